This design comes from an exercise in tuning for small area, a short achievable clock period and few clock cycles per item on the open sky130 flow, not from production work. Only simulation tests tie the RTL to the original design; equivalence was not proved. The runs stand in the order in which they began. Some may have run side by side, so a run need not build on the results above it, and the first need not be the original design. Not every run is shown, and edits may drop behaviour that the tests do not exercise.

==> flow/design.v <==
module fxm16_norm (
  input  wire [15:0] x,
  output wire [3:0]  s,
  output wire [15:0] m
);
  wire        z8 = (x[15:8] == 8'd0);
  wire [15:0] x8 = z8 ? {x[7:0], 8'd0} : x;
  wire        z4 = (x8[15:12] == 4'd0);
  wire [15:0] x4 = z4 ? {x8[11:0], 4'd0} : x8;
  wire        z2 = (x4[15:14] == 2'd0);
  wire [15:0] x2 = z2 ? {x4[13:0], 2'd0} : x4;
  wire        z1 = ~x2[15];
  assign m = z1 ? {x2[14:0], 1'b0} : x2;
  assign s = {z8, z4, z2, z1};
endmodule
module fxm16_recip_rom (
  input  wire [6:0]  idx,
  output reg  [15:0] data
);
  always @(*) begin
    case (idx)
      7'd0: data = 16'hFFFF;
      7'd1: data = 16'hFE04;
      7'd2: data = 16'hFC10;
      7'd3: data = 16'hFA23;
      7'd4: data = 16'hF83E;
      7'd5: data = 16'hF660;
      7'd6: data = 16'hF48A;
      7'd7: data = 16'hF2BA;
      7'd8: data = 16'hF0F1;
      7'd9: data = 16'hEF2F;
      7'd10: data = 16'hED73;
      7'd11: data = 16'hEBBE;
      7'd12: data = 16'hEA0F;
      7'd13: data = 16'hE866;
      7'd14: data = 16'hE6C3;
      7'd15: data = 16'hE526;
      7'd16: data = 16'hE38E;
      7'd17: data = 16'hE1FC;
      7'd18: data = 16'hE070;
      7'd19: data = 16'hDEE9;
      7'd20: data = 16'hDD68;
      7'd21: data = 16'hDBEB;
      7'd22: data = 16'hDA74;
      7'd23: data = 16'hD902;
      7'd24: data = 16'hD794;
      7'd25: data = 16'hD62C;
      7'd26: data = 16'hD4C7;
      7'd27: data = 16'hD368;
      7'd28: data = 16'hD20D;
      7'd29: data = 16'hD0B7;
      7'd30: data = 16'hCF64;
      7'd31: data = 16'hCE17;
      7'd32: data = 16'hCCCD;
      7'd33: data = 16'hCB87;
      7'd34: data = 16'hCA46;
      7'd35: data = 16'hC908;
      7'd36: data = 16'hC7CE;
      7'd37: data = 16'hC698;
      7'd38: data = 16'hC566;
      7'd39: data = 16'hC437;
      7'd40: data = 16'hC30C;
      7'd41: data = 16'hC1E5;
      7'd42: data = 16'hC0C1;
      7'd43: data = 16'hBFA0;
      7'd44: data = 16'hBE83;
      7'd45: data = 16'hBD69;
      7'd46: data = 16'hBC52;
      7'd47: data = 16'hBB3F;
      7'd48: data = 16'hBA2F;
      7'd49: data = 16'hB921;
      7'd50: data = 16'hB817;
      7'd51: data = 16'hB710;
      7'd52: data = 16'hB60B;
      7'd53: data = 16'hB50A;
      7'd54: data = 16'hB40B;
      7'd55: data = 16'hB30F;
      7'd56: data = 16'hB216;
      7'd57: data = 16'hB120;
      7'd58: data = 16'hB02C;
      7'd59: data = 16'hAF3B;
      7'd60: data = 16'hAE4C;
      7'd61: data = 16'hAD60;
      7'd62: data = 16'hAC77;
      7'd63: data = 16'hAB8F;
      7'd64: data = 16'hAAAB;
      7'd65: data = 16'hA9C8;
      7'd66: data = 16'hA8E8;
      7'd67: data = 16'hA80B;
      7'd68: data = 16'hA72F;
      7'd69: data = 16'hA656;
      7'd70: data = 16'hA57F;
      7'd71: data = 16'hA4AA;
      7'd72: data = 16'hA3D7;
      7'd73: data = 16'hA306;
      7'd74: data = 16'hA238;
      7'd75: data = 16'hA16B;
      7'd76: data = 16'hA0A1;
      7'd77: data = 16'h9FD8;
      7'd78: data = 16'h9F11;
      7'd79: data = 16'h9E4D;
      7'd80: data = 16'h9D8A;
      7'd81: data = 16'h9CC9;
      7'd82: data = 16'h9C0A;
      7'd83: data = 16'h9B4C;
      7'd84: data = 16'h9A91;
      7'd85: data = 16'h99D7;
      7'd86: data = 16'h991F;
      7'd87: data = 16'h9869;
      7'd88: data = 16'h97B4;
      7'd89: data = 16'h9701;
      7'd90: data = 16'h9650;
      7'd91: data = 16'h95A0;
      7'd92: data = 16'h94F2;
      7'd93: data = 16'h9446;
      7'd94: data = 16'h939B;
      7'd95: data = 16'h92F1;
      7'd96: data = 16'h9249;
      7'd97: data = 16'h91A3;
      7'd98: data = 16'h90FE;
      7'd99: data = 16'h905A;
      7'd100: data = 16'h8FB8;
      7'd101: data = 16'h8F17;
      7'd102: data = 16'h8E78;
      7'd103: data = 16'h8DDA;
      7'd104: data = 16'h8D3E;
      7'd105: data = 16'h8CA3;
      7'd106: data = 16'h8C09;
      7'd107: data = 16'h8B70;
      7'd108: data = 16'h8AD9;
      7'd109: data = 16'h8A43;
      7'd110: data = 16'h89AE;
      7'd111: data = 16'h891B;
      7'd112: data = 16'h8889;
      7'd113: data = 16'h87F8;
      7'd114: data = 16'h8768;
      7'd115: data = 16'h86D9;
      7'd116: data = 16'h864C;
      7'd117: data = 16'h85BF;
      7'd118: data = 16'h8534;
      7'd119: data = 16'h84AA;
      7'd120: data = 16'h8421;
      7'd121: data = 16'h8399;
      7'd122: data = 16'h8312;
      7'd123: data = 16'h828D;
      7'd124: data = 16'h8208;
      7'd125: data = 16'h8185;
      7'd126: data = 16'h8102;
      7'd127: data = 16'h8081;
      default: data = 16'h0000;
    endcase
  end
endmodule
module fxm16_rsqrt_rom (
  input  wire [6:0] idx,
  output reg  [7:0] data
);
  always @(*) begin
    case (idx)
      7'd0: data = 8'hFF;
      7'd1: data = 8'hFC;
      7'd2: data = 8'hF8;
      7'd3: data = 8'hF5;
      7'd4: data = 8'hF1;
      7'd5: data = 8'hEE;
      7'd6: data = 8'hEB;
      7'd7: data = 8'hE8;
      7'd8: data = 8'hE5;
      7'd9: data = 8'hE2;
      7'd10: data = 8'hDF;
      7'd11: data = 8'hDD;
      7'd12: data = 8'hDA;
      7'd13: data = 8'hD8;
      7'd14: data = 8'hD6;
      7'd15: data = 8'hD3;
      7'd16: data = 8'hD1;
      7'd17: data = 8'hCF;
      7'd18: data = 8'hCD;
      7'd19: data = 8'hCB;
      7'd20: data = 8'hC9;
      7'd21: data = 8'hC7;
      7'd22: data = 8'hC5;
      7'd23: data = 8'hC3;
      7'd24: data = 8'hC2;
      7'd25: data = 8'hC0;
      7'd26: data = 8'hBE;
      7'd27: data = 8'hBD;
      7'd28: data = 8'hBB;
      7'd29: data = 8'hB9;
      7'd30: data = 8'hB8;
      7'd31: data = 8'hB6;
      7'd32: data = 8'hB5;
      7'd33: data = 8'hB4;
      7'd34: data = 8'hB2;
      7'd35: data = 8'hB1;
      7'd36: data = 8'hB0;
      7'd37: data = 8'hAE;
      7'd38: data = 8'hAD;
      7'd39: data = 8'hAC;
      7'd40: data = 8'hAB;
      7'd41: data = 8'hA9;
      7'd42: data = 8'hA8;
      7'd43: data = 8'hA7;
      7'd44: data = 8'hA6;
      7'd45: data = 8'hA5;
      7'd46: data = 8'hA4;
      7'd47: data = 8'hA3;
      7'd48: data = 8'hA2;
      7'd49: data = 8'hA1;
      7'd50: data = 8'hA0;
      7'd51: data = 8'h9F;
      7'd52: data = 8'h9E;
      7'd53: data = 8'h9D;
      7'd54: data = 8'h9C;
      7'd55: data = 8'h9B;
      7'd56: data = 8'h9A;
      7'd57: data = 8'h9A;
      7'd58: data = 8'h99;
      7'd59: data = 8'h98;
      7'd60: data = 8'h97;
      7'd61: data = 8'h96;
      7'd62: data = 8'h95;
      7'd63: data = 8'h95;
      7'd64: data = 8'h94;
      7'd65: data = 8'h93;
      7'd66: data = 8'h92;
      7'd67: data = 8'h92;
      7'd68: data = 8'h91;
      7'd69: data = 8'h90;
      7'd70: data = 8'h8F;
      7'd71: data = 8'h8F;
      7'd72: data = 8'h8E;
      7'd73: data = 8'h8D;
      7'd74: data = 8'h8D;
      7'd75: data = 8'h8C;
      7'd76: data = 8'h8B;
      7'd77: data = 8'h8B;
      7'd78: data = 8'h8A;
      7'd79: data = 8'h89;
      7'd80: data = 8'h89;
      7'd81: data = 8'h88;
      7'd82: data = 8'h88;
      7'd83: data = 8'h87;
      7'd84: data = 8'h86;
      7'd85: data = 8'h86;
      7'd86: data = 8'h85;
      7'd87: data = 8'h85;
      7'd88: data = 8'h84;
      7'd89: data = 8'h84;
      7'd90: data = 8'h83;
      7'd91: data = 8'h83;
      7'd92: data = 8'h82;
      7'd93: data = 8'h82;
      7'd94: data = 8'h81;
      7'd95: data = 8'h81;
      default: data = 8'h00;
    endcase
  end
endmodule
module fxm16_mul (
  input  wire [16:0] x,
  input  wire [16:0] y,
  output wire [15:0] ph
);
  wire pp1 = x[0] & y[0];
  wire pp2 = x[0] & y[1];
  wire pp3 = x[0] & y[2];
  wire pp4 = x[0] & y[3];
  wire pp5 = x[0] & y[4];
  wire pp6 = x[0] & y[5];
  wire pp7 = x[0] & y[6];
  wire pp8 = x[0] & y[7];
  wire pp9 = x[0] & y[8];
  wire pp10 = x[0] & y[9];
  wire pp11 = x[0] & y[10];
  wire pp12 = x[0] & y[11];
  wire pp13 = x[0] & y[12];
  wire pp14 = x[0] & y[13];
  wire pp15 = x[0] & y[14];
  wire pp16 = x[0] & y[15];
  wire pp17 = ~(x[0] & y[16]);
  wire pp18 = x[1] & y[0];
  wire pp19 = x[1] & y[1];
  wire pp20 = x[1] & y[2];
  wire pp21 = x[1] & y[3];
  wire pp22 = x[1] & y[4];
  wire pp23 = x[1] & y[5];
  wire pp24 = x[1] & y[6];
  wire pp25 = x[1] & y[7];
  wire pp26 = x[1] & y[8];
  wire pp27 = x[1] & y[9];
  wire pp28 = x[1] & y[10];
  wire pp29 = x[1] & y[11];
  wire pp30 = x[1] & y[12];
  wire pp31 = x[1] & y[13];
  wire pp32 = x[1] & y[14];
  wire pp33 = x[1] & y[15];
  wire pp34 = ~(x[1] & y[16]);
  wire pp35 = x[2] & y[0];
  wire pp36 = x[2] & y[1];
  wire pp37 = x[2] & y[2];
  wire pp38 = x[2] & y[3];
  wire pp39 = x[2] & y[4];
  wire pp40 = x[2] & y[5];
  wire pp41 = x[2] & y[6];
  wire pp42 = x[2] & y[7];
  wire pp43 = x[2] & y[8];
  wire pp44 = x[2] & y[9];
  wire pp45 = x[2] & y[10];
  wire pp46 = x[2] & y[11];
  wire pp47 = x[2] & y[12];
  wire pp48 = x[2] & y[13];
  wire pp49 = x[2] & y[14];
  wire pp50 = x[2] & y[15];
  wire pp51 = ~(x[2] & y[16]);
  wire pp52 = x[3] & y[0];
  wire pp53 = x[3] & y[1];
  wire pp54 = x[3] & y[2];
  wire pp55 = x[3] & y[3];
  wire pp56 = x[3] & y[4];
  wire pp57 = x[3] & y[5];
  wire pp58 = x[3] & y[6];
  wire pp59 = x[3] & y[7];
  wire pp60 = x[3] & y[8];
  wire pp61 = x[3] & y[9];
  wire pp62 = x[3] & y[10];
  wire pp63 = x[3] & y[11];
  wire pp64 = x[3] & y[12];
  wire pp65 = x[3] & y[13];
  wire pp66 = x[3] & y[14];
  wire pp67 = x[3] & y[15];
  wire pp68 = ~(x[3] & y[16]);
  wire pp69 = x[4] & y[0];
  wire pp70 = x[4] & y[1];
  wire pp71 = x[4] & y[2];
  wire pp72 = x[4] & y[3];
  wire pp73 = x[4] & y[4];
  wire pp74 = x[4] & y[5];
  wire pp75 = x[4] & y[6];
  wire pp76 = x[4] & y[7];
  wire pp77 = x[4] & y[8];
  wire pp78 = x[4] & y[9];
  wire pp79 = x[4] & y[10];
  wire pp80 = x[4] & y[11];
  wire pp81 = x[4] & y[12];
  wire pp82 = x[4] & y[13];
  wire pp83 = x[4] & y[14];
  wire pp84 = x[4] & y[15];
  wire pp85 = ~(x[4] & y[16]);
  wire pp86 = x[5] & y[0];
  wire pp87 = x[5] & y[1];
  wire pp88 = x[5] & y[2];
  wire pp89 = x[5] & y[3];
  wire pp90 = x[5] & y[4];
  wire pp91 = x[5] & y[5];
  wire pp92 = x[5] & y[6];
  wire pp93 = x[5] & y[7];
  wire pp94 = x[5] & y[8];
  wire pp95 = x[5] & y[9];
  wire pp96 = x[5] & y[10];
  wire pp97 = x[5] & y[11];
  wire pp98 = x[5] & y[12];
  wire pp99 = x[5] & y[13];
  wire pp100 = x[5] & y[14];
  wire pp101 = x[5] & y[15];
  wire pp102 = ~(x[5] & y[16]);
  wire pp103 = x[6] & y[0];
  wire pp104 = x[6] & y[1];
  wire pp105 = x[6] & y[2];
  wire pp106 = x[6] & y[3];
  wire pp107 = x[6] & y[4];
  wire pp108 = x[6] & y[5];
  wire pp109 = x[6] & y[6];
  wire pp110 = x[6] & y[7];
  wire pp111 = x[6] & y[8];
  wire pp112 = x[6] & y[9];
  wire pp113 = x[6] & y[10];
  wire pp114 = x[6] & y[11];
  wire pp115 = x[6] & y[12];
  wire pp116 = x[6] & y[13];
  wire pp117 = x[6] & y[14];
  wire pp118 = x[6] & y[15];
  wire pp119 = ~(x[6] & y[16]);
  wire pp120 = x[7] & y[0];
  wire pp121 = x[7] & y[1];
  wire pp122 = x[7] & y[2];
  wire pp123 = x[7] & y[3];
  wire pp124 = x[7] & y[4];
  wire pp125 = x[7] & y[5];
  wire pp126 = x[7] & y[6];
  wire pp127 = x[7] & y[7];
  wire pp128 = x[7] & y[8];
  wire pp129 = x[7] & y[9];
  wire pp130 = x[7] & y[10];
  wire pp131 = x[7] & y[11];
  wire pp132 = x[7] & y[12];
  wire pp133 = x[7] & y[13];
  wire pp134 = x[7] & y[14];
  wire pp135 = x[7] & y[15];
  wire pp136 = ~(x[7] & y[16]);
  wire pp137 = x[8] & y[0];
  wire pp138 = x[8] & y[1];
  wire pp139 = x[8] & y[2];
  wire pp140 = x[8] & y[3];
  wire pp141 = x[8] & y[4];
  wire pp142 = x[8] & y[5];
  wire pp143 = x[8] & y[6];
  wire pp144 = x[8] & y[7];
  wire pp145 = x[8] & y[8];
  wire pp146 = x[8] & y[9];
  wire pp147 = x[8] & y[10];
  wire pp148 = x[8] & y[11];
  wire pp149 = x[8] & y[12];
  wire pp150 = x[8] & y[13];
  wire pp151 = x[8] & y[14];
  wire pp152 = x[8] & y[15];
  wire pp153 = ~(x[8] & y[16]);
  wire pp154 = x[9] & y[0];
  wire pp155 = x[9] & y[1];
  wire pp156 = x[9] & y[2];
  wire pp157 = x[9] & y[3];
  wire pp158 = x[9] & y[4];
  wire pp159 = x[9] & y[5];
  wire pp160 = x[9] & y[6];
  wire pp161 = x[9] & y[7];
  wire pp162 = x[9] & y[8];
  wire pp163 = x[9] & y[9];
  wire pp164 = x[9] & y[10];
  wire pp165 = x[9] & y[11];
  wire pp166 = x[9] & y[12];
  wire pp167 = x[9] & y[13];
  wire pp168 = x[9] & y[14];
  wire pp169 = x[9] & y[15];
  wire pp170 = ~(x[9] & y[16]);
  wire pp171 = x[10] & y[0];
  wire pp172 = x[10] & y[1];
  wire pp173 = x[10] & y[2];
  wire pp174 = x[10] & y[3];
  wire pp175 = x[10] & y[4];
  wire pp176 = x[10] & y[5];
  wire pp177 = x[10] & y[6];
  wire pp178 = x[10] & y[7];
  wire pp179 = x[10] & y[8];
  wire pp180 = x[10] & y[9];
  wire pp181 = x[10] & y[10];
  wire pp182 = x[10] & y[11];
  wire pp183 = x[10] & y[12];
  wire pp184 = x[10] & y[13];
  wire pp185 = x[10] & y[14];
  wire pp186 = x[10] & y[15];
  wire pp187 = ~(x[10] & y[16]);
  wire pp188 = x[11] & y[0];
  wire pp189 = x[11] & y[1];
  wire pp190 = x[11] & y[2];
  wire pp191 = x[11] & y[3];
  wire pp192 = x[11] & y[4];
  wire pp193 = x[11] & y[5];
  wire pp194 = x[11] & y[6];
  wire pp195 = x[11] & y[7];
  wire pp196 = x[11] & y[8];
  wire pp197 = x[11] & y[9];
  wire pp198 = x[11] & y[10];
  wire pp199 = x[11] & y[11];
  wire pp200 = x[11] & y[12];
  wire pp201 = x[11] & y[13];
  wire pp202 = x[11] & y[14];
  wire pp203 = x[11] & y[15];
  wire pp204 = ~(x[11] & y[16]);
  wire pp205 = x[12] & y[0];
  wire pp206 = x[12] & y[1];
  wire pp207 = x[12] & y[2];
  wire pp208 = x[12] & y[3];
  wire pp209 = x[12] & y[4];
  wire pp210 = x[12] & y[5];
  wire pp211 = x[12] & y[6];
  wire pp212 = x[12] & y[7];
  wire pp213 = x[12] & y[8];
  wire pp214 = x[12] & y[9];
  wire pp215 = x[12] & y[10];
  wire pp216 = x[12] & y[11];
  wire pp217 = x[12] & y[12];
  wire pp218 = x[12] & y[13];
  wire pp219 = x[12] & y[14];
  wire pp220 = x[12] & y[15];
  wire pp221 = ~(x[12] & y[16]);
  wire pp222 = x[13] & y[0];
  wire pp223 = x[13] & y[1];
  wire pp224 = x[13] & y[2];
  wire pp225 = x[13] & y[3];
  wire pp226 = x[13] & y[4];
  wire pp227 = x[13] & y[5];
  wire pp228 = x[13] & y[6];
  wire pp229 = x[13] & y[7];
  wire pp230 = x[13] & y[8];
  wire pp231 = x[13] & y[9];
  wire pp232 = x[13] & y[10];
  wire pp233 = x[13] & y[11];
  wire pp234 = x[13] & y[12];
  wire pp235 = x[13] & y[13];
  wire pp236 = x[13] & y[14];
  wire pp237 = x[13] & y[15];
  wire pp238 = ~(x[13] & y[16]);
  wire pp239 = x[14] & y[0];
  wire pp240 = x[14] & y[1];
  wire pp241 = x[14] & y[2];
  wire pp242 = x[14] & y[3];
  wire pp243 = x[14] & y[4];
  wire pp244 = x[14] & y[5];
  wire pp245 = x[14] & y[6];
  wire pp246 = x[14] & y[7];
  wire pp247 = x[14] & y[8];
  wire pp248 = x[14] & y[9];
  wire pp249 = x[14] & y[10];
  wire pp250 = x[14] & y[11];
  wire pp251 = x[14] & y[12];
  wire pp252 = x[14] & y[13];
  wire pp253 = x[14] & y[14];
  wire pp254 = x[14] & y[15];
  wire pp255 = ~(x[14] & y[16]);
  wire pp256 = x[15] & y[0];
  wire pp257 = x[15] & y[1];
  wire pp258 = x[15] & y[2];
  wire pp259 = x[15] & y[3];
  wire pp260 = x[15] & y[4];
  wire pp261 = x[15] & y[5];
  wire pp262 = x[15] & y[6];
  wire pp263 = x[15] & y[7];
  wire pp264 = x[15] & y[8];
  wire pp265 = x[15] & y[9];
  wire pp266 = x[15] & y[10];
  wire pp267 = x[15] & y[11];
  wire pp268 = x[15] & y[12];
  wire pp269 = x[15] & y[13];
  wire pp270 = x[15] & y[14];
  wire pp271 = x[15] & y[15];
  wire pp272 = ~(x[15] & y[16]);
  wire pp273 = ~(x[16] & y[0]);
  wire pp274 = ~(x[16] & y[1]);
  wire pp275 = ~(x[16] & y[2]);
  wire pp276 = ~(x[16] & y[3]);
  wire pp277 = ~(x[16] & y[4]);
  wire pp278 = ~(x[16] & y[5]);
  wire pp279 = ~(x[16] & y[6]);
  wire pp280 = ~(x[16] & y[7]);
  wire pp281 = ~(x[16] & y[8]);
  wire pp282 = ~(x[16] & y[9]);
  wire pp283 = ~(x[16] & y[10]);
  wire pp284 = ~(x[16] & y[11]);
  wire pp285 = ~(x[16] & y[12]);
  wire pp286 = ~(x[16] & y[13]);
  wire pp287 = ~(x[16] & y[14]);
  wire pp288 = ~(x[16] & y[15]);
  wire s289 = pp14 ^ pp30;
  wire c290 = pp14 & pp30;
  wire s291 = pp15 ^ pp31 ^ pp47;
  wire c292 = (pp15 & pp31) | (pp15 & pp47) | (pp31 & pp47);
  wire s293 = pp63 ^ pp79;
  wire c294 = pp63 & pp79;
  wire s295 = pp16 ^ pp32 ^ pp48;
  wire c296 = (pp16 & pp32) | (pp16 & pp48) | (pp32 & pp48);
  wire s297 = pp64 ^ pp80 ^ pp96;
  wire c298 = (pp64 & pp80) | (pp64 & pp96) | (pp80 & pp96);
  wire s299 = pp112 ^ pp128;
  wire c300 = pp112 & pp128;
  wire s301 = pp17 ^ pp33 ^ pp49;
  wire c302 = (pp17 & pp33) | (pp17 & pp49) | (pp33 & pp49);
  wire s303 = pp65 ^ pp81 ^ pp97;
  wire c304 = (pp65 & pp81) | (pp65 & pp97) | (pp81 & pp97);
  wire s305 = pp113 ^ pp129 ^ pp145;
  wire c306 = (pp113 & pp129) | (pp113 & pp145) | (pp129 & pp145);
  wire s307 = pp161 ^ pp177;
  wire c308 = pp161 & pp177;
  wire s309 = pp34 ^ pp50 ^ pp66;
  wire c310 = (pp34 & pp50) | (pp34 & pp66) | (pp50 & pp66);
  wire s311 = pp82 ^ pp98 ^ pp114;
  wire c312 = (pp82 & pp98) | (pp82 & pp114) | (pp98 & pp114);
  wire s313 = pp130 ^ pp146 ^ pp162;
  wire c314 = (pp130 & pp146) | (pp130 & pp162) | (pp146 & pp162);
  wire s315 = pp178 ^ pp194 ^ pp210;
  wire c316 = (pp178 & pp194) | (pp178 & pp210) | (pp194 & pp210);
  wire s317 = pp51 ^ pp67 ^ pp83;
  wire c318 = (pp51 & pp67) | (pp51 & pp83) | (pp67 & pp83);
  wire s319 = pp99 ^ pp115 ^ pp131;
  wire c320 = (pp99 & pp115) | (pp99 & pp131) | (pp115 & pp131);
  wire s321 = pp147 ^ pp163 ^ pp179;
  wire c322 = (pp147 & pp163) | (pp147 & pp179) | (pp163 & pp179);
  wire s323 = pp68 ^ pp84 ^ pp100;
  wire c324 = (pp68 & pp84) | (pp68 & pp100) | (pp84 & pp100);
  wire s325 = pp116 ^ pp132 ^ pp148;
  wire c326 = (pp116 & pp132) | (pp116 & pp148) | (pp132 & pp148);
  wire s327 = pp85 ^ pp101 ^ pp117;
  wire c328 = (pp85 & pp101) | (pp85 & pp117) | (pp101 & pp117);
  wire s329 = pp10 ^ pp26;
  wire c330 = pp10 & pp26;
  wire s331 = pp11 ^ pp27 ^ pp43;
  wire c332 = (pp11 & pp27) | (pp11 & pp43) | (pp27 & pp43);
  wire s333 = pp59 ^ pp75;
  wire c334 = pp59 & pp75;
  wire s335 = pp12 ^ pp28 ^ pp44;
  wire c336 = (pp12 & pp28) | (pp12 & pp44) | (pp28 & pp44);
  wire s337 = pp60 ^ pp76 ^ pp92;
  wire c338 = (pp60 & pp76) | (pp60 & pp92) | (pp76 & pp92);
  wire s339 = pp108 ^ pp124;
  wire c340 = pp108 & pp124;
  wire s341 = pp13 ^ pp29 ^ pp45;
  wire c342 = (pp13 & pp29) | (pp13 & pp45) | (pp29 & pp45);
  wire s343 = pp61 ^ pp77 ^ pp93;
  wire c344 = (pp61 & pp77) | (pp61 & pp93) | (pp77 & pp93);
  wire s345 = pp109 ^ pp125 ^ pp141;
  wire c346 = (pp109 & pp125) | (pp109 & pp141) | (pp125 & pp141);
  wire s347 = pp157 ^ pp173;
  wire c348 = pp157 & pp173;
  wire s349 = pp46 ^ pp62 ^ pp78;
  wire c350 = (pp46 & pp62) | (pp46 & pp78) | (pp62 & pp78);
  wire s351 = pp94 ^ pp110 ^ pp126;
  wire c352 = (pp94 & pp110) | (pp94 & pp126) | (pp110 & pp126);
  wire s353 = pp142 ^ pp158 ^ pp174;
  wire c354 = (pp142 & pp158) | (pp142 & pp174) | (pp158 & pp174);
  wire s355 = pp190 ^ pp206 ^ pp222;
  wire c356 = (pp190 & pp206) | (pp190 & pp222) | (pp206 & pp222);
  wire s357 = pp95 ^ pp111 ^ pp127;
  wire c358 = (pp95 & pp111) | (pp95 & pp127) | (pp111 & pp127);
  wire s359 = pp143 ^ pp159 ^ pp175;
  wire c360 = (pp143 & pp159) | (pp143 & pp175) | (pp159 & pp175);
  wire s361 = pp191 ^ pp207 ^ pp223;
  wire c362 = (pp191 & pp207) | (pp191 & pp223) | (pp207 & pp223);
  wire s363 = pp239 ^ c290 ^ s291;
  wire c364 = (pp239 & c290) | (pp239 & s291) | (c290 & s291);
  wire s365 = pp144 ^ pp160 ^ pp176;
  wire c366 = (pp144 & pp160) | (pp144 & pp176) | (pp160 & pp176);
  wire s367 = pp192 ^ pp208 ^ pp224;
  wire c368 = (pp192 & pp208) | (pp192 & pp224) | (pp208 & pp224);
  wire s369 = pp240 ^ pp256 ^ c292;
  wire c370 = (pp240 & pp256) | (pp240 & c292) | (pp256 & c292);
  wire s371 = c294 ^ s295 ^ s297;
  wire c372 = (c294 & s295) | (c294 & s297) | (s295 & s297);
  wire s373 = pp193 ^ pp209 ^ pp225;
  wire c374 = (pp193 & pp209) | (pp193 & pp225) | (pp209 & pp225);
  wire s375 = pp241 ^ pp257 ^ pp273;
  wire c376 = (pp241 & pp257) | (pp241 & pp273) | (pp257 & pp273);
  wire s377 = c296 ^ c298 ^ c300;
  wire c378 = (c296 & c298) | (c296 & c300) | (c298 & c300);
  wire s379 = s301 ^ s303 ^ s305;
  wire c380 = (s301 & s303) | (s301 & s305) | (s303 & s305);
  wire s381 = pp226 ^ pp242 ^ pp258;
  wire c382 = (pp226 & pp242) | (pp226 & pp258) | (pp242 & pp258);
  wire s383 = pp274 ^ 1'b1 ^ c302;
  wire c384 = (pp274 & 1'b1) | (pp274 & c302) | (1'b1 & c302);
  wire s385 = c304 ^ c306 ^ c308;
  wire c386 = (c304 & c306) | (c304 & c308) | (c306 & c308);
  wire s387 = s309 ^ s311 ^ s313;
  wire c388 = (s309 & s311) | (s309 & s313) | (s311 & s313);
  wire s389 = pp195 ^ pp211 ^ pp227;
  wire c390 = (pp195 & pp211) | (pp195 & pp227) | (pp211 & pp227);
  wire s391 = pp243 ^ pp259 ^ pp275;
  wire c392 = (pp243 & pp259) | (pp243 & pp275) | (pp259 & pp275);
  wire s393 = c310 ^ c312 ^ c314;
  wire c394 = (c310 & c312) | (c310 & c314) | (c312 & c314);
  wire s395 = c316 ^ s317 ^ s319;
  wire c396 = (c316 & s317) | (c316 & s319) | (s317 & s319);
  wire s397 = pp164 ^ pp180 ^ pp196;
  wire c398 = (pp164 & pp180) | (pp164 & pp196) | (pp180 & pp196);
  wire s399 = pp212 ^ pp228 ^ pp244;
  wire c400 = (pp212 & pp228) | (pp212 & pp244) | (pp228 & pp244);
  wire s401 = pp260 ^ pp276 ^ c318;
  wire c402 = (pp260 & pp276) | (pp260 & c318) | (pp276 & c318);
  wire s403 = c320 ^ c322 ^ s323;
  wire c404 = (c320 & c322) | (c320 & s323) | (c322 & s323);
  wire s405 = pp133 ^ pp149 ^ pp165;
  wire c406 = (pp133 & pp149) | (pp133 & pp165) | (pp149 & pp165);
  wire s407 = pp181 ^ pp197 ^ pp213;
  wire c408 = (pp181 & pp197) | (pp181 & pp213) | (pp197 & pp213);
  wire s409 = pp229 ^ pp245 ^ pp261;
  wire c410 = (pp229 & pp245) | (pp229 & pp261) | (pp245 & pp261);
  wire s411 = pp277 ^ c324 ^ c326;
  wire c412 = (pp277 & c324) | (pp277 & c326) | (c324 & c326);
  wire s413 = pp102 ^ pp118 ^ pp134;
  wire c414 = (pp102 & pp118) | (pp102 & pp134) | (pp118 & pp134);
  wire s415 = pp150 ^ pp166 ^ pp182;
  wire c416 = (pp150 & pp166) | (pp150 & pp182) | (pp166 & pp182);
  wire s417 = pp198 ^ pp214 ^ pp230;
  wire c418 = (pp198 & pp214) | (pp198 & pp230) | (pp214 & pp230);
  wire s419 = pp246 ^ pp262 ^ pp278;
  wire c420 = (pp246 & pp262) | (pp246 & pp278) | (pp262 & pp278);
  wire s421 = pp119 ^ pp135 ^ pp151;
  wire c422 = (pp119 & pp135) | (pp119 & pp151) | (pp135 & pp151);
  wire s423 = pp167 ^ pp183 ^ pp199;
  wire c424 = (pp167 & pp183) | (pp167 & pp199) | (pp183 & pp199);
  wire s425 = pp215 ^ pp231 ^ pp247;
  wire c426 = (pp215 & pp231) | (pp215 & pp247) | (pp231 & pp247);
  wire s427 = pp136 ^ pp152 ^ pp168;
  wire c428 = (pp136 & pp152) | (pp136 & pp168) | (pp152 & pp168);
  wire s429 = pp184 ^ pp200 ^ pp216;
  wire c430 = (pp184 & pp200) | (pp184 & pp216) | (pp200 & pp216);
  wire s431 = pp153 ^ pp169 ^ pp185;
  wire c432 = (pp153 & pp169) | (pp153 & pp185) | (pp169 & pp185);
  wire s433 = pp7 ^ pp23;
  wire c434 = pp7 & pp23;
  wire s435 = pp8 ^ pp24 ^ pp40;
  wire c436 = (pp8 & pp24) | (pp8 & pp40) | (pp24 & pp40);
  wire s437 = pp56 ^ pp72;
  wire c438 = pp56 & pp72;
  wire s439 = pp9 ^ pp25 ^ pp41;
  wire c440 = (pp9 & pp25) | (pp9 & pp41) | (pp25 & pp41);
  wire s441 = pp57 ^ pp73 ^ pp89;
  wire c442 = (pp57 & pp73) | (pp57 & pp89) | (pp73 & pp89);
  wire s443 = pp105 ^ pp121;
  wire c444 = pp105 & pp121;
  wire s445 = pp42 ^ pp58 ^ pp74;
  wire c446 = (pp42 & pp58) | (pp42 & pp74) | (pp58 & pp74);
  wire s447 = pp90 ^ pp106 ^ pp122;
  wire c448 = (pp90 & pp106) | (pp90 & pp122) | (pp106 & pp122);
  wire s449 = pp138 ^ pp154 ^ s329;
  wire c450 = (pp138 & pp154) | (pp138 & s329) | (pp154 & s329);
  wire s451 = pp91 ^ pp107 ^ pp123;
  wire c452 = (pp91 & pp107) | (pp91 & pp123) | (pp107 & pp123);
  wire s453 = pp139 ^ pp155 ^ pp171;
  wire c454 = (pp139 & pp155) | (pp139 & pp171) | (pp155 & pp171);
  wire s455 = c330 ^ s331 ^ s333;
  wire c456 = (c330 & s331) | (c330 & s333) | (s331 & s333);
  wire s457 = pp140 ^ pp156 ^ pp172;
  wire c458 = (pp140 & pp156) | (pp140 & pp172) | (pp156 & pp172);
  wire s459 = pp188 ^ c332 ^ c334;
  wire c460 = (pp188 & c332) | (pp188 & c334) | (c332 & c334);
  wire s461 = s335 ^ s337 ^ s339;
  wire c462 = (s335 & s337) | (s335 & s339) | (s337 & s339);
  wire s463 = pp189 ^ pp205 ^ c336;
  wire c464 = (pp189 & pp205) | (pp189 & c336) | (pp205 & c336);
  wire s465 = c338 ^ c340 ^ s341;
  wire c466 = (c338 & c340) | (c338 & s341) | (c340 & s341);
  wire s467 = s343 ^ s345 ^ s347;
  wire c468 = (s343 & s345) | (s343 & s347) | (s345 & s347);
  wire s469 = s289 ^ c342 ^ c344;
  wire c470 = (s289 & c342) | (s289 & c344) | (c342 & c344);
  wire s471 = c346 ^ c348 ^ s349;
  wire c472 = (c346 & c348) | (c346 & s349) | (c348 & s349);
  wire s473 = s351 ^ s353 ^ s355;
  wire c474 = (s351 & s353) | (s351 & s355) | (s353 & s355);
  wire s475 = s293 ^ c350 ^ c352;
  wire c476 = (s293 & c350) | (s293 & c352) | (c350 & c352);
  wire s477 = c354 ^ c356 ^ s357;
  wire c478 = (c354 & c356) | (c354 & s357) | (c356 & s357);
  wire s479 = s359 ^ s361 ^ s363;
  wire c480 = (s359 & s361) | (s359 & s363) | (s361 & s363);
  wire s481 = s299 ^ c358 ^ c360;
  wire c482 = (s299 & c358) | (s299 & c360) | (c358 & c360);
  wire s483 = c362 ^ c364 ^ s365;
  wire c484 = (c362 & c364) | (c362 & s365) | (c364 & s365);
  wire s485 = s367 ^ s369 ^ s371;
  wire c486 = (s367 & s369) | (s367 & s371) | (s369 & s371);
  wire s487 = s307 ^ c366 ^ c368;
  wire c488 = (s307 & c366) | (s307 & c368) | (c366 & c368);
  wire s489 = c370 ^ c372 ^ s373;
  wire c490 = (c370 & c372) | (c370 & s373) | (c372 & s373);
  wire s491 = s375 ^ s377 ^ s379;
  wire c492 = (s375 & s377) | (s375 & s379) | (s377 & s379);
  wire s493 = s315 ^ c374 ^ c376;
  wire c494 = (s315 & c374) | (s315 & c376) | (c374 & c376);
  wire s495 = c378 ^ c380 ^ s381;
  wire c496 = (c378 & c380) | (c378 & s381) | (c380 & s381);
  wire s497 = s383 ^ s385 ^ s387;
  wire c498 = (s383 & s385) | (s383 & s387) | (s385 & s387);
  wire s499 = s321 ^ c382 ^ c384;
  wire c500 = (s321 & c382) | (s321 & c384) | (c382 & c384);
  wire s501 = c386 ^ c388 ^ s389;
  wire c502 = (c386 & c388) | (c386 & s389) | (c388 & s389);
  wire s503 = s391 ^ s393 ^ s395;
  wire c504 = (s391 & s393) | (s391 & s395) | (s393 & s395);
  wire s505 = s325 ^ c390 ^ c392;
  wire c506 = (s325 & c390) | (s325 & c392) | (c390 & c392);
  wire s507 = c394 ^ c396 ^ s397;
  wire c508 = (c394 & c396) | (c394 & s397) | (c396 & s397);
  wire s509 = s399 ^ s401 ^ s403;
  wire c510 = (s399 & s401) | (s399 & s403) | (s401 & s403);
  wire s511 = s327 ^ c398 ^ c400;
  wire c512 = (s327 & c398) | (s327 & c400) | (c398 & c400);
  wire s513 = c402 ^ c404 ^ s405;
  wire c514 = (c402 & c404) | (c402 & s405) | (c404 & s405);
  wire s515 = s407 ^ s409 ^ s411;
  wire c516 = (s407 & s409) | (s407 & s411) | (s409 & s411);
  wire s517 = c328 ^ c406 ^ c408;
  wire c518 = (c328 & c406) | (c328 & c408) | (c406 & c408);
  wire s519 = c410 ^ c412 ^ s413;
  wire c520 = (c410 & c412) | (c410 & s413) | (c412 & s413);
  wire s521 = s415 ^ s417 ^ s419;
  wire c522 = (s415 & s417) | (s415 & s419) | (s417 & s419);
  wire s523 = pp263 ^ pp279 ^ c414;
  wire c524 = (pp263 & pp279) | (pp263 & c414) | (pp279 & c414);
  wire s525 = c416 ^ c418 ^ c420;
  wire c526 = (c416 & c418) | (c416 & c420) | (c418 & c420);
  wire s527 = s421 ^ s423 ^ s425;
  wire c528 = (s421 & s423) | (s421 & s425) | (s423 & s425);
  wire s529 = pp232 ^ pp248 ^ pp264;
  wire c530 = (pp232 & pp248) | (pp232 & pp264) | (pp248 & pp264);
  wire s531 = pp280 ^ c422 ^ c424;
  wire c532 = (pp280 & c422) | (pp280 & c424) | (c422 & c424);
  wire s533 = c426 ^ s427 ^ s429;
  wire c534 = (c426 & s427) | (c426 & s429) | (s427 & s429);
  wire s535 = pp201 ^ pp217 ^ pp233;
  wire c536 = (pp201 & pp217) | (pp201 & pp233) | (pp217 & pp233);
  wire s537 = pp249 ^ pp265 ^ pp281;
  wire c538 = (pp249 & pp265) | (pp249 & pp281) | (pp265 & pp281);
  wire s539 = c428 ^ c430 ^ s431;
  wire c540 = (c428 & c430) | (c428 & s431) | (c430 & s431);
  wire s541 = pp170 ^ pp186 ^ pp202;
  wire c542 = (pp170 & pp186) | (pp170 & pp202) | (pp186 & pp202);
  wire s543 = pp218 ^ pp234 ^ pp250;
  wire c544 = (pp218 & pp234) | (pp218 & pp250) | (pp234 & pp250);
  wire s545 = pp266 ^ pp282 ^ c432;
  wire c546 = (pp266 & pp282) | (pp266 & c432) | (pp282 & c432);
  wire s547 = pp187 ^ pp203 ^ pp219;
  wire c548 = (pp187 & pp203) | (pp187 & pp219) | (pp203 & pp219);
  wire s549 = pp235 ^ pp251 ^ pp267;
  wire c550 = (pp235 & pp251) | (pp235 & pp267) | (pp251 & pp267);
  wire s551 = pp204 ^ pp220 ^ pp236;
  wire c552 = (pp204 & pp220) | (pp204 & pp236) | (pp220 & pp236);
  wire s553 = pp5 ^ pp21;
  wire c554 = pp5 & pp21;
  wire s555 = pp6 ^ pp22 ^ pp38;
  wire c556 = (pp6 & pp22) | (pp6 & pp38) | (pp22 & pp38);
  wire s557 = pp54 ^ pp70;
  wire c558 = pp54 & pp70;
  wire s559 = pp39 ^ pp55 ^ pp71;
  wire c560 = (pp39 & pp55) | (pp39 & pp71) | (pp55 & pp71);
  wire s561 = pp87 ^ pp103 ^ s433;
  wire c562 = (pp87 & pp103) | (pp87 & s433) | (pp103 & s433);
  wire s563 = pp88 ^ pp104 ^ pp120;
  wire c564 = (pp88 & pp104) | (pp88 & pp120) | (pp104 & pp120);
  wire s565 = c434 ^ s435 ^ s437;
  wire c566 = (c434 & s435) | (c434 & s437) | (s435 & s437);
  wire s567 = pp137 ^ c436 ^ c438;
  wire c568 = (pp137 & c436) | (pp137 & c438) | (c436 & c438);
  wire s569 = s439 ^ s441 ^ s443;
  wire c570 = (s439 & s441) | (s439 & s443) | (s441 & s443);
  wire s571 = c440 ^ c442 ^ c444;
  wire c572 = (c440 & c442) | (c440 & c444) | (c442 & c444);
  wire s573 = s445 ^ s447 ^ s449;
  wire c574 = (s445 & s447) | (s445 & s449) | (s447 & s449);
  wire s575 = c446 ^ c448 ^ c450;
  wire c576 = (c446 & c448) | (c446 & c450) | (c448 & c450);
  wire s577 = s451 ^ s453 ^ s455;
  wire c578 = (s451 & s453) | (s451 & s455) | (s453 & s455);
  wire s579 = c452 ^ c454 ^ c456;
  wire c580 = (c452 & c454) | (c452 & c456) | (c454 & c456);
  wire s581 = s457 ^ s459 ^ s461;
  wire c582 = (s457 & s459) | (s457 & s461) | (s459 & s461);
  wire s583 = c458 ^ c460 ^ c462;
  wire c584 = (c458 & c460) | (c458 & c462) | (c460 & c462);
  wire s585 = s463 ^ s465 ^ s467;
  wire c586 = (s463 & s465) | (s463 & s467) | (s465 & s467);
  wire s587 = c464 ^ c466 ^ c468;
  wire c588 = (c464 & c466) | (c464 & c468) | (c466 & c468);
  wire s589 = s469 ^ s471 ^ s473;
  wire c590 = (s469 & s471) | (s469 & s473) | (s471 & s473);
  wire s591 = c470 ^ c472 ^ c474;
  wire c592 = (c470 & c472) | (c470 & c474) | (c472 & c474);
  wire s593 = s475 ^ s477 ^ s479;
  wire c594 = (s475 & s477) | (s475 & s479) | (s477 & s479);
  wire s595 = c476 ^ c478 ^ c480;
  wire c596 = (c476 & c478) | (c476 & c480) | (c478 & c480);
  wire s597 = s481 ^ s483 ^ s485;
  wire c598 = (s481 & s483) | (s481 & s485) | (s483 & s485);
  wire s599 = c482 ^ c484 ^ c486;
  wire c600 = (c482 & c484) | (c482 & c486) | (c484 & c486);
  wire s601 = s487 ^ s489 ^ s491;
  wire c602 = (s487 & s489) | (s487 & s491) | (s489 & s491);
  wire s603 = c488 ^ c490 ^ c492;
  wire c604 = (c488 & c490) | (c488 & c492) | (c490 & c492);
  wire s605 = s493 ^ s495 ^ s497;
  wire c606 = (s493 & s495) | (s493 & s497) | (s495 & s497);
  wire s607 = c494 ^ c496 ^ c498;
  wire c608 = (c494 & c496) | (c494 & c498) | (c496 & c498);
  wire s609 = s499 ^ s501 ^ s503;
  wire c610 = (s499 & s501) | (s499 & s503) | (s501 & s503);
  wire s611 = c500 ^ c502 ^ c504;
  wire c612 = (c500 & c502) | (c500 & c504) | (c502 & c504);
  wire s613 = s505 ^ s507 ^ s509;
  wire c614 = (s505 & s507) | (s505 & s509) | (s507 & s509);
  wire s615 = c506 ^ c508 ^ c510;
  wire c616 = (c506 & c508) | (c506 & c510) | (c508 & c510);
  wire s617 = s511 ^ s513 ^ s515;
  wire c618 = (s511 & s513) | (s511 & s515) | (s513 & s515);
  wire s619 = c512 ^ c514 ^ c516;
  wire c620 = (c512 & c514) | (c512 & c516) | (c514 & c516);
  wire s621 = s517 ^ s519 ^ s521;
  wire c622 = (s517 & s519) | (s517 & s521) | (s519 & s521);
  wire s623 = c518 ^ c520 ^ c522;
  wire c624 = (c518 & c520) | (c518 & c522) | (c520 & c522);
  wire s625 = s523 ^ s525 ^ s527;
  wire c626 = (s523 & s525) | (s523 & s527) | (s525 & s527);
  wire s627 = c524 ^ c526 ^ c528;
  wire c628 = (c524 & c526) | (c524 & c528) | (c526 & c528);
  wire s629 = s529 ^ s531 ^ s533;
  wire c630 = (s529 & s531) | (s529 & s533) | (s531 & s533);
  wire s631 = c530 ^ c532 ^ c534;
  wire c632 = (c530 & c532) | (c530 & c534) | (c532 & c534);
  wire s633 = s535 ^ s537 ^ s539;
  wire c634 = (s535 & s537) | (s535 & s539) | (s537 & s539);
  wire s635 = c536 ^ c538 ^ c540;
  wire c636 = (c536 & c538) | (c536 & c540) | (c538 & c540);
  wire s637 = s541 ^ s543 ^ s545;
  wire c638 = (s541 & s543) | (s541 & s545) | (s543 & s545);
  wire s639 = pp283 ^ c542 ^ c544;
  wire c640 = (pp283 & c542) | (pp283 & c544) | (c542 & c544);
  wire s641 = c546 ^ s547 ^ s549;
  wire c642 = (c546 & s547) | (c546 & s549) | (s547 & s549);
  wire s643 = pp252 ^ pp268 ^ pp284;
  wire c644 = (pp252 & pp268) | (pp252 & pp284) | (pp268 & pp284);
  wire s645 = c548 ^ c550 ^ s551;
  wire c646 = (c548 & c550) | (c548 & s551) | (c550 & s551);
  wire s647 = pp221 ^ pp237 ^ pp253;
  wire c648 = (pp221 & pp237) | (pp221 & pp253) | (pp237 & pp253);
  wire s649 = pp269 ^ pp285 ^ c552;
  wire c650 = (pp269 & pp285) | (pp269 & c552) | (pp285 & c552);
  wire s651 = pp238 ^ pp254 ^ pp270;
  wire c652 = (pp238 & pp254) | (pp238 & pp270) | (pp254 & pp270);
  wire s653 = pp4 ^ pp20;
  wire c654 = pp4 & pp20;
  wire s655 = pp37 ^ pp53 ^ pp69;
  wire c656 = (pp37 & pp53) | (pp37 & pp69) | (pp53 & pp69);
  wire s657 = pp86 ^ c554 ^ s555;
  wire c658 = (pp86 & c554) | (pp86 & s555) | (c554 & s555);
  wire s659 = c556 ^ c558 ^ s559;
  wire c660 = (c556 & c558) | (c556 & s559) | (c558 & s559);
  wire s661 = c560 ^ c562 ^ s563;
  wire c662 = (c560 & c562) | (c560 & s563) | (c562 & s563);
  wire s663 = c564 ^ c566 ^ s567;
  wire c664 = (c564 & c566) | (c564 & s567) | (c566 & s567);
  wire s665 = c568 ^ c570 ^ s571;
  wire c666 = (c568 & c570) | (c568 & s571) | (c570 & s571);
  wire s667 = c572 ^ c574 ^ s575;
  wire c668 = (c572 & c574) | (c572 & s575) | (c574 & s575);
  wire s669 = c576 ^ c578 ^ s579;
  wire c670 = (c576 & c578) | (c576 & s579) | (c578 & s579);
  wire s671 = c580 ^ c582 ^ s583;
  wire c672 = (c580 & c582) | (c580 & s583) | (c582 & s583);
  wire s673 = c584 ^ c586 ^ s587;
  wire c674 = (c584 & c586) | (c584 & s587) | (c586 & s587);
  wire s675 = c588 ^ c590 ^ s591;
  wire c676 = (c588 & c590) | (c588 & s591) | (c590 & s591);
  wire s677 = c592 ^ c594 ^ s595;
  wire c678 = (c592 & c594) | (c592 & s595) | (c594 & s595);
  wire s679 = c596 ^ c598 ^ s599;
  wire c680 = (c596 & c598) | (c596 & s599) | (c598 & s599);
  wire s681 = c600 ^ c602 ^ s603;
  wire c682 = (c600 & c602) | (c600 & s603) | (c602 & s603);
  wire s683 = c604 ^ c606 ^ s607;
  wire c684 = (c604 & c606) | (c604 & s607) | (c606 & s607);
  wire s685 = c608 ^ c610 ^ s611;
  wire c686 = (c608 & c610) | (c608 & s611) | (c610 & s611);
  wire s687 = c612 ^ c614 ^ s615;
  wire c688 = (c612 & c614) | (c612 & s615) | (c614 & s615);
  wire s689 = c616 ^ c618 ^ s619;
  wire c690 = (c616 & c618) | (c616 & s619) | (c618 & s619);
  wire s691 = c620 ^ c622 ^ s623;
  wire c692 = (c620 & c622) | (c620 & s623) | (c622 & s623);
  wire s693 = c624 ^ c626 ^ s627;
  wire c694 = (c624 & c626) | (c624 & s627) | (c626 & s627);
  wire s695 = c628 ^ c630 ^ s631;
  wire c696 = (c628 & c630) | (c628 & s631) | (c630 & s631);
  wire s697 = c632 ^ c634 ^ s635;
  wire c698 = (c632 & c634) | (c632 & s635) | (c634 & s635);
  wire s699 = c636 ^ c638 ^ s639;
  wire c700 = (c636 & c638) | (c636 & s639) | (c638 & s639);
  wire s701 = c640 ^ c642 ^ s643;
  wire c702 = (c640 & c642) | (c640 & s643) | (c642 & s643);
  wire s703 = c644 ^ c646 ^ s647;
  wire c704 = (c644 & c646) | (c644 & s647) | (c646 & s647);
  wire s705 = pp286 ^ c648 ^ c650;
  wire c706 = (pp286 & c648) | (pp286 & c650) | (c648 & c650);
  wire s707 = pp255 ^ pp271 ^ pp287;
  wire c708 = (pp255 & pp271) | (pp255 & pp287) | (pp271 & pp287);
  wire s709 = pp3 ^ pp19;
  wire c710 = pp3 & pp19;
  wire s711 = pp36 ^ pp52 ^ s653;
  wire c712 = (pp36 & pp52) | (pp36 & s653) | (pp52 & s653);
  wire s713 = s553 ^ c654 ^ s655;
  wire c714 = (s553 & c654) | (s553 & s655) | (c654 & s655);
  wire s715 = s557 ^ c656 ^ s657;
  wire c716 = (s557 & c656) | (s557 & s657) | (c656 & s657);
  wire s717 = s561 ^ c658 ^ s659;
  wire c718 = (s561 & c658) | (s561 & s659) | (c658 & s659);
  wire s719 = s565 ^ c660 ^ s661;
  wire c720 = (s565 & c660) | (s565 & s661) | (c660 & s661);
  wire s721 = s569 ^ c662 ^ s663;
  wire c722 = (s569 & c662) | (s569 & s663) | (c662 & s663);
  wire s723 = s573 ^ c664 ^ s665;
  wire c724 = (s573 & c664) | (s573 & s665) | (c664 & s665);
  wire s725 = s577 ^ c666 ^ s667;
  wire c726 = (s577 & c666) | (s577 & s667) | (c666 & s667);
  wire s727 = s581 ^ c668 ^ s669;
  wire c728 = (s581 & c668) | (s581 & s669) | (c668 & s669);
  wire s729 = s585 ^ c670 ^ s671;
  wire c730 = (s585 & c670) | (s585 & s671) | (c670 & s671);
  wire s731 = s589 ^ c672 ^ s673;
  wire c732 = (s589 & c672) | (s589 & s673) | (c672 & s673);
  wire s733 = s593 ^ c674 ^ s675;
  wire c734 = (s593 & c674) | (s593 & s675) | (c674 & s675);
  wire s735 = s597 ^ c676 ^ s677;
  wire c736 = (s597 & c676) | (s597 & s677) | (c676 & s677);
  wire s737 = s601 ^ c678 ^ s679;
  wire c738 = (s601 & c678) | (s601 & s679) | (c678 & s679);
  wire s739 = s605 ^ c680 ^ s681;
  wire c740 = (s605 & c680) | (s605 & s681) | (c680 & s681);
  wire s741 = s609 ^ c682 ^ s683;
  wire c742 = (s609 & c682) | (s609 & s683) | (c682 & s683);
  wire s743 = s613 ^ c684 ^ s685;
  wire c744 = (s613 & c684) | (s613 & s685) | (c684 & s685);
  wire s745 = s617 ^ c686 ^ s687;
  wire c746 = (s617 & c686) | (s617 & s687) | (c686 & s687);
  wire s747 = s621 ^ c688 ^ s689;
  wire c748 = (s621 & c688) | (s621 & s689) | (c688 & s689);
  wire s749 = s625 ^ c690 ^ s691;
  wire c750 = (s625 & c690) | (s625 & s691) | (c690 & s691);
  wire s751 = s629 ^ c692 ^ s693;
  wire c752 = (s629 & c692) | (s629 & s693) | (c692 & s693);
  wire s753 = s633 ^ c694 ^ s695;
  wire c754 = (s633 & c694) | (s633 & s695) | (c694 & s695);
  wire s755 = s637 ^ c696 ^ s697;
  wire c756 = (s637 & c696) | (s637 & s697) | (c696 & s697);
  wire s757 = s641 ^ c698 ^ s699;
  wire c758 = (s641 & c698) | (s641 & s699) | (c698 & s699);
  wire s759 = s645 ^ c700 ^ s701;
  wire c760 = (s645 & c700) | (s645 & s701) | (c700 & s701);
  wire s761 = s649 ^ c702 ^ s703;
  wire c762 = (s649 & c702) | (s649 & s703) | (c702 & s703);
  wire s763 = s651 ^ c704 ^ s705;
  wire c764 = (s651 & c704) | (s651 & s705) | (c704 & s705);
  wire s765 = c652 ^ c706 ^ s707;
  wire c766 = (c652 & c706) | (c652 & s707) | (c706 & s707);
  wire s767 = pp272 ^ pp288 ^ c708;
  wire c768 = (pp272 & pp288) | (pp272 & c708) | (pp288 & c708);
  wire [31:0] ra = {c766, c764, c762, c760, c758, c756, c754, c752, c750, c748, c746, c744, c742, c740, c738, c736, c734, c732, c730, c728, c726, c724, c722, c720, c718, c716, c714, c712, c710, pp35, pp2, pp1};
  wire [31:0] rb = {s767, s765, s763, s761, s759, s757, s755, s753, s751, s749, s747, s745, s743, s741, s739, s737, s735, s733, s731, s729, s727, s725, s723, s721, s719, s717, s715, s713, s711, s709, pp18, 1'b0};
  wire [31:0] sum = ra + rb;
  assign ph = sum[31:16];
endmodule
module fxm16_core (
  input  wire [3:0]  op,
  input  wire [2:0]  step,
  input  wire [15:0] a,
  input  wire [15:0] b,
  input  wire [15:0] w0,
  input  wire [15:0] w1,
  input  wire        f_a15,       
  input  wire        f_b15,
  input  wire        f_ygt,
  output reg  [2:0]  last,
  output reg  [15:0] r0,
  output reg  [15:0] r1,
  output reg         w0_we,
  output reg  [15:0] w0_d,
  output reg         w1_we,
  output wire [15:0] w1_d,
  output reg         a_we,
  output wire [15:0] a_d,
  output wire        ygt,
  output reg         b_we,
  output reg  [15:0] b_d
);
  localparam [3:0] OP_MULHI    = 4'h0;
  localparam [3:0] OP_UMULHI   = 4'h1;
  localparam [3:0] OP_NORM     = 4'h2;
  localparam [3:0] OP_RECIP    = 4'h3;
  localparam [3:0] OP_RSQRT    = 4'h4;
  localparam [3:0] OP_UDIVHI   = 4'h5;
  localparam [3:0] OP_LOG2     = 4'h6;
  localparam [3:0] OP_EXP2     = 4'h7;
  localparam [3:0] OP_SINCOSPI = 4'h8;
  localparam [3:0] OP_ATAN2PI  = 4'h9;
  localparam [15:0] LOG2_C3 = 16'd10836;
  localparam [15:0] LOG2_C2 = 16'd0 - 16'd19305;
  localparam [15:0] LOG2_C1 = 16'd23341;
  localparam [15:0] EXP2_C3 = 16'd20486;
  localparam [15:0] EXP2_C2 = 16'd29639;
  localparam [15:0] EXP2_C1 = 16'd45588;
  localparam [15:0] SIN_A5  = 16'd636;
  localparam [15:0] SIN_A3  = 16'd0 - 16'd10579;
  localparam [15:0] SIN_A1H = 16'd18704;
  localparam [15:0] COS_B4  = 16'd2020;
  localparam [15:0] COS_B2  = 16'd0 - 16'd20203;
  localparam [15:0] ATAN_C4 = 16'd23483;
  localparam [15:0] ATAN_C3 = 16'd0 - 16'd28709;
  localparam [15:0] ATAN_C2 = 16'd0 - 16'd576;
  localparam [15:0] ATAN_C1 = 16'd20919;
  wire is_rsqrt = (op == OP_RSQRT);
  wire is_udiv  = (op == OP_UDIVHI);
  wire is_log   = (op == OP_LOG2);
  wire is_exp   = (op == OP_EXP2);
  wire is_sc    = (op == OP_SINCOSPI);
  wire is_atan  = (op == OP_ATAN2PI);
  always @(*) begin
    case (op)
      OP_RSQRT, OP_UDIVHI, OP_LOG2, OP_EXP2: last = 3'd2;
      OP_SINCOSPI: last = 3'd5;
      OP_ATAN2PI:  last = 3'd7;
      default:     last = 3'd0;
    endcase
  end
  wire [15:0] ay  = a[15] ? (16'd0 - a) : a;
  wire [15:0] ax  = b[15] ? (16'd0 - b) : b;
  assign      ygt = (ay > ax);
  wire [15:0] mn  = ygt ? ax : ay;
  wire [15:0] mx  = ygt ? ay : ax;
  assign a_d = mn;
  wire        a_ge_b = (a >= b);
  wire [15:0] nin = (is_udiv | is_atan) ? b : a;
  wire [3:0]  ns_s;
  wire [15:0] nm;
  fxm16_norm u_norm (.x(nin), .s(ns_s), .m(nm));
  wire [3:0]  lsh = is_sc ? 4'd2 : ns_s;
  wire [15:0] ns  = a << lsh;
  wire [15:0] rt;
  fxm16_recip_rom u_recip_rom (.idx(nm[14:8]), .data(rt));
  wire [15:0] r0v = rt - {9'd0, rt[15:9]};
  wire [15:0] rs_m = ns_s[0] ? {1'b0, nm[15:1]} : nm;
  wire [6:0]  rs_j = rs_m[15:9] - 7'd32;
  wire [7:0]  rs_g;
  fxm16_rsqrt_rom u_rsqrt_rom (.idx(rs_j), .data(rs_g));
  wire [15:0] g0 = {rs_g, 8'd0};
  wire [15:0] nmv = is_exp ? {1'b0, a[10:0], 4'd0} :
                    is_log ? {1'b0, nm[14:0]} :
                    is_sc  ? {a[13:0], 2'd0} :
                    is_rsqrt ? rs_m : nm;
  reg  [2:0]  xsel;
  reg  [1:0]  ysel;
  reg         xs, ys;           
  reg  [15:0] xc;               
  reg         sh, inv;          
  reg  [15:0] cadd;             
  localparam [2:0] X_A = 3'd0, X_G = 3'd1, X_NM = 3'd2, X_R0 = 3'd3,
                   X_NS = 3'd4, X_C = 3'd5, X_W1 = 3'd6;
  localparam [1:0] Y_B = 2'd0, Y_G = 2'd1, Y_W0 = 2'd2, Y_NM = 2'd3;
  wire [15:0] sc_qa = a + 16'h2000;
  wire [1:0]  sc_q  = sc_qa[15:14];
  wire        sc_ncp = sc_q[1];
  wire        sc_nsp = sc_q[1] ^ sc_q[0];
  reg  [15:0] at_k;
  wire        at_neg = f_ygt ^ f_b15 ^ f_a15;
  always @(*) begin
    case ({f_ygt, f_b15, f_a15})
      3'b000: at_k = 16'h0000;
      3'b001: at_k = 16'h0000 + 16'd1;
      3'b010: at_k = 16'h8000 + 16'd1;
      3'b011: at_k = 16'h8000;
      3'b100: at_k = 16'h4000 + 16'd1;
      3'b101: at_k = 16'hC000;
      3'b110: at_k = 16'h4000;
      default: at_k = 16'hC000 + 16'd1;
    endcase
  end
  wire [2:0] dstep = is_atan ? step - 3'd1 : step;
  always @(*) begin
    xsel = X_A; ysel = Y_B; xs = 1'b0; ys = 1'b0; xc = 16'd0;
    sh = 1'b0; inv = 1'b0; cadd = 16'd0;
    case (op)
      OP_MULHI:  begin xs = 1'b1; ys = 1'b1; end
      OP_RSQRT: begin
        case (step)
          3'd0: begin xsel = X_G; ysel = Y_G; end
          3'd1: begin xsel = X_NM; ysel = Y_W0; inv = 1'b1; cadd = 16'hC001; end
          default: begin xsel = X_G; ysel = Y_W0; sh = 1'b1; end
        endcase
      end
      OP_UDIVHI, OP_ATAN2PI: begin
        case (dstep)
          3'd0: begin xsel = X_R0; ysel = Y_NM; inv = 1'b1; end
          3'd1: begin xsel = X_R0; ysel = Y_W0; sh = 1'b1; end
          3'd2: begin xsel = X_NS; ysel = Y_W0; sh = 1'b1; end
          3'd3: begin xsel = X_C; xc = ATAN_C4; ysel = Y_W0; xs = 1'b1; ys = 1'b1; cadd = ATAN_C3; end
          3'd4: begin xsel = X_W1; ysel = Y_W0; xs = 1'b1; ys = 1'b1; cadd = ATAN_C2; end
          3'd5: begin xsel = X_W1; ysel = Y_W0; xs = 1'b1; ys = 1'b1; cadd = ATAN_C1; end
          default: begin xsel = X_W1; ysel = Y_W0; xs = 1'b1; ys = 1'b1; inv = at_neg; cadd = at_k; end
        endcase
      end
      OP_LOG2: begin
        xs = 1'b1; ys = 1'b1; ysel = Y_NM;
        case (step)
          3'd0: begin xsel = X_C; xc = LOG2_C3; cadd = LOG2_C2; end
          3'd1: begin xsel = X_W1; cadd = LOG2_C1; end
          default: begin xsel = X_W1; cadd = 16'd2; end
        endcase
      end
      OP_EXP2: begin
        ysel = Y_NM;
        case (step)
          3'd0: begin xsel = X_C; xc = EXP2_C3; cadd = EXP2_C2; end
          3'd1: begin xsel = X_W1; cadd = EXP2_C1; end
          default: begin xsel = X_W1; cadd = 16'h8000; end
        endcase
      end
      OP_SINCOSPI: begin
        xs = 1'b1; ys = 1'b1; ysel = Y_W0;
        case (step)
          3'd0: begin xsel = X_NS; ysel = Y_NM; sh = 1'b1; end                  
          3'd1: begin xsel = X_C; xc = COS_B4; cadd = COS_B2; end               
          3'd2: begin xsel = X_W1; inv = sc_ncp;                                
                      cadd = sc_ncp ? 16'h8001 : 16'h8000; end
          3'd3: begin xsel = X_C; xc = SIN_A5; cadd = SIN_A3; end               
          3'd4: begin xsel = X_W1; cadd = SIN_A1H + 16'h8000; end               
          default: begin xsel = X_W1; xs = 1'b0; ysel = Y_NM;                   
                      inv = sc_nsp; cadd = {15'd0, sc_nsp}; end
        endcase
      end
      default: ;
    endcase
  end
  reg [15:0] xv, yv;
  always @(*) begin
    case (xsel)
      X_A:  xv = a;
      X_G:  xv = g0;
      X_NM: xv = nmv;
      X_R0: xv = r0v;
      X_NS: xv = ns;
      X_C:  xv = xc;
      default: xv = w1;
    endcase
    case (ysel)
      Y_B:  yv = b;
      Y_G:  yv = g0;
      Y_W0: yv = w0;
      default: yv = nmv;
    endcase
  end
  wire [16:0] xm = {xs & xv[15], xv};
  wire [16:0] ym = {ys & yv[15], yv};
  wire [15:0] p_hi;
  fxm16_mul u_mul (.x(xm), .y(ym), .ph(p_hi));
  wire [15:0] ph  = sh ? {p_hi[14:0], 1'b0} : p_hi;
  wire [15:0] s   = (ph ^ {16{inv}}) + cadd;
  reg  [15:0] shin;
  reg  [3:0]  shamt;
  always @(*) begin
    case (op)
      OP_RECIP: begin shin = rt; shamt = ~ns_s; end
      OP_RSQRT: begin shin = s;  shamt = {1'b0, ~ns_s[3:1]}; end
      default:  begin shin = s;  shamt = ~a[14:11]; end
    endcase
  end
  wire [15:0] shout = shin >> shamt;
  wire [13:0] lg_frac = s[15:2];
  wire [4:0]  lg_e    = {1'b0, ns_s} + 5'd1;
  wire signed [17:0] lg_v = $signed({4'd0, lg_frac}) - $signed({2'd0, lg_e, 11'd0});
  wire [15:0] lg_res  = (lg_v > 18'sd0) ? 16'd0 : lg_v[15:0];
  wire ph_zero = (ph == 16'd0);
  wire [15:0] cp_v = ph_zero ? (sc_ncp ? 16'h8001 : 16'h7FFF) : s;
  wire [15:0] at_r = a_ge_b ? 16'h7FFF : {1'b0, s[15:1]};
  wire        sc_fix = (a[13:0] == 14'h2000);    
  assign w1_d = s;
  always @(*) begin
    w0_we = 1'b0; w1_we = 1'b0; a_we = 1'b0; b_we = 1'b0;
    w0_d = s; b_d = cp_v;
    case (op)
      OP_RSQRT, OP_UDIVHI: w0_we = 1'b1;
      OP_ATAN2PI: begin
        a_we  = (step == 3'd0);
        b_we  = (step == 3'd0);
        b_d   = mx;
        w0_we = (step != 3'd0) & (step <= 3'd3);
        w1_we = (step >= 3'd4);
        if (step == 3'd3) w0_d = at_r;
      end
      OP_LOG2, OP_EXP2: w1_we = 1'b1;
      OP_SINCOSPI: begin
        w0_we = (step == 3'd0);
        b_we  = (step == 3'd2);
        w1_we = ~w0_we & ~b_we;
      end
      default: ;
    endcase
  end
  always @(*) begin
    r0 = 16'd0;
    r1 = 16'd0;
    case (op)
      OP_MULHI, OP_UMULHI: r0 = s;
      OP_NORM:    begin r0 = nm; r1 = {12'd0, ns_s}; end
      OP_RECIP:   r0 = (a == 16'd0) ? 16'hFFFF : shout;
      OP_RSQRT:   r0 = (a[15:1] == 15'd0) ? 16'hFFFF : shout;
      OP_UDIVHI:  r0 = a_ge_b ? 16'hFFFF : s;
      OP_LOG2:    r0 = (a == 16'd0) ? 16'h8000 : lg_res;
      OP_EXP2:    r0 = a[15] ? shout : 16'hFFFF;
      OP_SINCOSPI: begin
        if (sc_fix) begin
          case (a[15:14])
            2'd0: begin r0 = 16'h5A83; r1 = 16'h5A83; end
            2'd1: begin r0 = 16'h5A83; r1 = 16'hA57D; end
            2'd2: begin r0 = 16'hA57D; r1 = 16'hA57D; end
            default: begin r0 = 16'hA57D; r1 = 16'h5A83; end
          endcase
        end else begin
          r0 = sc_q[0] ? b : s;
          r1 = sc_q[0] ? s : b;
        end
      end
      OP_ATAN2PI: r0 = (b == 16'd0) ? 16'h2000 : s;
      default: ;
    endcase
  end
endmodule
module fxm16 (
  input  wire        clk,
  input  wire        rst,
  input  wire        in_valid,
  output reg         in_ready,
  input  wire [3:0]  in_op,
  input  wire [15:0] in_a,
  input  wire [15:0] in_b,
  output reg         out_valid,
  input  wire        out_ready,
  output reg  [15:0] out_r0,
  output reg  [15:0] out_r1
);
  reg  [3:0]  op;
  reg  [15:0] a, b;
  reg  [15:0] w0, w1;
  reg  [2:0]  step;
  reg         busy;
  reg         skid;
  reg         f_a15, f_b15, f_ygt;
  wire [15:0] res_r0, res_r1;
  wire [15:0] w0_d, w1_d, a_d, b_d;
  wire        w0_we, w1_we, a_we, b_we;
  wire        ygt;
  wire [2:0]  last;
  fxm16_core u_core (
    .op(op), .step(step), .a(a), .b(b), .w0(w0), .w1(w1),
    .f_a15(f_a15), .f_b15(f_b15), .f_ygt(f_ygt),
    .last(last),
    .r0(res_r0), .r1(res_r1),
    .w0_we(w0_we), .w0_d(w0_d), .w1_we(w1_we), .w1_d(w1_d),
    .a_we(a_we), .a_d(a_d), .ygt(ygt), .b_we(b_we), .b_d(b_d)
  );
  wire in_single = (in_op == 4'd0) | (in_op == 4'd1) | (in_op == 4'd2) |
                   (in_op == 4'd3) | (in_op[3] & (in_op[2] | in_op[1]));
  wire acc      = in_valid & in_ready;
  wire out_free = ~out_valid | out_ready;
  wire at_last  = (step == last);
  wire fin      = busy & ~skid & at_last;
  wire adv      = busy & ~skid & ~at_last;
  wire       skid_n = ~out_free & (skid | fin);
  wire       busy_n = acc | (busy & ~fin);
  wire       last_n = acc ? in_single : (adv ? (step + 3'd1 == last) : at_last);
  always @(posedge clk) begin
    if (rst) begin
      busy      <= 1'b0;
      skid      <= 1'b0;
      out_valid <= 1'b0;
      in_ready  <= 1'b1;
      step      <= 3'd0;
    end else begin
      skid     <= skid_n;
      busy     <= busy_n;
      in_ready <= ~skid_n & (~busy_n | last_n);
      if (skid | fin)
        out_valid <= 1'b1;
      else if (out_ready)
        out_valid <= 1'b0;
      if (acc | fin)
        step <= 3'd0;
      else if (adv)
        step <= step + 3'd1;
    end
  end
  always @(posedge clk) begin
    if (in_ready)
      op <= in_op;
  end
  always @(posedge clk) begin
    if (in_ready)
      a <= in_a;
    else if (adv & a_we)
      a <= a_d;
  end
  always @(posedge clk) begin
    if (adv & a_we) begin
      f_a15 <= a[15];
      f_b15 <= b[15];
      f_ygt <= ygt;
    end
  end
  always @(posedge clk) begin
    if (in_ready)
      b <= in_b;
    else if (adv & b_we)
      b <= b_d;
  end
  wire to_skid = fin & ~out_free;
  always @(posedge clk) begin
    if (to_skid)
      w0 <= res_r0;
    else if (adv & w0_we)
      w0 <= w0_d;
  end
  always @(posedge clk) begin
    if (to_skid)
      w1 <= res_r1;
    else if (adv & w1_we)
      w1 <= w1_d;
  end
  always @(posedge clk) begin
    if (skid & out_free) begin
      out_r0 <= w0;
      out_r1 <= w1;
    end else if (fin & out_free) begin
      out_r0 <= res_r0;
      out_r1 <= res_r1;
    end
  end
endmodule
==> flow/run.sh <==
#!/bin/bash
# synth_recipe.tcl (not shown) runs the flow's synth.tcl, then flattens the netlist and writes it again
# the make line also repeats each setting of config.mk as NAME=value (left out here)
make -C /OpenROAD-flow-scripts/flow DESIGN_CONFIG=/design/flow/config.mk WORK_HOME=/design/flow/orfs CLKGATE_MAP_FILE= SYNTH_SCRIPT=/design/flow/synth_recipe.tcl finish
==> flow/config.mk <==
export PLATFORM = sky130hd
export DESIGN_NAME = fxm16
export DESIGN_NICKNAME = fxm16
export VERILOG_FILES = /design/flow/design.v
export SDC_FILE = /design/flow/constraint.sdc
export NUM_CORES = 4
export LEC_CHECK = 0
export ABC_AREA = 1
export CAP_MARGIN = 20
export CORE_MARGIN = 2
export CORE_UTILIZATION = 55
export PLACE_DENSITY = 0.7
export SLEW_MARGIN = 20
==> flow/constraint.sdc <==
create_clock -name core_clock -period 85.0 [get_ports {clk}]
set_input_delay 17.0000 -clock core_clock [delete_from_list [all_inputs] [get_ports {clk}]]
set_output_delay 17.0000 -clock core_clock [all_outputs]
set_load 0.01 [all_outputs]
==> results of run 1 <==
state kept, by name, summed over array words and instances, names as in the netlist:
name,cells
step,3
w1,16
w0,16
f_ygt,1
out_valid,1
op,4
out_r1,16
f_b15,1
b,16
a,16
f_a15,1
in_ready,1
out_r0,16
busy,1
skid,1
worst max path at each step:
stage                    from         to  slack, ns  cells past startpoint
finish              out_ready      w0[5]      65.41                      7
global route            op[3]     w0[14]      64.56                     95
CTS                 out_ready     w1[15]      65.47                      7
detailed placement  out_ready      w1[1]      65.08                      7
global placement    out_ready      w0[5]      65.13                      7
floorplan           out_ready  out_r0[0]      66.16                      2
layout make-up:
cell class	instances	area share, %
flip-flops and latches	110	11.8
inverters	619	8.50
well taps	607	2.78
diodes	3	0.0274
multi-input cells	3117	71.3
repair buffers	137	4.43
clock inverters	7	0.316
clock buffers	9	0.823
worst max-delay path, cell delays in order:
cell and delay [ns]:
clkdlybuf4s50_1 0.40, nor2_1 0.23, inv_1 0.12, nor2_2 0.11, buf_4 0.40, clkinv_1 0.60
nand2_1 0.72
per-layer routing:
metal	GRT usage (%)	wire [um]	vias to the layer above
met5	0	43	-
met4	32.9	10300	6
met3	12.1	14100	553
met2	72.3	49200	2075
met1	57.8	41500	13500
li1	-	-	13000
cells in the final DEF, fill, tap and decap left out, types with 73 or more instances in the layout:
cell type	count
nor2_1	402
edfxtp_1	103
clkdlybuf4s50_1	73
nand2_1	1075
ha_1	134
a21oi_1	209
inv_1	569
o21ai_0	282
fa_1	226
nand3_1	225
cell families after synthesis:
logic type,after synthesis
compound gates,775
xor+xnor,71
fa+ha+maj,360
buf+inv,775
flops,110
mux,7
simple gates,1904
stage by stage:
step                hold WS, ns  std cells  utilization [%]  setup slack, ns
finish                    0.510       4609             59.0            65.41
global route              0.513       4606             59.0            64.56
CTS                       0.501       4606             59.0            65.47
detailed placement        0.485       4590             58.3            65.08
global placement          0.473       4590             58.3            65.13
floorplan                 0.450       4002                -            66.16
==> summary.md, run 1 <==
| Metric | Value |
|---|---|
| Die height | 220 um |
| Synthesized area | 25800 sq um |
| GRT Overall Usage | 47.1% |
| Largest net degree at the start of global routing | 48 |
| Critical path class | in2reg |
| Initial Util | 55.6% |
| Synth warn | 4 |
| # rows | 79 |
| Violation count after the first detailed-route iteration | 4179 |
| FF+latch area | 3230 sq um |
| Final Cell Area | 27400 sq um |
| Reg clk slew, reported paths | 0.09 ns |
| H-tree depth | 3 |
| Setup Total Neg Slack | 0 ns |
| DRC viols | 0 |
| Cell taking the most area after synthesis | fa_1 |
| Tmin final | 19.59 ns |
| Synth unique cells | 63 |
| Max_cap viols | 0 |
| Worst-Skew Late Latency | 0.38 ns |
| Multi-input gate area | 19500 sq um |
| Hold Path End | busy |
| DIE AREA | 48600 sq um |
| Nets | 4394 |
| Arrival @ worst endpoint | 19.61 ns |
| Post-synthesis compound-gate area fraction | 17.7% |
| Crit end category | register |
| Post-route clock period utilization | 23.0% |
| Die width | 220 um |
| Core Area | 46400 sq um |
| Buffers on Ports | 73 |
| Slew @ Worst Pin | 1.05 ns |
| I/O pin count | 74 |
| Setup Skew | 0.0112 ns |
| Gr ovfl total | 0 |
| Async S/R FF share, synth | 0% |
| Fin. Hold Viols | 0 |
| Vias | 29100 |
| Area Overhead vs Synth | 6.14% |
| Flops & latches, synth | 110 |
| RR Endpoint | out_r0[7] |
| Run status | timing/DRC/antenna clean |
| Drt wl/cell | 25.0 um |
| Post-CTS Resized | 0 |
| Post-synthesis average cell area | 6.44 sq um |
| Synth area leaders | fa_1 18%, nand2_1 16%, edfxtp_1 12% |
| Multiplexer share of the synthesized area | 0.272% |
| Final WL | 115 mm |
| Vias per cell | 6.32 |
| Post-route ant nets | 0 |
| First drt pass iteration count | 6 |
| CTS Buffer Depth | 2 |
| First-pass GRT wire length | 168 mm |
| Largest family of logic cells by synthesized area | simple AND/OR/NAND/NOR gates |
| Req. time, crit path | 85.01 ns |
| Post-DP HPWL | 90.1 mm |
| Placement Cell Area | 27000 sq um |
| Hold path start | busy |
| Sink Count | 110 |
| Final-layout fill cell count | 4591 |
| RSZ-0062 raised after global routing | no |
| Initial antenna violation count | 5 |
| Simple-gate share of the synthesized area | 31.1% |
| Share of cells above drive strength 1 | 6.15% |
| Commonest cells in the synthesized netlist | 1075 x nand2_1, 569 x inv_1, 407 x nor2_1, 283 x o21ai_0, 226 x fa_1 |
| Setup bufs post-CTS | 0 |
| R2r setup slk | 65.64 ns |
| Cts hold-fix bufs | 0 |
| Worst Hold Class | reg2reg |
| Syn_nets | 4402 |
| Synth top area share | 17.6% |
| Post-synthesis adder-cell area fraction | 24.1% |
| Reg2reg path depth | 95 |
| Number of global-route vias before repair | 27200 |
| Worst Hold Depth | 2 |
| Setup crit start kind | input port |
| Number of synthesized flops with an enable pin | 103 |
| Gpl congestion | 1.08 |
| Max-slew violation count | 0 |
| Relative slew slack | 29.0% |
| Register area share after synthesis | 12.5% |
| Final setup vio count | 0 |
| Cells after Synth | 4002 |
| CTS buffer count | 9 |
| Max FO, Critical Path | 47 |
| Max Freq | 51.0 MHz |
| Most numerous cell in the Yosys netlist | nand2_1 |
| Post-synthesis xor/xnor area fraction | 2.41% |
| CTS root buf | clkbuf_16 |
| CTS tree | built |
| Crit Reg-Reg Startpoint | op[3] |
| Primary FF master, synth | edfxtp_1 |
Testbench counts, summed over its fixed seeds: cycles 71,681, items 24,000.
Power of run 1 is left out: the tool's default activity adds up to more than one toggle a clock period on the data nets, which glitch-free logic cannot reach.
==> run 2: changes to the inputs <==
==> flow/design.v (replaced) <==
module fxm16_norm (
  input  wire [15:0] x,
  output wire [3:0]  s,
  output wire [15:0] m
);
  wire        z8 = (x[15:8] == 8'd0);
  wire [15:0] x8 = z8 ? {x[7:0], 8'd0} : x;
  wire        z4 = (x8[15:12] == 4'd0);
  wire [15:0] x4 = z4 ? {x8[11:0], 4'd0} : x8;
  wire        z2 = (x4[15:14] == 2'd0);
  wire [15:0] x2 = z2 ? {x4[13:0], 2'd0} : x4;
  wire        z1 = ~x2[15];
  assign m = z1 ? {x2[14:0], 1'b0} : x2;
  assign s = {z8, z4, z2, z1};
endmodule
module fxm16_recip_rom (
  input  wire [6:0]  idx,
  output reg  [15:0] data
);
  always @(*) begin
    case (idx)
      7'd0: data = 16'hFFFF;
      7'd1: data = 16'hFE04;
      7'd2: data = 16'hFC10;
      7'd3: data = 16'hFA23;
      7'd4: data = 16'hF83E;
      7'd5: data = 16'hF660;
      7'd6: data = 16'hF48A;
      7'd7: data = 16'hF2BA;
      7'd8: data = 16'hF0F1;
      7'd9: data = 16'hEF2F;
      7'd10: data = 16'hED73;
      7'd11: data = 16'hEBBE;
      7'd12: data = 16'hEA0F;
      7'd13: data = 16'hE866;
      7'd14: data = 16'hE6C3;
      7'd15: data = 16'hE526;
      7'd16: data = 16'hE38E;
      7'd17: data = 16'hE1FC;
      7'd18: data = 16'hE070;
      7'd19: data = 16'hDEE9;
      7'd20: data = 16'hDD68;
      7'd21: data = 16'hDBEB;
      7'd22: data = 16'hDA74;
      7'd23: data = 16'hD902;
      7'd24: data = 16'hD794;
      7'd25: data = 16'hD62C;
      7'd26: data = 16'hD4C7;
      7'd27: data = 16'hD368;
      7'd28: data = 16'hD20D;
      7'd29: data = 16'hD0B7;
      7'd30: data = 16'hCF64;
      7'd31: data = 16'hCE17;
      7'd32: data = 16'hCCCD;
      7'd33: data = 16'hCB87;
      7'd34: data = 16'hCA46;
      7'd35: data = 16'hC908;
      7'd36: data = 16'hC7CE;
      7'd37: data = 16'hC698;
      7'd38: data = 16'hC566;
      7'd39: data = 16'hC437;
      7'd40: data = 16'hC30C;
      7'd41: data = 16'hC1E5;
      7'd42: data = 16'hC0C1;
      7'd43: data = 16'hBFA0;
      7'd44: data = 16'hBE83;
      7'd45: data = 16'hBD69;
      7'd46: data = 16'hBC52;
      7'd47: data = 16'hBB3F;
      7'd48: data = 16'hBA2F;
      7'd49: data = 16'hB921;
      7'd50: data = 16'hB817;
      7'd51: data = 16'hB710;
      7'd52: data = 16'hB60B;
      7'd53: data = 16'hB50A;
      7'd54: data = 16'hB40B;
      7'd55: data = 16'hB30F;
      7'd56: data = 16'hB216;
      7'd57: data = 16'hB120;
      7'd58: data = 16'hB02C;
      7'd59: data = 16'hAF3B;
      7'd60: data = 16'hAE4C;
      7'd61: data = 16'hAD60;
      7'd62: data = 16'hAC77;
      7'd63: data = 16'hAB8F;
      7'd64: data = 16'hAAAB;
      7'd65: data = 16'hA9C8;
      7'd66: data = 16'hA8E8;
      7'd67: data = 16'hA80B;
      7'd68: data = 16'hA72F;
      7'd69: data = 16'hA656;
      7'd70: data = 16'hA57F;
      7'd71: data = 16'hA4AA;
      7'd72: data = 16'hA3D7;
      7'd73: data = 16'hA306;
      7'd74: data = 16'hA238;
      7'd75: data = 16'hA16B;
      7'd76: data = 16'hA0A1;
      7'd77: data = 16'h9FD8;
      7'd78: data = 16'h9F11;
      7'd79: data = 16'h9E4D;
      7'd80: data = 16'h9D8A;
      7'd81: data = 16'h9CC9;
      7'd82: data = 16'h9C0A;
      7'd83: data = 16'h9B4C;
      7'd84: data = 16'h9A91;
      7'd85: data = 16'h99D7;
      7'd86: data = 16'h991F;
      7'd87: data = 16'h9869;
      7'd88: data = 16'h97B4;
      7'd89: data = 16'h9701;
      7'd90: data = 16'h9650;
      7'd91: data = 16'h95A0;
      7'd92: data = 16'h94F2;
      7'd93: data = 16'h9446;
      7'd94: data = 16'h939B;
      7'd95: data = 16'h92F1;
      7'd96: data = 16'h9249;
      7'd97: data = 16'h91A3;
      7'd98: data = 16'h90FE;
      7'd99: data = 16'h905A;
      7'd100: data = 16'h8FB8;
      7'd101: data = 16'h8F17;
      7'd102: data = 16'h8E78;
      7'd103: data = 16'h8DDA;
      7'd104: data = 16'h8D3E;
      7'd105: data = 16'h8CA3;
      7'd106: data = 16'h8C09;
      7'd107: data = 16'h8B70;
      7'd108: data = 16'h8AD9;
      7'd109: data = 16'h8A43;
      7'd110: data = 16'h89AE;
      7'd111: data = 16'h891B;
      7'd112: data = 16'h8889;
      7'd113: data = 16'h87F8;
      7'd114: data = 16'h8768;
      7'd115: data = 16'h86D9;
      7'd116: data = 16'h864C;
      7'd117: data = 16'h85BF;
      7'd118: data = 16'h8534;
      7'd119: data = 16'h84AA;
      7'd120: data = 16'h8421;
      7'd121: data = 16'h8399;
      7'd122: data = 16'h8312;
      7'd123: data = 16'h828D;
      7'd124: data = 16'h8208;
      7'd125: data = 16'h8185;
      7'd126: data = 16'h8102;
      7'd127: data = 16'h8081;
      default: data = 16'h0000;
    endcase
  end
endmodule
module fxm16_rsqrt_rom (
  input  wire [6:0] idx,
  output reg  [7:0] data
);
  always @(*) begin
    case (idx)
      7'd0: data = 8'hFF;
      7'd1: data = 8'hFC;
      7'd2: data = 8'hF8;
      7'd3: data = 8'hF5;
      7'd4: data = 8'hF1;
      7'd5: data = 8'hEE;
      7'd6: data = 8'hEB;
      7'd7: data = 8'hE8;
      7'd8: data = 8'hE5;
      7'd9: data = 8'hE2;
      7'd10: data = 8'hDF;
      7'd11: data = 8'hDD;
      7'd12: data = 8'hDA;
      7'd13: data = 8'hD8;
      7'd14: data = 8'hD6;
      7'd15: data = 8'hD3;
      7'd16: data = 8'hD1;
      7'd17: data = 8'hCF;
      7'd18: data = 8'hCD;
      7'd19: data = 8'hCB;
      7'd20: data = 8'hC9;
      7'd21: data = 8'hC7;
      7'd22: data = 8'hC5;
      7'd23: data = 8'hC3;
      7'd24: data = 8'hC2;
      7'd25: data = 8'hC0;
      7'd26: data = 8'hBE;
      7'd27: data = 8'hBD;
      7'd28: data = 8'hBB;
      7'd29: data = 8'hB9;
      7'd30: data = 8'hB8;
      7'd31: data = 8'hB6;
      7'd32: data = 8'hB5;
      7'd33: data = 8'hB4;
      7'd34: data = 8'hB2;
      7'd35: data = 8'hB1;
      7'd36: data = 8'hB0;
      7'd37: data = 8'hAE;
      7'd38: data = 8'hAD;
      7'd39: data = 8'hAC;
      7'd40: data = 8'hAB;
      7'd41: data = 8'hA9;
      7'd42: data = 8'hA8;
      7'd43: data = 8'hA7;
      7'd44: data = 8'hA6;
      7'd45: data = 8'hA5;
      7'd46: data = 8'hA4;
      7'd47: data = 8'hA3;
      7'd48: data = 8'hA2;
      7'd49: data = 8'hA1;
      7'd50: data = 8'hA0;
      7'd51: data = 8'h9F;
      7'd52: data = 8'h9E;
      7'd53: data = 8'h9D;
      7'd54: data = 8'h9C;
      7'd55: data = 8'h9B;
      7'd56: data = 8'h9A;
      7'd57: data = 8'h9A;
      7'd58: data = 8'h99;
      7'd59: data = 8'h98;
      7'd60: data = 8'h97;
      7'd61: data = 8'h96;
      7'd62: data = 8'h95;
      7'd63: data = 8'h95;
      7'd64: data = 8'h94;
      7'd65: data = 8'h93;
      7'd66: data = 8'h92;
      7'd67: data = 8'h92;
      7'd68: data = 8'h91;
      7'd69: data = 8'h90;
      7'd70: data = 8'h8F;
      7'd71: data = 8'h8F;
      7'd72: data = 8'h8E;
      7'd73: data = 8'h8D;
      7'd74: data = 8'h8D;
      7'd75: data = 8'h8C;
      7'd76: data = 8'h8B;
      7'd77: data = 8'h8B;
      7'd78: data = 8'h8A;
      7'd79: data = 8'h89;
      7'd80: data = 8'h89;
      7'd81: data = 8'h88;
      7'd82: data = 8'h88;
      7'd83: data = 8'h87;
      7'd84: data = 8'h86;
      7'd85: data = 8'h86;
      7'd86: data = 8'h85;
      7'd87: data = 8'h85;
      7'd88: data = 8'h84;
      7'd89: data = 8'h84;
      7'd90: data = 8'h83;
      7'd91: data = 8'h83;
      7'd92: data = 8'h82;
      7'd93: data = 8'h82;
      7'd94: data = 8'h81;
      7'd95: data = 8'h81;
      default: data = 8'h00;
    endcase
  end
endmodule
module fxm16_mul (
  input  wire [16:0] x,
  input  wire [16:0] y,
  output wire [15:0] ph
);
  wire one0 = y[0] ^ 1'b0;
  wire two0 = (y[1] & ~y[0] & ~1'b0) | (~y[1] & y[0] & 1'b0);
  wire neg0 = y[1];
  wire pp1 = ((one0 & x[0])) ^ neg0;
  wire pp2 = ((one0 & x[1]) | (two0 & x[0])) ^ neg0;
  wire pp3 = ((one0 & x[2]) | (two0 & x[1])) ^ neg0;
  wire pp4 = ((one0 & x[3]) | (two0 & x[2])) ^ neg0;
  wire pp5 = ((one0 & x[4]) | (two0 & x[3])) ^ neg0;
  wire pp6 = ((one0 & x[5]) | (two0 & x[4])) ^ neg0;
  wire pp7 = ((one0 & x[6]) | (two0 & x[5])) ^ neg0;
  wire pp8 = ((one0 & x[7]) | (two0 & x[6])) ^ neg0;
  wire pp9 = ((one0 & x[8]) | (two0 & x[7])) ^ neg0;
  wire pp10 = ((one0 & x[9]) | (two0 & x[8])) ^ neg0;
  wire pp11 = ((one0 & x[10]) | (two0 & x[9])) ^ neg0;
  wire pp12 = ((one0 & x[11]) | (two0 & x[10])) ^ neg0;
  wire pp13 = ((one0 & x[12]) | (two0 & x[11])) ^ neg0;
  wire pp14 = ((one0 & x[13]) | (two0 & x[12])) ^ neg0;
  wire pp15 = ((one0 & x[14]) | (two0 & x[13])) ^ neg0;
  wire pp16 = ((one0 & x[15]) | (two0 & x[14])) ^ neg0;
  wire pp17 = ((one0 & x[16]) | (two0 & x[15])) ^ neg0;
  wire pp18 = ~(((one0 & x[16]) | (two0 & x[16])) ^ neg0);
  wire one1 = y[2] ^ y[1];
  wire two1 = (y[3] & ~y[2] & ~y[1]) | (~y[3] & y[2] & y[1]);
  wire neg1 = y[3];
  wire pp19 = ((one1 & x[0])) ^ neg1;
  wire pp20 = ((one1 & x[1]) | (two1 & x[0])) ^ neg1;
  wire pp21 = ((one1 & x[2]) | (two1 & x[1])) ^ neg1;
  wire pp22 = ((one1 & x[3]) | (two1 & x[2])) ^ neg1;
  wire pp23 = ((one1 & x[4]) | (two1 & x[3])) ^ neg1;
  wire pp24 = ((one1 & x[5]) | (two1 & x[4])) ^ neg1;
  wire pp25 = ((one1 & x[6]) | (two1 & x[5])) ^ neg1;
  wire pp26 = ((one1 & x[7]) | (two1 & x[6])) ^ neg1;
  wire pp27 = ((one1 & x[8]) | (two1 & x[7])) ^ neg1;
  wire pp28 = ((one1 & x[9]) | (two1 & x[8])) ^ neg1;
  wire pp29 = ((one1 & x[10]) | (two1 & x[9])) ^ neg1;
  wire pp30 = ((one1 & x[11]) | (two1 & x[10])) ^ neg1;
  wire pp31 = ((one1 & x[12]) | (two1 & x[11])) ^ neg1;
  wire pp32 = ((one1 & x[13]) | (two1 & x[12])) ^ neg1;
  wire pp33 = ((one1 & x[14]) | (two1 & x[13])) ^ neg1;
  wire pp34 = ((one1 & x[15]) | (two1 & x[14])) ^ neg1;
  wire pp35 = ((one1 & x[16]) | (two1 & x[15])) ^ neg1;
  wire pp36 = ~(((one1 & x[16]) | (two1 & x[16])) ^ neg1);
  wire one2 = y[4] ^ y[3];
  wire two2 = (y[5] & ~y[4] & ~y[3]) | (~y[5] & y[4] & y[3]);
  wire neg2 = y[5];
  wire pp37 = ((one2 & x[0])) ^ neg2;
  wire pp38 = ((one2 & x[1]) | (two2 & x[0])) ^ neg2;
  wire pp39 = ((one2 & x[2]) | (two2 & x[1])) ^ neg2;
  wire pp40 = ((one2 & x[3]) | (two2 & x[2])) ^ neg2;
  wire pp41 = ((one2 & x[4]) | (two2 & x[3])) ^ neg2;
  wire pp42 = ((one2 & x[5]) | (two2 & x[4])) ^ neg2;
  wire pp43 = ((one2 & x[6]) | (two2 & x[5])) ^ neg2;
  wire pp44 = ((one2 & x[7]) | (two2 & x[6])) ^ neg2;
  wire pp45 = ((one2 & x[8]) | (two2 & x[7])) ^ neg2;
  wire pp46 = ((one2 & x[9]) | (two2 & x[8])) ^ neg2;
  wire pp47 = ((one2 & x[10]) | (two2 & x[9])) ^ neg2;
  wire pp48 = ((one2 & x[11]) | (two2 & x[10])) ^ neg2;
  wire pp49 = ((one2 & x[12]) | (two2 & x[11])) ^ neg2;
  wire pp50 = ((one2 & x[13]) | (two2 & x[12])) ^ neg2;
  wire pp51 = ((one2 & x[14]) | (two2 & x[13])) ^ neg2;
  wire pp52 = ((one2 & x[15]) | (two2 & x[14])) ^ neg2;
  wire pp53 = ((one2 & x[16]) | (two2 & x[15])) ^ neg2;
  wire pp54 = ~(((one2 & x[16]) | (two2 & x[16])) ^ neg2);
  wire one3 = y[6] ^ y[5];
  wire two3 = (y[7] & ~y[6] & ~y[5]) | (~y[7] & y[6] & y[5]);
  wire neg3 = y[7];
  wire pp55 = ((one3 & x[0])) ^ neg3;
  wire pp56 = ((one3 & x[1]) | (two3 & x[0])) ^ neg3;
  wire pp57 = ((one3 & x[2]) | (two3 & x[1])) ^ neg3;
  wire pp58 = ((one3 & x[3]) | (two3 & x[2])) ^ neg3;
  wire pp59 = ((one3 & x[4]) | (two3 & x[3])) ^ neg3;
  wire pp60 = ((one3 & x[5]) | (two3 & x[4])) ^ neg3;
  wire pp61 = ((one3 & x[6]) | (two3 & x[5])) ^ neg3;
  wire pp62 = ((one3 & x[7]) | (two3 & x[6])) ^ neg3;
  wire pp63 = ((one3 & x[8]) | (two3 & x[7])) ^ neg3;
  wire pp64 = ((one3 & x[9]) | (two3 & x[8])) ^ neg3;
  wire pp65 = ((one3 & x[10]) | (two3 & x[9])) ^ neg3;
  wire pp66 = ((one3 & x[11]) | (two3 & x[10])) ^ neg3;
  wire pp67 = ((one3 & x[12]) | (two3 & x[11])) ^ neg3;
  wire pp68 = ((one3 & x[13]) | (two3 & x[12])) ^ neg3;
  wire pp69 = ((one3 & x[14]) | (two3 & x[13])) ^ neg3;
  wire pp70 = ((one3 & x[15]) | (two3 & x[14])) ^ neg3;
  wire pp71 = ((one3 & x[16]) | (two3 & x[15])) ^ neg3;
  wire pp72 = ~(((one3 & x[16]) | (two3 & x[16])) ^ neg3);
  wire one4 = y[8] ^ y[7];
  wire two4 = (y[9] & ~y[8] & ~y[7]) | (~y[9] & y[8] & y[7]);
  wire neg4 = y[9];
  wire pp73 = ((one4 & x[0])) ^ neg4;
  wire pp74 = ((one4 & x[1]) | (two4 & x[0])) ^ neg4;
  wire pp75 = ((one4 & x[2]) | (two4 & x[1])) ^ neg4;
  wire pp76 = ((one4 & x[3]) | (two4 & x[2])) ^ neg4;
  wire pp77 = ((one4 & x[4]) | (two4 & x[3])) ^ neg4;
  wire pp78 = ((one4 & x[5]) | (two4 & x[4])) ^ neg4;
  wire pp79 = ((one4 & x[6]) | (two4 & x[5])) ^ neg4;
  wire pp80 = ((one4 & x[7]) | (two4 & x[6])) ^ neg4;
  wire pp81 = ((one4 & x[8]) | (two4 & x[7])) ^ neg4;
  wire pp82 = ((one4 & x[9]) | (two4 & x[8])) ^ neg4;
  wire pp83 = ((one4 & x[10]) | (two4 & x[9])) ^ neg4;
  wire pp84 = ((one4 & x[11]) | (two4 & x[10])) ^ neg4;
  wire pp85 = ((one4 & x[12]) | (two4 & x[11])) ^ neg4;
  wire pp86 = ((one4 & x[13]) | (two4 & x[12])) ^ neg4;
  wire pp87 = ((one4 & x[14]) | (two4 & x[13])) ^ neg4;
  wire pp88 = ((one4 & x[15]) | (two4 & x[14])) ^ neg4;
  wire pp89 = ((one4 & x[16]) | (two4 & x[15])) ^ neg4;
  wire pp90 = ~(((one4 & x[16]) | (two4 & x[16])) ^ neg4);
  wire one5 = y[10] ^ y[9];
  wire two5 = (y[11] & ~y[10] & ~y[9]) | (~y[11] & y[10] & y[9]);
  wire neg5 = y[11];
  wire pp91 = ((one5 & x[0])) ^ neg5;
  wire pp92 = ((one5 & x[1]) | (two5 & x[0])) ^ neg5;
  wire pp93 = ((one5 & x[2]) | (two5 & x[1])) ^ neg5;
  wire pp94 = ((one5 & x[3]) | (two5 & x[2])) ^ neg5;
  wire pp95 = ((one5 & x[4]) | (two5 & x[3])) ^ neg5;
  wire pp96 = ((one5 & x[5]) | (two5 & x[4])) ^ neg5;
  wire pp97 = ((one5 & x[6]) | (two5 & x[5])) ^ neg5;
  wire pp98 = ((one5 & x[7]) | (two5 & x[6])) ^ neg5;
  wire pp99 = ((one5 & x[8]) | (two5 & x[7])) ^ neg5;
  wire pp100 = ((one5 & x[9]) | (two5 & x[8])) ^ neg5;
  wire pp101 = ((one5 & x[10]) | (two5 & x[9])) ^ neg5;
  wire pp102 = ((one5 & x[11]) | (two5 & x[10])) ^ neg5;
  wire pp103 = ((one5 & x[12]) | (two5 & x[11])) ^ neg5;
  wire pp104 = ((one5 & x[13]) | (two5 & x[12])) ^ neg5;
  wire pp105 = ((one5 & x[14]) | (two5 & x[13])) ^ neg5;
  wire pp106 = ((one5 & x[15]) | (two5 & x[14])) ^ neg5;
  wire pp107 = ((one5 & x[16]) | (two5 & x[15])) ^ neg5;
  wire pp108 = ~(((one5 & x[16]) | (two5 & x[16])) ^ neg5);
  wire one6 = y[12] ^ y[11];
  wire two6 = (y[13] & ~y[12] & ~y[11]) | (~y[13] & y[12] & y[11]);
  wire neg6 = y[13];
  wire pp109 = ((one6 & x[0])) ^ neg6;
  wire pp110 = ((one6 & x[1]) | (two6 & x[0])) ^ neg6;
  wire pp111 = ((one6 & x[2]) | (two6 & x[1])) ^ neg6;
  wire pp112 = ((one6 & x[3]) | (two6 & x[2])) ^ neg6;
  wire pp113 = ((one6 & x[4]) | (two6 & x[3])) ^ neg6;
  wire pp114 = ((one6 & x[5]) | (two6 & x[4])) ^ neg6;
  wire pp115 = ((one6 & x[6]) | (two6 & x[5])) ^ neg6;
  wire pp116 = ((one6 & x[7]) | (two6 & x[6])) ^ neg6;
  wire pp117 = ((one6 & x[8]) | (two6 & x[7])) ^ neg6;
  wire pp118 = ((one6 & x[9]) | (two6 & x[8])) ^ neg6;
  wire pp119 = ((one6 & x[10]) | (two6 & x[9])) ^ neg6;
  wire pp120 = ((one6 & x[11]) | (two6 & x[10])) ^ neg6;
  wire pp121 = ((one6 & x[12]) | (two6 & x[11])) ^ neg6;
  wire pp122 = ((one6 & x[13]) | (two6 & x[12])) ^ neg6;
  wire pp123 = ((one6 & x[14]) | (two6 & x[13])) ^ neg6;
  wire pp124 = ((one6 & x[15]) | (two6 & x[14])) ^ neg6;
  wire pp125 = ((one6 & x[16]) | (two6 & x[15])) ^ neg6;
  wire pp126 = ~(((one6 & x[16]) | (two6 & x[16])) ^ neg6);
  wire one7 = y[14] ^ y[13];
  wire two7 = (y[15] & ~y[14] & ~y[13]) | (~y[15] & y[14] & y[13]);
  wire neg7 = y[15];
  wire pp127 = ((one7 & x[0])) ^ neg7;
  wire pp128 = ((one7 & x[1]) | (two7 & x[0])) ^ neg7;
  wire pp129 = ((one7 & x[2]) | (two7 & x[1])) ^ neg7;
  wire pp130 = ((one7 & x[3]) | (two7 & x[2])) ^ neg7;
  wire pp131 = ((one7 & x[4]) | (two7 & x[3])) ^ neg7;
  wire pp132 = ((one7 & x[5]) | (two7 & x[4])) ^ neg7;
  wire pp133 = ((one7 & x[6]) | (two7 & x[5])) ^ neg7;
  wire pp134 = ((one7 & x[7]) | (two7 & x[6])) ^ neg7;
  wire pp135 = ((one7 & x[8]) | (two7 & x[7])) ^ neg7;
  wire pp136 = ((one7 & x[9]) | (two7 & x[8])) ^ neg7;
  wire pp137 = ((one7 & x[10]) | (two7 & x[9])) ^ neg7;
  wire pp138 = ((one7 & x[11]) | (two7 & x[10])) ^ neg7;
  wire pp139 = ((one7 & x[12]) | (two7 & x[11])) ^ neg7;
  wire pp140 = ((one7 & x[13]) | (two7 & x[12])) ^ neg7;
  wire pp141 = ((one7 & x[14]) | (two7 & x[13])) ^ neg7;
  wire pp142 = ((one7 & x[15]) | (two7 & x[14])) ^ neg7;
  wire pp143 = ((one7 & x[16]) | (two7 & x[15])) ^ neg7;
  wire pp144 = ~(((one7 & x[16]) | (two7 & x[16])) ^ neg7);
  wire one8 = y[16] ^ y[15];
  wire two8 = (y[16] & ~y[16] & ~y[15]) | (~y[16] & y[16] & y[15]);
  wire neg8 = y[16];
  wire pp145 = ((one8 & x[0])) ^ neg8;
  wire pp146 = ((one8 & x[1]) | (two8 & x[0])) ^ neg8;
  wire pp147 = ((one8 & x[2]) | (two8 & x[1])) ^ neg8;
  wire pp148 = ((one8 & x[3]) | (two8 & x[2])) ^ neg8;
  wire pp149 = ((one8 & x[4]) | (two8 & x[3])) ^ neg8;
  wire pp150 = ((one8 & x[5]) | (two8 & x[4])) ^ neg8;
  wire pp151 = ((one8 & x[6]) | (two8 & x[5])) ^ neg8;
  wire pp152 = ((one8 & x[7]) | (two8 & x[6])) ^ neg8;
  wire pp153 = ((one8 & x[8]) | (two8 & x[7])) ^ neg8;
  wire pp154 = ((one8 & x[9]) | (two8 & x[8])) ^ neg8;
  wire pp155 = ((one8 & x[10]) | (two8 & x[9])) ^ neg8;
  wire pp156 = ((one8 & x[11]) | (two8 & x[10])) ^ neg8;
  wire pp157 = ((one8 & x[12]) | (two8 & x[11])) ^ neg8;
  wire pp158 = ((one8 & x[13]) | (two8 & x[12])) ^ neg8;
  wire pp159 = ((one8 & x[14]) | (two8 & x[13])) ^ neg8;
  wire pp160 = ((one8 & x[15]) | (two8 & x[14])) ^ neg8;
  wire s161 = pp17 ^ pp33;
  wire c162 = pp17 & pp33;
  wire s163 = pp18 ^ pp34 ^ pp50;
  wire c164 = (pp18 & pp34) | (pp18 & pp50) | (pp34 & pp50);
  wire s165 = pp35 ^ pp51;
  wire c166 = pp35 & pp51;
  wire s167 = pp11 ^ pp27;
  wire c168 = pp11 & pp27;
  wire s169 = pp12 ^ pp28;
  wire c170 = pp12 & pp28;
  wire s171 = pp13 ^ pp29 ^ pp45;
  wire c172 = (pp13 & pp29) | (pp13 & pp45) | (pp29 & pp45);
  wire s173 = pp61 ^ pp77;
  wire c174 = pp61 & pp77;
  wire s175 = pp14 ^ pp30 ^ pp46;
  wire c176 = (pp14 & pp30) | (pp14 & pp46) | (pp30 & pp46);
  wire s177 = pp62 ^ pp78;
  wire c178 = pp62 & pp78;
  wire s179 = pp15 ^ pp31 ^ pp47;
  wire c180 = (pp15 & pp31) | (pp15 & pp47) | (pp31 & pp47);
  wire s181 = pp63 ^ pp79 ^ pp95;
  wire c182 = (pp63 & pp79) | (pp63 & pp95) | (pp79 & pp95);
  wire s183 = pp111 ^ pp127;
  wire c184 = pp111 & pp127;
  wire s185 = pp16 ^ pp32 ^ pp48;
  wire c186 = (pp16 & pp32) | (pp16 & pp48) | (pp32 & pp48);
  wire s187 = pp64 ^ pp80 ^ pp96;
  wire c188 = (pp64 & pp80) | (pp64 & pp96) | (pp80 & pp96);
  wire s189 = pp112 ^ pp128;
  wire c190 = pp112 & pp128;
  wire s191 = pp49 ^ pp65 ^ pp81;
  wire c192 = (pp49 & pp65) | (pp49 & pp81) | (pp65 & pp81);
  wire s193 = pp97 ^ pp113 ^ pp129;
  wire c194 = (pp97 & pp113) | (pp97 & pp129) | (pp113 & pp129);
  wire s195 = pp145 ^ neg8 ^ s161;
  wire c196 = (pp145 & neg8) | (pp145 & s161) | (neg8 & s161);
  wire s197 = pp66 ^ pp82 ^ pp98;
  wire c198 = (pp66 & pp82) | (pp66 & pp98) | (pp82 & pp98);
  wire s199 = pp114 ^ pp130 ^ pp146;
  wire c200 = (pp114 & pp130) | (pp114 & pp146) | (pp130 & pp146);
  wire s201 = 1'b1 ^ c162 ^ s163;
  wire c202 = (1'b1 & c162) | (1'b1 & s163) | (c162 & s163);
  wire s203 = pp67 ^ pp83 ^ pp99;
  wire c204 = (pp67 & pp83) | (pp67 & pp99) | (pp83 & pp99);
  wire s205 = pp115 ^ pp131 ^ pp147;
  wire c206 = (pp115 & pp131) | (pp115 & pp147) | (pp131 & pp147);
  wire s207 = 1'b1 ^ c164 ^ s165;
  wire c208 = (1'b1 & c164) | (1'b1 & s165) | (c164 & s165);
  wire s209 = pp36 ^ pp52 ^ pp68;
  wire c210 = (pp36 & pp52) | (pp36 & pp68) | (pp52 & pp68);
  wire s211 = pp84 ^ pp100 ^ pp116;
  wire c212 = (pp84 & pp100) | (pp84 & pp116) | (pp100 & pp116);
  wire s213 = pp132 ^ pp148 ^ c166;
  wire c214 = (pp132 & pp148) | (pp132 & c166) | (pp148 & c166);
  wire s215 = pp53 ^ pp69 ^ pp85;
  wire c216 = (pp53 & pp69) | (pp53 & pp85) | (pp69 & pp85);
  wire s217 = pp101 ^ pp117 ^ pp133;
  wire c218 = (pp101 & pp117) | (pp101 & pp133) | (pp117 & pp133);
  wire s219 = pp149 ^ 1'b1;
  wire c220 = pp149 & 1'b1;
  wire s221 = pp54 ^ pp70 ^ pp86;
  wire c222 = (pp54 & pp70) | (pp54 & pp86) | (pp70 & pp86);
  wire s223 = pp102 ^ pp118 ^ pp134;
  wire c224 = (pp102 & pp118) | (pp102 & pp134) | (pp118 & pp134);
  wire s225 = pp71 ^ pp87 ^ pp103;
  wire c226 = (pp71 & pp87) | (pp71 & pp103) | (pp87 & pp103);
  wire s227 = pp119 ^ pp135;
  wire c228 = pp119 & pp135;
  wire s229 = pp72 ^ pp88 ^ pp104;
  wire c230 = (pp72 & pp88) | (pp72 & pp104) | (pp88 & pp104);
  wire s231 = pp89 ^ pp105;
  wire c232 = pp89 & pp105;
  wire s233 = pp7 ^ pp23;
  wire c234 = pp7 & pp23;
  wire s235 = pp8 ^ pp24;
  wire c236 = pp8 & pp24;
  wire s237 = pp9 ^ pp25 ^ pp41;
  wire c238 = (pp9 & pp25) | (pp9 & pp41) | (pp25 & pp41);
  wire s239 = pp57 ^ pp73;
  wire c240 = pp57 & pp73;
  wire s241 = pp10 ^ pp26 ^ pp42;
  wire c242 = (pp10 & pp26) | (pp10 & pp42) | (pp26 & pp42);
  wire s243 = pp58 ^ pp74;
  wire c244 = pp58 & pp74;
  wire s245 = pp43 ^ pp59 ^ pp75;
  wire c246 = (pp43 & pp59) | (pp43 & pp75) | (pp59 & pp75);
  wire s247 = pp91 ^ neg5 ^ s167;
  wire c248 = (pp91 & neg5) | (pp91 & s167) | (neg5 & s167);
  wire s249 = pp44 ^ pp60 ^ pp76;
  wire c250 = (pp44 & pp60) | (pp44 & pp76) | (pp60 & pp76);
  wire s251 = pp92 ^ c168 ^ s169;
  wire c252 = (pp92 & c168) | (pp92 & s169) | (c168 & s169);
  wire s253 = pp93 ^ pp109 ^ neg6;
  wire c254 = (pp93 & pp109) | (pp93 & neg6) | (pp109 & neg6);
  wire s255 = c170 ^ s171 ^ s173;
  wire c256 = (c170 & s171) | (c170 & s173) | (s171 & s173);
  wire s257 = pp94 ^ pp110 ^ c172;
  wire c258 = (pp94 & pp110) | (pp94 & c172) | (pp110 & c172);
  wire s259 = c174 ^ s175 ^ s177;
  wire c260 = (c174 & s175) | (c174 & s177) | (s175 & s177);
  wire s261 = neg7 ^ c176 ^ c178;
  wire c262 = (neg7 & c176) | (neg7 & c178) | (c176 & c178);
  wire s263 = s179 ^ s181 ^ s183;
  wire c264 = (s179 & s181) | (s179 & s183) | (s181 & s183);
  wire s265 = c180 ^ c182 ^ c184;
  wire c266 = (c180 & c182) | (c180 & c184) | (c182 & c184);
  wire s267 = s185 ^ s187 ^ s189;
  wire c268 = (s185 & s187) | (s185 & s189) | (s187 & s189);
  wire s269 = c186 ^ c188 ^ c190;
  wire c270 = (c186 & c188) | (c186 & c190) | (c188 & c190);
  wire s271 = s191 ^ s193 ^ s195;
  wire c272 = (s191 & s193) | (s191 & s195) | (s193 & s195);
  wire s273 = c192 ^ c194 ^ c196;
  wire c274 = (c192 & c194) | (c192 & c196) | (c194 & c196);
  wire s275 = s197 ^ s199 ^ s201;
  wire c276 = (s197 & s199) | (s197 & s201) | (s199 & s201);
  wire s277 = c198 ^ c200 ^ c202;
  wire c278 = (c198 & c200) | (c198 & c202) | (c200 & c202);
  wire s279 = s203 ^ s205 ^ s207;
  wire c280 = (s203 & s205) | (s203 & s207) | (s205 & s207);
  wire s281 = c204 ^ c206 ^ c208;
  wire c282 = (c204 & c206) | (c204 & c208) | (c206 & c208);
  wire s283 = s209 ^ s211 ^ s213;
  wire c284 = (s209 & s211) | (s209 & s213) | (s211 & s213);
  wire s285 = c210 ^ c212 ^ c214;
  wire c286 = (c210 & c212) | (c210 & c214) | (c212 & c214);
  wire s287 = s215 ^ s217 ^ s219;
  wire c288 = (s215 & s217) | (s215 & s219) | (s217 & s219);
  wire s289 = pp150 ^ c216 ^ c218;
  wire c290 = (pp150 & c216) | (pp150 & c218) | (c216 & c218);
  wire s291 = c220 ^ s221 ^ s223;
  wire c292 = (c220 & s221) | (c220 & s223) | (s221 & s223);
  wire s293 = pp151 ^ 1'b1 ^ c222;
  wire c294 = (pp151 & 1'b1) | (pp151 & c222) | (1'b1 & c222);
  wire s295 = c224 ^ s225 ^ s227;
  wire c296 = (c224 & s225) | (c224 & s227) | (s225 & s227);
  wire s297 = pp120 ^ pp136 ^ pp152;
  wire c298 = (pp120 & pp136) | (pp120 & pp152) | (pp136 & pp152);
  wire s299 = c226 ^ c228 ^ s229;
  wire c300 = (c226 & c228) | (c226 & s229) | (c228 & s229);
  wire s301 = pp121 ^ pp137 ^ pp153;
  wire c302 = (pp121 & pp137) | (pp121 & pp153) | (pp137 & pp153);
  wire s303 = 1'b1 ^ c230 ^ s231;
  wire c304 = (1'b1 & c230) | (1'b1 & s231) | (c230 & s231);
  wire s305 = pp90 ^ pp106 ^ pp122;
  wire c306 = (pp90 & pp106) | (pp90 & pp122) | (pp106 & pp122);
  wire s307 = pp138 ^ pp154 ^ c232;
  wire c308 = (pp138 & pp154) | (pp138 & c232) | (pp154 & c232);
  wire s309 = pp107 ^ pp123 ^ pp139;
  wire c310 = (pp107 & pp123) | (pp107 & pp139) | (pp123 & pp139);
  wire s311 = pp155 ^ 1'b1;
  wire c312 = pp155 & 1'b1;
  wire s313 = pp108 ^ pp124 ^ pp140;
  wire c314 = (pp108 & pp124) | (pp108 & pp140) | (pp124 & pp140);
  wire s315 = pp125 ^ pp141;
  wire c316 = pp125 & pp141;
  wire s317 = pp5 ^ pp21;
  wire c318 = pp5 & pp21;
  wire s319 = pp6 ^ pp22;
  wire c320 = pp6 & pp22;
  wire s321 = pp39 ^ pp55 ^ neg3;
  wire c322 = (pp39 & pp55) | (pp39 & neg3) | (pp55 & neg3);
  wire s323 = pp40 ^ pp56 ^ c234;
  wire c324 = (pp40 & pp56) | (pp40 & c234) | (pp56 & c234);
  wire s325 = neg4 ^ c236 ^ s237;
  wire c326 = (neg4 & c236) | (neg4 & s237) | (c236 & s237);
  wire s327 = c238 ^ c240 ^ s241;
  wire c328 = (c238 & c240) | (c238 & s241) | (c240 & s241);
  wire s329 = c242 ^ c244 ^ s245;
  wire c330 = (c242 & c244) | (c242 & s245) | (c244 & s245);
  wire s331 = c246 ^ c248 ^ s249;
  wire c332 = (c246 & c248) | (c246 & s249) | (c248 & s249);
  wire s333 = c250 ^ c252 ^ s253;
  wire c334 = (c250 & c252) | (c250 & s253) | (c252 & s253);
  wire s335 = c254 ^ c256 ^ s257;
  wire c336 = (c254 & c256) | (c254 & s257) | (c256 & s257);
  wire s337 = c258 ^ c260 ^ s261;
  wire c338 = (c258 & c260) | (c258 & s261) | (c260 & s261);
  wire s339 = c262 ^ c264 ^ s265;
  wire c340 = (c262 & c264) | (c262 & s265) | (c264 & s265);
  wire s341 = c266 ^ c268 ^ s269;
  wire c342 = (c266 & c268) | (c266 & s269) | (c268 & s269);
  wire s343 = c270 ^ c272 ^ s273;
  wire c344 = (c270 & c272) | (c270 & s273) | (c272 & s273);
  wire s345 = c274 ^ c276 ^ s277;
  wire c346 = (c274 & c276) | (c274 & s277) | (c276 & s277);
  wire s347 = c278 ^ c280 ^ s281;
  wire c348 = (c278 & c280) | (c278 & s281) | (c280 & s281);
  wire s349 = c282 ^ c284 ^ s285;
  wire c350 = (c282 & c284) | (c282 & s285) | (c284 & s285);
  wire s351 = c286 ^ c288 ^ s289;
  wire c352 = (c286 & c288) | (c286 & s289) | (c288 & s289);
  wire s353 = c290 ^ c292 ^ s293;
  wire c354 = (c290 & c292) | (c290 & s293) | (c292 & s293);
  wire s355 = c294 ^ c296 ^ s297;
  wire c356 = (c294 & c296) | (c294 & s297) | (c296 & s297);
  wire s357 = c298 ^ c300 ^ s301;
  wire c358 = (c298 & c300) | (c298 & s301) | (c300 & s301);
  wire s359 = c302 ^ c304 ^ s305;
  wire c360 = (c302 & c304) | (c302 & s305) | (c304 & s305);
  wire s361 = c306 ^ c308 ^ s309;
  wire c362 = (c306 & c308) | (c306 & s309) | (c308 & s309);
  wire s363 = pp156 ^ c310 ^ c312;
  wire c364 = (pp156 & c310) | (pp156 & c312) | (c310 & c312);
  wire s365 = pp157 ^ 1'b1 ^ c314;
  wire c366 = (pp157 & 1'b1) | (pp157 & c314) | (1'b1 & c314);
  wire s367 = pp126 ^ pp142 ^ pp158;
  wire c368 = (pp126 & pp142) | (pp126 & pp158) | (pp142 & pp158);
  wire s369 = pp143 ^ pp159;
  wire c370 = pp143 & pp159;
  wire s371 = pp3 ^ pp19;
  wire c372 = pp3 & pp19;
  wire s373 = pp4 ^ pp20;
  wire c374 = pp4 & pp20;
  wire s375 = pp37 ^ neg2 ^ s317;
  wire c376 = (pp37 & neg2) | (pp37 & s317) | (neg2 & s317);
  wire s377 = pp38 ^ c318 ^ s319;
  wire c378 = (pp38 & c318) | (pp38 & s319) | (c318 & s319);
  wire s379 = s233 ^ c320 ^ s321;
  wire c380 = (s233 & c320) | (s233 & s321) | (c320 & s321);
  wire s381 = s235 ^ c322 ^ s323;
  wire c382 = (s235 & c322) | (s235 & s323) | (c322 & s323);
  wire s383 = s239 ^ c324 ^ s325;
  wire c384 = (s239 & c324) | (s239 & s325) | (c324 & s325);
  wire s385 = s243 ^ c326 ^ s327;
  wire c386 = (s243 & c326) | (s243 & s327) | (c326 & s327);
  wire s387 = s247 ^ c328 ^ s329;
  wire c388 = (s247 & c328) | (s247 & s329) | (c328 & s329);
  wire s389 = s251 ^ c330 ^ s331;
  wire c390 = (s251 & c330) | (s251 & s331) | (c330 & s331);
  wire s391 = s255 ^ c332 ^ s333;
  wire c392 = (s255 & c332) | (s255 & s333) | (c332 & s333);
  wire s393 = s259 ^ c334 ^ s335;
  wire c394 = (s259 & c334) | (s259 & s335) | (c334 & s335);
  wire s395 = s263 ^ c336 ^ s337;
  wire c396 = (s263 & c336) | (s263 & s337) | (c336 & s337);
  wire s397 = s267 ^ c338 ^ s339;
  wire c398 = (s267 & c338) | (s267 & s339) | (c338 & s339);
  wire s399 = s271 ^ c340 ^ s341;
  wire c400 = (s271 & c340) | (s271 & s341) | (c340 & s341);
  wire s401 = s275 ^ c342 ^ s343;
  wire c402 = (s275 & c342) | (s275 & s343) | (c342 & s343);
  wire s403 = s279 ^ c344 ^ s345;
  wire c404 = (s279 & c344) | (s279 & s345) | (c344 & s345);
  wire s405 = s283 ^ c346 ^ s347;
  wire c406 = (s283 & c346) | (s283 & s347) | (c346 & s347);
  wire s407 = s287 ^ c348 ^ s349;
  wire c408 = (s287 & c348) | (s287 & s349) | (c348 & s349);
  wire s409 = s291 ^ c350 ^ s351;
  wire c410 = (s291 & c350) | (s291 & s351) | (c350 & s351);
  wire s411 = s295 ^ c352 ^ s353;
  wire c412 = (s295 & c352) | (s295 & s353) | (c352 & s353);
  wire s413 = s299 ^ c354 ^ s355;
  wire c414 = (s299 & c354) | (s299 & s355) | (c354 & s355);
  wire s415 = s303 ^ c356 ^ s357;
  wire c416 = (s303 & c356) | (s303 & s357) | (c356 & s357);
  wire s417 = s307 ^ c358 ^ s359;
  wire c418 = (s307 & c358) | (s307 & s359) | (c358 & s359);
  wire s419 = s311 ^ c360 ^ s361;
  wire c420 = (s311 & c360) | (s311 & s361) | (c360 & s361);
  wire s421 = s313 ^ c362 ^ s363;
  wire c422 = (s313 & c362) | (s313 & s363) | (c362 & s363);
  wire s423 = s315 ^ c364 ^ s365;
  wire c424 = (s315 & c364) | (s315 & s365) | (c364 & s365);
  wire s425 = c316 ^ c366 ^ s367;
  wire c426 = (c316 & c366) | (c316 & s367) | (c366 & s367);
  wire s427 = 1'b1 ^ c368 ^ s369;
  wire c428 = (1'b1 & c368) | (1'b1 & s369) | (c368 & s369);
  wire s429 = pp144 ^ pp160 ^ c370;
  wire c430 = (pp144 & pp160) | (pp144 & c370) | (pp160 & c370);
  wire [31:0] ra = {c428, c426, c424, c422, c420, c418, c416, c414, c412, c410, c408, c406, c404, c402, c400, c398, c396, c394, c392, c390, c388, c386, c384, c382, c380, c378, c376, c374, c372, neg1, pp2, pp1};
  wire [31:0] rb = {s429, s427, s425, s423, s421, s419, s417, s415, s413, s411, s409, s407, s405, s403, s401, s399, s397, s395, s393, s391, s389, s387, s385, s383, s381, s379, s377, s375, s373, s371, 1'b0, neg0};
  wire [31:0] sum = ra + rb;
  assign ph = sum[31:16];
endmodule
module fxm16_core (
  input  wire [3:0]  op,
  input  wire [2:0]  step,
  input  wire [15:0] a,
  input  wire [15:0] b,
  input  wire [15:0] w0,
  input  wire [15:0] w1,
  input  wire        f_a15,       
  input  wire        f_b15,
  input  wire        f_ygt,
  output reg  [2:0]  last,
  output reg  [15:0] r0,
  output reg  [15:0] r1,
  output reg         w0_we,
  output reg  [15:0] w0_d,
  output reg         w1_we,
  output wire [15:0] w1_d,
  output reg         a_we,
  output wire [15:0] a_d,
  output wire        ygt,
  output reg         b_we,
  output reg  [15:0] b_d
);
  localparam [3:0] OP_MULHI    = 4'h0;
  localparam [3:0] OP_UMULHI   = 4'h1;
  localparam [3:0] OP_NORM     = 4'h2;
  localparam [3:0] OP_RECIP    = 4'h3;
  localparam [3:0] OP_RSQRT    = 4'h4;
  localparam [3:0] OP_UDIVHI   = 4'h5;
  localparam [3:0] OP_LOG2     = 4'h6;
  localparam [3:0] OP_EXP2     = 4'h7;
  localparam [3:0] OP_SINCOSPI = 4'h8;
  localparam [3:0] OP_ATAN2PI  = 4'h9;
  localparam [15:0] LOG2_C3 = 16'd10836;
  localparam [15:0] LOG2_C2 = 16'd0 - 16'd19305;
  localparam [15:0] LOG2_C1 = 16'd23341;
  localparam [15:0] EXP2_C3 = 16'd20486;
  localparam [15:0] EXP2_C2 = 16'd29639;
  localparam [15:0] EXP2_C1 = 16'd45588;
  localparam [15:0] SIN_A5  = 16'd636;
  localparam [15:0] SIN_A3  = 16'd0 - 16'd10579;
  localparam [15:0] SIN_A1H = 16'd18704;
  localparam [15:0] COS_B4  = 16'd2020;
  localparam [15:0] COS_B2  = 16'd0 - 16'd20203;
  localparam [15:0] ATAN_C4 = 16'd23483;
  localparam [15:0] ATAN_C3 = 16'd0 - 16'd28709;
  localparam [15:0] ATAN_C2 = 16'd0 - 16'd576;
  localparam [15:0] ATAN_C1 = 16'd20919;
  wire is_rsqrt = (op == OP_RSQRT);
  wire is_udiv  = (op == OP_UDIVHI);
  wire is_log   = (op == OP_LOG2);
  wire is_exp   = (op == OP_EXP2);
  wire is_sc    = (op == OP_SINCOSPI);
  wire is_atan  = (op == OP_ATAN2PI);
  always @(*) begin
    case (op)
      OP_RSQRT, OP_UDIVHI, OP_LOG2, OP_EXP2: last = 3'd2;
      OP_SINCOSPI: last = 3'd5;
      OP_ATAN2PI:  last = 3'd7;
      default:     last = 3'd0;
    endcase
  end
  wire [15:0] ay  = a[15] ? (16'd0 - a) : a;
  wire [15:0] ax  = b[15] ? (16'd0 - b) : b;
  assign      ygt = (ay > ax);
  wire [15:0] mn  = ygt ? ax : ay;
  wire [15:0] mx  = ygt ? ay : ax;
  assign a_d = mn;
  wire        a_ge_b = (a >= b);
  wire [15:0] nin = (is_udiv | is_atan) ? b : a;
  wire [3:0]  ns_s;
  wire [15:0] nm;
  fxm16_norm u_norm (.x(nin), .s(ns_s), .m(nm));
  wire [3:0]  lsh = is_sc ? 4'd2 : ns_s;
  wire [15:0] ns  = a << lsh;
  wire [15:0] rt;
  fxm16_recip_rom u_recip_rom (.idx(nm[14:8]), .data(rt));
  wire [15:0] r0v = rt - {9'd0, rt[15:9]};
  wire [15:0] rs_m = ns_s[0] ? {1'b0, nm[15:1]} : nm;
  wire [6:0]  rs_j = rs_m[15:9] - 7'd32;
  wire [7:0]  rs_g;
  fxm16_rsqrt_rom u_rsqrt_rom (.idx(rs_j), .data(rs_g));
  wire [15:0] g0 = {rs_g, 8'd0};
  wire [15:0] nmv = is_exp ? {1'b0, a[10:0], 4'd0} :
                    is_log ? {1'b0, nm[14:0]} :
                    is_sc  ? {a[13:0], 2'd0} :
                    is_rsqrt ? rs_m : nm;
  reg  [2:0]  xsel;
  reg  [1:0]  ysel;
  reg         xs, ys;           
  reg  [15:0] xc;               
  reg         sh, inv;          
  reg  [15:0] cadd;             
  localparam [2:0] X_A = 3'd0, X_G = 3'd1, X_NM = 3'd2, X_R0 = 3'd3,
                   X_NS = 3'd4, X_C = 3'd5, X_W1 = 3'd6;
  localparam [1:0] Y_B = 2'd0, Y_G = 2'd1, Y_W0 = 2'd2, Y_NM = 2'd3;
  wire [15:0] sc_qa = a + 16'h2000;
  wire [1:0]  sc_q  = sc_qa[15:14];
  wire        sc_ncp = sc_q[1];
  wire        sc_nsp = sc_q[1] ^ sc_q[0];
  reg  [15:0] at_k;
  wire        at_neg = f_ygt ^ f_b15 ^ f_a15;
  always @(*) begin
    case ({f_ygt, f_b15, f_a15})
      3'b000: at_k = 16'h0000;
      3'b001: at_k = 16'h0000 + 16'd1;
      3'b010: at_k = 16'h8000 + 16'd1;
      3'b011: at_k = 16'h8000;
      3'b100: at_k = 16'h4000 + 16'd1;
      3'b101: at_k = 16'hC000;
      3'b110: at_k = 16'h4000;
      default: at_k = 16'hC000 + 16'd1;
    endcase
  end
  wire [2:0] dstep = is_atan ? step - 3'd1 : step;
  always @(*) begin
    xsel = X_A; ysel = Y_B; xs = 1'b0; ys = 1'b0; xc = 16'd0;
    sh = 1'b0; inv = 1'b0; cadd = 16'd0;
    case (op)
      OP_MULHI:  begin xs = 1'b1; ys = 1'b1; end
      OP_RSQRT: begin
        case (step)
          3'd0: begin xsel = X_G; ysel = Y_G; end
          3'd1: begin xsel = X_NM; ysel = Y_W0; inv = 1'b1; cadd = 16'hC001; end
          default: begin xsel = X_G; ysel = Y_W0; sh = 1'b1; end
        endcase
      end
      OP_UDIVHI, OP_ATAN2PI: begin
        case (dstep)
          3'd0: begin xsel = X_R0; ysel = Y_NM; inv = 1'b1; end
          3'd1: begin xsel = X_R0; ysel = Y_W0; sh = 1'b1; end
          3'd2: begin xsel = X_NS; ysel = Y_W0; sh = 1'b1; end
          3'd3: begin xsel = X_C; xc = ATAN_C4; ysel = Y_W0; xs = 1'b1; ys = 1'b1; cadd = ATAN_C3; end
          3'd4: begin xsel = X_W1; ysel = Y_W0; xs = 1'b1; ys = 1'b1; cadd = ATAN_C2; end
          3'd5: begin xsel = X_W1; ysel = Y_W0; xs = 1'b1; ys = 1'b1; cadd = ATAN_C1; end
          default: begin xsel = X_W1; ysel = Y_W0; xs = 1'b1; ys = 1'b1; inv = at_neg; cadd = at_k; end
        endcase
      end
      OP_LOG2: begin
        xs = 1'b1; ys = 1'b1; ysel = Y_NM;
        case (step)
          3'd0: begin xsel = X_C; xc = LOG2_C3; cadd = LOG2_C2; end
          3'd1: begin xsel = X_W1; cadd = LOG2_C1; end
          default: begin xsel = X_W1; cadd = 16'd2; end
        endcase
      end
      OP_EXP2: begin
        ysel = Y_NM;
        case (step)
          3'd0: begin xsel = X_C; xc = EXP2_C3; cadd = EXP2_C2; end
          3'd1: begin xsel = X_W1; cadd = EXP2_C1; end
          default: begin xsel = X_W1; cadd = 16'h8000; end
        endcase
      end
      OP_SINCOSPI: begin
        xs = 1'b1; ys = 1'b1; ysel = Y_W0;
        case (step)
          3'd0: begin xsel = X_NS; ysel = Y_NM; sh = 1'b1; end                  
          3'd1: begin xsel = X_C; xc = COS_B4; cadd = COS_B2; end               
          3'd2: begin xsel = X_W1; inv = sc_ncp;                                
                      cadd = sc_ncp ? 16'h8001 : 16'h8000; end
          3'd3: begin xsel = X_C; xc = SIN_A5; cadd = SIN_A3; end               
          3'd4: begin xsel = X_W1; cadd = SIN_A1H + 16'h8000; end               
          default: begin xsel = X_W1; xs = 1'b0; ysel = Y_NM;                   
                      inv = sc_nsp; cadd = {15'd0, sc_nsp}; end
        endcase
      end
      default: ;
    endcase
  end
  reg [15:0] xv, yv;
  always @(*) begin
    case (xsel)
      X_A:  xv = a;
      X_G:  xv = g0;
      X_NM: xv = nmv;
      X_R0: xv = r0v;
      X_NS: xv = ns;
      X_C:  xv = xc;
      default: xv = w1;
    endcase
    case (ysel)
      Y_B:  yv = b;
      Y_G:  yv = g0;
      Y_W0: yv = w0;
      default: yv = nmv;
    endcase
  end
  wire [16:0] xm = {xs & xv[15], xv};
  wire [16:0] ym = {ys & yv[15], yv};
  wire [15:0] p_hi;
  fxm16_mul u_mul (.x(xm), .y(ym), .ph(p_hi));
  wire [15:0] ph  = sh ? {p_hi[14:0], 1'b0} : p_hi;
  wire [15:0] s   = (ph ^ {16{inv}}) + cadd;
  reg  [15:0] shin;
  reg  [3:0]  shamt;
  always @(*) begin
    case (op)
      OP_RECIP: begin shin = rt; shamt = ~ns_s; end
      OP_RSQRT: begin shin = s;  shamt = {1'b0, ~ns_s[3:1]}; end
      default:  begin shin = s;  shamt = ~a[14:11]; end
    endcase
  end
  wire [15:0] shout = shin >> shamt;
  wire [13:0] lg_frac = s[15:2];
  wire [4:0]  lg_e    = {1'b0, ns_s} + 5'd1;
  wire signed [17:0] lg_v = $signed({4'd0, lg_frac}) - $signed({2'd0, lg_e, 11'd0});
  wire [15:0] lg_res  = (lg_v > 18'sd0) ? 16'd0 : lg_v[15:0];
  wire ph_zero = (ph == 16'd0);
  wire [15:0] cp_v = ph_zero ? (sc_ncp ? 16'h8001 : 16'h7FFF) : s;
  wire [15:0] at_r = a_ge_b ? 16'h7FFF : {1'b0, s[15:1]};
  wire        sc_fix = (a[13:0] == 14'h2000);    
  assign w1_d = s;
  always @(*) begin
    w0_we = 1'b0; w1_we = 1'b0; a_we = 1'b0; b_we = 1'b0;
    w0_d = s; b_d = cp_v;
    case (op)
      OP_RSQRT, OP_UDIVHI: w0_we = 1'b1;
      OP_ATAN2PI: begin
        a_we  = (step == 3'd0);
        b_we  = (step == 3'd0);
        b_d   = mx;
        w0_we = (step != 3'd0) & (step <= 3'd3);
        w1_we = (step >= 3'd4);
        if (step == 3'd3) w0_d = at_r;
      end
      OP_LOG2, OP_EXP2: w1_we = 1'b1;
      OP_SINCOSPI: begin
        w0_we = (step == 3'd0);
        b_we  = (step == 3'd2);
        w1_we = ~w0_we & ~b_we;
      end
      default: ;
    endcase
  end
  always @(*) begin
    r0 = 16'd0;
    r1 = 16'd0;
    case (op)
      OP_MULHI, OP_UMULHI: r0 = s;
      OP_NORM:    begin r0 = nm; r1 = {12'd0, ns_s}; end
      OP_RECIP:   r0 = (a == 16'd0) ? 16'hFFFF : shout;
      OP_RSQRT:   r0 = (a[15:1] == 15'd0) ? 16'hFFFF : shout;
      OP_UDIVHI:  r0 = a_ge_b ? 16'hFFFF : s;
      OP_LOG2:    r0 = (a == 16'd0) ? 16'h8000 : lg_res;
      OP_EXP2:    r0 = a[15] ? shout : 16'hFFFF;
      OP_SINCOSPI: begin
        if (sc_fix) begin
          case (a[15:14])
            2'd0: begin r0 = 16'h5A83; r1 = 16'h5A83; end
            2'd1: begin r0 = 16'h5A83; r1 = 16'hA57D; end
            2'd2: begin r0 = 16'hA57D; r1 = 16'hA57D; end
            default: begin r0 = 16'hA57D; r1 = 16'h5A83; end
          endcase
        end else begin
          r0 = sc_q[0] ? b : s;
          r1 = sc_q[0] ? s : b;
        end
      end
      OP_ATAN2PI: r0 = (b == 16'd0) ? 16'h2000 : s;
      default: ;
    endcase
  end
endmodule
module fxm16 (
  input  wire        clk,
  input  wire        rst,
  input  wire        in_valid,
  output reg         in_ready,
  input  wire [3:0]  in_op,
  input  wire [15:0] in_a,
  input  wire [15:0] in_b,
  output reg         out_valid,
  input  wire        out_ready,
  output reg  [15:0] out_r0,
  output reg  [15:0] out_r1
);
  reg  [3:0]  op;
  reg  [15:0] a, b;
  reg  [15:0] w0, w1;
  reg  [2:0]  step;
  reg         busy;
  reg         skid;
  reg         ld;         
  reg         f_a15, f_b15, f_ygt;
  wire [15:0] res_r0, res_r1;
  wire [15:0] w0_d, w1_d, a_d, b_d;
  wire        w0_we, w1_we, a_we, b_we;
  wire        ygt;
  wire [2:0]  last;
  fxm16_core u_core (
    .op(op), .step(step), .a(a), .b(b), .w0(w0), .w1(w1),
    .f_a15(f_a15), .f_b15(f_b15), .f_ygt(f_ygt),
    .last(last),
    .r0(res_r0), .r1(res_r1),
    .w0_we(w0_we), .w0_d(w0_d), .w1_we(w1_we), .w1_d(w1_d),
    .a_we(a_we), .a_d(a_d), .ygt(ygt), .b_we(b_we), .b_d(b_d)
  );
  wire in_single = (in_op == 4'd0) | (in_op == 4'd1) | (in_op == 4'd2) |
                   (in_op == 4'd3) | (in_op[3] & (in_op[2] | in_op[1]));
  wire acc      = in_valid & in_ready;
  wire out_free = ~out_valid | out_ready;
  wire at_last  = (step == last);
  wire fin      = busy & ~skid & at_last;
  wire adv      = busy & ~skid & ~at_last;
  wire       skid_n = ~out_free & (skid | fin);
  wire       busy_n = acc | (busy & ~fin);
  wire       last_n = acc ? in_single : (adv ? (step + 3'd1 == last) : at_last);
  always @(posedge clk) begin
    if (rst) begin
      busy      <= 1'b0;
      skid      <= 1'b0;
      out_valid <= 1'b0;
      in_ready  <= 1'b1;
      ld        <= 1'b1;
      step      <= 3'd0;
    end else begin
      skid     <= skid_n;
      busy     <= busy_n;
      in_ready <= ~skid_n & (~busy_n | last_n);
      ld       <= ~busy_n | (~skid_n & last_n);
      if (skid | fin)
        out_valid <= 1'b1;
      else if (out_ready)
        out_valid <= 1'b0;
      if (acc | fin)
        step <= 3'd0;
      else if (adv)
        step <= step + 3'd1;
    end
  end
  always @(posedge clk) begin
    if (ld)
      op <= in_op;
  end
  always @(posedge clk) begin
    if (ld)
      a <= in_a;
    else if (adv & a_we)
      a <= a_d;
  end
  always @(posedge clk) begin
    if (adv & a_we) begin
      f_a15 <= a[15];
      f_b15 <= b[15];
      f_ygt <= ygt;
    end
  end
  always @(posedge clk) begin
    if (ld)
      b <= in_b;
    else if (adv & b_we)
      b <= b_d;
  end
  always @(posedge clk) begin
    if (fin)
      w0 <= res_r0;
    else if (adv & w0_we)
      w0 <= w0_d;
  end
  always @(posedge clk) begin
    if (fin)
      w1 <= res_r1;
    else if (adv & w1_we)
      w1 <= w1_d;
  end
  always @(posedge clk) begin
    if (skid & out_free) begin
      out_r0 <= w0;
      out_r1 <= w1;
    end else if (fin & out_free) begin
      out_r0 <= res_r0;
      out_r1 <= res_r1;
    end
  end
endmodule
==> run 2 against run 1 <==
  * Still clean on timing, DRC and antenna
  * First-iteration DRC count increased by 33%
  * Worst hold slack worse by 0.0026 ns
  * Clock skew grew 0.0043 ns
  * Critical path type is now reg2reg
  * Largest cell class unchanged
  * Highest routed layer unchanged
==> summary.md, run 2 <==
| Metric | Value |
|---|---|
| Run status | timing/DRC/antenna clean |
| Setup bufs post-CTS | 0 |
| Crit path top cell by count | nand2_1 |
| Nets | 4085 |
| Max FO, Critical Path | 31 |
| CTS tree | built |
| Die height | 214 um |
| Async S/R FF share, synth | 0% |
| Cells after Synth | 3841 |
| Arrival @ worst endpoint | 20.17 ns |
| # rows | 76 |
| Post-Place Worst Slack | 65.45 ns |
| Final setup vio count | 0 |
| Post-route ant nets | 0 |
| Primary FF master, synth | edfxtp_1 |
| Register area share after synthesis | 13.4% |
| Hold path start | busy |
| Flops & latches, synth | 111 |
| Setup Total Neg Slack | 0 ns |
| Post-route clock period utilization | 23.4% |
| DIE AREA | 45800 sq um |
| Worst Hold Class | reg2reg |
| Syn_nets | 4127 |
| Synth area leaders | nand2_1 15%, edfxtp_1 13%, fa_1 8.6% |
| Core Area | 43300 sq um |
| Critical path class | reg2reg |
| Critical Path Source | op[3] |
| CTS buffer count | 9 |
| GRT Overall Usage | 48.0% |
| Number of synthesized flops with an enable pin | 103 |
| H-tree depth | 3 |
| Fin. Hold Viols | 0 |
| Gpl congestion | 1.11 |
| Synthesized area | 24200 sq um |
| Number of global-route vias before repair | 27800 |
| Drt wl/cell | 26.0 um |
| Tmin final | 19.92 ns |
| Reg2reg path depth | 93 |
| Final WS setup | 65.08 ns |
| RR Endpoint | w0[7] |
| Initial antenna violation count | 5 |
| Commonest cells in the synthesized netlist | 966 x nand2_1, 436 x inv_1, 322 x o21ai_0, 295 x nor2_1, 226 x nand3_1 |
| Vias per cell | 6.83 |
| Sink Count | 111 |
| Largest net degree at the start of global routing | 48 |
| Vias | 30000 |
| CTS Buffer Depth | 2 |
| Cell taking the most area after synthesis | nand2_1 |
| DRC viols | 0 |
| Slowest stage delay, CP | 0.69 ns |
| Req. time, crit path | 85.25 ns |
| Final WL | 114 mm |
| RSZ-0062 raised after global routing | no |
| Crit path to | w0[7] |
| Synth warn | 4 |
| Worst-Skew Late Latency | 0.40 ns |
| Initial Util | 56.0% |
| Post-DP HPWL | 87.8 mm |
| CTS root buf | clkbuf_16 |
| Max_cap viols | 0 |
| Slowest CP cell | ha_1 |
| Area Overhead vs Synth | 6.03% |
| Gr ovfl total | 0 |
| Post-synthesis average cell area | 6.31 sq um |
| Post-CTS Resized | 0 |
| Max Freq | 50.2 MHz |
| Max-slew violation count | 0 |
| Slew @ Worst Pin | 1.22 ns |
| Share of cells above drive strength 1 | 5.18% |
| First-pass GRT wire length | 170 mm |
| Synth top area share | 15.0% |
| Crit end category | register |
| Final hold slack | 0.508 ns |
| Violation count after the first detailed-route iteration | 5559 |
| Most frequent cells in the layout | 966 x nand2_1, 436 x inv_1, 319 x o21ai_0, 290 x nor2_1, 226 x nand3_1 |
| First drt pass iteration count | 16 |
| Buffers on Ports | 73 |
| Die width | 214 um |
| Setup Skew | 0.0156 ns |
| Synth unique cells | 66 |
| Cts hold-fix bufs | 0 |
| Relative slew slack | 18.0% |
| Setup crit start kind | register |
| Crit Reg-Reg Startpoint | op[3] |
| Most numerous cell in the Yosys netlist | nand2_1 |
| R2r setup slk | 65.08 ns |
| I/O pin count | 74 |
| Reg clk slew, reported paths | 0.09 ns |
| Most common cell after layout, fill and taps aside | nand2_1 |
run 2: worst min-delay path by stage:
stage            end  cells past startpoint
4_1_cts         busy                      2
2_1_floorplan  f_b15                      0
5_1_grt         busy                      2
6_report        busy                      2
3_5_place_dp    busy                      2
3_3_place_gp    busy                      2
run 2: worst max-delay path: cells and delay by family (launching register included):
kind	cells	cell delay [ns]
compound gates	21	4.14
xor+xnor	3	0.69
fa+ha+maj	11	4.85
buf+inv	11	1.80
flops	1	0.43
simple gates	47	7.83
run 2: area by class of cell:
type                       count  area (sq um)
clock inverter                 7          80.1
clock buffer                   9           225
fill                        4187         17600
sequential                   111          3250
timing repair buffer         132          1170
tap                          585           732
inverter                     470          1760
antenna                        6          15.0
multi-input combinational   3075         18500
run 2: per-layer routing:
metal / share of wire [%] / vias to the layer above / track usage [%]
li1: - / 12900 / -
met1: 36 / 13600 / 61.1
met2: 42 / 2841 / 72.7
met3: 15 / 649 / 12.4
met4: 8.0 / 2 / 29.5
met5: 0.038 / - / 0.729
run 2: kinds of logic after synthesis:
logic type / after synthesis / share of synthesized area (%)
AOI/OAI and AO/OA: 936 / 22.9
xor gates and xnor gates: 211 / 7.62
adders and majority gates: 246 / 15.9
buffers and inverters: 655 / 10.7
DFF: 111 / 13.4
muxes: 11 / 0.454
and+or+nand+nor: 1671 / 29.0
run 2: through the flow:
stage                     cell area [sq um]  util, %  instances
after floorplan                       24200        -       3841
after global placement                25400     58.7       4373
after detailed placement              25400     58.7       4373
after CTS                             25700     59.4       4389
after global routing                  25700     59.4       4394
final                                 25700     59.4       4395
Testbench counts for the RTL of run 2, summed over its fixed seeds: cycles 71,681, items 24,000.
Power of run 2 is left out for the same reason.
==> run 3: changes to the inputs <==
==> flow/design.v (replaced) <==
module fxm16_norm (
  input  wire [15:0] x,
  output wire [3:0]  s,
  output wire [15:0] m
);
  wire        z8 = (x[15:8] == 8'd0);
  wire [15:0] x8 = z8 ? {x[7:0], 8'd0} : x;
  wire        z4 = (x8[15:12] == 4'd0);
  wire [15:0] x4 = z4 ? {x8[11:0], 4'd0} : x8;
  wire        z2 = (x4[15:14] == 2'd0);
  wire [15:0] x2 = z2 ? {x4[13:0], 2'd0} : x4;
  wire        z1 = ~x2[15];
  assign m = z1 ? {x2[14:0], 1'b0} : x2;
  assign s = {z8, z4, z2, z1};
endmodule
module fxm16_recip_rom (
  input  wire [6:0]  idx,
  output reg  [15:0] data
);
  always @(*) begin
    case (idx)
      7'd0: data = 16'hFFFF;
      7'd1: data = 16'hFE04;
      7'd2: data = 16'hFC10;
      7'd3: data = 16'hFA23;
      7'd4: data = 16'hF83E;
      7'd5: data = 16'hF660;
      7'd6: data = 16'hF48A;
      7'd7: data = 16'hF2BA;
      7'd8: data = 16'hF0F1;
      7'd9: data = 16'hEF2F;
      7'd10: data = 16'hED73;
      7'd11: data = 16'hEBBE;
      7'd12: data = 16'hEA0F;
      7'd13: data = 16'hE866;
      7'd14: data = 16'hE6C3;
      7'd15: data = 16'hE526;
      7'd16: data = 16'hE38E;
      7'd17: data = 16'hE1FC;
      7'd18: data = 16'hE070;
      7'd19: data = 16'hDEE9;
      7'd20: data = 16'hDD68;
      7'd21: data = 16'hDBEB;
      7'd22: data = 16'hDA74;
      7'd23: data = 16'hD902;
      7'd24: data = 16'hD794;
      7'd25: data = 16'hD62C;
      7'd26: data = 16'hD4C7;
      7'd27: data = 16'hD368;
      7'd28: data = 16'hD20D;
      7'd29: data = 16'hD0B7;
      7'd30: data = 16'hCF64;
      7'd31: data = 16'hCE17;
      7'd32: data = 16'hCCCD;
      7'd33: data = 16'hCB87;
      7'd34: data = 16'hCA46;
      7'd35: data = 16'hC908;
      7'd36: data = 16'hC7CE;
      7'd37: data = 16'hC698;
      7'd38: data = 16'hC566;
      7'd39: data = 16'hC437;
      7'd40: data = 16'hC30C;
      7'd41: data = 16'hC1E5;
      7'd42: data = 16'hC0C1;
      7'd43: data = 16'hBFA0;
      7'd44: data = 16'hBE83;
      7'd45: data = 16'hBD69;
      7'd46: data = 16'hBC52;
      7'd47: data = 16'hBB3F;
      7'd48: data = 16'hBA2F;
      7'd49: data = 16'hB921;
      7'd50: data = 16'hB817;
      7'd51: data = 16'hB710;
      7'd52: data = 16'hB60B;
      7'd53: data = 16'hB50A;
      7'd54: data = 16'hB40B;
      7'd55: data = 16'hB30F;
      7'd56: data = 16'hB216;
      7'd57: data = 16'hB120;
      7'd58: data = 16'hB02C;
      7'd59: data = 16'hAF3B;
      7'd60: data = 16'hAE4C;
      7'd61: data = 16'hAD60;
      7'd62: data = 16'hAC77;
      7'd63: data = 16'hAB8F;
      7'd64: data = 16'hAAAB;
      7'd65: data = 16'hA9C8;
      7'd66: data = 16'hA8E8;
      7'd67: data = 16'hA80B;
      7'd68: data = 16'hA72F;
      7'd69: data = 16'hA656;
      7'd70: data = 16'hA57F;
      7'd71: data = 16'hA4AA;
      7'd72: data = 16'hA3D7;
      7'd73: data = 16'hA306;
      7'd74: data = 16'hA238;
      7'd75: data = 16'hA16B;
      7'd76: data = 16'hA0A1;
      7'd77: data = 16'h9FD8;
      7'd78: data = 16'h9F11;
      7'd79: data = 16'h9E4D;
      7'd80: data = 16'h9D8A;
      7'd81: data = 16'h9CC9;
      7'd82: data = 16'h9C0A;
      7'd83: data = 16'h9B4C;
      7'd84: data = 16'h9A91;
      7'd85: data = 16'h99D7;
      7'd86: data = 16'h991F;
      7'd87: data = 16'h9869;
      7'd88: data = 16'h97B4;
      7'd89: data = 16'h9701;
      7'd90: data = 16'h9650;
      7'd91: data = 16'h95A0;
      7'd92: data = 16'h94F2;
      7'd93: data = 16'h9446;
      7'd94: data = 16'h939B;
      7'd95: data = 16'h92F1;
      7'd96: data = 16'h9249;
      7'd97: data = 16'h91A3;
      7'd98: data = 16'h90FE;
      7'd99: data = 16'h905A;
      7'd100: data = 16'h8FB8;
      7'd101: data = 16'h8F17;
      7'd102: data = 16'h8E78;
      7'd103: data = 16'h8DDA;
      7'd104: data = 16'h8D3E;
      7'd105: data = 16'h8CA3;
      7'd106: data = 16'h8C09;
      7'd107: data = 16'h8B70;
      7'd108: data = 16'h8AD9;
      7'd109: data = 16'h8A43;
      7'd110: data = 16'h89AE;
      7'd111: data = 16'h891B;
      7'd112: data = 16'h8889;
      7'd113: data = 16'h87F8;
      7'd114: data = 16'h8768;
      7'd115: data = 16'h86D9;
      7'd116: data = 16'h864C;
      7'd117: data = 16'h85BF;
      7'd118: data = 16'h8534;
      7'd119: data = 16'h84AA;
      7'd120: data = 16'h8421;
      7'd121: data = 16'h8399;
      7'd122: data = 16'h8312;
      7'd123: data = 16'h828D;
      7'd124: data = 16'h8208;
      7'd125: data = 16'h8185;
      7'd126: data = 16'h8102;
      7'd127: data = 16'h8081;
      default: data = 16'h0000;
    endcase
  end
endmodule
module fxm16_rsqrt_rom (
  input  wire [6:0] idx,
  output reg  [7:0] data
);
  always @(*) begin
    case (idx)
      7'd0: data = 8'hFF;
      7'd1: data = 8'hFC;
      7'd2: data = 8'hF8;
      7'd3: data = 8'hF5;
      7'd4: data = 8'hF1;
      7'd5: data = 8'hEE;
      7'd6: data = 8'hEB;
      7'd7: data = 8'hE8;
      7'd8: data = 8'hE5;
      7'd9: data = 8'hE2;
      7'd10: data = 8'hDF;
      7'd11: data = 8'hDD;
      7'd12: data = 8'hDA;
      7'd13: data = 8'hD8;
      7'd14: data = 8'hD6;
      7'd15: data = 8'hD3;
      7'd16: data = 8'hD1;
      7'd17: data = 8'hCF;
      7'd18: data = 8'hCD;
      7'd19: data = 8'hCB;
      7'd20: data = 8'hC9;
      7'd21: data = 8'hC7;
      7'd22: data = 8'hC5;
      7'd23: data = 8'hC3;
      7'd24: data = 8'hC2;
      7'd25: data = 8'hC0;
      7'd26: data = 8'hBE;
      7'd27: data = 8'hBD;
      7'd28: data = 8'hBB;
      7'd29: data = 8'hB9;
      7'd30: data = 8'hB8;
      7'd31: data = 8'hB6;
      7'd32: data = 8'hB5;
      7'd33: data = 8'hB4;
      7'd34: data = 8'hB2;
      7'd35: data = 8'hB1;
      7'd36: data = 8'hB0;
      7'd37: data = 8'hAE;
      7'd38: data = 8'hAD;
      7'd39: data = 8'hAC;
      7'd40: data = 8'hAB;
      7'd41: data = 8'hA9;
      7'd42: data = 8'hA8;
      7'd43: data = 8'hA7;
      7'd44: data = 8'hA6;
      7'd45: data = 8'hA5;
      7'd46: data = 8'hA4;
      7'd47: data = 8'hA3;
      7'd48: data = 8'hA2;
      7'd49: data = 8'hA1;
      7'd50: data = 8'hA0;
      7'd51: data = 8'h9F;
      7'd52: data = 8'h9E;
      7'd53: data = 8'h9D;
      7'd54: data = 8'h9C;
      7'd55: data = 8'h9B;
      7'd56: data = 8'h9A;
      7'd57: data = 8'h9A;
      7'd58: data = 8'h99;
      7'd59: data = 8'h98;
      7'd60: data = 8'h97;
      7'd61: data = 8'h96;
      7'd62: data = 8'h95;
      7'd63: data = 8'h95;
      7'd64: data = 8'h94;
      7'd65: data = 8'h93;
      7'd66: data = 8'h92;
      7'd67: data = 8'h92;
      7'd68: data = 8'h91;
      7'd69: data = 8'h90;
      7'd70: data = 8'h8F;
      7'd71: data = 8'h8F;
      7'd72: data = 8'h8E;
      7'd73: data = 8'h8D;
      7'd74: data = 8'h8D;
      7'd75: data = 8'h8C;
      7'd76: data = 8'h8B;
      7'd77: data = 8'h8B;
      7'd78: data = 8'h8A;
      7'd79: data = 8'h89;
      7'd80: data = 8'h89;
      7'd81: data = 8'h88;
      7'd82: data = 8'h88;
      7'd83: data = 8'h87;
      7'd84: data = 8'h86;
      7'd85: data = 8'h86;
      7'd86: data = 8'h85;
      7'd87: data = 8'h85;
      7'd88: data = 8'h84;
      7'd89: data = 8'h84;
      7'd90: data = 8'h83;
      7'd91: data = 8'h83;
      7'd92: data = 8'h82;
      7'd93: data = 8'h82;
      7'd94: data = 8'h81;
      7'd95: data = 8'h81;
      default: data = 8'h00;
    endcase
  end
endmodule
module fxm16_mul (
  input  wire [16:0] x,
  input  wire [16:0] y,
  input  wire        neg,
  input  wire [15:0] k,
  output wire [15:0] t
);
  wire one0 = y[0] ^ 1'b0;
  wire two0 = (y[1] & ~y[0] & ~1'b0) | (~y[1] & y[0] & 1'b0);
  wire ng0 = y[1] ^ neg;
  wire pp1 = ((one0 & x[0])) ^ ng0;
  wire pp2 = ((one0 & x[1]) | (two0 & x[0])) ^ ng0;
  wire pp3 = ((one0 & x[2]) | (two0 & x[1])) ^ ng0;
  wire pp4 = ((one0 & x[3]) | (two0 & x[2])) ^ ng0;
  wire pp5 = ((one0 & x[4]) | (two0 & x[3])) ^ ng0;
  wire pp6 = ((one0 & x[5]) | (two0 & x[4])) ^ ng0;
  wire pp7 = ((one0 & x[6]) | (two0 & x[5])) ^ ng0;
  wire pp8 = ((one0 & x[7]) | (two0 & x[6])) ^ ng0;
  wire pp9 = ((one0 & x[8]) | (two0 & x[7])) ^ ng0;
  wire pp10 = ((one0 & x[9]) | (two0 & x[8])) ^ ng0;
  wire pp11 = ((one0 & x[10]) | (two0 & x[9])) ^ ng0;
  wire pp12 = ((one0 & x[11]) | (two0 & x[10])) ^ ng0;
  wire pp13 = ((one0 & x[12]) | (two0 & x[11])) ^ ng0;
  wire pp14 = ((one0 & x[13]) | (two0 & x[12])) ^ ng0;
  wire pp15 = ((one0 & x[14]) | (two0 & x[13])) ^ ng0;
  wire pp16 = ((one0 & x[15]) | (two0 & x[14])) ^ ng0;
  wire pp17 = ((one0 & x[16]) | (two0 & x[15])) ^ ng0;
  wire pp18 = ~(((one0 & x[16]) | (two0 & x[16])) ^ ng0);
  wire one1 = y[2] ^ y[1];
  wire two1 = (y[3] & ~y[2] & ~y[1]) | (~y[3] & y[2] & y[1]);
  wire ng1 = y[3] ^ neg;
  wire pp19 = ((one1 & x[0])) ^ ng1;
  wire pp20 = ((one1 & x[1]) | (two1 & x[0])) ^ ng1;
  wire pp21 = ((one1 & x[2]) | (two1 & x[1])) ^ ng1;
  wire pp22 = ((one1 & x[3]) | (two1 & x[2])) ^ ng1;
  wire pp23 = ((one1 & x[4]) | (two1 & x[3])) ^ ng1;
  wire pp24 = ((one1 & x[5]) | (two1 & x[4])) ^ ng1;
  wire pp25 = ((one1 & x[6]) | (two1 & x[5])) ^ ng1;
  wire pp26 = ((one1 & x[7]) | (two1 & x[6])) ^ ng1;
  wire pp27 = ((one1 & x[8]) | (two1 & x[7])) ^ ng1;
  wire pp28 = ((one1 & x[9]) | (two1 & x[8])) ^ ng1;
  wire pp29 = ((one1 & x[10]) | (two1 & x[9])) ^ ng1;
  wire pp30 = ((one1 & x[11]) | (two1 & x[10])) ^ ng1;
  wire pp31 = ((one1 & x[12]) | (two1 & x[11])) ^ ng1;
  wire pp32 = ((one1 & x[13]) | (two1 & x[12])) ^ ng1;
  wire pp33 = ((one1 & x[14]) | (two1 & x[13])) ^ ng1;
  wire pp34 = ((one1 & x[15]) | (two1 & x[14])) ^ ng1;
  wire pp35 = ((one1 & x[16]) | (two1 & x[15])) ^ ng1;
  wire pp36 = ~(((one1 & x[16]) | (two1 & x[16])) ^ ng1);
  wire one2 = y[4] ^ y[3];
  wire two2 = (y[5] & ~y[4] & ~y[3]) | (~y[5] & y[4] & y[3]);
  wire ng2 = y[5] ^ neg;
  wire pp37 = ((one2 & x[0])) ^ ng2;
  wire pp38 = ((one2 & x[1]) | (two2 & x[0])) ^ ng2;
  wire pp39 = ((one2 & x[2]) | (two2 & x[1])) ^ ng2;
  wire pp40 = ((one2 & x[3]) | (two2 & x[2])) ^ ng2;
  wire pp41 = ((one2 & x[4]) | (two2 & x[3])) ^ ng2;
  wire pp42 = ((one2 & x[5]) | (two2 & x[4])) ^ ng2;
  wire pp43 = ((one2 & x[6]) | (two2 & x[5])) ^ ng2;
  wire pp44 = ((one2 & x[7]) | (two2 & x[6])) ^ ng2;
  wire pp45 = ((one2 & x[8]) | (two2 & x[7])) ^ ng2;
  wire pp46 = ((one2 & x[9]) | (two2 & x[8])) ^ ng2;
  wire pp47 = ((one2 & x[10]) | (two2 & x[9])) ^ ng2;
  wire pp48 = ((one2 & x[11]) | (two2 & x[10])) ^ ng2;
  wire pp49 = ((one2 & x[12]) | (two2 & x[11])) ^ ng2;
  wire pp50 = ((one2 & x[13]) | (two2 & x[12])) ^ ng2;
  wire pp51 = ((one2 & x[14]) | (two2 & x[13])) ^ ng2;
  wire pp52 = ((one2 & x[15]) | (two2 & x[14])) ^ ng2;
  wire pp53 = ((one2 & x[16]) | (two2 & x[15])) ^ ng2;
  wire pp54 = ~(((one2 & x[16]) | (two2 & x[16])) ^ ng2);
  wire one3 = y[6] ^ y[5];
  wire two3 = (y[7] & ~y[6] & ~y[5]) | (~y[7] & y[6] & y[5]);
  wire ng3 = y[7] ^ neg;
  wire pp55 = ((one3 & x[0])) ^ ng3;
  wire pp56 = ((one3 & x[1]) | (two3 & x[0])) ^ ng3;
  wire pp57 = ((one3 & x[2]) | (two3 & x[1])) ^ ng3;
  wire pp58 = ((one3 & x[3]) | (two3 & x[2])) ^ ng3;
  wire pp59 = ((one3 & x[4]) | (two3 & x[3])) ^ ng3;
  wire pp60 = ((one3 & x[5]) | (two3 & x[4])) ^ ng3;
  wire pp61 = ((one3 & x[6]) | (two3 & x[5])) ^ ng3;
  wire pp62 = ((one3 & x[7]) | (two3 & x[6])) ^ ng3;
  wire pp63 = ((one3 & x[8]) | (two3 & x[7])) ^ ng3;
  wire pp64 = ((one3 & x[9]) | (two3 & x[8])) ^ ng3;
  wire pp65 = ((one3 & x[10]) | (two3 & x[9])) ^ ng3;
  wire pp66 = ((one3 & x[11]) | (two3 & x[10])) ^ ng3;
  wire pp67 = ((one3 & x[12]) | (two3 & x[11])) ^ ng3;
  wire pp68 = ((one3 & x[13]) | (two3 & x[12])) ^ ng3;
  wire pp69 = ((one3 & x[14]) | (two3 & x[13])) ^ ng3;
  wire pp70 = ((one3 & x[15]) | (two3 & x[14])) ^ ng3;
  wire pp71 = ((one3 & x[16]) | (two3 & x[15])) ^ ng3;
  wire pp72 = ~(((one3 & x[16]) | (two3 & x[16])) ^ ng3);
  wire one4 = y[8] ^ y[7];
  wire two4 = (y[9] & ~y[8] & ~y[7]) | (~y[9] & y[8] & y[7]);
  wire ng4 = y[9] ^ neg;
  wire pp73 = ((one4 & x[0])) ^ ng4;
  wire pp74 = ((one4 & x[1]) | (two4 & x[0])) ^ ng4;
  wire pp75 = ((one4 & x[2]) | (two4 & x[1])) ^ ng4;
  wire pp76 = ((one4 & x[3]) | (two4 & x[2])) ^ ng4;
  wire pp77 = ((one4 & x[4]) | (two4 & x[3])) ^ ng4;
  wire pp78 = ((one4 & x[5]) | (two4 & x[4])) ^ ng4;
  wire pp79 = ((one4 & x[6]) | (two4 & x[5])) ^ ng4;
  wire pp80 = ((one4 & x[7]) | (two4 & x[6])) ^ ng4;
  wire pp81 = ((one4 & x[8]) | (two4 & x[7])) ^ ng4;
  wire pp82 = ((one4 & x[9]) | (two4 & x[8])) ^ ng4;
  wire pp83 = ((one4 & x[10]) | (two4 & x[9])) ^ ng4;
  wire pp84 = ((one4 & x[11]) | (two4 & x[10])) ^ ng4;
  wire pp85 = ((one4 & x[12]) | (two4 & x[11])) ^ ng4;
  wire pp86 = ((one4 & x[13]) | (two4 & x[12])) ^ ng4;
  wire pp87 = ((one4 & x[14]) | (two4 & x[13])) ^ ng4;
  wire pp88 = ((one4 & x[15]) | (two4 & x[14])) ^ ng4;
  wire pp89 = ((one4 & x[16]) | (two4 & x[15])) ^ ng4;
  wire pp90 = ~(((one4 & x[16]) | (two4 & x[16])) ^ ng4);
  wire one5 = y[10] ^ y[9];
  wire two5 = (y[11] & ~y[10] & ~y[9]) | (~y[11] & y[10] & y[9]);
  wire ng5 = y[11] ^ neg;
  wire pp91 = ((one5 & x[0])) ^ ng5;
  wire pp92 = ((one5 & x[1]) | (two5 & x[0])) ^ ng5;
  wire pp93 = ((one5 & x[2]) | (two5 & x[1])) ^ ng5;
  wire pp94 = ((one5 & x[3]) | (two5 & x[2])) ^ ng5;
  wire pp95 = ((one5 & x[4]) | (two5 & x[3])) ^ ng5;
  wire pp96 = ((one5 & x[5]) | (two5 & x[4])) ^ ng5;
  wire pp97 = ((one5 & x[6]) | (two5 & x[5])) ^ ng5;
  wire pp98 = ((one5 & x[7]) | (two5 & x[6])) ^ ng5;
  wire pp99 = ((one5 & x[8]) | (two5 & x[7])) ^ ng5;
  wire pp100 = ((one5 & x[9]) | (two5 & x[8])) ^ ng5;
  wire pp101 = ((one5 & x[10]) | (two5 & x[9])) ^ ng5;
  wire pp102 = ((one5 & x[11]) | (two5 & x[10])) ^ ng5;
  wire pp103 = ((one5 & x[12]) | (two5 & x[11])) ^ ng5;
  wire pp104 = ((one5 & x[13]) | (two5 & x[12])) ^ ng5;
  wire pp105 = ((one5 & x[14]) | (two5 & x[13])) ^ ng5;
  wire pp106 = ((one5 & x[15]) | (two5 & x[14])) ^ ng5;
  wire pp107 = ((one5 & x[16]) | (two5 & x[15])) ^ ng5;
  wire pp108 = ~(((one5 & x[16]) | (two5 & x[16])) ^ ng5);
  wire one6 = y[12] ^ y[11];
  wire two6 = (y[13] & ~y[12] & ~y[11]) | (~y[13] & y[12] & y[11]);
  wire ng6 = y[13] ^ neg;
  wire pp109 = ((one6 & x[0])) ^ ng6;
  wire pp110 = ((one6 & x[1]) | (two6 & x[0])) ^ ng6;
  wire pp111 = ((one6 & x[2]) | (two6 & x[1])) ^ ng6;
  wire pp112 = ((one6 & x[3]) | (two6 & x[2])) ^ ng6;
  wire pp113 = ((one6 & x[4]) | (two6 & x[3])) ^ ng6;
  wire pp114 = ((one6 & x[5]) | (two6 & x[4])) ^ ng6;
  wire pp115 = ((one6 & x[6]) | (two6 & x[5])) ^ ng6;
  wire pp116 = ((one6 & x[7]) | (two6 & x[6])) ^ ng6;
  wire pp117 = ((one6 & x[8]) | (two6 & x[7])) ^ ng6;
  wire pp118 = ((one6 & x[9]) | (two6 & x[8])) ^ ng6;
  wire pp119 = ((one6 & x[10]) | (two6 & x[9])) ^ ng6;
  wire pp120 = ((one6 & x[11]) | (two6 & x[10])) ^ ng6;
  wire pp121 = ((one6 & x[12]) | (two6 & x[11])) ^ ng6;
  wire pp122 = ((one6 & x[13]) | (two6 & x[12])) ^ ng6;
  wire pp123 = ((one6 & x[14]) | (two6 & x[13])) ^ ng6;
  wire pp124 = ((one6 & x[15]) | (two6 & x[14])) ^ ng6;
  wire pp125 = ((one6 & x[16]) | (two6 & x[15])) ^ ng6;
  wire pp126 = ~(((one6 & x[16]) | (two6 & x[16])) ^ ng6);
  wire one7 = y[14] ^ y[13];
  wire two7 = (y[15] & ~y[14] & ~y[13]) | (~y[15] & y[14] & y[13]);
  wire ng7 = y[15] ^ neg;
  wire pp127 = ((one7 & x[0])) ^ ng7;
  wire pp128 = ((one7 & x[1]) | (two7 & x[0])) ^ ng7;
  wire pp129 = ((one7 & x[2]) | (two7 & x[1])) ^ ng7;
  wire pp130 = ((one7 & x[3]) | (two7 & x[2])) ^ ng7;
  wire pp131 = ((one7 & x[4]) | (two7 & x[3])) ^ ng7;
  wire pp132 = ((one7 & x[5]) | (two7 & x[4])) ^ ng7;
  wire pp133 = ((one7 & x[6]) | (two7 & x[5])) ^ ng7;
  wire pp134 = ((one7 & x[7]) | (two7 & x[6])) ^ ng7;
  wire pp135 = ((one7 & x[8]) | (two7 & x[7])) ^ ng7;
  wire pp136 = ((one7 & x[9]) | (two7 & x[8])) ^ ng7;
  wire pp137 = ((one7 & x[10]) | (two7 & x[9])) ^ ng7;
  wire pp138 = ((one7 & x[11]) | (two7 & x[10])) ^ ng7;
  wire pp139 = ((one7 & x[12]) | (two7 & x[11])) ^ ng7;
  wire pp140 = ((one7 & x[13]) | (two7 & x[12])) ^ ng7;
  wire pp141 = ((one7 & x[14]) | (two7 & x[13])) ^ ng7;
  wire pp142 = ((one7 & x[15]) | (two7 & x[14])) ^ ng7;
  wire pp143 = ((one7 & x[16]) | (two7 & x[15])) ^ ng7;
  wire pp144 = ~(((one7 & x[16]) | (two7 & x[16])) ^ ng7);
  wire one8 = y[16] ^ y[15];
  wire two8 = (y[16] & ~y[16] & ~y[15]) | (~y[16] & y[16] & y[15]);
  wire ng8 = y[16] ^ neg;
  wire pp145 = ((one8 & x[0])) ^ ng8;
  wire pp146 = ((one8 & x[1]) | (two8 & x[0])) ^ ng8;
  wire pp147 = ((one8 & x[2]) | (two8 & x[1])) ^ ng8;
  wire pp148 = ((one8 & x[3]) | (two8 & x[2])) ^ ng8;
  wire pp149 = ((one8 & x[4]) | (two8 & x[3])) ^ ng8;
  wire pp150 = ((one8 & x[5]) | (two8 & x[4])) ^ ng8;
  wire pp151 = ((one8 & x[6]) | (two8 & x[5])) ^ ng8;
  wire pp152 = ((one8 & x[7]) | (two8 & x[6])) ^ ng8;
  wire pp153 = ((one8 & x[8]) | (two8 & x[7])) ^ ng8;
  wire pp154 = ((one8 & x[9]) | (two8 & x[8])) ^ ng8;
  wire pp155 = ((one8 & x[10]) | (two8 & x[9])) ^ ng8;
  wire pp156 = ((one8 & x[11]) | (two8 & x[10])) ^ ng8;
  wire pp157 = ((one8 & x[12]) | (two8 & x[11])) ^ ng8;
  wire pp158 = ((one8 & x[13]) | (two8 & x[12])) ^ ng8;
  wire pp159 = ((one8 & x[14]) | (two8 & x[13])) ^ ng8;
  wire pp160 = ((one8 & x[15]) | (two8 & x[14])) ^ ng8;
  wire s161 = pp15 ^ pp31;
  wire c162 = pp15 & pp31;
  wire s163 = pp16 ^ pp32;
  wire c164 = pp16 & pp32;
  wire s165 = pp17 ^ pp33 ^ pp49;
  wire c166 = (pp17 & pp33) | (pp17 & pp49) | (pp33 & pp49);
  wire s167 = pp65 ^ pp81 ^ pp97;
  wire c168 = (pp65 & pp81) | (pp65 & pp97) | (pp81 & pp97);
  wire s169 = pp18 ^ pp34 ^ pp50;
  wire c170 = (pp18 & pp34) | (pp18 & pp50) | (pp34 & pp50);
  wire s171 = pp66 ^ pp82 ^ pp98;
  wire c172 = (pp66 & pp82) | (pp66 & pp98) | (pp82 & pp98);
  wire s173 = pp35 ^ pp51 ^ pp67;
  wire c174 = (pp35 & pp51) | (pp35 & pp67) | (pp51 & pp67);
  wire s175 = pp83 ^ pp99;
  wire c176 = pp83 & pp99;
  wire s177 = pp36 ^ pp52 ^ pp68;
  wire c178 = (pp36 & pp52) | (pp36 & pp68) | (pp52 & pp68);
  wire s179 = pp53 ^ pp69;
  wire c180 = pp53 & pp69;
  wire s181 = pp9 ^ pp25;
  wire c182 = pp9 & pp25;
  wire s183 = pp10 ^ pp26;
  wire c184 = pp10 & pp26;
  wire s185 = pp11 ^ pp27 ^ pp43;
  wire c186 = (pp11 & pp27) | (pp11 & pp43) | (pp27 & pp43);
  wire s187 = pp59 ^ pp75;
  wire c188 = pp59 & pp75;
  wire s189 = pp12 ^ pp28 ^ pp44;
  wire c190 = (pp12 & pp28) | (pp12 & pp44) | (pp28 & pp44);
  wire s191 = pp60 ^ pp76;
  wire c192 = pp60 & pp76;
  wire s193 = pp13 ^ pp29 ^ pp45;
  wire c194 = (pp13 & pp29) | (pp13 & pp45) | (pp29 & pp45);
  wire s195 = pp61 ^ pp77 ^ pp93;
  wire c196 = (pp61 & pp77) | (pp61 & pp93) | (pp77 & pp93);
  wire s197 = pp109 ^ ng6;
  wire c198 = pp109 & ng6;
  wire s199 = pp14 ^ pp30 ^ pp46;
  wire c200 = (pp14 & pp30) | (pp14 & pp46) | (pp30 & pp46);
  wire s201 = pp62 ^ pp78 ^ pp94;
  wire c202 = (pp62 & pp78) | (pp62 & pp94) | (pp78 & pp94);
  wire s203 = pp110 ^ neg;
  wire c204 = pp110 & neg;
  wire s205 = pp47 ^ pp63 ^ pp79;
  wire c206 = (pp47 & pp63) | (pp47 & pp79) | (pp63 & pp79);
  wire s207 = pp95 ^ pp111 ^ pp127;
  wire c208 = (pp95 & pp111) | (pp95 & pp127) | (pp111 & pp127);
  wire s209 = ng7 ^ neg ^ s161;
  wire c210 = (ng7 & neg) | (ng7 & s161) | (neg & s161);
  wire s211 = pp48 ^ pp64 ^ pp80;
  wire c212 = (pp48 & pp64) | (pp48 & pp80) | (pp64 & pp80);
  wire s213 = pp96 ^ pp112 ^ pp128;
  wire c214 = (pp96 & pp112) | (pp96 & pp128) | (pp112 & pp128);
  wire s215 = neg ^ c162 ^ s163;
  wire c216 = (neg & c162) | (neg & s163) | (c162 & s163);
  wire s217 = pp113 ^ pp129 ^ pp145;
  wire c218 = (pp113 & pp129) | (pp113 & pp145) | (pp129 & pp145);
  wire s219 = ng8 ^ neg ^ k[0];
  wire c220 = (ng8 & neg) | (ng8 & k[0]) | (neg & k[0]);
  wire s221 = c164 ^ s165 ^ s167;
  wire c222 = (c164 & s165) | (c164 & s167) | (s165 & s167);
  wire s223 = pp114 ^ pp130 ^ pp146;
  wire c224 = (pp114 & pp130) | (pp114 & pp146) | (pp130 & pp146);
  wire s225 = ~neg ^ k[1] ^ c166;
  wire c226 = (~neg & k[1]) | (~neg & c166) | (k[1] & c166);
  wire s227 = c168 ^ s169 ^ s171;
  wire c228 = (c168 & s169) | (c168 & s171) | (s169 & s171);
  wire s229 = pp115 ^ pp131 ^ pp147;
  wire c230 = (pp115 & pp131) | (pp115 & pp147) | (pp131 & pp147);
  wire s231 = 1'b1 ^ k[2] ^ c170;
  wire c232 = (1'b1 & k[2]) | (1'b1 & c170) | (k[2] & c170);
  wire s233 = c172 ^ s173 ^ s175;
  wire c234 = (c172 & s173) | (c172 & s175) | (s173 & s175);
  wire s235 = pp84 ^ pp100 ^ pp116;
  wire c236 = (pp84 & pp100) | (pp84 & pp116) | (pp100 & pp116);
  wire s237 = pp132 ^ pp148 ^ k[3];
  wire c238 = (pp132 & pp148) | (pp132 & k[3]) | (pp148 & k[3]);
  wire s239 = c174 ^ c176 ^ s177;
  wire c240 = (c174 & c176) | (c174 & s177) | (c176 & s177);
  wire s241 = pp85 ^ pp101 ^ pp117;
  wire c242 = (pp85 & pp101) | (pp85 & pp117) | (pp101 & pp117);
  wire s243 = pp133 ^ pp149 ^ 1'b1;
  wire c244 = (pp133 & pp149) | (pp133 & 1'b1) | (pp149 & 1'b1);
  wire s245 = k[4] ^ c178 ^ s179;
  wire c246 = (k[4] & c178) | (k[4] & s179) | (c178 & s179);
  wire s247 = pp54 ^ pp70 ^ pp86;
  wire c248 = (pp54 & pp70) | (pp54 & pp86) | (pp70 & pp86);
  wire s249 = pp102 ^ pp118 ^ pp134;
  wire c250 = (pp102 & pp118) | (pp102 & pp134) | (pp118 & pp134);
  wire s251 = pp150 ^ k[5] ^ c180;
  wire c252 = (pp150 & k[5]) | (pp150 & c180) | (k[5] & c180);
  wire s253 = pp71 ^ pp87 ^ pp103;
  wire c254 = (pp71 & pp87) | (pp71 & pp103) | (pp87 & pp103);
  wire s255 = pp119 ^ pp135 ^ pp151;
  wire c256 = (pp119 & pp135) | (pp119 & pp151) | (pp135 & pp151);
  wire s257 = 1'b1 ^ k[6];
  wire c258 = 1'b1 & k[6];
  wire s259 = pp72 ^ pp88 ^ pp104;
  wire c260 = (pp72 & pp88) | (pp72 & pp104) | (pp88 & pp104);
  wire s261 = pp120 ^ pp136 ^ pp152;
  wire c262 = (pp120 & pp136) | (pp120 & pp152) | (pp136 & pp152);
  wire s263 = pp89 ^ pp105 ^ pp121;
  wire c264 = (pp89 & pp105) | (pp89 & pp121) | (pp105 & pp121);
  wire s265 = pp137 ^ pp153;
  wire c266 = pp137 & pp153;
  wire s267 = pp90 ^ pp106 ^ pp122;
  wire c268 = (pp90 & pp106) | (pp90 & pp122) | (pp106 & pp122);
  wire s269 = pp107 ^ pp123;
  wire c270 = pp107 & pp123;
  wire s271 = pp5 ^ pp21;
  wire c272 = pp5 & pp21;
  wire s273 = pp6 ^ pp22;
  wire c274 = pp6 & pp22;
  wire s275 = pp7 ^ pp23 ^ pp39;
  wire c276 = (pp7 & pp23) | (pp7 & pp39) | (pp23 & pp39);
  wire s277 = pp55 ^ ng3;
  wire c278 = pp55 & ng3;
  wire s279 = pp8 ^ pp24 ^ pp40;
  wire c280 = (pp8 & pp24) | (pp8 & pp40) | (pp24 & pp40);
  wire s281 = pp56 ^ neg;
  wire c282 = pp56 & neg;
  wire s283 = pp41 ^ pp57 ^ pp73;
  wire c284 = (pp41 & pp57) | (pp41 & pp73) | (pp57 & pp73);
  wire s285 = ng4 ^ neg ^ s181;
  wire c286 = (ng4 & neg) | (ng4 & s181) | (neg & s181);
  wire s287 = pp42 ^ pp58 ^ pp74;
  wire c288 = (pp42 & pp58) | (pp42 & pp74) | (pp58 & pp74);
  wire s289 = neg ^ c182 ^ s183;
  wire c290 = (neg & c182) | (neg & s183) | (c182 & s183);
  wire s291 = pp91 ^ ng5 ^ neg;
  wire c292 = (pp91 & ng5) | (pp91 & neg) | (ng5 & neg);
  wire s293 = c184 ^ s185 ^ s187;
  wire c294 = (c184 & s185) | (c184 & s187) | (s185 & s187);
  wire s295 = pp92 ^ neg ^ c186;
  wire c296 = (pp92 & neg) | (pp92 & c186) | (neg & c186);
  wire s297 = c188 ^ s189 ^ s191;
  wire c298 = (c188 & s189) | (c188 & s191) | (s189 & s191);
  wire s299 = neg ^ c190 ^ c192;
  wire c300 = (neg & c190) | (neg & c192) | (c190 & c192);
  wire s301 = s193 ^ s195 ^ s197;
  wire c302 = (s193 & s195) | (s193 & s197) | (s195 & s197);
  wire s303 = c194 ^ c196 ^ c198;
  wire c304 = (c194 & c196) | (c194 & c198) | (c196 & c198);
  wire s305 = s199 ^ s201 ^ s203;
  wire c306 = (s199 & s201) | (s199 & s203) | (s201 & s203);
  wire s307 = c200 ^ c202 ^ c204;
  wire c308 = (c200 & c202) | (c200 & c204) | (c202 & c204);
  wire s309 = s205 ^ s207 ^ s209;
  wire c310 = (s205 & s207) | (s205 & s209) | (s207 & s209);
  wire s311 = c206 ^ c208 ^ c210;
  wire c312 = (c206 & c208) | (c206 & c210) | (c208 & c210);
  wire s313 = s211 ^ s213 ^ s215;
  wire c314 = (s211 & s213) | (s211 & s215) | (s213 & s215);
  wire s315 = c212 ^ c214 ^ c216;
  wire c316 = (c212 & c214) | (c212 & c216) | (c214 & c216);
  wire s317 = s217 ^ s219 ^ s221;
  wire c318 = (s217 & s219) | (s217 & s221) | (s219 & s221);
  wire s319 = c218 ^ c220 ^ c222;
  wire c320 = (c218 & c220) | (c218 & c222) | (c220 & c222);
  wire s321 = s223 ^ s225 ^ s227;
  wire c322 = (s223 & s225) | (s223 & s227) | (s225 & s227);
  wire s323 = c224 ^ c226 ^ c228;
  wire c324 = (c224 & c226) | (c224 & c228) | (c226 & c228);
  wire s325 = s229 ^ s231 ^ s233;
  wire c326 = (s229 & s231) | (s229 & s233) | (s231 & s233);
  wire s327 = c230 ^ c232 ^ c234;
  wire c328 = (c230 & c232) | (c230 & c234) | (c232 & c234);
  wire s329 = s235 ^ s237 ^ s239;
  wire c330 = (s235 & s237) | (s235 & s239) | (s237 & s239);
  wire s331 = c236 ^ c238 ^ c240;
  wire c332 = (c236 & c238) | (c236 & c240) | (c238 & c240);
  wire s333 = s241 ^ s243 ^ s245;
  wire c334 = (s241 & s243) | (s241 & s245) | (s243 & s245);
  wire s335 = c242 ^ c244 ^ c246;
  wire c336 = (c242 & c244) | (c242 & c246) | (c244 & c246);
  wire s337 = s247 ^ s249 ^ s251;
  wire c338 = (s247 & s249) | (s247 & s251) | (s249 & s251);
  wire s339 = c248 ^ c250 ^ c252;
  wire c340 = (c248 & c250) | (c248 & c252) | (c250 & c252);
  wire s341 = s253 ^ s255 ^ s257;
  wire c342 = (s253 & s255) | (s253 & s257) | (s255 & s257);
  wire s343 = k[7] ^ c254 ^ c256;
  wire c344 = (k[7] & c254) | (k[7] & c256) | (c254 & c256);
  wire s345 = c258 ^ s259 ^ s261;
  wire c346 = (c258 & s259) | (c258 & s261) | (s259 & s261);
  wire s347 = 1'b1 ^ k[8] ^ c260;
  wire c348 = (1'b1 & k[8]) | (1'b1 & c260) | (k[8] & c260);
  wire s349 = c262 ^ s263 ^ s265;
  wire c350 = (c262 & s263) | (c262 & s265) | (s263 & s265);
  wire s351 = pp138 ^ pp154 ^ k[9];
  wire c352 = (pp138 & pp154) | (pp138 & k[9]) | (pp154 & k[9]);
  wire s353 = c264 ^ c266 ^ s267;
  wire c354 = (c264 & c266) | (c264 & s267) | (c266 & s267);
  wire s355 = pp139 ^ pp155 ^ 1'b1;
  wire c356 = (pp139 & pp155) | (pp139 & 1'b1) | (pp155 & 1'b1);
  wire s357 = k[10] ^ c268 ^ s269;
  wire c358 = (k[10] & c268) | (k[10] & s269) | (c268 & s269);
  wire s359 = pp108 ^ pp124 ^ pp140;
  wire c360 = (pp108 & pp124) | (pp108 & pp140) | (pp124 & pp140);
  wire s361 = pp156 ^ k[11] ^ c270;
  wire c362 = (pp156 & k[11]) | (pp156 & c270) | (k[11] & c270);
  wire s363 = pp125 ^ pp141 ^ pp157;
  wire c364 = (pp125 & pp141) | (pp125 & pp157) | (pp141 & pp157);
  wire s365 = 1'b1 ^ k[12];
  wire c366 = 1'b1 & k[12];
  wire s367 = pp126 ^ pp142 ^ pp158;
  wire c368 = (pp126 & pp142) | (pp126 & pp158) | (pp142 & pp158);
  wire s369 = pp143 ^ pp159;
  wire c370 = pp143 & pp159;
  wire s371 = pp3 ^ pp19;
  wire c372 = pp3 & pp19;
  wire s373 = pp4 ^ pp20;
  wire c374 = pp4 & pp20;
  wire s375 = pp37 ^ ng2 ^ neg;
  wire c376 = (pp37 & ng2) | (pp37 & neg) | (ng2 & neg);
  wire s377 = pp38 ^ neg ^ c272;
  wire c378 = (pp38 & neg) | (pp38 & c272) | (neg & c272);
  wire s379 = neg ^ c274 ^ s275;
  wire c380 = (neg & c274) | (neg & s275) | (c274 & s275);
  wire s381 = c276 ^ c278 ^ s279;
  wire c382 = (c276 & c278) | (c276 & s279) | (c278 & s279);
  wire s383 = c280 ^ c282 ^ s283;
  wire c384 = (c280 & c282) | (c280 & s283) | (c282 & s283);
  wire s385 = c284 ^ c286 ^ s287;
  wire c386 = (c284 & c286) | (c284 & s287) | (c286 & s287);
  wire s387 = c288 ^ c290 ^ s291;
  wire c388 = (c288 & c290) | (c288 & s291) | (c290 & s291);
  wire s389 = c292 ^ c294 ^ s295;
  wire c390 = (c292 & c294) | (c292 & s295) | (c294 & s295);
  wire s391 = c296 ^ c298 ^ s299;
  wire c392 = (c296 & c298) | (c296 & s299) | (c298 & s299);
  wire s393 = c300 ^ c302 ^ s303;
  wire c394 = (c300 & c302) | (c300 & s303) | (c302 & s303);
  wire s395 = c304 ^ c306 ^ s307;
  wire c396 = (c304 & c306) | (c304 & s307) | (c306 & s307);
  wire s397 = c308 ^ c310 ^ s311;
  wire c398 = (c308 & c310) | (c308 & s311) | (c310 & s311);
  wire s399 = c312 ^ c314 ^ s315;
  wire c400 = (c312 & c314) | (c312 & s315) | (c314 & s315);
  wire s401 = c316 ^ c318 ^ s319;
  wire c402 = (c316 & c318) | (c316 & s319) | (c318 & s319);
  wire s403 = c320 ^ c322 ^ s323;
  wire c404 = (c320 & c322) | (c320 & s323) | (c322 & s323);
  wire s405 = c324 ^ c326 ^ s327;
  wire c406 = (c324 & c326) | (c324 & s327) | (c326 & s327);
  wire s407 = c328 ^ c330 ^ s331;
  wire c408 = (c328 & c330) | (c328 & s331) | (c330 & s331);
  wire s409 = c332 ^ c334 ^ s335;
  wire c410 = (c332 & c334) | (c332 & s335) | (c334 & s335);
  wire s411 = c336 ^ c338 ^ s339;
  wire c412 = (c336 & c338) | (c336 & s339) | (c338 & s339);
  wire s413 = c340 ^ c342 ^ s343;
  wire c414 = (c340 & c342) | (c340 & s343) | (c342 & s343);
  wire s415 = c344 ^ c346 ^ s347;
  wire c416 = (c344 & c346) | (c344 & s347) | (c346 & s347);
  wire s417 = c348 ^ c350 ^ s351;
  wire c418 = (c348 & c350) | (c348 & s351) | (c350 & s351);
  wire s419 = c352 ^ c354 ^ s355;
  wire c420 = (c352 & c354) | (c352 & s355) | (c354 & s355);
  wire s421 = c356 ^ c358 ^ s359;
  wire c422 = (c356 & c358) | (c356 & s359) | (c358 & s359);
  wire s423 = c360 ^ c362 ^ s363;
  wire c424 = (c360 & c362) | (c360 & s363) | (c362 & s363);
  wire s425 = k[13] ^ c364 ^ c366;
  wire c426 = (k[13] & c364) | (k[13] & c366) | (c364 & c366);
  wire s427 = 1'b1 ^ k[14] ^ c368;
  wire c428 = (1'b1 & k[14]) | (1'b1 & c368) | (k[14] & c368);
  wire s429 = pp144 ^ pp160 ^ k[15];
  wire c430 = (pp144 & pp160) | (pp144 & k[15]) | (pp160 & k[15]);
  wire s431 = pp1 ^ ng0;
  wire c432 = pp1 & ng0;
  wire s433 = pp2 ^ neg;
  wire c434 = pp2 & neg;
  wire s435 = ng1 ^ neg ^ s371;
  wire c436 = (ng1 & neg) | (ng1 & s371) | (neg & s371);
  wire s437 = neg ^ c372 ^ s373;
  wire c438 = (neg & c372) | (neg & s373) | (c372 & s373);
  wire s439 = s271 ^ c374 ^ s375;
  wire c440 = (s271 & c374) | (s271 & s375) | (c374 & s375);
  wire s441 = s273 ^ c376 ^ s377;
  wire c442 = (s273 & c376) | (s273 & s377) | (c376 & s377);
  wire s443 = s277 ^ c378 ^ s379;
  wire c444 = (s277 & c378) | (s277 & s379) | (c378 & s379);
  wire s445 = s281 ^ c380 ^ s381;
  wire c446 = (s281 & c380) | (s281 & s381) | (c380 & s381);
  wire s447 = s285 ^ c382 ^ s383;
  wire c448 = (s285 & c382) | (s285 & s383) | (c382 & s383);
  wire s449 = s289 ^ c384 ^ s385;
  wire c450 = (s289 & c384) | (s289 & s385) | (c384 & s385);
  wire s451 = s293 ^ c386 ^ s387;
  wire c452 = (s293 & c386) | (s293 & s387) | (c386 & s387);
  wire s453 = s297 ^ c388 ^ s389;
  wire c454 = (s297 & c388) | (s297 & s389) | (c388 & s389);
  wire s455 = s301 ^ c390 ^ s391;
  wire c456 = (s301 & c390) | (s301 & s391) | (c390 & s391);
  wire s457 = s305 ^ c392 ^ s393;
  wire c458 = (s305 & c392) | (s305 & s393) | (c392 & s393);
  wire s459 = s309 ^ c394 ^ s395;
  wire c460 = (s309 & c394) | (s309 & s395) | (c394 & s395);
  wire s461 = s313 ^ c396 ^ s397;
  wire c462 = (s313 & c396) | (s313 & s397) | (c396 & s397);
  wire s463 = s317 ^ c398 ^ s399;
  wire c464 = (s317 & c398) | (s317 & s399) | (c398 & s399);
  wire s465 = s321 ^ c400 ^ s401;
  wire c466 = (s321 & c400) | (s321 & s401) | (c400 & s401);
  wire s467 = s325 ^ c402 ^ s403;
  wire c468 = (s325 & c402) | (s325 & s403) | (c402 & s403);
  wire s469 = s329 ^ c404 ^ s405;
  wire c470 = (s329 & c404) | (s329 & s405) | (c404 & s405);
  wire s471 = s333 ^ c406 ^ s407;
  wire c472 = (s333 & c406) | (s333 & s407) | (c406 & s407);
  wire s473 = s337 ^ c408 ^ s409;
  wire c474 = (s337 & c408) | (s337 & s409) | (c408 & s409);
  wire s475 = s341 ^ c410 ^ s411;
  wire c476 = (s341 & c410) | (s341 & s411) | (c410 & s411);
  wire s477 = s345 ^ c412 ^ s413;
  wire c478 = (s345 & c412) | (s345 & s413) | (c412 & s413);
  wire s479 = s349 ^ c414 ^ s415;
  wire c480 = (s349 & c414) | (s349 & s415) | (c414 & s415);
  wire s481 = s353 ^ c416 ^ s417;
  wire c482 = (s353 & c416) | (s353 & s417) | (c416 & s417);
  wire s483 = s357 ^ c418 ^ s419;
  wire c484 = (s357 & c418) | (s357 & s419) | (c418 & s419);
  wire s485 = s361 ^ c420 ^ s421;
  wire c486 = (s361 & c420) | (s361 & s421) | (c420 & s421);
  wire s487 = s365 ^ c422 ^ s423;
  wire c488 = (s365 & c422) | (s365 & s423) | (c422 & s423);
  wire s489 = s367 ^ c424 ^ s425;
  wire c490 = (s367 & c424) | (s367 & s425) | (c424 & s425);
  wire s491 = s369 ^ c426 ^ s427;
  wire c492 = (s369 & c426) | (s369 & s427) | (c426 & s427);
  wire s493 = c370 ^ c428 ^ s429;
  wire c494 = (c370 & c428) | (c370 & s429) | (c428 & s429);
  wire g0_0 = neg & s431;
  wire g0_1 = c432 & s433;
  wire g0_2 = c434 & s435;
  wire g0_3 = c436 & s437;
  wire g0_4 = c438 & s439;
  wire g0_5 = c440 & s441;
  wire g0_6 = c442 & s443;
  wire g0_7 = c444 & s445;
  wire g0_8 = c446 & s447;
  wire g0_9 = c448 & s449;
  wire g0_10 = c450 & s451;
  wire g0_11 = c452 & s453;
  wire g0_12 = c454 & s455;
  wire g0_13 = c456 & s457;
  wire g0_14 = c458 & s459;
  wire g0_15 = c460 & s461;
  wire g0_16 = c462 & s463;
  wire g0_17 = c464 & s465;
  wire g0_18 = c466 & s467;
  wire g0_19 = c468 & s469;
  wire g0_20 = c470 & s471;
  wire g0_21 = c472 & s473;
  wire g0_22 = c474 & s475;
  wire g0_23 = c476 & s477;
  wire g0_24 = c478 & s479;
  wire g0_25 = c480 & s481;
  wire g0_26 = c482 & s483;
  wire g0_27 = c484 & s485;
  wire g0_28 = c486 & s487;
  wire g0_29 = c488 & s489;
  wire g0_30 = c490 & s491;
  wire g0_31 = c492 & s493;
  wire p0_0 = neg ^ s431;
  wire p0_1 = c432 ^ s433;
  wire p0_2 = c434 ^ s435;
  wire p0_3 = c436 ^ s437;
  wire p0_4 = c438 ^ s439;
  wire p0_5 = c440 ^ s441;
  wire p0_6 = c442 ^ s443;
  wire p0_7 = c444 ^ s445;
  wire p0_8 = c446 ^ s447;
  wire p0_9 = c448 ^ s449;
  wire p0_10 = c450 ^ s451;
  wire p0_11 = c452 ^ s453;
  wire p0_12 = c454 ^ s455;
  wire p0_13 = c456 ^ s457;
  wire p0_14 = c458 ^ s459;
  wire p0_15 = c460 ^ s461;
  wire p0_16 = c462 ^ s463;
  wire p0_17 = c464 ^ s465;
  wire p0_18 = c466 ^ s467;
  wire p0_19 = c468 ^ s469;
  wire p0_20 = c470 ^ s471;
  wire p0_21 = c472 ^ s473;
  wire p0_22 = c474 ^ s475;
  wire p0_23 = c476 ^ s477;
  wire p0_24 = c478 ^ s479;
  wire p0_25 = c480 ^ s481;
  wire p0_26 = c482 ^ s483;
  wire p0_27 = c484 ^ s485;
  wire p0_28 = c486 ^ s487;
  wire p0_29 = c488 ^ s489;
  wire p0_30 = c490 ^ s491;
  wire p0_31 = c492 ^ s493;
  wire g1_1 = g0_1 | (p0_1 & g0_0);
  wire p1_1 = p0_1 & p0_0;
  wire g1_3 = g0_3 | (p0_3 & g0_2);
  wire p1_3 = p0_3 & p0_2;
  wire g1_5 = g0_5 | (p0_5 & g0_4);
  wire p1_5 = p0_5 & p0_4;
  wire g1_7 = g0_7 | (p0_7 & g0_6);
  wire p1_7 = p0_7 & p0_6;
  wire g1_9 = g0_9 | (p0_9 & g0_8);
  wire p1_9 = p0_9 & p0_8;
  wire g1_11 = g0_11 | (p0_11 & g0_10);
  wire p1_11 = p0_11 & p0_10;
  wire g1_13 = g0_13 | (p0_13 & g0_12);
  wire p1_13 = p0_13 & p0_12;
  wire g1_15 = g0_15 | (p0_15 & g0_14);
  wire p1_15 = p0_15 & p0_14;
  wire g1_17 = g0_17 | (p0_17 & g0_16);
  wire p1_17 = p0_17 & p0_16;
  wire g1_19 = g0_19 | (p0_19 & g0_18);
  wire p1_19 = p0_19 & p0_18;
  wire g1_21 = g0_21 | (p0_21 & g0_20);
  wire p1_21 = p0_21 & p0_20;
  wire g1_23 = g0_23 | (p0_23 & g0_22);
  wire p1_23 = p0_23 & p0_22;
  wire g1_25 = g0_25 | (p0_25 & g0_24);
  wire p1_25 = p0_25 & p0_24;
  wire g1_27 = g0_27 | (p0_27 & g0_26);
  wire p1_27 = p0_27 & p0_26;
  wire g1_29 = g0_29 | (p0_29 & g0_28);
  wire p1_29 = p0_29 & p0_28;
  wire g1_31 = g0_31 | (p0_31 & g0_30);
  wire p1_31 = p0_31 & p0_30;
  wire g2_2 = g0_2 | (p0_2 & g1_1);
  wire p2_2 = p0_2 & p1_1;
  wire g2_3 = g1_3 | (p1_3 & g1_1);
  wire p2_3 = p1_3 & p1_1;
  wire g2_6 = g0_6 | (p0_6 & g1_5);
  wire p2_6 = p0_6 & p1_5;
  wire g2_7 = g1_7 | (p1_7 & g1_5);
  wire p2_7 = p1_7 & p1_5;
  wire g2_10 = g0_10 | (p0_10 & g1_9);
  wire p2_10 = p0_10 & p1_9;
  wire g2_11 = g1_11 | (p1_11 & g1_9);
  wire p2_11 = p1_11 & p1_9;
  wire g2_14 = g0_14 | (p0_14 & g1_13);
  wire p2_14 = p0_14 & p1_13;
  wire g2_15 = g1_15 | (p1_15 & g1_13);
  wire p2_15 = p1_15 & p1_13;
  wire g2_18 = g0_18 | (p0_18 & g1_17);
  wire p2_18 = p0_18 & p1_17;
  wire g2_19 = g1_19 | (p1_19 & g1_17);
  wire p2_19 = p1_19 & p1_17;
  wire g2_22 = g0_22 | (p0_22 & g1_21);
  wire p2_22 = p0_22 & p1_21;
  wire g2_23 = g1_23 | (p1_23 & g1_21);
  wire p2_23 = p1_23 & p1_21;
  wire g2_26 = g0_26 | (p0_26 & g1_25);
  wire p2_26 = p0_26 & p1_25;
  wire g2_27 = g1_27 | (p1_27 & g1_25);
  wire p2_27 = p1_27 & p1_25;
  wire g2_30 = g0_30 | (p0_30 & g1_29);
  wire p2_30 = p0_30 & p1_29;
  wire g2_31 = g1_31 | (p1_31 & g1_29);
  wire p2_31 = p1_31 & p1_29;
  wire g3_4 = g0_4 | (p0_4 & g2_3);
  wire p3_4 = p0_4 & p2_3;
  wire g3_5 = g1_5 | (p1_5 & g2_3);
  wire p3_5 = p1_5 & p2_3;
  wire g3_6 = g2_6 | (p2_6 & g2_3);
  wire p3_6 = p2_6 & p2_3;
  wire g3_7 = g2_7 | (p2_7 & g2_3);
  wire p3_7 = p2_7 & p2_3;
  wire g3_12 = g0_12 | (p0_12 & g2_11);
  wire p3_12 = p0_12 & p2_11;
  wire g3_13 = g1_13 | (p1_13 & g2_11);
  wire p3_13 = p1_13 & p2_11;
  wire g3_14 = g2_14 | (p2_14 & g2_11);
  wire p3_14 = p2_14 & p2_11;
  wire g3_15 = g2_15 | (p2_15 & g2_11);
  wire p3_15 = p2_15 & p2_11;
  wire g3_20 = g0_20 | (p0_20 & g2_19);
  wire p3_20 = p0_20 & p2_19;
  wire g3_21 = g1_21 | (p1_21 & g2_19);
  wire p3_21 = p1_21 & p2_19;
  wire g3_22 = g2_22 | (p2_22 & g2_19);
  wire p3_22 = p2_22 & p2_19;
  wire g3_23 = g2_23 | (p2_23 & g2_19);
  wire p3_23 = p2_23 & p2_19;
  wire g3_28 = g0_28 | (p0_28 & g2_27);
  wire p3_28 = p0_28 & p2_27;
  wire g3_29 = g1_29 | (p1_29 & g2_27);
  wire p3_29 = p1_29 & p2_27;
  wire g3_30 = g2_30 | (p2_30 & g2_27);
  wire p3_30 = p2_30 & p2_27;
  wire g3_31 = g2_31 | (p2_31 & g2_27);
  wire p3_31 = p2_31 & p2_27;
  wire g4_8 = g0_8 | (p0_8 & g3_7);
  wire p4_8 = p0_8 & p3_7;
  wire g4_9 = g1_9 | (p1_9 & g3_7);
  wire p4_9 = p1_9 & p3_7;
  wire g4_10 = g2_10 | (p2_10 & g3_7);
  wire p4_10 = p2_10 & p3_7;
  wire g4_11 = g2_11 | (p2_11 & g3_7);
  wire p4_11 = p2_11 & p3_7;
  wire g4_12 = g3_12 | (p3_12 & g3_7);
  wire p4_12 = p3_12 & p3_7;
  wire g4_13 = g3_13 | (p3_13 & g3_7);
  wire p4_13 = p3_13 & p3_7;
  wire g4_14 = g3_14 | (p3_14 & g3_7);
  wire p4_14 = p3_14 & p3_7;
  wire g4_15 = g3_15 | (p3_15 & g3_7);
  wire p4_15 = p3_15 & p3_7;
  wire g4_24 = g0_24 | (p0_24 & g3_23);
  wire p4_24 = p0_24 & p3_23;
  wire g4_25 = g1_25 | (p1_25 & g3_23);
  wire p4_25 = p1_25 & p3_23;
  wire g4_26 = g2_26 | (p2_26 & g3_23);
  wire p4_26 = p2_26 & p3_23;
  wire g4_27 = g2_27 | (p2_27 & g3_23);
  wire p4_27 = p2_27 & p3_23;
  wire g4_28 = g3_28 | (p3_28 & g3_23);
  wire p4_28 = p3_28 & p3_23;
  wire g4_29 = g3_29 | (p3_29 & g3_23);
  wire p4_29 = p3_29 & p3_23;
  wire g4_30 = g3_30 | (p3_30 & g3_23);
  wire p4_30 = p3_30 & p3_23;
  wire g4_31 = g3_31 | (p3_31 & g3_23);
  wire p4_31 = p3_31 & p3_23;
  wire g5_16 = g0_16 | (p0_16 & g4_15);
  wire p5_16 = p0_16 & p4_15;
  wire g5_17 = g1_17 | (p1_17 & g4_15);
  wire p5_17 = p1_17 & p4_15;
  wire g5_18 = g2_18 | (p2_18 & g4_15);
  wire p5_18 = p2_18 & p4_15;
  wire g5_19 = g2_19 | (p2_19 & g4_15);
  wire p5_19 = p2_19 & p4_15;
  wire g5_20 = g3_20 | (p3_20 & g4_15);
  wire p5_20 = p3_20 & p4_15;
  wire g5_21 = g3_21 | (p3_21 & g4_15);
  wire p5_21 = p3_21 & p4_15;
  wire g5_22 = g3_22 | (p3_22 & g4_15);
  wire p5_22 = p3_22 & p4_15;
  wire g5_23 = g3_23 | (p3_23 & g4_15);
  wire p5_23 = p3_23 & p4_15;
  wire g5_24 = g4_24 | (p4_24 & g4_15);
  wire p5_24 = p4_24 & p4_15;
  wire g5_25 = g4_25 | (p4_25 & g4_15);
  wire p5_25 = p4_25 & p4_15;
  wire g5_26 = g4_26 | (p4_26 & g4_15);
  wire p5_26 = p4_26 & p4_15;
  wire g5_27 = g4_27 | (p4_27 & g4_15);
  wire p5_27 = p4_27 & p4_15;
  wire g5_28 = g4_28 | (p4_28 & g4_15);
  wire p5_28 = p4_28 & p4_15;
  wire g5_29 = g4_29 | (p4_29 & g4_15);
  wire p5_29 = p4_29 & p4_15;
  wire g5_30 = g4_30 | (p4_30 & g4_15);
  wire p5_30 = p4_30 & p4_15;
  wire g5_31 = g4_31 | (p4_31 & g4_15);
  wire p5_31 = p4_31 & p4_15;
  wire t16 = p0_16 ^ g4_15;
  wire t17 = p0_17 ^ g5_16;
  wire t18 = p0_18 ^ g5_17;
  wire t19 = p0_19 ^ g5_18;
  wire t20 = p0_20 ^ g5_19;
  wire t21 = p0_21 ^ g5_20;
  wire t22 = p0_22 ^ g5_21;
  wire t23 = p0_23 ^ g5_22;
  wire t24 = p0_24 ^ g5_23;
  wire t25 = p0_25 ^ g5_24;
  wire t26 = p0_26 ^ g5_25;
  wire t27 = p0_27 ^ g5_26;
  wire t28 = p0_28 ^ g5_27;
  wire t29 = p0_29 ^ g5_28;
  wire t30 = p0_30 ^ g5_29;
  wire t31 = p0_31 ^ g5_30;
  assign t = {t31, t30, t29, t28, t27, t26, t25, t24, t23, t22, t21, t20, t19, t18, t17, t16};
endmodule
module fxm16_core (
  input  wire [3:0]  op,
  input  wire [9:0]  oh,          
  input  wire        nb,          
  input  wire [2:0]  step,
  input  wire [15:0] a,
  input  wire [15:0] b,
  input  wire [15:0] w0,
  input  wire [15:0] w1,
  input  wire        f_a15,       
  input  wire        f_b15,
  input  wire        f_ygt,
  output reg  [2:0]  last,
  output reg  [15:0] r0,
  output reg  [15:0] r1,
  output reg         w0_we,
  output reg  [15:0] w0_d,
  output reg         w1_we,
  output wire [15:0] w1_d,
  output reg         a_we,
  output wire [15:0] a_d,
  output wire        ygt,
  output reg         b_we,
  output reg  [15:0] b_d
);
  localparam [3:0] OP_MULHI    = 4'h0;
  localparam [3:0] OP_UMULHI   = 4'h1;
  localparam [3:0] OP_NORM     = 4'h2;
  localparam [3:0] OP_RECIP    = 4'h3;
  localparam [3:0] OP_RSQRT    = 4'h4;
  localparam [3:0] OP_UDIVHI   = 4'h5;
  localparam [3:0] OP_LOG2     = 4'h6;
  localparam [3:0] OP_EXP2     = 4'h7;
  localparam [3:0] OP_SINCOSPI = 4'h8;
  localparam [3:0] OP_ATAN2PI  = 4'h9;
  localparam [15:0] LOG2_C3 = 16'd10836;
  localparam [15:0] LOG2_C2 = 16'd0 - 16'd19305;
  localparam [15:0] LOG2_C1 = 16'd23341;
  localparam [15:0] EXP2_C3 = 16'd20486;
  localparam [15:0] EXP2_C2 = 16'd29639;
  localparam [15:0] EXP2_C1 = 16'd45588;
  localparam [15:0] SIN_A5  = 16'd636;
  localparam [15:0] SIN_A3  = 16'd0 - 16'd10579;
  localparam [15:0] SIN_A1H = 16'd18704;
  localparam [15:0] COS_B4  = 16'd2020;
  localparam [15:0] COS_B2  = 16'd0 - 16'd20203;
  localparam [15:0] ATAN_C4 = 16'd23483;
  localparam [15:0] ATAN_C3 = 16'd0 - 16'd28709;
  localparam [15:0] ATAN_C2 = 16'd0 - 16'd576;
  localparam [15:0] ATAN_C1 = 16'd20919;
  wire is_rsqrt = oh[OP_RSQRT];
  wire is_log   = oh[OP_LOG2];
  wire is_exp   = oh[OP_EXP2];
  wire is_sc    = oh[OP_SINCOSPI];
  wire is_atan  = oh[OP_ATAN2PI];
  always @(*) begin
    case (op)
      OP_RSQRT, OP_UDIVHI, OP_LOG2, OP_EXP2: last = 3'd2;
      OP_SINCOSPI: last = 3'd5;
      OP_ATAN2PI:  last = 3'd7;
      default:     last = 3'd0;
    endcase
  end
  wire [15:0] ay  = a[15] ? (16'd0 - a) : a;
  wire [15:0] ax  = b[15] ? (16'd0 - b) : b;
  assign      ygt = (ay > ax);
  wire [15:0] mn  = ygt ? ax : ay;
  wire [15:0] mx  = ygt ? ay : ax;
  assign a_d = mn;
  wire        a_ge_b = (a >= b);
  wire [15:0] nin = nb ? b : a;
  wire [3:0]  ns_s;
  wire [15:0] nm;
  fxm16_norm u_norm (.x(nin), .s(ns_s), .m(nm));
  wire [3:0]  lsh = is_sc ? 4'd2 : ns_s;
  wire [15:0] ns  = a << lsh;
  wire [15:0] rt;
  fxm16_recip_rom u_recip_rom (.idx(nm[14:8]), .data(rt));
  wire [15:0] r0v = rt - {9'd0, rt[15:9]};
  wire [15:0] rs_m = ns_s[0] ? {1'b0, nm[15:1]} : nm;
  wire [6:0]  rs_j = rs_m[15:9] - 7'd32;
  wire [7:0]  rs_g;
  fxm16_rsqrt_rom u_rsqrt_rom (.idx(rs_j), .data(rs_g));
  wire [15:0] g0 = {rs_g, 8'd0};
  wire [15:0] nmv = is_exp ? {1'b0, a[10:0], 4'd0} :
                    is_log ? {1'b0, nm[14:0]} :
                    is_sc  ? {a[13:0], 2'd0} :
                    is_rsqrt ? rs_m : nm;
  reg  [2:0]  xsel;
  reg  [1:0]  ysel;
  reg         xs, ys;           
  reg  [15:0] xc;               
  reg         sh, inv;          
  reg  [15:0] cadd;             
  localparam [2:0] X_A = 3'd0, X_G = 3'd1, X_NM = 3'd2, X_R0 = 3'd3,
                   X_NS = 3'd4, X_C = 3'd5, X_W1 = 3'd6;
  localparam [1:0] Y_B = 2'd0, Y_G = 2'd1, Y_W0 = 2'd2, Y_NM = 2'd3;
  wire [15:0] sc_qa = a + 16'h2000;
  wire [1:0]  sc_q  = sc_qa[15:14];
  wire        sc_ncp = sc_q[1];
  wire        sc_nsp = sc_q[1] ^ sc_q[0];
  reg  [15:0] at_k;
  wire        at_neg = f_ygt ^ f_b15 ^ f_a15;
  always @(*) begin
    case ({f_ygt, f_b15, f_a15})
      3'b000: at_k = 16'h0000;
      3'b001: at_k = 16'h0000 + 16'd1;
      3'b010: at_k = 16'h8000 + 16'd1;
      3'b011: at_k = 16'h8000;
      3'b100: at_k = 16'h4000 + 16'd1;
      3'b101: at_k = 16'hC000;
      3'b110: at_k = 16'h4000;
      default: at_k = 16'hC000 + 16'd1;
    endcase
  end
  wire [2:0] dstep = is_atan ? step - 3'd1 : step;
  always @(*) begin
    xsel = X_A; ysel = Y_B; xs = 1'b0; ys = 1'b0; xc = 16'd0;
    sh = 1'b0; inv = 1'b0; cadd = 16'd0;
    case (op)
      OP_MULHI:  begin xs = 1'b1; ys = 1'b1; end
      OP_RSQRT: begin
        case (step)
          3'd0: begin xsel = X_G; ysel = Y_G; end
          3'd1: begin xsel = X_NM; ysel = Y_W0; inv = 1'b1; cadd = 16'hC001; end
          default: begin xsel = X_G; ysel = Y_W0; sh = 1'b1; end
        endcase
      end
      OP_UDIVHI, OP_ATAN2PI: begin
        case (dstep)
          3'd0: begin xsel = X_R0; ysel = Y_NM; inv = 1'b1; end
          3'd1: begin xsel = X_R0; ysel = Y_W0; sh = 1'b1; end
          3'd2: begin xsel = X_NS; ysel = Y_W0; sh = 1'b1; end
          3'd3: begin xsel = X_C; xc = ATAN_C4; ysel = Y_W0; xs = 1'b1; ys = 1'b1; cadd = ATAN_C3; end
          3'd4: begin xsel = X_W1; ysel = Y_W0; xs = 1'b1; ys = 1'b1; cadd = ATAN_C2; end
          3'd5: begin xsel = X_W1; ysel = Y_W0; xs = 1'b1; ys = 1'b1; cadd = ATAN_C1; end
          default: begin xsel = X_W1; ysel = Y_W0; xs = 1'b1; ys = 1'b1; inv = at_neg; cadd = at_k; end
        endcase
      end
      OP_LOG2: begin
        xs = 1'b1; ys = 1'b1; ysel = Y_NM;
        case (step)
          3'd0: begin xsel = X_C; xc = LOG2_C3; cadd = LOG2_C2; end
          3'd1: begin xsel = X_W1; cadd = LOG2_C1; end
          default: begin xsel = X_W1; cadd = 16'd2; end
        endcase
      end
      OP_EXP2: begin
        ysel = Y_NM;
        case (step)
          3'd0: begin xsel = X_C; xc = EXP2_C3; cadd = EXP2_C2; end
          3'd1: begin xsel = X_W1; cadd = EXP2_C1; end
          default: begin xsel = X_W1; cadd = 16'h8000; end
        endcase
      end
      OP_SINCOSPI: begin
        xs = 1'b1; ys = 1'b1; ysel = Y_W0;
        case (step)
          3'd0: begin xsel = X_NS; ysel = Y_NM; sh = 1'b1; end                  
          3'd1: begin xsel = X_C; xc = COS_B4; cadd = COS_B2; end               
          3'd2: begin xsel = X_W1; inv = sc_ncp;                                
                      cadd = sc_ncp ? 16'h8001 : 16'h8000; end
          3'd3: begin xsel = X_C; xc = SIN_A5; cadd = SIN_A3; end               
          3'd4: begin xsel = X_W1; cadd = SIN_A1H + 16'h8000; end               
          default: begin xsel = X_W1; xs = 1'b0; ysel = Y_NM;                   
                      inv = sc_nsp; cadd = {15'd0, sc_nsp}; end
        endcase
      end
      default: ;
    endcase
  end
  reg [15:0] xv, yv;
  always @(*) begin
    case (xsel)
      X_A:  xv = a;
      X_G:  xv = g0;
      X_NM: xv = nmv;
      X_R0: xv = r0v;
      X_NS: xv = ns;
      X_C:  xv = xc;
      default: xv = w1;
    endcase
    case (ysel)
      Y_B:  yv = b;
      Y_G:  yv = g0;
      Y_W0: yv = w0;
      default: yv = nmv;
    endcase
  end
  wire [16:0] xm = {xs & xv[15], xv};
  wire [16:0] ym = {ys & yv[15], yv};
  wire [15:0] t;
  fxm16_mul u_mul (.x(xm), .y(ym), .neg(inv), .k(cadd), .t(t));
  wire [15:0] s   = sh ? {t[14:0], 1'b0} : t;
  reg  [15:0] shin;
  reg  [3:0]  shamt;
  always @(*) begin
    case (op)
      OP_RECIP: begin shin = rt; shamt = ~ns_s; end
      OP_RSQRT: begin shin = s;  shamt = {1'b0, ~ns_s[3:1]}; end
      default:  begin shin = s;  shamt = ~a[14:11]; end
    endcase
  end
  wire [15:0] shout = shin >> shamt;
  wire [13:0] lg_frac = s[15:2];
  wire [4:0]  lg_e    = {1'b0, ns_s} + 5'd1;
  wire signed [17:0] lg_v = $signed({4'd0, lg_frac}) - $signed({2'd0, lg_e, 11'd0});
  wire [15:0] lg_res  = (lg_v > 18'sd0) ? 16'd0 : lg_v[15:0];
  wire ph_zero = (s == 16'h8000);     
  wire [15:0] cp_v = ph_zero ? (sc_ncp ? 16'h8001 : 16'h7FFF) : s;
  wire [15:0] at_r = a_ge_b ? 16'h7FFF : {1'b0, s[15:1]};
  wire        sc_fix = (a[13:0] == 14'h2000);    
  assign w1_d = s;
  always @(*) begin
    w0_we = 1'b0; w1_we = 1'b0; a_we = 1'b0; b_we = 1'b0;
    w0_d = s; b_d = cp_v;
    case (op)
      OP_RSQRT, OP_UDIVHI: w0_we = 1'b1;
      OP_ATAN2PI: begin
        a_we  = (step == 3'd0);
        b_we  = (step == 3'd0);
        b_d   = mx;
        w0_we = (step != 3'd0) & (step <= 3'd3);
        w1_we = (step >= 3'd4);
        if (step == 3'd3) w0_d = at_r;
      end
      OP_LOG2, OP_EXP2: w1_we = 1'b1;
      OP_SINCOSPI: begin
        w0_we = (step == 3'd0);
        b_we  = (step == 3'd2);
        w1_we = ~w0_we & ~b_we;
      end
      default: ;
    endcase
  end
  always @(*) begin
    r0 = 16'd0;
    r1 = 16'd0;
    case (op)
      OP_MULHI, OP_UMULHI: r0 = s;
      OP_NORM:    begin r0 = nm; r1 = {12'd0, ns_s}; end
      OP_RECIP:   r0 = (a == 16'd0) ? 16'hFFFF : shout;
      OP_RSQRT:   r0 = (a[15:1] == 15'd0) ? 16'hFFFF : shout;
      OP_UDIVHI:  r0 = a_ge_b ? 16'hFFFF : s;
      OP_LOG2:    r0 = (a == 16'd0) ? 16'h8000 : lg_res;
      OP_EXP2:    r0 = a[15] ? shout : 16'hFFFF;
      OP_SINCOSPI: begin
        if (sc_fix) begin
          case (a[15:14])
            2'd0: begin r0 = 16'h5A83; r1 = 16'h5A83; end
            2'd1: begin r0 = 16'h5A83; r1 = 16'hA57D; end
            2'd2: begin r0 = 16'hA57D; r1 = 16'hA57D; end
            default: begin r0 = 16'hA57D; r1 = 16'h5A83; end
          endcase
        end else begin
          r0 = sc_q[0] ? b : s;
          r1 = sc_q[0] ? s : b;
        end
      end
      OP_ATAN2PI: r0 = (b == 16'd0) ? 16'h2000 : s;
      default: ;
    endcase
  end
endmodule
module fxm16 (
  input  wire        clk,
  input  wire        rst,
  input  wire        in_valid,
  output reg         in_ready,
  input  wire [3:0]  in_op,
  input  wire [15:0] in_a,
  input  wire [15:0] in_b,
  output reg         out_valid,
  input  wire        out_ready,
  output reg  [15:0] out_r0,
  output reg  [15:0] out_r1
);
  reg  [3:0]  op;
  reg  [9:0]  oh;
  reg         nb;
  reg  [15:0] a, b;
  reg  [15:0] w0, w1;
  reg  [2:0]  step;
  reg         busy;
  reg         skid;
  reg         ld;         
  reg         f_a15, f_b15, f_ygt;
  wire [15:0] res_r0, res_r1;
  wire [15:0] w0_d, w1_d, a_d, b_d;
  wire        w0_we, w1_we, a_we, b_we;
  wire        ygt;
  wire [2:0]  last;
  fxm16_core u_core (
    .op(op), .oh(oh), .nb(nb), .step(step), .a(a), .b(b), .w0(w0), .w1(w1),
    .f_a15(f_a15), .f_b15(f_b15), .f_ygt(f_ygt),
    .last(last),
    .r0(res_r0), .r1(res_r1),
    .w0_we(w0_we), .w0_d(w0_d), .w1_we(w1_we), .w1_d(w1_d),
    .a_we(a_we), .a_d(a_d), .ygt(ygt), .b_we(b_we), .b_d(b_d)
  );
  wire in_single = (in_op == 4'd0) | (in_op == 4'd1) | (in_op == 4'd2) |
                   (in_op == 4'd3) | (in_op[3] & (in_op[2] | in_op[1]));
  wire acc      = in_valid & in_ready;
  wire out_free = ~out_valid | out_ready;
  wire at_last  = (step == last);
  wire fin      = busy & ~skid & at_last;
  wire adv      = busy & ~skid & ~at_last;
  wire       skid_n = ~out_free & (skid | fin);
  wire       busy_n = acc | (busy & ~fin);
  wire       last_n = acc ? in_single : (adv ? (step + 3'd1 == last) : at_last);
  always @(posedge clk) begin
    if (rst) begin
      busy      <= 1'b0;
      skid      <= 1'b0;
      out_valid <= 1'b0;
      in_ready  <= 1'b1;
      ld        <= 1'b1;
      step      <= 3'd0;
    end else begin
      skid     <= skid_n;
      busy     <= busy_n;
      in_ready <= ~skid_n & (~busy_n | last_n);
      ld       <= ~busy_n | (~skid_n & last_n);
      if (skid | fin)
        out_valid <= 1'b1;
      else if (out_ready)
        out_valid <= 1'b0;
      if (acc | fin)
        step <= 3'd0;
      else if (adv)
        step <= step + 3'd1;
    end
  end
  always @(posedge clk) begin
    if (ld) begin
      op <= in_op;
      oh <= 10'd1 << in_op;
      nb <= (in_op == 4'd5) | (in_op == 4'd9);
    end
  end
  always @(posedge clk) begin
    if (ld)
      a <= in_a;
    else if (adv & a_we)
      a <= a_d;
  end
  always @(posedge clk) begin
    if (adv & a_we) begin
      f_a15 <= a[15];
      f_b15 <= b[15];
      f_ygt <= ygt;
    end
  end
  always @(posedge clk) begin
    if (ld)
      b <= in_b;
    else if (adv & b_we)
      b <= b_d;
  end
  always @(posedge clk) begin
    if (fin)
      w0 <= res_r0;
    else if (adv & w0_we)
      w0 <= w0_d;
  end
  always @(posedge clk) begin
    if (fin)
      w1 <= res_r1;
    else if (adv & w1_we)
      w1 <= w1_d;
  end
  always @(posedge clk) begin
    if ((skid | fin) & out_free) begin
      out_r0 <= skid ? w0 : res_r0;
      out_r1 <= skid ? w1 : res_r1;
    end
  end
endmodule
==> run 3 against run 2 <==
  * Sequential share of layout area rose by 0.31 points
  * Synthesized area rose by 3.3%
  * Critical path depth fell by 92
  * Wire length fell by 7.4%
  * First-iteration DRC count fell by 28%
  * Sequential cell count rose by 6
  * Synthesized cell count fell by 0.83%
  * Largest cell class unchanged
  * Highest routed layer unchanged
==> summary.md, run 3 <==
| Metric | Value |
|---|---|
| Run status | timing/DRC/antenna clean |
| Final hold slack | 0.514 ns |
| Die height | 217 um |
| Hold path start | busy |
| Cts hold-fix bufs | 0 |
| Post-route ant nets | 0 |
| Nets | 4069 |
| Post-Place Worst Slack | 66.29 ns |
| GRT Overall Usage | 44.4% |
| Most common cell after layout, fill and taps aside | nand2_1 |
| Synth area leaders | edfxtp_1 13%, nand2_1 13%, fa_1 11% |
| Reg2reg path depth | 80 |
| DRC viols | 0 |
| Slowest stage delay, CP | 0.56 ns |
| Vias | 28000 |
| Initial antenna violation count | 3 |
| CTS buffer count | 17 |
| Sink Count | 117 |
| Final Non-Filler Cells | 4378 |
| Gr ovfl total | 0 |
| Cells after Synth | 3809 |
| Core Area | 45200 sq um |
| CTS tree | built |
| Max FO, Critical Path | 1 |
| Tmin final | 18.33 ns |
| Setup bufs post-CTS | 0 |
| Vias per cell | 6.39 |
| Crit Reg-Reg Startpoint | a[15] |
| Cell taking the most area after synthesis | edfxtp_1 |
| RR Endpoint | out_r0[1] |
| Drt wl/cell | 24.2 um |
| Final-layout fill cell count | 4520 |
| H-tree depth | 4 |
| Setup Skew | 0.0176 ns |
| Fin. Hold Viols | 0 |
| Post-route clock period utilization | 21.6% |
| Gpl congestion | 1.12 |
| Slew @ Worst Pin | 1.14 ns |
| I/O pin count | 74 |
| Async S/R FF share, synth | 0% |
| Most numerous cell in the Yosys netlist | nand2_1 |
| Commonest cells in the synthesized netlist | 855 x nand2_1, 459 x inv_1, 285 x nor2_1, 276 x o21ai_0, 271 x nand3_1 |
| Final WS setup | 66.67 ns |
| Synth warn | 4 |
| Synth unique cells | 73 |
| Relative slew slack | 23.0% |
| Setup Total Neg Slack | 0 ns |
| Max Freq | 54.5 MHz |
| Critical path class | reg2out |
| Register area share after synthesis | 13.7% |
| CTS Buffer Depth | 2 |
| Flops & latches, synth | 117 |
| Crit path buffers/inverters | 1 |
| Primary FF master, synth | edfxtp_1 |
| Syn_nets | 4113 |
| Most frequent cells in the layout | 855 x nand2_1, 459 x inv_1, 283 x nor2_1, 275 x o21ai_0, 271 x nand3_1 |
| Largest net degree at the start of global routing | 43 |
| RSZ-0062 raised after global routing | no |
| Hold Path End | busy |
| Synth top area share | 13.1% |
| Setup crit start kind | register |
| Final WL | 106 mm |
| Multi-input gate area | 18700 sq um |
| Number of global-route vias before repair | 25900 |
| Req. time, crit path | 68.00 ns |
| Reg clk slew, reported paths | 0.06 ns |
| Violation count after the first detailed-route iteration | 3996 |
| Final setup vio count | 0 |
| Area Overhead vs Synth | 5.79% |
| Antenna diode count | 0 |
| Share of cells above drive strength 1 | 7.17% |
| Buffers on Ports | 73 |
| Worst Hold Class | reg2reg |
| Post-Place Cells | 4346 |
| Worst-Skew Late Latency | 0.44 ns |
| Initial Util | 55.4% |
| Max-slew violation count | 0 |
| Arrival @ worst endpoint | 1.33 ns |
| CTS root buf | clkbuf_16 |
| Max_cap viols | 0 |
| Number of synthesized flops with an enable pin | 109 |
| Die width | 217 um |
| R2r setup slk | 68.35 ns |
| First drt pass iteration count | 8 |
| Slowest CP cell | clkdlybuf4s50_1 |
| Post-CTS Resized | 0 |
| FF+latch area | 3430 sq um |
| Crit end category | output pin |
| Worst Hold Depth | 2 |
| First-pass GRT wire length | 159 mm |
| Synthesized area | 25000 sq um |
| DIE AREA | 47200 sq um |
| Post-synthesis average cell area | 6.57 sq um |
| Crit path cell chain | clkdlybuf4s50_1 |
| # rows | 78 |
| Post-DP HPWL | 82.7 mm |
| Crit path max-delay family | buffers and inverters |
[run 3: changes by cell type after synthesis, moves of 23 or more]
| cell | delta |
|---|---|
| clkbuf_1 | -26 |
| fa_1 | +30 |
| inv_1 | +23 |
| nand2_1 | -111 |
| nand2_2 | +23 |
| nand3_1 | +45 |
| o21ai_0 | -46 |
[run 3: cell families (layout without fill, tap and decap cells)]
family | Yosys count | count (layout) | share of synthesized area [%]
flops | 117 | 117 | 13.7
simple gates | 1634 | 1634 | 28.6
buf+inv | 697 | 666 | 11.8
mux | 3 | 3 | 0.120
fa+ha+maj | 264 | 264 | 17.2
xor+xnor | 204 | 204 | 7.14
compound gates | 890 | 890 | 21.4
[run 3: how the worst max path moves through the flow]
stage / startpoint / end / slack [ns] / depth (start not counted)
finish: out_r0[8] / out_r0[8] / 66.67 / 1
global route: out_r1[11] / out_r1[11] / 66.63 / 1
CTS: out_r0[6] / out_r0[6] / 66.64 / 1
detailed placement: out_ready / out_r0[12] / 66.29 / 3
global placement: out_ready / out_r0[12] / 66.31 / 3
floorplan: out_ready / out_r0[0] / 65.93 / 2
[run 3: through the flow]
step / area [sq um] / utilization, %
after detailed placement: 25900 / 57.4
final: 26500 / 58.6
after floorplan: 25000 / -
after CTS: 26500 / 58.6
after global routing: 26500 / 58.6
after global placement: 25900 / 57.4
[run 3: cell type report]
| class | instances | area share [%] |
|---|---|---|
| repair buffers | 122 | 4.15 |
| flip-flops and latches | 117 | 13.0 |
| clock inverters | 14 | 0.472 |
| well taps | 600 | 2.83 |
| inverters | 512 | 7.32 |
| clock buffers | 18 | 1.66 |
| multi-input cells | 2995 | 70.6 |
[run 3: worst register-to-register path: cells and delay by family (launching register included)]
| kind | cells | cell delay (ns) |
|---|---|---|
| compound gates | 17 | 4.44 |
| fa+ha+maj | 9 | 3.83 |
| flops | 1 | 0.68 |
| xor+xnor | 2 | 0.35 |
| buf+inv | 16 | 2.15 |
| simple gates | 36 | 5.04 |
[run 3: layer usage]
layer	part of all wire [%]	global-route usage (%)
met5	0.029	0
met4	8.3	31.0
met3	11	8.86
met2	42	66.8
met1	39	57.3
Testbench counts for the RTL of run 3, summed over its fixed seeds: cycles 71,681, items 24,000.
Power of run 3 is left out for the same reason.
==> run 4: changes to the inputs <==
--- a/flow/config.mk
+++ b/flow/config.mk
@@ -8,6 +8,7 @@
 export ABC_AREA = 1
 export CAP_MARGIN = 20
 export CORE_MARGIN = 2
-export CORE_UTILIZATION = 55
-export PLACE_DENSITY = 0.7
+export CORE_UTILIZATION = 70
+export CTS_BUF_LIST = sky130_fd_sc_hd__clkbuf_8
+export PLACE_DENSITY = 0.82
 export SLEW_MARGIN = 20
==> run 4 against run 3 <==
  * Final cell count down 3.2%
  * Non-clock buffer count down 6
  * First-iteration DRC count up 58%
  * Global-route usage up 12 points
  * Fmax down 0.66%
  * Die area down 21%
  * Synthesized area unchanged
  * Clock skew up 0.030 ns
  * Sequential cell count unchanged
  * Critical path depth unchanged
  * Highest routed layer unchanged
==> summary.md, run 4 <==
| Metric | Value |
|---|---|
| Setup crit start kind | register |
| Post-route ant nets | 0 |
| Req. time, crit path | 68.00 ns |
| Worst Hold Class | reg2reg |
| Die height | 193 um |
| Flops & latches, synth | 117 |
| Violation count after the first detailed-route iteration | 6314 |
| Tmin final | 18.45 ns |
| CTS tree | built |
| Syn_nets | 4113 |
| Slew @ Worst Pin | 1.07 ns |
| Commonest cells in the synthesized netlist | 855 x nand2_1, 459 x inv_1, 285 x nor2_1, 276 x o21ai_0, 271 x nand3_1 |
| Initial Util | 70.7% |
| Max-slew violation count | 0 |
| Synth top area share | 13.1% |
| Hold path start | step[1] |
| Post-CTS Resized | 0 |
| Synth unique cells | 73 |
| Cts hold-fix bufs | 0 |
| Worst-Skew Late Latency | 0.50 ns |
| Cells after Synth | 3809 |
| Max FO, Critical Path | 1 |
| # rows | 69 |
| Fin. Hold Viols | 0 |
| Share of cells above drive strength 1 | 6.89% |
| Gpl congestion | 1.27 |
| Number of global-route vias before repair | 28200 |
| FF+latch area | 3430 sq um |
| Largest net degree at the start of global routing | 43 |
| Slowest stage delay, CP | 0.59 ns |
| Critical Path Source | out_r0[12] |
| Final setup vio count | 0 |
| Setup Total Neg Slack | 0 ns |
| Vias per cell | 7.17 |
| Max_cap viols | 0 |
| Setup Skew | 0.0477 ns |
| I/O pin count | 74 |
| Async S/R FF share, synth | 0% |
| Primary FF master, synth | edfxtp_1 |
| Area Overhead vs Synth | 4.15% |
| DIE AREA | 37300 sq um |
| Run status | timing/DRC/antenna clean |
| Post-synthesis average cell area | 6.57 sq um |
| Post-DP HPWL | 78.9 mm |
| Crit path cell chain | clkdlybuf4s50_1 |
| Most frequent cells in the layout | 855 x nand2_1, 460 x inv_1, 283 x nor2_1, 274 x o21ai_0, 271 x nand3_1 |
| First-pass GRT wire length | 160 mm |
| Final WL | 106 mm |
| Initial antenna violation count | 3 |
| Max Freq | 54.2 MHz |
| First drt pass iteration count | 12 |
| RSZ-0062 raised after global routing | no |
| Core Area | 35400 sq um |
| Die width | 193 um |
| Final-layout fill cell count | 2800 |
| Most numerous cell in the Yosys netlist | nand2_1 |
| Register area share after synthesis | 13.7% |
| Synth area leaders | edfxtp_1 13%, nand2_1 13%, fa_1 11% |
| Arrival @ worst endpoint | 1.45 ns |
| Buffers on Ports | 73 |
| Critical path class | reg2out |
| Crit end category | output pin |
| Sink Count | 117 |
| Cell taking the most area after synthesis | edfxtp_1 |
| Most common cell after layout, fill and taps aside | nand2_1 |
| Synthesized area | 25000 sq um |
| Relative slew slack | 28.6% |
| CTS Buffer Depth | 3 |
| Gr ovfl total | 0 |
| Vias | 30400 |
| Crit path buffers/inverters | 1 |
| CTS root buf | clkbuf_8 |
| GRT Overall Usage | 56.3% |
| Number of synthesized flops with an enable pin | 109 |
| Crit Reg-Reg Startpoint | a[15] |
| Reg clk slew, reported paths | 0.08 ns |
| Synth warn | 4 |
| Post-route clock period utilization | 21.7% |
| Drt wl/cell | 25.0 um |
| Setup bufs post-CTS | 0 |
| Multi-input gate area | 18700 sq um |
| Crit path max-delay family | buffers and inverters |
| Nets | 4071 |
| DRC viols | 0 |
| Slowest CP cell | clkdlybuf4s50_1 |
| CTS buffer count | 25 |
| H-tree depth | 4 |
[run 4: cell counts after synthesis]
No cell type changed its count.
[run 4: final cells by class]
class	count	share of cell area, %
inverters	512	7.43
clock buffers	25	1.32
flip-flops and latches	117	13.2
repair buffers	116	4.04
diodes	3	0.0288
multi-input cells	2995	71.7
clock inverters	7	0.110
well taps	461	2.21
[run 4: cells by family after synthesis]
group | after synthesis | synth area share [%]
fa+ha+maj | 264 | 17.2
buf+inv | 697 | 11.8
flops | 117 | 13.7
mux | 3 | 0.120
xor+xnor | 204 | 7.14
simple gates | 1634 | 28.6
compound gates | 890 | 21.4
[run 4: worst paths after layout]
| check | endpoint | slack [ns] | cells past startpoint |
|---|---|---|---|
| worst max register to register | out_r0[13] | 67.30 | 77 |
| worst max-delay path | out_r0[12] | 66.55 | 1 |
| worst min register to register | step[1] | 0.59 | 2 |
| worst min-delay path | step[1] | 0.59 | 2 |
[run 4: layer usage]
layer  global-route usage [%]  up-vias  part of all wire (%)  routed length, um
met5                    0.663        -                 0.043                 46
met4                     45.6        6                    11              11600
met1                     67.5    13400                    32              34200
met3                     21.6     1030                    18              18600
li1                         -    12700                     -                  -
met2                     80.2     3167                    39              41600
[run 4: metrics by stage]
stage	hold WS [ns]	area (sq um)	instances	setup slack, ns	util (%)
global route	0.596	26100	4233	66.34	73.6
CTS	0.576	26100	4233	66.58	73.6
global placement	0.495	25700	4201	66.68	72.6
finish	0.591	26100	4236	66.55	73.7
detailed placement	0.538	25700	4201	66.61	72.6
floorplan	0.428	25000	3809	65.93	-
Power of run 4 is left out for the same reason.
==> run 5: changes to the inputs <==
--- a/flow/config.mk
+++ b/flow/config.mk
@@ -8,7 +8,7 @@
 export ABC_AREA = 1
 export CAP_MARGIN = 20
 export CORE_MARGIN = 2
-export CORE_UTILIZATION = 70
+export CORE_UTILIZATION = 55
 export CTS_BUF_LIST = sky130_fd_sc_hd__clkbuf_8
-export PLACE_DENSITY = 0.82
+export PLACE_DENSITY = 0.7
 export SLEW_MARGIN = 20
==> run 5 against run 4 <==
  * Still clean on timing, DRC and antenna
  * Global-route usage decreased by 12 points
  * Sequential share of layout area shrank 0.11 points
  * Count of clock-buffer cells in the layout is 7 lower
  * Die area rose by 27%
  * Worst hold slack lost 0.081 ns
  * Critical endpoint is now out_r0[8]
  * Largest cell class unchanged
==> summary.md, run 5 <==
| Metric | Value |
|---|---|
| Post-route clock period utilization | 21.6% |
| Violation count after the first detailed-route iteration | 3927 |
| Worst-Skew Late Latency | 0.48 ns |
| Most common cell after layout, fill and taps aside | nand2_1 |
| Buffers on Ports | 73 |
| GRT Overall Usage | 44.4% |
| H-tree depth | 4 |
| Post-Place Worst Slack | 66.29 ns |
| Arrival @ worst endpoint | 1.38 ns |
| Max Freq | 54.4 MHz |
| Setup bufs post-CTS | 0 |
| Final hold slack | 0.511 ns |
| Crit path max-delay family | buffers and inverters |
| CTS tree | built |
| Setup Skew | 0.0171 ns |
| Crit end category | output pin |
| Relative slew slack | 20.8% |
| Slowest CP cell | clkdlybuf4s50_1 |
| Largest net degree at the start of global routing | 43 |
| Area Overhead vs Synth | 5.04% |
| Final WS setup | 66.62 ns |
| Final setup vio count | 0 |
| Vias | 28100 |
| FF+latch area | 3430 sq um |
| Post-synthesis average cell area | 6.57 sq um |
| Synth top area share | 13.1% |
| Setup crit start kind | register |
| Gpl congestion | 1.12 |
| Register area share after synthesis | 13.7% |
| Share of cells above drive strength 1 | 7.17% |
| CTS buffer count | 17 |
| Sink Count | 117 |
| DIE AREA | 47200 sq um |
| Crit path buffers/inverters | 1 |
| Most numerous cell in the Yosys netlist | nand2_1 |
| Primary FF master, synth | edfxtp_1 |
| Die width | 217 um |
| # rows | 78 |
| Synth unique cells | 73 |
| Reg clk slew, reported paths | 0.08 ns |
| Syn_nets | 4113 |
| DRC viols | 0 |
| Post-layout util | 58.2% |
| CTS root buf | clkbuf_8 |
| Number of global-route vias before repair | 25800 |
| Synthesized area | 25000 sq um |
| Tmin final | 18.38 ns |
| Number of synthesized flops with an enable pin | 109 |
| Initial Util | 55.4% |
| Max_cap viols | 0 |
| Vias per cell | 6.42 |
| Fin. Hold Viols | 0 |
| Critical path class | reg2out |
| Max FO, Critical Path | 1 |
| Post-route ant nets | 0 |
| Final WL | 106 mm |
| Setup Total Neg Slack | 0 ns |
| Drt wl/cell | 24.2 um |
| Slew @ Worst Pin | 1.18 ns |
| Initial antenna violation count | 2 |
| Final-layout fill cell count | 4543 |
| Run status | timing/DRC/antenna clean |
| Post-DP HPWL | 82.7 mm |
| Flops & latches, synth | 117 |
| Cts hold-fix bufs | 0 |
| Async S/R FF share, synth | 0% |
| Post-CTS Resized | 0 |
| Crit path cell chain | clkdlybuf4s50_1 |
| Cells after Synth | 3809 |
| First-pass GRT wire length | 159 mm |
| CTS Buffer Depth | 2 |
| Commonest cells in the synthesized netlist | 855 x nand2_1, 459 x inv_1, 285 x nor2_1, 276 x o21ai_0, 271 x nand3_1 |
| Gr ovfl total | 0 |
| I/O pin count | 74 |
| Die height | 217 um |
| RSZ-0062 raised after global routing | no |
| Max-slew violation count | 0 |
| Multi-input gate area | 18700 sq um |
| Cell taking the most area after synthesis | edfxtp_1 |
| Core Area | 45200 sq um |
| Synth area leaders | edfxtp_1 13%, nand2_1 13%, fa_1 11% |
| Synth warn | 4 |
| Req. time, crit path | 68.00 ns |
| Slowest stage delay, CP | 0.56 ns |
| Most frequent cells in the layout | 855 x nand2_1, 459 x inv_1, 283 x nor2_1, 275 x o21ai_0, 271 x nand3_1 |
| First drt pass iteration count | 9 |
| Nets | 4069 |
| Worst Hold Class | reg2reg |
[run 5: logic make-up after synthesis]
logic type	after synthesis	share of synthesized area (%)
adders and majority gates	264	17.2
and+or+nand+nor	1634	28.6
buffers and inverters	697	11.8
xor gates and xnor gates	204	7.14
AOI/OAI and AO/OA	890	21.4
DFF	117	13.7
muxes	3	0.120
[run 5: final timing paths]
check                               start         to  slack (ns)  depth (start not counted)
worst max-delay path            out_r0[8]  out_r0[8]       66.62                          1
worst min-delay path                 busy       busy        0.51                          2
worst min register to register       busy       busy        0.51                          2
worst max register to register      a[15]  out_r0[1]       68.30                         80
[run 5: through the flow]
stage                     instance area (sq um)  cells
after floorplan                           25000   3809
after global placement                    25900   4346
after detailed placement                  25900   4346
after CTS                                 26300   4378
after global routing                      26300   4378
final                                     26300   4379
[run 5: area by class of cell]
type / instances / share of cell area (%)
Multi-Input combinational cell: 2995 / 71.1
Sequential cell: 117 / 13.1
Inverter: 512 / 7.37
Timing Repair Buffer: 122 / 4.18
Tap cell: 600 / 2.86
Clock buffer: 18 / 0.942
Clock inverter: 14 / 0.476
Antenna cell: 1 / 0.00952
[run 5: routing by layer]
layer	routed length, um	part of all wire (%)	GRT usage (%)	up-vias
met3	11900	11	8.41	480
met2	44700	42	67.3	1970
met5	0	0	0	-
met1	40700	38	57.2	12900
li1	-	-	-	12700
met4	8680	8.2	30.3	0
Power of run 5 is left out for the same reason.

==> what the ideal ports hide <==
How much do the figures lean on ideal ports? The routed layouts below were timed once more, with nothing changed but the port constraints. Step 1, drivers: a clkbuf_16 drives clk and a buf_2 each remaining input, both assumed. Step 2, shift: input delay + t, output delay - t, t = (earliest + latest rising clock arrival at the registers) / 2. This alone moves slack from input paths to output paths. a / b / c = ideal ports / drivers / drivers and shift; a / b = the first two.
run | shift t [ns] | setup WS [ns] | worst setup path after step 2 | clock arrival spread, ns
run 1 | 0.429 | 65.409 / 65.401 / 64.971 | input to register | 0.011 / 0.011
run 2 | 0.432 | 65.080 / 65.080 / 65.080 | register to register | 0.016 / 0.015
run 3 | 0.484 | 66.668 / 66.618 / 66.279 | input to register | 0.018 / 0.018
run 4 | 0.512 | 66.546 / 66.508 / 66.581 | input to register | 0.047 / 0.048
run 5 | 0.518 | 66.616 / 66.570 / 66.281 | input to register | 0.017 / 0.017
After both steps setup and hold are still met in every run listed. For run 1, which loses most, drivers alone change the setup slack by -0.008 ns; drivers and shift together by -0.438 ns.
